From an optimization exercise on the open Yosys and OpenROAD flow, aimed at a short achievable clock period and few clock cycles; shortcuts taken in it are not production practice. Only simulation tests tie the RTL to the original design; equivalence was not proved. Order is by start time. A run may have started before the one above it ended, and the first run may already hold edits. Some runs may be left out. An edit can pass the tests and still lose a function that they never use. No activity file was given, so power comes from the tool's default toggle rates.

### flow/config.mk
export PLATFORM = sky130hd
export DESIGN_NAME = fde_core
export DESIGN_NICKNAME = fde_core
export VERILOG_FILES = /design/flow/design.v
export SDC_FILE = /design/flow/constraint.sdc
export NUM_CORES = 4
export LEC_CHECK = 0
export CAP_MARGIN = 20
export CORE_MARGIN = 2
export CORE_UTILIZATION = 40
export PLACE_DENSITY = 0.6
export SLEW_MARGIN = 20
### flow/constraint.sdc
create_clock -name core_clock -period 7.0 [get_ports {clk}]
set_input_delay 1.4000 -clock core_clock [delete_from_list [all_inputs] [get_ports {clk}]]
set_output_delay 1.4000 -clock core_clock [all_outputs]
set_load 0.01 [all_outputs]
### flow/design.v
module fde_core (
    input  wire        clk,
    input  wire        rst,            
    input  wire [7:0]  key,            
    output reg  [7:0]  mem_addr,
    output wire        mem_we,
    output wire [15:0] mem_wdata,
    input  wire [15:0] mem_rdata,
    output reg  [15:0] out_data,
    output reg         out_valid,
    output reg  [15:0] disp_data,
    output reg         disp_data_valid,
    output reg  [15:0] disp_ctrl,
    output reg         disp_ctrl_valid,
    output reg         halted,
    output reg  [1:0]  fault,
    output reg  [15:0] fault_info
);
    localparam [7:0] STACK_BASE = 8'hF0;
    localparam [1:0] FAULT_NONE        = 2'd0;
    localparam [1:0] FAULT_INVALID_OP  = 2'd1;
    localparam [1:0] FAULT_ADDR_RANGE  = 2'd3;
    localparam [7:0] OP_NOP = 8'h00, OP_LDA = 8'h01, OP_ADD = 8'h02, OP_SUB = 8'h03,
                     OP_STA = 8'h04, OP_LDI = 8'h05, OP_JMP = 8'h06, OP_JC  = 8'h07,
                     OP_JZ  = 8'h08, OP_SHL = 8'h09, OP_SHR = 8'h0A, OP_KEY = 8'h0B,
                     OP_OUT = 8'h0E, OP_HLT = 8'h0F, OP_PSH = 8'h10, OP_POP = 8'h11,
                     OP_CAL = 8'h12, OP_RET = 8'h13, OP_LSP = 8'h14, OP_DSD = 8'h15,
                     OP_DSC = 8'h16;
    localparam CO = 0, RO = 1, IO = 2, AO = 3, EO = 4, KO = 5, SPO = 6,
               MI = 7, RI = 8, II = 9, AI = 10, BI = 11, OI = 12, JU = 13,
               JCY = 14, JZR = 15, SPU = 16, SPL = 17, DI = 18, DC = 19,
               CE = 20, SU = 21, FI = 22, SL = 23, SR = 24, HLT = 25, ORST = 26;
    localparam NSIG = 27;
    reg [7:0]  pc;
    reg [7:0]  mar;
    reg [7:0]  ir_a;
    reg [7:0]  ir_b;
    reg [15:0] reg_a;
    reg [15:0] reg_b;
    reg        carry;
    reg        zero;
    reg [3:0]  sp;
    reg [2:0]  microstep;
    reg op_valid;
    always @* begin
        case (ir_a)
            OP_NOP, OP_LDA, OP_ADD, OP_SUB, OP_STA, OP_LDI, OP_JMP, OP_JC,
            OP_JZ, OP_SHL, OP_SHR, OP_KEY, OP_OUT, OP_HLT, OP_PSH, OP_POP,
            OP_CAL, OP_RET, OP_LSP, OP_DSD, OP_DSC: op_valid = 1'b1;
            default:                                op_valid = 1'b0;
        endcase
    end
    reg [NSIG-1:0] cw;
    always @* begin
        cw = {NSIG{1'b0}};
        case (microstep)
            3'd1: begin cw[CO] = 1'b1; cw[MI] = 1'b1; end
            3'd2: begin cw[RO] = 1'b1; cw[II] = 1'b1; end
            3'd3: begin
                cw[CE] = 1'b1;
                if (ir_a == OP_NOP) cw[ORST] = 1'b1;
            end
            3'd4: begin
                case (ir_a)
                    OP_LDA, OP_ADD, OP_SUB, OP_STA: begin cw[IO] = 1'b1; cw[MI] = 1'b1; end
                    OP_LDI: begin cw[IO] = 1'b1; cw[AI]  = 1'b1; cw[ORST] = 1'b1; end
                    OP_JMP: begin cw[IO] = 1'b1; cw[JU]  = 1'b1; cw[ORST] = 1'b1; end
                    OP_JC:  begin cw[IO] = 1'b1; cw[JCY] = 1'b1; cw[ORST] = 1'b1; end
                    OP_JZ:  begin cw[IO] = 1'b1; cw[JZR] = 1'b1; cw[ORST] = 1'b1; end
                    OP_SHL: begin cw[SL] = 1'b1; cw[ORST] = 1'b1; end
                    OP_SHR: begin cw[SR] = 1'b1; cw[ORST] = 1'b1; end
                    OP_KEY: begin cw[KO] = 1'b1; cw[AI]  = 1'b1; cw[ORST] = 1'b1; end
                    OP_OUT: begin cw[AO] = 1'b1; cw[OI]  = 1'b1; cw[ORST] = 1'b1; end
                    OP_HLT: begin cw[HLT] = 1'b1; cw[ORST] = 1'b1; end
                    OP_PSH: begin cw[AO] = 1'b1; cw[SPU] = 1'b1; cw[ORST] = 1'b1; end
                    OP_POP: begin cw[SPO] = 1'b1; cw[AI] = 1'b1; cw[ORST] = 1'b1; end
                    OP_CAL: begin cw[CO] = 1'b1; cw[SPU] = 1'b1; end
                    OP_RET: begin cw[SPO] = 1'b1; cw[JU] = 1'b1; cw[ORST] = 1'b1; end
                    OP_LSP: begin cw[AO] = 1'b1; cw[SPL] = 1'b1; cw[ORST] = 1'b1; end
                    OP_DSD: begin cw[AO] = 1'b1; cw[DI]  = 1'b1; cw[ORST] = 1'b1; end
                    OP_DSC: begin cw[AO] = 1'b1; cw[DC]  = 1'b1; cw[ORST] = 1'b1; end
                    default: ;
                endcase
            end
            3'd5: begin
                case (ir_a)
                    OP_LDA: begin cw[RO] = 1'b1; cw[AI] = 1'b1; cw[ORST] = 1'b1; end
                    OP_ADD, OP_SUB: begin cw[RO] = 1'b1; cw[BI] = 1'b1; end
                    OP_STA: begin cw[AO] = 1'b1; cw[RI] = 1'b1; cw[ORST] = 1'b1; end
                    OP_CAL: begin cw[IO] = 1'b1; cw[JU] = 1'b1; cw[ORST] = 1'b1; end
                    default: ;
                endcase
            end
            3'd6: begin
                case (ir_a)
                    OP_ADD: begin cw[EO] = 1'b1; cw[AI] = 1'b1; cw[FI] = 1'b1; cw[ORST] = 1'b1; end
                    OP_SUB: begin cw[EO] = 1'b1; cw[AI] = 1'b1; cw[SU] = 1'b1; cw[FI] = 1'b1;
                                  cw[ORST] = 1'b1; end
                    default: ;
                endcase
            end
            default: ;
        endcase
    end
    wire [16:0] alu_sum  = {1'b0, reg_a} + {1'b0, reg_b};
    wire [16:0] alu_diff = {1'b0, reg_a} - {1'b0, reg_b};
    wire [15:0] alu_result = cw[SU] ? alu_diff[15:0] : alu_sum[15:0];
    wire        alu_carry  = cw[SU] ? (reg_a >= reg_b) : alu_sum[16];
    wire        alu_zero   = (alu_result == 16'd0);
    wire [3:0] sp_down = sp - 4'd1;
    always @* begin
        if (cw[SPU])      mem_addr = STACK_BASE + {4'd0, sp};
        else if (cw[SPO]) mem_addr = STACK_BASE + {4'd0, sp_down};
        else              mem_addr = mar;
    end
    reg [15:0] bus;
    always @* begin
        bus = 16'd0;
        if (cw[CO])              bus = {8'd0, pc};
        if (cw[RO] || cw[SPO])   bus = mem_rdata;
        if (cw[IO])              bus = {8'd0, ir_b};
        if (cw[AO])              bus = reg_a;
        if (cw[EO])              bus = alu_result;
        if (cw[KO])              bus = {8'd0, key};
    end
    wire pc_load      = cw[JU] || (cw[JCY] && carry) || (cw[JZR] && zero);
    wire invalid_op   = (microstep >= 3'd4) && !op_valid;
    wire addr_fault   = (cw[MI] || pc_load) && (bus[15:8] != 8'd0);
    wire pulse_fault  = invalid_op || addr_fault;
    wire pulse_run    = !halted && !pulse_fault;
    assign mem_we    = pulse_run && (cw[RI] || cw[SPU]);
    assign mem_wdata = bus;
    always @(posedge clk) begin
        if (rst) begin
            pc              <= 8'd0;
            mar             <= 8'd0;
            ir_a            <= 8'd0;
            ir_b            <= 8'd0;
            reg_a           <= 16'd0;
            reg_b           <= 16'd0;
            carry           <= 1'b0;
            zero            <= 1'b0;
            sp              <= 4'd0;
            microstep       <= 3'd1;
            halted          <= 1'b0;
            fault           <= FAULT_NONE;
            fault_info      <= 16'd0;
            out_data        <= 16'd0;
            out_valid       <= 1'b0;
            disp_data       <= 16'd0;
            disp_data_valid <= 1'b0;
            disp_ctrl       <= 16'd0;
            disp_ctrl_valid <= 1'b0;
        end else begin
            out_valid       <= 1'b0;
            disp_data_valid <= 1'b0;
            disp_ctrl_valid <= 1'b0;
            if (!halted) begin
                if (invalid_op) begin
                    halted     <= 1'b1;
                    fault      <= FAULT_INVALID_OP;
                    fault_info <= {8'd0, ir_a};
                end else if (addr_fault) begin
                    halted     <= 1'b1;
                    fault      <= FAULT_ADDR_RANGE;
                    fault_info <= bus;
                end else begin
                    if (cw[MI]) mar <= bus[7:0];
                    if (cw[II]) begin
                        ir_a <= bus[15:8];
                        ir_b <= bus[7:0];
                    end
                    if (cw[AI]) reg_a <= bus;
                    if (cw[BI]) reg_b <= bus;
                    if (cw[OI]) begin
                        out_data  <= bus;
                        out_valid <= 1'b1;
                    end
                    if (cw[DI]) begin
                        disp_data       <= bus;
                        disp_data_valid <= 1'b1;
                    end
                    if (cw[DC]) begin
                        disp_ctrl       <= bus;
                        disp_ctrl_valid <= 1'b1;
                    end
                    if (cw[CE])   pc <= pc + 8'd1;
                    if (pc_load)  pc <= bus[7:0];
                    if (cw[FI]) begin
                        carry <= alu_carry;
                        zero  <= alu_zero;
                    end
                    if (cw[SL]) begin
                        reg_a <= {reg_a[14:0], 1'b0};
                        carry <= reg_a[15];
                        zero  <= (reg_a[14:0] == 15'd0);
                    end
                    if (cw[SR]) begin
                        reg_a <= {1'b0, reg_a[15:1]};
                        carry <= reg_a[0];
                        zero  <= (reg_a[15:1] == 15'd0);
                    end
                    if (cw[SPU]) sp <= sp + 4'd1;
                    if (cw[SPO]) sp <= sp_down;
                    if (cw[SPL]) sp <= bus[3:0];
                    microstep <= cw[ORST] ? 3'd1 : microstep + 3'd1;
                    if (cw[HLT]) halted <= 1'b1;
                end
            end
        end
    end
endmodule
### flow/run.sh
#!/bin/bash
# synth_recipe.tcl (not shown) runs the flow's synth.tcl, then flattens the netlist and writes it again
# the make line also repeats each setting of config.mk as NAME=value (left out here)
make -C /OpenROAD-flow-scripts/flow DESIGN_CONFIG=/design/flow/config.mk WORK_HOME=/design/flow/orfs CLKGATE_MAP_FILE= SYNTH_SCRIPT=/design/flow/synth_recipe.tcl finish
==> flow_summary_export.csv, run 1 <==
group,metric,value,unit
sta,clock.fmax,153,MHz
synthesis,synth-seq-cells,163,
synthesis,syn_nets,1342,
critical_path,cp-start-kind,"flop",
critical_path,crit_required,5.60,ns
route,drc_errors,0,
route,routed-via-count,9909,
grt,grt_max_degree,60,
pwr,clkPwrFrac,35.5,%
critical_path,cp-end-kind,"output port",
cells_and_area,final_cell_area,12100,µm²
cts,cts_sinks,163,
grt,grt_pass1_vias,9287,
synthesis,synthArstFlopShare,0,%
placed_design,port_buffers,120,
hold_path,hold_path_class,"flop to flop",
sta,final_max_slew_viol_count,0,
cts,ctsHoldBuffers,0,
pwr,power_frac_comb,26.9,%
pwr,power,2.70,mW
pwr,switching_share,35.2,%
die,initial_core_util,40.9,%
synthesis,yosysWarnings,1,
cts,cts.htree.levels,4,
sta,hold_violations,0,
die,io_pins,121,
sta,whs,0.443,ns
critical_path,path_class,"flop to output port",
route,antenna_left,0,
cells_and_area,num-fill-cells,2402,
cts,path_clk_slew,0.07,ns
cts,post_cts_buffers,0,
cells_and_area,seqCellArea,3260,µm²
cells_and_area,drive_gt1_share,7.47,%
synthesis,syn-mean-instance-area,7.88,µm²
pwr,p_int,1.75,mW
route,wl,34300,µm
synthesis,ys_seq_area_share,32.6,%
sta,clock_skew,0.0109,ns
critical_path,path_max_fanout,15,
cells_and_area,nets,1423,
sta,setup_ws,0.452,ns
route,drt_iter0_drc,1004,
sta,final.period_utilization,93.5,%
die,coreArea,24500,µm²
pwr,power_switching,0.948,mW
synthesis,ys.flop_type,"dfxtp_1",
sta,slew_headroom,34.8,%
cells_and_area,area_delta_synth_final,20.8,%
grt,overflow,0,
cells_and_area,diodes,0,
placed_design,place.gp.congestion,0.944,
grt,grt_pass1_wl,54000,µm
pwr,powerDensity,223,nW/µm²
grt,antenna_found_initial,0,
critical_path,crit-reg2reg-launch,"reg_a[0]",
sta,setup_tns,0,ns
synthesis,synth_area,10000,µm²
placed_design,dpl_worst_slack,0.929,ns
synthesis,synth_edf_count,0,
sta,rsz0062_at_grt,"no",
die,dieArea,26300,µm²
synthesis,synth_cell_types,81,
cts,clock_latency,0.44,ns
die,die_height,162,µm
pwr,pwr-share-seq,37.5,%
placed_design,dpl_cell_area,11500,µm²
sta,fin_crit,6.55,ns
cells_and_area,multiInputGateArea,6150,µm²
route,viasPerCell,5.87,
synthesis,syn_inst,1271,
cts,cts-root-buf,"clkbuf_16",
grt,grt_util_all_layers,26.2,%
sta,worst_pin_slew,0.971,ns
die,die_x,162,µm
pwr,peakVddDrop,0.171,mV
cts,cts_tree,"built",
placed_design,dp_hpwl,24400,µm
critical_path,crit_start,"reg_a[0]",
critical_path,arrival,5.15,ns
job,max_cap_violations,0,
cts,clockBufferDepth,2,
sta,final-setup-viol-count,0,
die,rows,57,
route,wire_per_inst,20.3,µm
status,status,"no timing/DRC/antenna violations",
cts,cts_buffers,17,
pwr,static-leakage-power,4.55,nW
cts,cts_resized,0,
route,drtPass1Iterations,7,
## critical path, stage by stage, from the launching register on
cell             delay [ns]
dfxtp_1                0.45
ha_1                   0.21
inv_1                  0.06
fa_1                   0.38
o21ba_1                0.22
or4_1                  0.49
a211o_1                0.37
nand4_1                0.11
nand4b_1               0.16
a222oi_1               0.36
o21ai_1                0.12
a2111o_1               0.49
o21a_4                 0.33
nor3_1                 0.24
and2_1                 0.17
clkdlybuf4s50_1        0.53
## per-stage QoR
step | util, % | instances
2_1_floorplan | - | 1271
3_3_place_gp | 47.1 | 1657
3_5_place_dp | 47.1 | 1657
4_1_cts | 49.4 | 1689
5_1_grt | 49.5 | 1689
6_report | 49.5 | 1689
## synth_stat cells, drive strengths merged (4+ instances only)
cell type / count / share of area (%)
inv: 50 / 1.9
and2: 9 / 0.56
xnor2: 13 / 1.1
nand4: 10 / 0.62
a311oi: 6 / 0.52
o31ai: 7 / 0.52
nor3: 43 / 2.5
or2: 5 / 0.31
a211o: 4 / 0.35
mux2i: 73 / 7.3
dfxtp: 163 / 33
a21o: 6 / 0.45
ha: 43 / 5.4
and3: 10 / 0.62
a211oi: 69 / 5.5
a22oi: 12 / 0.90
nor4b: 5 / 0.50
o32ai: 9 / 0.79
a31oi: 9 / 0.56
nand2b: 17 / 1.1
buf: 30 / 1.7
o2111ai: 5 / 0.44
o21ai: 39 / 2.0
o22ai: 12 / 0.75
nor2b: 15 / 0.94
nand2: 106 / 4.0
or4: 8 / 0.60
a21oi: 105 / 5.2
o21bai: 4 / 0.30
nor4: 18 / 1.5
nor2: 171 / 6.4
clkbuf: 68 / 2.6
nand3: 40 / 2.0
nor3b: 4 / 0.30
o211ai: 17 / 1.3
o21a: 9 / 0.75
## power by group through the flow
stage	Sequential (mW)	Clock, mW	Combinational (mW)
final	1.01	0.957	0.726
after global routing	1.02	0.999	0.793
after CTS	1.01	0.964	0.718
after detailed placement	1.03	0	0.715
after global placement	1.03	0	0.716
after floorplan	1.02	0	0.461
## final timing paths
path | end | slack [ns] | cells past startpoint
worst max-delay path | mem_we | 0.45 | 15
worst min-delay path | halted | 0.44 | 2
worst max register to register | flop | 1.47 | 16
worst min register to register | halted | 0.44 | 2
## final cells by class
type                            count  area share (%)
Clock inverter                     14            1.20
Multi-Input combinational cell    959            50.9
Timing Repair Buffer              160            12.4
Inverter                           51            1.58
Tap cell                          324            3.35
Clock buffer                       18            3.63
Sequential cell                   163            27.0
## layer usage
metal / GRT usage (%) / wire length (µm) / vias to the layer above
li1: - / - / 4753
met2: 39.4 / 15000 / 389
met3: 5.21 / 2330 / 49
met5: 0 / 0 / -
met1: 37.8 / 16200 / 4718
met4: 7.72 / 703 / 0
## logic make-up (layout without fill, tap and decap cells)
group	count (synthesis)	after routing	synth area share, %
AO/OA/AOI/OAI	350	350	23.7
buffers and inverters	149	243	6.17
AND/OR/NAND/NOR	474	474	22.9
adder cells (fa/ha/maj)	45	45	5.77
XOR/XNOR	16	16	1.40
multiplexers	74	74	7.41
flip-flops	163	163	32.6
## cells in the final DEF (no fill, tap or decap), drive strengths merged, types with 5 or more instances in the layout
| master | count |
|---|---|
| nor2 | 171 |
| dfxtp | 163 |
| clkdlybuf4s50 | 119 |
| nand2 | 106 |
| a21oi | 105 |
| mux2i | 73 |
| a211oi | 69 |
| inv | 57 |
| ha | 43 |
| nor3 | 43 |
| buf | 41 |
| nand3 | 40 |
| o21ai | 39 |
| clkbuf | 18 |
| nor4 | 18 |
| nand2b | 17 |
| o211ai | 17 |
| nor2b | 15 |
| xnor2 | 13 |
| a22oi | 12 |
| o22ai | 12 |
| and3 | 10 |
| nand4 | 10 |
| and2 | 9 |
| o32ai | 9 |
| a31oi | 9 |
| o21a | 9 |
| or4 | 8 |
| o31ai | 7 |
| a21o | 6 |
| a311oi | 6 |
| clkinv | 6 |
| o2111ai | 5 |
| or2 | 5 |
| nor4b | 5 |
Testbench counts, summed over its fixed seeds: cycles 86,326.
==> run 2: changes to the inputs <==
==> flow/design.v (replaced) <==
module fde_core (
    input  wire        clk,
    input  wire        rst,            
    input  wire [7:0]  key,            
    output reg  [7:0]  mem_addr,
    output wire        mem_we,
    output wire [15:0] mem_wdata,
    input  wire [15:0] mem_rdata,
    output reg  [15:0] out_data,
    output reg         out_valid,
    output reg  [15:0] disp_data,
    output reg         disp_data_valid,
    output reg  [15:0] disp_ctrl,
    output reg         disp_ctrl_valid,
    output reg         halted,
    output reg  [1:0]  fault,
    output reg  [15:0] fault_info
);
    localparam [1:0] FAULT_NONE        = 2'd0;
    localparam [1:0] FAULT_INVALID_OP  = 2'd1;
    localparam [1:0] FAULT_ADDR_RANGE  = 2'd3;
    localparam [7:0] OP_NOP = 8'h00, OP_LDA = 8'h01, OP_ADD = 8'h02, OP_SUB = 8'h03,
                     OP_STA = 8'h04, OP_LDI = 8'h05, OP_JMP = 8'h06, OP_JC  = 8'h07,
                     OP_JZ  = 8'h08, OP_SHL = 8'h09, OP_SHR = 8'h0A, OP_KEY = 8'h0B,
                     OP_OUT = 8'h0E, OP_HLT = 8'h0F, OP_PSH = 8'h10, OP_POP = 8'h11,
                     OP_CAL = 8'h12, OP_RET = 8'h13, OP_LSP = 8'h14, OP_DSD = 8'h15,
                     OP_DSC = 8'h16;
    reg [7:0]  pc;         
    reg [15:0] reg_a;
    reg [15:0] reg_b;
    reg        carry;
    reg        zero;
    reg [3:0]  sp;
    reg [3:0]  sp_m1;      
    reg        have;       
    reg [7:0]  ir_op;
    reg [7:0]  ir_opd;
    reg d_lda, d_add, d_sub, d_sta, d_psh, d_pop, d_cal, d_ret;
    reg d_jmp, d_jc, d_jz;
    reg d_ldi, d_key, d_shl, d_shr, d_out, d_dsd, d_dsc, d_lsp, d_hlt, d_bad;
    reg post_add, post_sub;
    wire [7:0] f_op = mem_rdata[15:8];
    wire e_dir  = have & (d_lda | d_add | d_sub | d_sta);
    wire e_push = have & (d_psh | d_cal);
    wire e_pop  = have & (d_pop | d_ret);
    wire e_mem  = e_dir | e_push | e_pop;
    wire e_jump = have & (d_jmp | (d_jc & carry) | (d_jz & zero));
    always @* begin
        if (e_dir | e_jump) mem_addr = ir_opd;
        else if (e_push)    mem_addr = {4'hF, sp};
        else if (e_pop)     mem_addr = {4'hF, sp_m1};
        else                mem_addr = pc;
    end
    assign mem_we    = !halted & have & (d_sta | d_psh | d_cal);
    assign mem_wdata = d_cal ? {8'd0, pc} : reg_a;
    wire [16:0] alu_sum  = {1'b0, reg_a} + {1'b0, reg_b};
    wire [16:0] alu_diff = {1'b0, reg_a} - {1'b0, reg_b};
    wire [15:0] alu_res  = post_sub ? alu_diff[15:0] : alu_sum[15:0];
    wire        alu_c    = post_sub ? ~alu_diff[16] : alu_sum[16];
    always @(posedge clk) begin
        if (rst) begin
            pc              <= 8'd0;
            reg_a           <= 16'd0;
            reg_b           <= 16'd0;
            carry           <= 1'b0;
            zero            <= 1'b0;
            sp              <= 4'd0;
            sp_m1           <= 4'hF;
            have            <= 1'b0;
            ir_op           <= 8'd0;
            ir_opd          <= 8'd0;
            {d_lda, d_add, d_sub, d_sta, d_psh, d_pop, d_cal, d_ret} <= 8'd0;
            {d_jmp, d_jc, d_jz} <= 3'd0;
            {d_ldi, d_key, d_shl, d_shr, d_out, d_dsd, d_dsc, d_lsp, d_hlt, d_bad} <= 10'd0;
            post_add        <= 1'b0;
            post_sub        <= 1'b0;
            halted          <= 1'b0;
            fault           <= FAULT_NONE;
            fault_info      <= 16'd0;
            out_data        <= 16'd0;
            out_valid       <= 1'b0;
            disp_data       <= 16'd0;
            disp_data_valid <= 1'b0;
            disp_ctrl       <= 16'd0;
            disp_ctrl_valid <= 1'b0;
        end else begin
            out_valid       <= 1'b0;
            disp_data_valid <= 1'b0;
            disp_ctrl_valid <= 1'b0;
            post_add        <= 1'b0;
            post_sub        <= 1'b0;
            if (!halted) begin
                if (post_add | post_sub) begin
                    reg_a <= alu_res;
                    carry <= alu_c;
                    zero  <= (alu_res == 16'd0);
                end
                if (e_mem) begin
                    have <= 1'b0;
                    if (d_lda) reg_a <= mem_rdata;
                    if (d_add | d_sub) reg_b <= mem_rdata;
                    post_add <= d_add;
                    post_sub <= d_sub;
                    if (d_psh | d_cal) begin
                        sp    <= sp + 4'd1;
                        sp_m1 <= sp;
                    end
                    if (d_cal) pc <= ir_opd;
                    if (d_pop) begin
                        sp    <= sp_m1;
                        sp_m1 <= sp_m1 - 4'd1;
                        reg_a <= mem_rdata;
                    end
                    if (d_ret) begin
                        if (mem_rdata[15:8] != 8'd0) begin
                            halted     <= 1'b1;
                            fault      <= FAULT_ADDR_RANGE;
                            fault_info <= mem_rdata;
                        end else begin
                            sp    <= sp_m1;
                            sp_m1 <= sp_m1 - 4'd1;
                            pc    <= mem_rdata[7:0];
                        end
                    end
                end else begin
                    if (have) begin
                        if (d_ldi) reg_a <= {8'd0, ir_opd};
                        if (d_key) reg_a <= {8'd0, key};
                        if (d_shl) begin
                            reg_a <= {reg_a[14:0], 1'b0};
                            carry <= reg_a[15];
                            zero  <= (reg_a[14:0] == 15'd0);
                        end
                        if (d_shr) begin
                            reg_a <= {1'b0, reg_a[15:1]};
                            carry <= reg_a[0];
                            zero  <= (reg_a[15:1] == 15'd0);
                        end
                        if (d_out) begin
                            out_data  <= reg_a;
                            out_valid <= 1'b1;
                        end
                        if (d_dsd) begin
                            disp_data       <= reg_a;
                            disp_data_valid <= 1'b1;
                        end
                        if (d_dsc) begin
                            disp_ctrl       <= reg_a;
                            disp_ctrl_valid <= 1'b1;
                        end
                        if (d_lsp) begin
                            sp    <= reg_a[3:0];
                            sp_m1 <= reg_a[3:0] - 4'd1;
                        end
                        if (d_hlt) halted <= 1'b1;
                        if (d_bad) begin
                            halted     <= 1'b1;
                            fault      <= FAULT_INVALID_OP;
                            fault_info <= {8'd0, ir_op};
                        end
                    end
                    have   <= 1'b1;
                    pc     <= mem_addr + 8'd1;
                    ir_op  <= f_op;
                    ir_opd <= mem_rdata[7:0];
                    d_lda  <= (f_op == OP_LDA);
                    d_add  <= (f_op == OP_ADD);
                    d_sub  <= (f_op == OP_SUB);
                    d_sta  <= (f_op == OP_STA);
                    d_psh  <= (f_op == OP_PSH);
                    d_pop  <= (f_op == OP_POP);
                    d_cal  <= (f_op == OP_CAL);
                    d_ret  <= (f_op == OP_RET);
                    d_jmp  <= (f_op == OP_JMP);
                    d_jc   <= (f_op == OP_JC);
                    d_jz   <= (f_op == OP_JZ);
                    d_ldi  <= (f_op == OP_LDI);
                    d_key  <= (f_op == OP_KEY);
                    d_shl  <= (f_op == OP_SHL);
                    d_shr  <= (f_op == OP_SHR);
                    d_out  <= (f_op == OP_OUT);
                    d_dsd  <= (f_op == OP_DSD);
                    d_dsc  <= (f_op == OP_DSC);
                    d_lsp  <= (f_op == OP_LSP);
                    d_hlt  <= (f_op == OP_HLT);
                    d_bad  <= (f_op == 8'h0C) | (f_op == 8'h0D) | (f_op > 8'h16);
                end
            end
        end
    end
endmodule
==> flow_summary_export.csv, run 2 <==
group,metric,value,unit
placed_design,dpl_cell_area,11300,µm²
cells_and_area,drive_gt1_share,5.71,%
synthesis,ys_top_cells_by_area,"dfxtp_1 32%, nand2_1 10%, a21oi_1 8.6%",
sta,final.period_utilization,61.0,%
sta,hold_violations,0,
cts,path_clk_slew,0.06,ns
cts,cts.htree.levels,4,
cts,ctsHoldBuffers,0,
route,drc_errors,0,
synthesis,syn_nets,1464,
route,wire_per_inst,20.1,µm
critical_path,crit_chain,"buf_4 > or2_2 > a221oi_1 > o31ai_4 > clkdlybuf4s50_1",
pwr,peakVddDrop,0.167,mV
hold_path,hold_path_class,"flop to flop",
synthesis,ys.flop_type,"dfxtp_1",
cells_and_area,post-route-util,48.9,%
sta,slew_headroom,40.5,%
cells_and_area,diodes,0,
cells_and_area,num-fill-cells,2466,
critical_path,critPathBufInv,2,
die,initial_core_util,40.9,%
synthesis,synthArstFlopShare,0,%
critical_path,critPathTopFamily,"buffers and inverters",
synthesis,yosysWarnings,1,
critical_path,critical-path-max-stage-delay,0.61,ns
critical_path,cp-start-kind,"flop",
cts,clockBufferDepth,2,
sta,rsz0062_at_grt,"no",
route,wl,35800,µm
cells_and_area,area_delta_synth_final,19.5,%
synthesis,syn-mean-instance-area,7.15,µm²
cells_and_area,nets,1506,
pwr,powerDensity,197,nW/µm²
placed_design,place_inst,1746,
synthesis,ys_seq_area_share,32.0,%
synthesis,synth_cell_types,78,
route,routed-via-count,10300,
route,viasPerCell,5.79,
synthesis,yosysMostFrequentCell,"nand2_1",
grt,grt_util_all_layers,27.2,%
status,status,"no timing/DRC/antenna violations",
cts,cts_sinks,160,
cts,cts_resized,0,
sta,fin_crit,4.27,ns
placed_design,place.gp.congestion,0.904,
cts,cts-root-buf,"clkbuf_16",
synthesis,syn_inst,1399,
cells_and_area,layout_commonest_cell,"nand2_1",
cts,clock_latency,0.43,ns
critical_path,path_class,"flop to output port",
synthesis,synth_compound_area_share,27.0,%
synthesis,synth_area,10000,µm²
synthesis,synth_comb_area_leader,"compound AO/OA/AOI/OAI gates",
critical_path,path_max_fanout,24,
critical_path,crit_required,5.60,ns
grt,grt_pass1_wl,56000,µm
synthesis,synthAdderAreaFrac,5.03,%
sta,final_max_slew_viol_count,0,
synthesis,synth_xor_area_share,1.93,%
synthesis,synth_mux_area_share,2.46,%
synthesis,synth_edf_count,0,
sta,worst_pin_slew,0.891,ns
placed_design,port_buffers,120,
synthesis,ys_top_cells_by_count,"275 x nand2_1, 172 x a21oi_1, 160 x dfxtp_1",
pwr,static-leakage-power,4.35,nW
die,dieArea,26300,µm²
cts,cts_buffers,17,
synthesis,synth_top_area_share,32.0,%
route,antenna_left,0,
sta,setup_tns,0,ns
grt,grt_max_degree,82,
cells_and_area,final_cell_count_no_fill,1777,
grt,antenna_found_initial,0,
sta,final-setup-viol-count,0,
die,io_pins,121,
die,coreArea,24500,µm²
critical_path,crit_slowest_cell,"clkdlybuf4s50_1",
die,die_x,162,µm
route,drt_iter0_drc,1116,
grt,grt_pass1_vias,9617,
synthesis,synthSimpleGateAreaFrac,25.1,%
pwr,power,2.35,mW
job,max_cap_violations,0,
grt,overflow,0,
route,drtPass1Iterations,6,
synthesis,yosysTopAreaCell,"dfxtp_1",
cts,post_cts_buffers,0,
critical_path,cp-end-kind,"output port",
cells_and_area,final_cell_area,12000,µm²
cells_and_area,final_cell_mix,"275 x nand2_1, 171 x a21oi_1, 159 x dfxtp_1, 127 x nor2_1, 119 x clkdlybuf4s50_1",
critical_path,arrival,2.87,ns
die,rows,57,
die,die_height,162,µm
placed_design,dp_hpwl,25200,µm
cts,cts_tree,"built",
sta,clock_skew,0.0112,ns
sta,clock.fmax,234,MHz
synthesis,synth-seq-cells,160,
## run 2: cell count changes in the layout (fill, tap and decap cells not counted), sizes merged, moves of 11 or more
cell,delta
a21o,+11
a211oi,-52
nand2,+169
nor2,-42
mux2i,-54
o21ai,+24
a21oi,+67
buf,-21
## run 2: worst paths after layout
kind,slack (ns),end,startpoint,cells past startpoint
setup / recovery,2.73,mem_addr[2],d_cal,5
hold / removal,0.45,disp_ctrl[2],disp_ctrl[2],2
setup reg to reg,3.35,reg_a[12],reg_a[1],10
hold reg to reg,0.45,disp_ctrl[2],disp_ctrl[2],2
## run 2: cell type report
cell class	instances	area, µm²	area share (%)
Multi-Input combinational cell	1073	6170	51.6
Sequential cell	160	3200	26.8
Timing Repair Buffer	139	1340	11.2
Clock buffer	17	425	3.56
Tap cell	324	405	3.39
Clock inverter	14	229	1.91
Inverter	50	188	1.57
## run 2: tightest hold or removal path, delay by kind of cell, from the launching register on
kind | cells | cell delay, ns
flip-flops | 1 | 0.31
AO/OA/AOI/OAI | 1 | 0.05
AND/OR/NAND/NOR | 1 | 0.05
## run 2: metal layers
layer | share of wire (%) | vias up | global-route usage [%]
met2 | 45 | 378 | 41.4
li1 | - | 5013 | -
met5 | 0 | - | 0
met3 | 6.9 | 46 | 4.80
met1 | 47 | 4854 | 39.7
met4 | 1.8 | 0 | 6.96
## run 2: cell families (layout without fill, tap and decap cells)
group           count (synthesis)  count (layout)
fa+ha+maj                      39              39
simple gates                  568             568
mux                            24              24
buf+inv                       166             220
compound gates                420             420
flops                         160             160
xor+xnor                       22              22
## run 2: report_power, final
part | switching, mW | internal [mW] | leakage, nW
logic | 0.208 | 0.124 | 2.74
clock network | 0.411 | 0.640 | 0.313
registers | 0.0368 | 0.934 | 1.30
total | 0.656 | 1.70 | 4.35
## run 2: stage by stage
stage	worst slack [ns]	hold WS (ns)
3_5_place_dp	2.75	0.448
2_1_floorplan	3.87	0.437
6_report	2.73	0.454
4_1_cts	2.73	0.456
3_3_place_gp	2.79	0.443
5_1_grt	2.63	0.472
Testbench counts for the RTL of run 2, summed over its fixed seeds: cycles 30,075.
==> run 3: changes to the inputs <==
--- a/flow/config.mk
+++ b/flow/config.mk
@@ -5,8 +5,10 @@
 export SDC_FILE = /design/flow/constraint.sdc
 export NUM_CORES = 4
 export LEC_CHECK = 0
+export ABC_CLOCK_PERIOD_IN_PS = 2500
 export CAP_MARGIN = 20
 export CORE_MARGIN = 2
 export CORE_UTILIZATION = 40
 export PLACE_DENSITY = 0.6
+export SETUP_SLACK_MARGIN = 4.5
 export SLEW_MARGIN = 20
==> flow_summary_export.csv, run 3 <==
group,metric,value,unit
status,status,"no timing/DRC/antenna violations",
die,die_height,162,µm
sta,setup_ws,3.46,ns
critical_path,critPathBufInv,1,
placed_design,port_buffers,120,
cells_and_area,num-fill-cells,2170,
synthesis,synthArstFlopShare,0,%
route,drt_iter0_drc,1473,
cells_and_area,diodes,0,
grt,overflow,0,
critical_path,reg2reg_to,"reg_a[12]",
placed_design,dpl_cell_area,11500,µm²
sta,final_max_slew_viol_count,0,
synthesis,ys_top_cells_by_area,"dfxtp_1 32%, nand2_1 10%, a21oi_1 8.6%",
critical_path,crit-reg2reg-launch,"post_sub",
cells_and_area,final_cell_count_no_fill,1909,
cells_and_area,area_delta_synth_final,46.2,%
grt,grt_util_all_layers,30.0,%
grt,grt_pass1_wl,61500,µm
cells_and_area,layout_commonest_cell,"nand2_1",
placed_design,dp_hpwl,25300,µm
critical_path,critPathTopFamily,"compound AO/OA/AOI/OAI gates",
placed_design,place.gp.congestion,0.909,
cells_and_area,final_cell_mix,"267 x nand2_1, 156 x a21oi_1, 126 x dfxtp_1, 109 x nor2_1, 96 x buf_4",
sta,worst_pin_slew,0.852,ns
synthesis,synth_top_area_share,32.0,%
pwr,powerDensity,165,nW/µm²
job,max_cap_violations,0,
cts,clock_latency,0.44,ns
critical_path,arrival,2.14,ns
cts,clockBufferDepth,2,
die,coreArea,24500,µm²
synthesis,synth_area,10000,µm²
grt,grt_max_degree,106,
sta,rsz0062_at_grt,"yes",
synthesis,yosysTopAreaCell,"dfxtp_1",
grt,antenna_found_initial,0,
synthesis,syn-mean-instance-area,7.15,µm²
pwr,peakVddDrop,0.179,mV
hold_path,hold_path_end,"disp_data[3]",
cells_and_area,drive_gt1_share,28.7,%
sta,hold_violations,0,
placed_design,dpl_worst_slack,2.72,ns
critical_path,ff2ff_setup_slack,4.32,ns
synthesis,yosysWarnings,1,
sta,final-setup-viol-count,0,
cells_and_area,multiInputGateArea,7440,µm²
grt,grt_pass1_vias,10600,
synthesis,synth_edf_count,0,
cells_and_area,nets,1637,
synthesis,ys.flop_type,"dfxtp_1",
sta,clock.fmax,282,MHz
sta,clock_skew,0.0183,ns
critical_path,path_max_fanout,6,
placed_design,place_inst,1742,
synthesis,yosysMostFrequentCell,"nand2_1",
cts,cts.htree.levels,4,
cts,cts_sinks,160,
route,viasPerCell,6.06,
die,dieArea,26300,µm²
route,drtPass1Iterations,6,
critical_path,crit_slowest_cell,"or4_4",
critical_path,path_class,"flop to output port",
cts,cts-root-buf,"clkbuf_16",
hold_path,hold_path_class,"flop to flop",
route,routed-via-count,11600,
cts,path_clk_slew,0.08,ns
hold_path,hold_start,"disp_data[3]",
pwr,static-leakage-power,5.80,nW
synthesis,ys_top_cells_by_count,"275 x nand2_1, 172 x a21oi_1, 160 x dfxtp_1",
critical_path,cp-end-kind,"output port",
hold_path,hold_depth,2,
route,wl,41800,µm
sta,fin_crit,3.54,ns
cells_and_area,final_cell_area,14600,µm²
route,antenna_left,0,
die,io_pins,121,
synthesis,synth-seq-cells,160,
sta,setup_tns,0,ns
die,die_x,162,µm
route,drc_errors,0,
synthesis,syn_inst,1399,
synthesis,ys_seq_area_share,32.0,%
die,initial_core_util,40.9,%
cells_and_area,seqCellArea,3290,µm²
pwr,power,2.42,mW
synthesis,syn_nets,1464,
critical_path,ff2ff_path_depth,8,
die,rows,57,
critical_path,crit_chain,"or4_4 > o41a_1 > o22a_2 > buf_6",
cts,cts_buffers,17,
sta,slew_headroom,43.0,%
critical_path,cp-start-kind,"flop",
critical_path,crit_required,5.60,ns
synthesis,synth_cell_types,78,
route,wire_per_inst,21.9,µm
sta,final.period_utilization,50.6,%
critical_path,critical-path-max-stage-delay,0.59,ns
cts,cts_tree,"built",
run 3: cell counts after synthesis:
Identical to the previous run, type by type.
run 3: cells by family after synthesis:
group,share of synthesized area [%]
fa+ha+maj,5.03
simple gates,25.1
mux,2.46
compound gates,27.0
flops,32.0
buf+inv,6.49
xor+xnor,1.93
run 3: area by class of cell:
class                   count  share of cell area (%)
multi-input cells        1077                    50.8
flip-flops and latches    160                    22.5
repair buffers            266                    18.5
clock buffers              17                    2.91
well taps                 324                    2.77
inverters                  50                    1.41
clock inverters            15                    1.13
run 3: worst max-delay path by stage:
stage	end	from	cells past startpoint
after floorplan	mem_addr[2]	d_sta	5
after global placement	sp_m1[2]	mem_rdata[9]	9
after detailed placement	sp_m1[2]	mem_rdata[8]	9
after CTS	mem_addr[3]	d_lda	5
after global routing	mem_addr[4]	d_sub	4
final	mem_addr[4]	d_sub	4
run 3: report_power, final:
part	total [mW]	internal, mW	switching, mW
logic	0.517	0.231	0.285
clock network	0.939	0.478	0.461
registers	0.965	0.930	0.0347
total	2.42	1.64	0.781
run 3: worst min-delay path: stages, from the launching register on:
cell     delay [ns]
dfxtp_1        0.31
nand2_1        0.05
a21oi_1        0.05
run 3: routing by layer:
layer | routed length, µm | vias to the layer above | global-route usage (%)
met4 | 1480 | 0 | 10.1
met5 | 0 | - | 0
met3 | 3670 | 125 | 4.80
li1 | - | 5285 | -
met2 | 19000 | 632 | 46.6
met1 | 17700 | 5523 | 42.3
run 3: timing repair:
| item | 4_1_cts | 5_1_grt |
|---|---|---|
| hold buffers | 0 | 0 |
| endpoints found under the hold margin | 0 | 0 |
| gates resized for setup | 463 | 179 |
| pin swaps | 56 | 69 |
| setup buffers | 84 | 40 |
| gates cloned | 5 | 6 |
| endpoints found under the setup margin | 255 | 189 |
run 3: metrics by stage:
stage / hold slack (ns) / utilization, %
finish: 0.455 / 59.8
global route: 0.467 / 59.8
CTS: 0.454 / 55.5
detailed placement: 0.446 / 46.9
global placement: 0.442 / 46.9
floorplan: 0.437 / -
==> run 4: changes to the inputs <==
==> flow/design.v (replaced) <==
module fde_core (
    input  wire        clk,
    input  wire        rst,            
    input  wire [7:0]  key,            
    output wire [7:0]  mem_addr,
    output wire        mem_we,
    output wire [15:0] mem_wdata,
    input  wire [15:0] mem_rdata,
    output reg  [15:0] out_data,
    output reg         out_valid,
    output reg  [15:0] disp_data,
    output reg         disp_data_valid,
    output reg  [15:0] disp_ctrl,
    output reg         disp_ctrl_valid,
    output reg         halted,
    output reg  [1:0]  fault,
    output reg  [15:0] fault_info
);
    localparam [1:0] FAULT_NONE        = 2'd0;
    localparam [1:0] FAULT_INVALID_OP  = 2'd1;
    localparam [1:0] FAULT_ADDR_RANGE  = 2'd3;
    localparam [7:0] OP_NOP = 8'h00, OP_LDA = 8'h01, OP_ADD = 8'h02, OP_SUB = 8'h03,
                     OP_STA = 8'h04, OP_LDI = 8'h05, OP_JMP = 8'h06, OP_JC  = 8'h07,
                     OP_JZ  = 8'h08, OP_SHL = 8'h09, OP_SHR = 8'h0A, OP_KEY = 8'h0B,
                     OP_OUT = 8'h0E, OP_HLT = 8'h0F, OP_PSH = 8'h10, OP_POP = 8'h11,
                     OP_CAL = 8'h12, OP_RET = 8'h13, OP_LSP = 8'h14, OP_DSD = 8'h15,
                     OP_DSC = 8'h16;
    reg [15:0] reg_a;
    reg [15:0] reg_b;
    reg        carry;
    reg        zero;
    reg [3:0]  sp;
    reg [7:0]  ma;         
    reg [7:0]  ma_p1;      
    reg        mw;         
    reg [15:0] mwd;        
    reg        pk_fetch;   
    assign mem_addr  = ma;
    assign mem_we    = mw;
    assign mem_wdata = mwd;
    reg        have;
    reg        st;         
    reg [7:0]  ir_op;
    reg [7:0]  ir_opd;
    reg [7:0]  nseq;       
    reg [7:0]  nseq_p1;    
    reg d_lda, d_add, d_sub, d_sta, d_psh, d_pop, d_cal, d_ret;
    reg d_ldi, d_key, d_shl, d_shr, d_out, d_dsd, d_dsc, d_lsp, d_hlt, d_bad;
    reg post_add, post_sub;
    reg [15:0] c_data [0:63];
    reg [1:0]  c_tag  [0:63];
    reg [63:0] c_val;
    reg [15:0] pf_word;
    reg        pf_ok;
    wire jx     = have & !st & !halted;                  
    wire j_mem  = d_lda | d_add | d_sub | d_sta | d_psh | d_pop;    
    wire post_now  = post_add | post_sub;
    wire post_next = jx & (d_add | d_sub);
    wire ret_bad = d_ret & (mem_rdata[15:8] != 8'd0);
    wire halting = jx & (d_hlt | d_bad | ret_bad);
    wire [16:0] alu_sum  = {1'b0, reg_a} + {1'b0, reg_b};
    wire [16:0] alu_diff = {1'b0, reg_a} - {1'b0, reg_b};
    wire [15:0] alu_res  = post_sub ? alu_diff[15:0] : alu_sum[15:0];
    wire        alu_c    = post_sub ? ~alu_diff[16] : alu_sum[16];
    reg [15:0] a_aj;
    always @* begin
        a_aj = post_now ? alu_res : reg_a;
        if (jx) begin
            if (d_lda | d_pop) a_aj = mem_rdata;
            if (d_ldi)         a_aj = {8'd0, ir_opd};
            if (d_key)         a_aj = {8'd0, key};
            if (d_shl)         a_aj = {reg_a[14:0], 1'b0};
            if (d_shr)         a_aj = {1'b0, reg_a[15:1]};
        end
    end
    wire c_aj = (jx & d_shl) ? reg_a[15] : (jx & d_shr) ? reg_a[0] : carry;
    wire z_aj = (jx & d_shl) ? (reg_a[14:0] == 15'd0) :
                (jx & d_shr) ? (reg_a[15:1] == 15'd0) : zero;
    reg [3:0] sp_aj;
    always @* begin
        sp_aj = sp;
        if (jx) begin
            if (d_psh | d_cal) sp_aj = sp + 4'd1;
            if (d_pop | d_ret) sp_aj = sp - 4'd1;
            if (d_lsp)         sp_aj = reg_a[3:0];
        end
    end
    wire        pf_use = pf_ok & !(mw & (ma == nseq));
    wire        n_from_pf = !pk_fetch & !st & have & j_mem & pf_use;
    wire        n_valid = pk_fetch | st | n_from_pf;
    wire [15:0] n_word  = pk_fetch ? mem_rdata : st ? {ir_op, ir_opd} : pf_word;
    wire [7:0]  n_nseq  = pk_fetch ? ma_p1 : st ? nseq : nseq_p1;
    wire [7:0]  n_op    = n_word[15:8];
    wire [7:0]  n_opd   = n_word[7:0];
    wire n_lda = (n_op == OP_LDA), n_add = (n_op == OP_ADD), n_sub = (n_op == OP_SUB);
    wire n_sta = (n_op == OP_STA), n_psh = (n_op == OP_PSH), n_pop = (n_op == OP_POP);
    wire n_cal = (n_op == OP_CAL), n_ret = (n_op == OP_RET);
    wire n_jmp = (n_op == OP_JMP), n_jc = (n_op == OP_JC), n_jz = (n_op == OP_JZ);
    wire n_dir  = n_lda | n_add | n_sub | n_sta;
    wire n_push = n_psh | n_cal;
    wire n_popr = n_pop | n_ret;
    wire n_memop = n_dir | n_push | n_popr;
    wire n_usea = n_sta | n_psh | n_jc | n_jz | (n_op == OP_SHL) | (n_op == OP_SHR) |
                  (n_op == OP_OUT) | (n_op == OP_DSD) | (n_op == OP_DSC) | (n_op == OP_LSP);
    wire n_stall = n_valid & ((n_usea & post_next) | ((n_jc | n_jz) & post_now));
    wire n_taken = n_jmp | (n_jc & c_aj) | (n_jz & z_aj);
    reg [7:0]  ma_n;
    reg        mw_n;
    reg [15:0] mwd_n;
    reg        pk_n;
    always @* begin
        ma_n  = n_nseq;
        mw_n  = 1'b0;
        mwd_n = a_aj;
        pk_n  = 1'b1;
        if (n_valid) begin
            if (n_stall) begin
                pk_n = 1'b0;
            end else if (n_memop) begin
                pk_n = 1'b0;
                mw_n = n_sta | n_push;
                if (n_dir)       ma_n = n_opd;
                else if (n_push) ma_n = {4'hF, sp_aj};
                else             ma_n = {4'hF, sp_aj - 4'd1};
                if (n_cal) mwd_n = {8'd0, n_nseq};
            end else if (n_taken) begin
                ma_n = n_opd;
            end
        end else begin
            if (d_cal)      ma_n = ir_opd;
            else if (d_ret) ma_n = mem_rdata[7:0];
            else            ma_n = nseq;
        end
        if (halting) mw_n = 1'b0;
    end
    wire [5:0] ia = ma_p1[5:0];
    wire [5:0] ib = nseq_p1[5:0];
    wire       hit_a = c_val[ia] & (c_tag[ia] == ma_p1[7:6]);
    wire       hit_b = c_val[ib] & (c_tag[ib] == nseq_p1[7:6]);
    wire [15:0] word_a = c_data[ia];
    wire [15:0] word_b = c_data[ib];
    wire [5:0] iw = ma[5:0];
    wire       hit_w = c_val[iw] & (c_tag[iw] == ma[7:6]);
    always @(posedge clk) begin
        if (rst) begin
            c_val <= 64'd0;
        end else if (!halted) begin
            if (pk_fetch) begin
                c_data[iw] <= mem_rdata;
                c_tag[iw]  <= ma[7:6];
                c_val[iw]  <= 1'b1;
            end else if (mw & hit_w) begin
                c_data[iw] <= mwd;
            end
        end
    end
    always @(posedge clk) begin
        if (rst) begin
            reg_a           <= 16'd0;
            reg_b           <= 16'd0;
            carry           <= 1'b0;
            zero            <= 1'b0;
            sp              <= 4'd0;
            ma              <= 8'd0;
            ma_p1           <= 8'd1;
            mw              <= 1'b0;
            mwd             <= 16'd0;
            pk_fetch        <= 1'b1;
            have            <= 1'b0;
            st              <= 1'b0;
            ir_op           <= 8'd0;
            ir_opd          <= 8'd0;
            nseq            <= 8'd0;
            nseq_p1         <= 8'd0;
            {d_lda, d_add, d_sub, d_sta, d_psh, d_pop, d_cal, d_ret} <= 8'd0;
            {d_ldi, d_key, d_shl, d_shr, d_out, d_dsd, d_dsc, d_lsp, d_hlt, d_bad} <= 10'd0;
            post_add        <= 1'b0;
            post_sub        <= 1'b0;
            pf_word         <= 16'd0;
            pf_ok           <= 1'b0;
            halted          <= 1'b0;
            fault           <= FAULT_NONE;
            fault_info      <= 16'd0;
            out_data        <= 16'd0;
            out_valid       <= 1'b0;
            disp_data       <= 16'd0;
            disp_data_valid <= 1'b0;
            disp_ctrl       <= 16'd0;
            disp_ctrl_valid <= 1'b0;
        end else begin
            out_valid       <= 1'b0;
            disp_data_valid <= 1'b0;
            disp_ctrl_valid <= 1'b0;
            if (halted) begin
                mw <= 1'b0;
            end else begin
                post_add <= post_next & d_add;
                post_sub <= post_next & d_sub;
                if (post_now) begin
                    reg_a <= alu_res;
                    carry <= alu_c;
                    zero  <= (alu_res == 16'd0);
                end
                if (jx) begin
                    if (d_lda) reg_a <= mem_rdata;
                    if (d_add | d_sub) reg_b <= mem_rdata;
                    if (d_psh | d_cal) sp <= sp + 4'd1;
                    if (d_pop) begin
                        sp    <= sp - 4'd1;
                        reg_a <= mem_rdata;
                    end
                    if (d_ret) begin
                        if (ret_bad) begin
                            halted     <= 1'b1;
                            fault      <= FAULT_ADDR_RANGE;
                            fault_info <= mem_rdata;
                        end else begin
                            sp <= sp - 4'd1;
                        end
                    end
                    if (d_ldi) reg_a <= {8'd0, ir_opd};
                    if (d_key) reg_a <= {8'd0, key};
                    if (d_shl) begin
                        reg_a <= {reg_a[14:0], 1'b0};
                        carry <= reg_a[15];
                        zero  <= (reg_a[14:0] == 15'd0);
                    end
                    if (d_shr) begin
                        reg_a <= {1'b0, reg_a[15:1]};
                        carry <= reg_a[0];
                        zero  <= (reg_a[15:1] == 15'd0);
                    end
                    if (d_out) begin
                        out_data  <= reg_a;
                        out_valid <= 1'b1;
                    end
                    if (d_dsd) begin
                        disp_data       <= reg_a;
                        disp_data_valid <= 1'b1;
                    end
                    if (d_dsc) begin
                        disp_ctrl       <= reg_a;
                        disp_ctrl_valid <= 1'b1;
                    end
                    if (d_lsp) sp <= reg_a[3:0];
                    if (d_hlt) halted <= 1'b1;
                    if (d_bad) begin
                        halted     <= 1'b1;
                        fault      <= FAULT_INVALID_OP;
                        fault_info <= {8'd0, ir_op};
                    end
                end
                ma       <= ma_n;
                ma_p1    <= ma_n + 8'd1;
                mw       <= mw_n;
                mwd      <= mwd_n;
                pk_fetch <= pk_n;
                have     <= n_valid;
                st       <= n_stall;
                ir_op    <= n_op;
                ir_opd   <= n_opd;
                nseq     <= n_nseq;
                nseq_p1  <= n_nseq + 8'd1;
                d_lda    <= n_lda;
                d_add    <= n_add;
                d_sub    <= n_sub;
                d_sta    <= n_sta;
                d_psh    <= n_psh;
                d_pop    <= n_pop;
                d_cal    <= n_cal;
                d_ret    <= n_ret;
                d_ldi    <= (n_op == OP_LDI);
                d_key    <= (n_op == OP_KEY);
                d_shl    <= (n_op == OP_SHL);
                d_shr    <= (n_op == OP_SHR);
                d_out    <= (n_op == OP_OUT);
                d_dsd    <= (n_op == OP_DSD);
                d_dsc    <= (n_op == OP_DSC);
                d_lsp    <= (n_op == OP_LSP);
                d_hlt    <= (n_op == OP_HLT);
                d_bad    <= (n_op == 8'h0C) | (n_op == 8'h0D) | (n_op > 8'h16);
                if (pk_fetch) begin
                    pf_word <= word_a;
                    pf_ok   <= hit_a;
                end else if (!st) begin
                    pf_word <= word_b;
                    pf_ok   <= hit_b & !(mw & (ma == nseq_p1));
                end
            end
        end
    end
endmodule
--- a/flow/config.mk
+++ b/flow/config.mk
@@ -10,5 +10,5 @@
 export CORE_MARGIN = 2
 export CORE_UTILIZATION = 40
 export PLACE_DENSITY = 0.6
-export SETUP_SLACK_MARGIN = 4.5
+export SETUP_SLACK_MARGIN = 4.4
 export SLEW_MARGIN = 20
==> flow_summary_export.csv, run 4 <==
group,metric,value,unit
synthesis,yosysTopAreaCell,"edfxtp_1",
cells_and_area,final_cell_mix,"1,152 x edfxtp_1, 848 x mux4_2, 323 x nor2_1, 257 x nand2_1, 213 x a21oi_1",
sta,setup_tns,0,ns
grt,overflow,0,
synthesis,synth_edf_count,1152,
route,drt_iter0_drc,9053,
status,status,"no timing/DRC/antenna violations",
synthesis,syn_inst,4406,
sta,hold_violations,0,
grt,antenna_found_initial,49,
placed_design,dpl_worst_slack,1.67,ns
placed_design,dp_hpwl,153000,µm
sta,final-setup-viol-count,0,
critical_path,path_max_fanout,8,
sta,clock_skew,0.0799,ns
route,antenna_left,0,
grt,grt_pass1_vias,47300,
synthesis,ys_top_cells_by_count,"1,152 x edfxtp_1, 848 x mux4_2, 415 x nor2_1",
placed_design,place_inst,6587,
placed_design,place.gp.congestion,0.923,
sta,rsz0062_at_grt,"yes",
pwr,peakVddDrop,0.193,mV
die,dieArea,180000,µm²
critical_path,worst-path-stages,13,
sta,fin_crit,4.27,ns
sta,setup_ws,2.73,ns
critical_path,critPathTopFamily,"multiplexers",
synthesis,synth_area,70800,µm²
synthesis,yosysMostFrequentCell,"edfxtp_1",
grt,grt_max_degree,82,
critical_path,path_class,"flop to flop",
synthesis,synth-seq-cells,1447,
pwr,powerDensity,266,nW/µm²
cells_and_area,largest-register,"c_data",
critical_path,crit_required,7.55,ns
hold_path,hold_depth,2,
grt,grt_pass1_wl,386000,µm
cts,cts_sinks,1447,
die,die_height,425,µm
sta,final_max_slew_viol_count,0,
route,routed-via-count,51800,
critical_path,cp-end-kind,"flop",
sta,final.period_utilization,61.0,%
critical_path,ff2ff_path_depth,13,
cells_and_area,drive_gt1_share,46.8,%
cells_and_area,reg.largest.list,"c_data (1024), c_tag (128), c_val (64)",
route,viasPerCell,6.88,
synthesis,ys_seq_area_share,57.2,%
die,initial_core_util,40.2,%
cts,cts_buffers,155,
sta,slew_headroom,18.6,%
synthesis,synthArstFlopShare,0,%
die,coreArea,176000,µm²
cts,ctsHoldBuffers,0,
cts,clockBufferDepth,3,
synthesis,synth_top_area_share,48.9,%
cts,clock_latency,0.87,ns
die,die_x,425,µm
synthesis,yosysWarnings,1,
critical_path,critPathBufInv,7,
cells_and_area,final_cell_count_no_fill,7526,
cells_and_area,area_delta_synth_final,31.3,%
placed_design,port_buffers,120,
sta,whs,0.460,ns
cts,cts.htree.levels,4,
die,rows,154,
route,wire_per_inst,39.3,µm
synthesis,syn_nets,4474,
pwr,power,24.7,mW
synthesis,ys.flop_type,"edfxtp_1",
die,io_pins,121,
cells_and_area,layout_commonest_cell,"edfxtp_1",
sta,worst_pin_slew,1.22,ns
critical_path,arrival,4.82,ns
critical_path,critical-path-max-stage-delay,0.53,ns
hold_path,hold_path_class,"flop to flop",
cts,path_clk_slew,0.06,ns
route,drc_errors,0,
job,max_cap_violations,0,
cts,cts_tree,"built",
cells_and_area,nets,5094,
cts,cts-root-buf,"clkbuf_16",
critical_path,cp-start-kind,"flop",
synthesis,syn-mean-instance-area,16.1,µm²
critical_path,worst_path_most_repeated_cell,"buf_12",
route,wl,295000,µm
route,drtPass1Iterations,5,
pwr,static-leakage-power,30.1,nW
cells_and_area,largest_reg_flops,1024,
synthesis,ys_top_cells_by_area,"edfxtp_1 49%, mux4_2 27%, dfxtp_1 8.3%",
critical_path,crit_slowest_cell,"mux4_2",
grt,grt_util_all_layers,30.8,%
synthesis,synth_cell_types,80,
cells_and_area,num-fill-cells,13600,
critical_path,crit_chain,"buf_12 > mux4_2 > mux4_2 > mux4_2 > xor2_2 > nor4_4 > buf_6 > buf_4 > buf_12 > buf_12 > buf_12 > buf_16 > mux2_4",
sta,clock.fmax,234,MHz
## run 4: changes by cell type after synthesis, moves of 25 or more
cell / delta
mux4_2: +848
a21oi_1: +80
nor2_1: +287
mux2i_1: +50
buf_1: +71
clkbuf_1: +159
dfxtp_1: +135
edfxtp_1: +1152
nand2_1: +25
## run 4: final timing paths
| kind | startpoint | endpoint | slack, ns |
|---|---|---|---|
| max | flop | c_data[35][13] | 2.73 |
| min | fault_info[15] | fault_info[15] | 0.46 |
| max reg2reg | flop | c_data[35][13] | 2.73 |
| min reg2reg | fault_info[15] | fault_info[15] | 0.46 |
## run 4: what timing repair did
action	in CTS	in global routing
gates cloned	139	55
endpoints found under the hold margin	0	0
pin swaps	161	155
setup endpoints to repair	2508	2435
resized for setup	1145	278
setup buffers	308	120
## run 4: cell families after synthesis
group           share of synthesized area [%]
mux                                      28.3
xor+xnor                                0.680
fa+ha+maj                               0.764
flops                                    57.2
buf+inv                                  2.21
simple gates                             5.68
compound gates                           5.16
## run 4: final cells by class
class	count	area, µm²	area share (%)
clock inverter	93	981	1.06
timing repair buffer	737	11000	11.9
clock buffer	189	4140	4.46
antenna	35	87.6	0.0942
tap	2340	2930	3.15
inverter	49	196	0.211
multi-input combinational	2636	32800	35.3
sequential	1447	40800	43.9
## run 4: metal layers
metal | global-route usage [%] | vias to the layer above | part of all wire, % | routed length (µm)
li1 | - | 19500 | - | -
met2 | 44.9 | 4522 | 43 | 128000
met4 | 16.6 | 30 | 7.4 | 21800
met1 | 40.3 | 26700 | 34 | 101000
met5 | 1.03 | - | 0.15 | 453
met3 | 11.0 | 1046 | 15 | 43800
## run 4: report_power, final
group / switching [mW] / internal [mW]
logic: 3.70 / 2.85
clock network: 3.71 / 4.73
registers: 0.282 / 9.43
total: 7.70 / 17.0
## run 4: worst min-delay path: cells and delay by family (launching register included)
family	cells	cell delay, ns
flops	1	0.32
simple gates	1	0.05
compound gates	1	0.05
## run 4: metrics by stage
step,cell area [µm²],utilization (%)
finish,92900,52.8
global route,92900,52.8
CTS,89600,51.0
detailed placement,75400,42.9
global placement,75400,42.9
floorplan,72600,-
Testbench counts for the RTL of run 4, summed over its fixed seeds: cycles 23,472.
==> run 5: changes to the inputs <==
--- a/flow/design.v
+++ b/flow/design.v
@@ -26,7 +26,6 @@
                      OP_CAL = 8'h12, OP_RET = 8'h13, OP_LSP = 8'h14, OP_DSD = 8'h15,
                      OP_DSC = 8'h16;
     reg [15:0] reg_a;
-    reg [15:0] reg_b;
     reg        carry;
     reg        zero;
     reg [3:0]  sp;
@@ -39,43 +38,45 @@
     assign mem_we    = mw;
     assign mem_wdata = mwd;
     reg        have;
-    reg        st;         
     reg [7:0]  ir_op;
     reg [7:0]  ir_opd;
     reg [7:0]  nseq;       
     reg [7:0]  nseq_p1;    
     reg d_lda, d_add, d_sub, d_sta, d_psh, d_pop, d_cal, d_ret;
     reg d_ldi, d_key, d_shl, d_shr, d_out, d_dsd, d_dsc, d_lsp, d_hlt, d_bad;
-    reg post_add, post_sub;
-    reg [15:0] c_data [0:63];
-    reg [1:0]  c_tag  [0:63];
-    reg [63:0] c_val;
+    localparam CL = 5;
+    localparam NL = 1 << CL;
+    reg [NL-1:0] c_val;
     reg [15:0] pf_word;
     reg        pf_ok;
-    wire jx     = have & !st & !halted;                  
+    wire jx     = have & !halted;                        
     wire j_mem  = d_lda | d_add | d_sub | d_sta | d_psh | d_pop;    
-    wire post_now  = post_add | post_sub;
-    wire post_next = jx & (d_add | d_sub);
     wire ret_bad = d_ret & (mem_rdata[15:8] != 8'd0);
     wire halting = jx & (d_hlt | d_bad | ret_bad);
-    wire [16:0] alu_sum  = {1'b0, reg_a} + {1'b0, reg_b};
-    wire [16:0] alu_diff = {1'b0, reg_a} - {1'b0, reg_b};
-    wire [15:0] alu_res  = post_sub ? alu_diff[15:0] : alu_sum[15:0];
-    wire        alu_c    = post_sub ? ~alu_diff[16] : alu_sum[16];
+    wire [15:0] opb      = mem_rdata;
+    wire [16:0] alu_sum  = {1'b0, reg_a} + {1'b0, opb};
+    wire [16:0] alu_diff = {1'b0, reg_a} - {1'b0, opb};
+    wire [15:0] alu_res  = d_sub ? alu_diff[15:0] : alu_sum[15:0];
+    wire        alu_c    = d_sub ? ~alu_diff[16] : alu_sum[16];
+    wire        alu_z    = d_sub ? (reg_a == opb)
+                                 : ((reg_a ^ opb) == {reg_a[14:0] | opb[14:0], 1'b0});
     reg [15:0] a_aj;
     always @* begin
-        a_aj = post_now ? alu_res : reg_a;
+        a_aj = reg_a;
         if (jx) begin
             if (d_lda | d_pop) a_aj = mem_rdata;
+            if (d_add | d_sub) a_aj = alu_res;
             if (d_ldi)         a_aj = {8'd0, ir_opd};
             if (d_key)         a_aj = {8'd0, key};
             if (d_shl)         a_aj = {reg_a[14:0], 1'b0};
             if (d_shr)         a_aj = {1'b0, reg_a[15:1]};
         end
     end
-    wire c_aj = (jx & d_shl) ? reg_a[15] : (jx & d_shr) ? reg_a[0] : carry;
+    wire c_aj = (jx & d_shl) ? reg_a[15] : (jx & d_shr) ? reg_a[0] :
+                (jx & (d_add | d_sub)) ? alu_c : carry;
     wire z_aj = (jx & d_shl) ? (reg_a[14:0] == 15'd0) :
-                (jx & d_shr) ? (reg_a[15:1] == 15'd0) : zero;
+                (jx & d_shr) ? (reg_a[15:1] == 15'd0) :
+                (jx & (d_add | d_sub)) ? alu_z : zero;
     reg [3:0] sp_aj;
     always @* begin
         sp_aj = sp;
@@ -86,10 +87,10 @@
         end
     end
     wire        pf_use = pf_ok & !(mw & (ma == nseq));
-    wire        n_from_pf = !pk_fetch & !st & have & j_mem & pf_use;
-    wire        n_valid = pk_fetch | st | n_from_pf;
-    wire [15:0] n_word  = pk_fetch ? mem_rdata : st ? {ir_op, ir_opd} : pf_word;
-    wire [7:0]  n_nseq  = pk_fetch ? ma_p1 : st ? nseq : nseq_p1;
+    wire        n_from_pf = !pk_fetch & have & j_mem & pf_use;
+    wire        n_valid = pk_fetch | n_from_pf;
+    wire [15:0] n_word  = pk_fetch ? mem_rdata : pf_word;
+    wire [7:0]  n_nseq  = pk_fetch ? ma_p1 : nseq_p1;
     wire [7:0]  n_op    = n_word[15:8];
     wire [7:0]  n_opd   = n_word[7:0];
     wire n_lda = (n_op == OP_LDA), n_add = (n_op == OP_ADD), n_sub = (n_op == OP_SUB);
@@ -100,64 +101,79 @@
     wire n_push = n_psh | n_cal;
     wire n_popr = n_pop | n_ret;
     wire n_memop = n_dir | n_push | n_popr;
-    wire n_usea = n_sta | n_psh | n_jc | n_jz | (n_op == OP_SHL) | (n_op == OP_SHR) |
-                  (n_op == OP_OUT) | (n_op == OP_DSD) | (n_op == OP_DSC) | (n_op == OP_LSP);
-    wire n_stall = n_valid & ((n_usea & post_next) | ((n_jc | n_jz) & post_now));
     wire n_taken = n_jmp | (n_jc & c_aj) | (n_jz & z_aj);
     reg [7:0]  ma_n;
+    reg [7:0]  ma_p1_n;    
     reg        mw_n;
     reg [15:0] mwd_n;
     reg        pk_n;
     always @* begin
         ma_n  = n_nseq;
+        ma_p1_n = n_nseq + 8'd1;
         mw_n  = 1'b0;
         mwd_n = a_aj;
         pk_n  = 1'b1;
         if (n_valid) begin
-            if (n_stall) begin
-                pk_n = 1'b0;
-            end else if (n_memop) begin
+            if (n_memop) begin
                 pk_n = 1'b0;
                 mw_n = n_sta | n_push;
-                if (n_dir)       ma_n = n_opd;
-                else if (n_push) ma_n = {4'hF, sp_aj};
-                else             ma_n = {4'hF, sp_aj - 4'd1};
+                if (n_dir) begin
+                    ma_n = n_opd;          ma_p1_n = n_opd + 8'd1;
+                end else if (n_push) begin
+                    ma_n = {4'hF, sp_aj};  ma_p1_n = {4'hF, sp_aj + 4'd1};
+                end else begin
+                    ma_n = {4'hF, sp_aj - 4'd1};  ma_p1_n = {4'hF, sp_aj};
+                end
                 if (n_cal) mwd_n = {8'd0, n_nseq};
             end else if (n_taken) begin
-                ma_n = n_opd;
+                ma_n = n_opd;  ma_p1_n = n_opd + 8'd1;
             end
         end else begin
-            if (d_cal)      ma_n = ir_opd;
-            else if (d_ret) ma_n = mem_rdata[7:0];
-            else            ma_n = nseq;
+            if (d_cal) begin
+                ma_n = ir_opd;  ma_p1_n = ir_opd + 8'd1;
+            end else if (d_ret) begin
+                ma_n = mem_rdata[7:0];  ma_p1_n = mem_rdata[7:0] + 8'd1;
+            end else begin
+                ma_n = nseq;  ma_p1_n = nseq_p1;
+            end
         end
         if (halting) mw_n = 1'b0;
     end
-    wire [5:0] ia = ma_p1[5:0];
-    wire [5:0] ib = nseq_p1[5:0];
-    wire       hit_a = c_val[ia] & (c_tag[ia] == ma_p1[7:6]);
-    wire       hit_b = c_val[ib] & (c_tag[ib] == nseq_p1[7:6]);
-    wire [15:0] word_a = c_data[ia];
-    wire [15:0] word_b = c_data[ib];
-    wire [5:0] iw = ma[5:0];
-    wire       hit_w = c_val[iw] & (c_tag[iw] == ma[7:6]);
+    wire [16*NL-1:0] c_words;
+    wire [NL-1:0]    c_hit_a, c_hit_b;
+    genvar gi;
+    generate
+        for (gi = 0; gi < NL; gi = gi + 1) begin : line
+            reg [15:0]   data;
+            reg [7-CL:0] tag;
+            wire sel = (ma[CL-1:0] == gi);
+            wire upd = mw & c_val[gi] & (tag == ma[7:CL]);
+            always @(posedge clk) begin
+                if (!rst && !halted && sel && (pk_fetch || upd)) begin
+                    data <= pk_fetch ? mem_rdata : mwd;
+                    tag  <= ma[7:CL];
+                end
+            end
+            assign c_words[gi*16 +: 16] = data;
+            assign c_hit_a[gi] = c_val[gi] & (tag == ma_p1[7:CL]);
+            assign c_hit_b[gi] = c_val[gi] & (tag == nseq_p1[7:CL]);
+        end
+    endgenerate
+    wire [CL-1:0] ia = ma_p1[CL-1:0];
+    wire [CL-1:0] ib = nseq_p1[CL-1:0];
+    wire        hit_a  = c_hit_a[ia];
+    wire        hit_b  = c_hit_b[ib];
+    wire [15:0] word_a = c_words[ia*16 +: 16];
+    wire [15:0] word_b = c_words[ib*16 +: 16];
     always @(posedge clk) begin
-        if (rst) begin
-            c_val <= 64'd0;
-        end else if (!halted) begin
-            if (pk_fetch) begin
-                c_data[iw] <= mem_rdata;
-                c_tag[iw]  <= ma[7:6];
-                c_val[iw]  <= 1'b1;
-            end else if (mw & hit_w) begin
-                c_data[iw] <= mwd;
-            end
-        end
+        if (rst)
+            c_val <= {NL{1'b0}};
+        else if (!halted && pk_fetch)
+            c_val[ma[CL-1:0]] <= 1'b1;
     end
     always @(posedge clk) begin
         if (rst) begin
             reg_a           <= 16'd0;
-            reg_b           <= 16'd0;
             carry           <= 1'b0;
             zero            <= 1'b0;
             sp              <= 4'd0;
@@ -167,15 +183,12 @@
             mwd             <= 16'd0;
             pk_fetch        <= 1'b1;
             have            <= 1'b0;
-            st              <= 1'b0;
             ir_op           <= 8'd0;
             ir_opd          <= 8'd0;
             nseq            <= 8'd0;
             nseq_p1         <= 8'd0;
             {d_lda, d_add, d_sub, d_sta, d_psh, d_pop, d_cal, d_ret} <= 8'd0;
             {d_ldi, d_key, d_shl, d_shr, d_out, d_dsd, d_dsc, d_lsp, d_hlt, d_bad} <= 10'd0;
-            post_add        <= 1'b0;
-            post_sub        <= 1'b0;
             pf_word         <= 16'd0;
             pf_ok           <= 1'b0;
             halted          <= 1'b0;
@@ -194,16 +207,13 @@
             if (halted) begin
                 mw <= 1'b0;
             end else begin
-                post_add <= post_next & d_add;
-                post_sub <= post_next & d_sub;
-                if (post_now) begin
-                    reg_a <= alu_res;
-                    carry <= alu_c;
-                    zero  <= (alu_res == 16'd0);
-                end
                 if (jx) begin
                     if (d_lda) reg_a <= mem_rdata;
-                    if (d_add | d_sub) reg_b <= mem_rdata;
+                    if (d_add | d_sub) begin
+                        reg_a <= alu_res;
+                        carry <= alu_c;
+                        zero  <= alu_z;
+                    end
                     if (d_psh | d_cal) sp <= sp + 4'd1;
                     if (d_pop) begin
                         sp    <= sp - 4'd1;
@@ -251,12 +261,11 @@
                     end
                 end
                 ma       <= ma_n;
-                ma_p1    <= ma_n + 8'd1;
+                ma_p1    <= ma_p1_n;
                 mw       <= mw_n;
                 mwd      <= mwd_n;
                 pk_fetch <= pk_n;
                 have     <= n_valid;
-                st       <= n_stall;
                 ir_op    <= n_op;
                 ir_opd   <= n_opd;
                 nseq     <= n_nseq;
@@ -282,7 +291,7 @@
                 if (pk_fetch) begin
                     pf_word <= word_a;
                     pf_ok   <= hit_a;
-                end else if (!st) begin
+                end else begin
                     pf_word <= word_b;
                     pf_ok   <= hit_b & !(mw & (ma == nseq_p1));
                 end
--- a/flow/config.mk
+++ b/flow/config.mk
@@ -10,5 +10,6 @@
 export CORE_MARGIN = 2
 export CORE_UTILIZATION = 40
 export PLACE_DENSITY = 0.6
-export SETUP_SLACK_MARGIN = 4.4
+export SETUP_SLACK_MARGIN = 4.3
 export SLEW_MARGIN = 20
+export TNS_END_PERCENT = 5
==> flow_summary_export.csv, run 5 <==
group,metric,value,unit
status,status,"no timing/DRC/antenna violations",
die,coreArea,103000,µm²
job,max_cap_violations,0,
route,wire_per_inst,25.7,µm
cts,ctsHoldBuffers,0,
grt,overflow,0,
cells_and_area,final_cell_mix,"764 x nand2_1, 608 x edfxtp_1, 323 x nand3_1, 224 x nor2_1, 209 x a21oi_1",
die,io_pins,121,
cts,cts_sinks,834,
route,antenna_left,0,
pwr,power_switching,4.29,mW
pwr,peakVddDrop,0.233,mV
die,initial_core_util,40.2,%
synthesis,syn_nets,4216,
cts,cts.htree.levels,3,
cts,clockBufferDepth,3,
cells_and_area,area_delta_synth_final,20.5,%
pwr,switching_share,31.7,%
cts,cts_tree,"built",
synthesis,ys.flop_type,"edfxtp_1",
placed_design,place.gp.congestion,0.966,
sta,clock_skew,0.0577,ns
pwr,pwr-share-seq,41.8,%
synthesis,ys_top_cells_by_area,"edfxtp_1 44%, dfxtp_1 11%, nand2_1 6.9%",
pwr,static-leakage-power,17.8,nW
cells_and_area,layout_commonest_cell,"nand2_1",
cts,path_clk_slew,0.06,ns
grt,grt_pass1_wl,215000,µm
hold_path,hold_start,"fault_info[15]",
critical_path,critPathTopFamily,"simple AND/OR/NAND/NOR gates",
route,wl,147000,µm
sta,worst_pin_slew,0.963,ns
synthesis,synth_compound_area_share,12.1,%
cells_and_area,final_cell_area,50100,µm²
pwr,clkPwrFrac,35.1,%
critical_path,crit_required,7.57,ns
route,drc_errors,0,
die,die_height,326,µm
sta,hold_violations,0,
die,die_x,326,µm
sta,setup_ws,3.38,ns
synthesis,synth_top_area_share,43.9,%
synthesis,synth-seq-cells,834,
critical_path,path_max_fanout,5,
pwr,power,13.5,mW
critical_path,reg2reg_to,"ma[0]",
die,rows,118,
synthesis,syn-mean-instance-area,10.1,µm²
synthesis,yosysMostFrequentCell,"nand2_1",
sta,final-setup-viol-count,0,
synthesis,synth_mux_area_share,2.31,%
critical_path,arrival,4.18,ns
grt,antenna_found_initial,1,
sta,clock.fmax,277,MHz
cells_and_area,nets,4339,
critical_path,ff2ff_setup_slack,3.39,ns
cts,cts-root-buf,"clkbuf_16",
cells_and_area,largest-register,"line.data",
critical_path,cp-start-kind,"input pin",
critical_path,crit-reg2reg-launch,"reg_a[10]",
synthesis,yosysWarnings,1,
sta,final_max_slew_viol_count,0,
cells_and_area,drive_gt1_share,15.0,%
route,viasPerCell,5.92,
grt,grt_max_degree,83,
synthesis,synthArstFlopShare,0,%
route,routed-via-count,33800,
placed_design,port_buffers,120,
critical_path,path_class,"input pin to flop",
cts,clock_latency,0.69,ns
synthesis,ys_seq_area_share,54.8,%
placed_design,dp_hpwl,87300,µm
route,drtPass1Iterations,7,
cells_and_area,reg.largest.list,"line.data (512), line.tag (96), c_val (32)",
synthesis,synthSimpleGateAreaFrac,17.3,%
sta,slew_headroom,35.6,%
sta,setup_tns,0,ns
pwr,power_frac_comb,23.1,%
critical_path,worst_path_most_repeated_cell,"buf_6",
critical_path,critical-path-max-stage-delay,0.48,ns
placed_design,dpl_worst_slack,1.39,ns
placed_design,dpl_cell_area,44600,µm²
critical_path,ff2ff_path_depth,11,
sta,final.period_utilization,51.6,%
grt,grt_pass1_vias,31800,
synthesis,synth_cell_types,81,
synthesis,synth_edf_count,608,
die,dieArea,107000,µm²
grt,grt_util_all_layers,26.8,%
synthesis,synth_comb_area_leader,"simple AND/OR/NAND/NOR gates",
route,drt_iter0_drc,3512,
synthesis,syn_inst,4127,
synthesis,synthAdderAreaFrac,1.93,%
synthesis,synth_xor_area_share,7.77,%
cells_and_area,num-fill-cells,9298,
sta,rsz0062_at_grt,"yes",
critical_path,crit_start,"mem_rdata[4]",
hold_path,hold_depth,2,
critical_path,crit_chain,"buf_6 > buf_6 > clkinvlp_4 > ha_4 > or4_4 > o211ai_1 > buf_4 > o211a_4 > a221oi_4 > buf_12 > nor3_4 > mux2i_1 > nand2_1 > a221o_1",
critical_path,cp-end-kind,"flop",
cts,cts_buffers,90,
critical_path,crit_slowest_cell,"or4_4",
pwr,p_int,9.23,mW
synthesis,synth_area,41600,µm²
synthesis,ys_top_cells_by_count,"770 x nand2_1, 608 x edfxtp_1, 323 x nand3_1",
sta,fin_crit,3.62,ns
cells_and_area,largest_reg_flops,512,
synthesis,yosysTopAreaCell,"edfxtp_1",
sta,whs,0.451,ns
hold_path,hold_path_class,"flop to flop",
critical_path,critPathBufInv,5,
pwr,powerDensity,270,nW/µm²
hold_path,hold_path_end,"fault_info[15]",
==> run 5: power groups by stage <==
stage	combinational, mW	clock [mW]	sequential [mW]
after floorplan	1.66	0	5.67
final	3.12	4.74	5.65
after global routing	3.31	4.99	5.66
after detailed placement	2.53	0	5.75
after CTS	3.01	4.80	5.65
after global placement	2.51	0	5.75
==> run 5: per-layer routing <==
metal	GRT usage [%]	up-vias	share of wire (%)
li1	-	15100	-
met1	34.9	16600	40
met2	43.9	1681	47
met3	3.86	385	7.4
met4	12.8	2	5.0
met5	0	-	0.0088
==> run 5: what timing repair did <==
item | CTS | global route
gates cloned | 15 | 0
endpoints found under the setup margin | 864 | 840
resized for setup | 311 | 61
setup buffers | 68 | 43
pin swaps | 74 | 19
==> run 5: stage by stage <==
stage                     utilization [%]  instances
after global placement               43.1       5410
after CTS                            47.9       5660
after global routing                 48.5       5704
after detailed placement             43.1       5411
after floorplan                         -       4127
final                                48.5       5706
==> run 5: how the worst max path moves through the flow <==
stage                           to  slack [ns]  cells after the start
final                        ma[0]        3.38                     14
after global routing      ma_p1[2]        3.32                     16
after CTS                   mem_we        3.57                      2
after detailed placement     ma[1]        1.39                     12
after global placement       ma[1]        1.48                     12
after floorplan              ma[6]        3.05                     12
==> run 5: tightest hold or removal path, delay by kind of cell (launching register included) <==
kind | cells | cell delay, ns
AOI/OAI and AO/OA | 1 | 0.05
DFF | 1 | 0.30
and+or+nand+nor | 1 | 0.05
==> run 5: cells by family after synthesis <==
family / count (synthesis)
xor gates and xnor gates: 369
adders and majority gates: 63
buffers and inverters: 395
AOI/OAI and AO/OA: 751
muxes: 87
and+or+nand+nor: 1628
DFF: 834
==> run 5: cell type report <==
type	instances	area, µm²	share of cell area [%]
Antenna cell	2	5.00	0.00998
Clock buffer	113	2440	4.87
Clock inverter	53	497	0.991
Inverter	72	338	0.674
Multi-Input combinational cell	2898	18600	37.0
Sequential cell	834	22800	45.6
Tap cell	1380	1730	3.44
Timing Repair Buffer	351	3700	7.38
Timing Repair inverter	3	28.8	0.0574
Testbench counts for the RTL of run 5, summed over its fixed seeds: cycles 20,030.
==> run 6: changes to the inputs <==
--- a/flow/design.v
+++ b/flow/design.v
@@ -30,10 +30,10 @@
     reg        zero;
     reg [3:0]  sp;
     reg [7:0]  ma;         
-    reg [7:0]  ma_p1;      
     reg        mw;         
     reg [15:0] mwd;        
     reg        pk_fetch;   
+    wire [7:0] ma_p1 = ma + 8'd1;
     assign mem_addr  = ma;
     assign mem_we    = mw;
     assign mem_wdata = mwd;
@@ -103,13 +103,11 @@
     wire n_memop = n_dir | n_push | n_popr;
     wire n_taken = n_jmp | (n_jc & c_aj) | (n_jz & z_aj);
     reg [7:0]  ma_n;
-    reg [7:0]  ma_p1_n;    
     reg        mw_n;
     reg [15:0] mwd_n;
     reg        pk_n;
     always @* begin
         ma_n  = n_nseq;
-        ma_p1_n = n_nseq + 8'd1;
         mw_n  = 1'b0;
         mwd_n = a_aj;
         pk_n  = 1'b1;
@@ -117,25 +115,17 @@
             if (n_memop) begin
                 pk_n = 1'b0;
                 mw_n = n_sta | n_push;
-                if (n_dir) begin
-                    ma_n = n_opd;          ma_p1_n = n_opd + 8'd1;
-                end else if (n_push) begin
-                    ma_n = {4'hF, sp_aj};  ma_p1_n = {4'hF, sp_aj + 4'd1};
-                end else begin
-                    ma_n = {4'hF, sp_aj - 4'd1};  ma_p1_n = {4'hF, sp_aj};
-                end
+                if (n_dir)       ma_n = n_opd;
+                else if (n_push) ma_n = {4'hF, sp_aj};
+                else             ma_n = {4'hF, sp_aj - 4'd1};
                 if (n_cal) mwd_n = {8'd0, n_nseq};
             end else if (n_taken) begin
-                ma_n = n_opd;  ma_p1_n = n_opd + 8'd1;
+                ma_n = n_opd;
             end
         end else begin
-            if (d_cal) begin
-                ma_n = ir_opd;  ma_p1_n = ir_opd + 8'd1;
-            end else if (d_ret) begin
-                ma_n = mem_rdata[7:0];  ma_p1_n = mem_rdata[7:0] + 8'd1;
-            end else begin
-                ma_n = nseq;  ma_p1_n = nseq_p1;
-            end
+            if (d_cal)      ma_n = ir_opd;
+            else if (d_ret) ma_n = mem_rdata[7:0];
+            else            ma_n = nseq;
         end
         if (halting) mw_n = 1'b0;
     end
@@ -178,7 +168,6 @@
             zero            <= 1'b0;
             sp              <= 4'd0;
             ma              <= 8'd0;
-            ma_p1           <= 8'd1;
             mw              <= 1'b0;
             mwd             <= 16'd0;
             pk_fetch        <= 1'b1;
@@ -261,7 +250,6 @@
                     end
                 end
                 ma       <= ma_n;
-                ma_p1    <= ma_p1_n;
                 mw       <= mw_n;
                 mwd      <= mwd_n;
                 pk_fetch <= pk_n;
==> flow_summary_export.csv, run 6 <==
group,metric,value,unit
status,status,"no timing/DRC/antenna violations",
pwr,peakVddDrop,0.192,mV
pwr,static-leakage-power,19.1,nW
placed_design,port_buffers,120,
cells_and_area,largest_reg_flops,512,
pwr,powerDensity,296,nW/µm²
cells_and_area,final_cell_count_no_fill,5682,
pwr,clkPwrFrac,31.8,%
synthesis,syn_inst,3972,
sta,clock_skew,0.0384,ns
sta,final_max_slew_viol_count,0,
cts,cts-root-buf,"clkbuf_16",
pwr,power_frac_comb,32.3,%
die,die_height,323,µm
sta,final-setup-viol-count,0,
sta,final.period_utilization,49.3,%
cells_and_area,area_delta_synth_final,29.4,%
placed_design,place_inst,5265,
sta,rsz0062_at_grt,"yes",
cts,cts_sinks,826,
synthesis,synth-seq-cells,826,
grt,grt_util_all_layers,30.9,%
cells_and_area,reg.largest.list,"line.data (512), line.tag (96), c_val (32)",
synthesis,synth_top_area_share,44.8,%
synthesis,ys_seq_area_share,55.5,%
cts,path_clk_slew,0.07,ns
cells_and_area,final_cell_mix,"778 x nand2_1, 608 x edfxtp_1, 237 x nor2_1, 199 x buf_4, 197 x dfxtp_1",
synthesis,yosysMostFrequentCell,"nand2_1",
grt,overflow,0,
sta,hold_violations,0,
critical_path,cp-end-kind,"flop",
synthesis,synth_area,40700,µm²
synthesis,synthArstFlopShare,0,%
route,drt_iter0_drc,4368,
synthesis,synth_cell_types,91,
sta,setup_tns,0,ns
placed_design,place.gp.congestion,0.977,
placed_design,dp_hpwl,87900,µm
die,initial_core_util,40.2,%
route,antenna_left,0,
pwr,power_switching,5.29,mW
pwr,pwr-share-seq,35.9,%
die,die_x,323,µm
route,viasPerCell,6.10,
critical_path,path_class,"input pin to flop",
synthesis,yosysWarnings,1,
die,io_pins,121,
pwr,switching_share,33.8,%
grt,grt_pass1_vias,32800,
synthesis,synth_edf_count,608,
critical_path,cp-start-kind,"input pin",
synthesis,ys_top_cells_by_area,"edfxtp_1 45%, dfxtp_1 11%, nand2_1 7.2%",
cts,clockBufferDepth,3,
cts,cts.htree.levels,3,
critical_path,crit_required,7.58,ns
sta,fin_crit,3.45,ns
grt,grt_max_degree,88,
sta,worst_pin_slew,1.20,ns
cells_and_area,nets,4325,
synthesis,ys.flop_type,"edfxtp_1",
route,wl,163000,µm
cts,cts_tree,"built",
hold_path,hold_path_class,"flop to flop",
route,routed-via-count,34700,
route,drc_errors,0,
grt,grt_pass1_wl,234000,µm
grt,antenna_found_initial,1,
synthesis,syn-mean-instance-area,10.3,µm²
die,rows,117,
cells_and_area,num-fill-cells,8711,
sta,clock.fmax,290,MHz
cts,cts_buffers,91,
cells_and_area,largest-register,"line.data",
cells_and_area,drive_gt1_share,20.4,%
pwr,p_int,10.3,mW
synthesis,ys_top_cells_by_count,"784 x nand2_1, 608 x edfxtp_1, 247 x nor2_1",
cells_and_area,layout_commonest_cell,"nand2_1",
route,drtPass1Iterations,5,
cts,clock_latency,0.69,ns
die,dieArea,104000,µm²
die,coreArea,101000,µm²
synthesis,syn_nets,4060,
route,wire_per_inst,28.7,µm
synthesis,yosysTopAreaCell,"edfxtp_1",
critical_path,path_max_fanout,8,
job,max_cap_violations,0,
sta,slew_headroom,19.8,%
critical_path,arrival,4.03,ns
-- run 6: cell types whose count changed after synthesis, moves of 22 or more --
cell / before / now
a31oi_1: 61 / 32
nand3_1: 323 / 180
nor3_1: 83 / 145
a211oi_1: 63 / 35
xor2_1: 205 / 149
a311oi_1: 99 / 142
nor3b_1: 37 / 4
a21oi_1: 217 / 190
inv_1: 66 / 88
and3_1: 43 / 87
-- run 6: metal layers --
layer,up-vias,GRT usage (%),share of wire (%)
met1,17100,40.4,38
met4,0,17.0,5.9
met3,466,6.21,11
li1,14900,-,-
met2,2165,48.0,45
met5,-,0,0
-- run 6: cell families (layout without fill, tap and decap cells) --
group	Yosys count	in the layout	synth area share (%)
adder cells (fa/ha/maj)	62	62	1.94
flip-flops	826	826	55.5
multiplexers	67	67	1.77
other	0	2	0
XOR/XNOR	321	321	7.42
buffers and inverters	393	732	3.87
AND/OR/NAND/NOR	1578	1579	17.1
AO/OA/AOI/OAI	725	725	12.3
-- run 6: critical path, cell delays in order --
cell	delay, ns
buf_4	0.18
inv_2	0.08
ha_4	0.23
buf_12	0.13
nor3_2	0.20
nand4_1	0.22
o21bai_1	0.24
and4b_1	0.22
nand3b_1	0.26
a21oi_4	0.20
buf_12	0.14
mux2_4	0.30
a221oi_2	0.22
-- run 6: area by class of cell --
cell class	instances	area [µm²]	share of cell area, %
diodes	2	5.00	0.00949
clock buffers	112	2440	4.62
clock inverters	56	607	1.15
inverters	90	388	0.735
multi-input cells	2754	18800	35.6
flip-flops and latches	826	22700	43.0
well taps	1368	1710	3.25
repair buffers	466	6030	11.4
repair inverters	8	118	0.223
-- run 6: power groups by stage --
stage          clock [mW]  combinational (mW)  sequential [mW]
2_1_floorplan           0                1.97             5.64
3_3_place_gp            0                3.01             5.72
3_5_place_dp            0                3.03             5.73
4_1_cts              5.00                4.89             5.60
5_1_grt              5.20                5.21             5.62
6_report             4.97                5.04             5.61
-- run 6: timing repair --
item / in CTS / in global routing
gates resized for setup: 619 / 27
endpoints found under the setup margin: 836 / 784
pin swaps: 175 / 7
gates cloned: 55 / 0
setup buffers: 182 / 9
hold buffers: 0 / 0
-- run 6: final timing paths --
check	start	cells past startpoint	slack, ns	to
max	mem_rdata[11]	13	3.55	ma[6]
min	ir_op[0]	2	0.45	ir_op[0]
max reg2reg	reg_a[9]	11	3.71	ma[6]
min reg2reg	ir_op[0]	2	0.45	ir_op[0]
-- run 6: through the flow --
step	utilization (%)	hold WS (ns)	cell area, µm²	setup slack [ns]	power (mW)
after floorplan	-	0.420	41000	3.17	7.61
after global placement	43.2	0.436	43800	1.82	8.73
after detailed placement	43.2	0.435	43800	1.69	8.76
after CTS	51.8	0.446	52500	3.65	15.5
after global routing	52.0	0.465	52700	3.51	16.0
final	52.0	0.447	52700	3.55	15.6
Testbench counts for the RTL of run 6, summed over its fixed seeds: cycles 20,030.
==> run 7: changes to the inputs <==
--- a/flow/config.mk
+++ b/flow/config.mk
@@ -12,4 +12,4 @@
 export PLACE_DENSITY = 0.6
 export SETUP_SLACK_MARGIN = 4.3
 export SLEW_MARGIN = 20
-export TNS_END_PERCENT = 5
+export TNS_END_PERCENT = 100
==> flow_summary_export.csv, run 7 <==
group,metric,value,unit
sta,slew_headroom,26.9,%
cts,clockBufferDepth,3,
grt,antenna_found_initial,8,
sta,setup_tns,0,ns
cts,path_clk_slew,0.07,ns
synthesis,ys_top_cells_by_area,"edfxtp_1 45%, dfxtp_1 11%, nand2_1 7.2%",
critical_path,crit_start,"mem_rdata[0]",
cells_and_area,drive_gt1_share,27.3,%
sta,clock.fmax,297,MHz
synthesis,synth_area,40700,µm²
cts,cts_tree,"built",
synthesis,synth-seq-cells,826,
die,die_x,323,µm
job,max_cap_violations,0,
synthesis,synthArstFlopShare,0,%
sta,rsz0062_at_grt,"yes",
synthesis,yosysMostFrequentCell,"nand2_1",
pwr,pwr-share-seq,35.3,%
pwr,p_int,10.4,mW
sta,clock_skew,0.0353,ns
synthesis,yosysTopAreaCell,"edfxtp_1",
synthesis,ys_top_cells_by_count,"784 x nand2_1, 608 x edfxtp_1, 247 x nor2_1",
critical_path,cp-start-kind,"input pin",
synthesis,syn_nets,4060,
die,dieArea,104000,µm²
pwr,clkPwrFrac,30.5,%
pwr,static-leakage-power,19.7,nW
critical_path,reg2reg_to,"ma[5]",
sta,whs,0.446,ns
cells_and_area,final_cell_mix,"753 x nand2_1, 608 x edfxtp_1, 230 x nor2_1, 228 x buf_4, 173 x dfxtp_1",
cells_and_area,reg.largest.list,"line.data (512), line.tag (96), c_val (32)",
synthesis,syn_inst,3972,
status,status,"no timing/DRC/antenna violations",
placed_design,port_buffers,120,
critical_path,crit_required,7.59,ns
critical_path,cp-end-kind,"flop",
die,die_height,323,µm
route,wire_per_inst,29.0,µm
synthesis,ys_seq_area_share,55.5,%
synthesis,synth_cell_types,91,
critical_path,crit_end,"ma[5]",
route,drtPass1Iterations,8,
route,drc_errors,0,
cells_and_area,layout_commonest_cell,"nand2_1",
sta,worst_pin_slew,1.10,ns
route,drt_iter0_drc,4045,
cells_and_area,seqCellArea,22700,µm²
die,coreArea,101000,µm²
cts,clock_latency,0.70,ns
critical_path,ff2ff_path_depth,13,
pwr,powerDensity,292,nW/µm²
cts,ctsHoldBuffers,0,
die,rows,117,
route,wl,167000,µm
placed_design,dp_hpwl,86500,µm
placed_design,place.gp.congestion,0.942,
die,io_pins,121,
critical_path,path_class,"input pin to flop",
grt,grt_pass1_vias,32000,
cells_and_area,largest_reg_flops,512,
cts,cts.htree.levels,3,
critical_path,ff2ff_setup_slack,3.70,ns
die,initial_core_util,40.2,%
sta,final-setup-viol-count,0,
pwr,switching_share,34.6,%
grt,grt_util_all_layers,30.4,%
route,viasPerCell,6.09,
sta,final_max_slew_viol_count,0,
synthesis,synth_top_area_share,44.8,%
sta,final.period_utilization,48.1,%
route,routed-via-count,35000,
synthesis,syn-mean-instance-area,10.3,µm²
route,antenna_left,0,
critical_path,crit-reg2reg-launch,"reg_a[14]",
pwr,peakVddDrop,0.229,mV
critical_path,arrival,3.96,ns
critical_path,path_max_fanout,5,
cts,cts-root-buf,"clkbuf_16",
grt,grt_max_degree,90,
cells_and_area,largest-register,"line.data",
synthesis,yosysWarnings,1,
cts,cts_sinks,826,
sta,hold_violations,0,
pwr,power_frac_comb,34.2,%
synthesis,synth_edf_count,608,
hold_path,hold_path_class,"flop to flop",
pwr,power_switching,5.48,mW
cells_and_area,multiInputGateArea,19700,µm²
synthesis,ys.flop_type,"edfxtp_1",
cells_and_area,num-fill-cells,8566,
cells_and_area,nets,4395,
grt,overflow,0,
cells_and_area,area_delta_synth_final,33.0,%
hold_path,hold_start,"fault_info[12]",
cts,cts_buffers,91,
sta,fin_crit,3.36,ns
grt,grt_pass1_wl,230000,µm
==> run 7: changes by cell type in the layout (fill, tap and decap cells not counted), moves of 19 or more <==
cell and change:
clkdlybuf4s50_1 -91, buf_6 +48, buf_4 +29, clkdlybuf4s15_2 +29, nand2_1 -25, dfxtp_1 -24
a311oi_1 -21, a311oi_2 +21, clkbuf_2 +19, o21ai_0 -19
==> run 7: worst min-delay path by stage <==
stage	to	slack (ns)	cells past startpoint
floorplan	d_sta	0.42	2
global placement	ir_op[0]	0.43	2
detailed placement	fault_info[12]	0.44	2
CTS	fault_info[12]	0.45	2
global route	disp_ctrl[1]	0.46	2
finish	fault_info[12]	0.45	2
==> run 7: area by class of cell <==
class                   instances  share of cell area, %
diodes                          1                0.00462
clock buffers                 119                   4.56
clock inverters                47                  0.877
inverters                      90                  0.875
multi-input cells            2754                   36.3
flip-flops and latches        826                   42.0
well taps                    1368                   3.16
repair buffers                537                   12.0
repair inverters                7                  0.240
==> run 7: power by group through the flow <==
| stage | clock network [mW] | logic (mW) | registers [mW] |
|---|---|---|---|
| final | 4.83 | 5.42 | 5.60 |
| after global routing | 5.03 | 5.58 | 5.60 |
| after CTS | 4.86 | 4.44 | 5.59 |
| after detailed placement | 0 | 2.98 | 5.75 |
| after global placement | 0 | 2.96 | 5.75 |
| after floorplan | 0 | 2.04 | 5.64 |
==> run 7: per-layer routing <==
metal / up-vias / global-route usage, % / share of wire, %
met5: - / 0 / 0.016
met3: 562 / 5.63 / 10
met4: 4 / 16.6 / 6.6
li1: 15100 / - / -
met1: 17100 / 39.6 / 38
met2: 2256 / 47.8 / 45
==> run 7: what timing repair did <==
item / 4_1_cts / 5_1_grt
setup buffers: 194 / 84
cloned: 33 / 15
resized for setup: 871 / 316
pin swaps: 187 / 205
endpoints found under the setup margin: 872 / 399
==> run 7: cells by family after synthesis <==
logic type / Yosys count / share of synthesized area [%]
and+or+nand+nor: 1578 / 17.1
DFF: 826 / 55.5
AOI/OAI and AO/OA: 725 / 12.3
buffers and inverters: 393 / 3.87
xor gates and xnor gates: 321 / 7.42
muxes: 67 / 1.77
adders and majority gates: 62 / 1.94
==> run 7: stage by stage <==
| step | util (%) | setup slack (ns) | std cells | cell area, µm² | power [mW] |
|---|---|---|---|---|---|
| after floorplan | - | 3.17 | 3972 | 41600 | 7.68 |
| after global placement | 43.5 | 1.79 | 5256 | 44100 | 8.71 |
| after detailed placement | 43.5 | 1.75 | 5256 | 44100 | 8.73 |
| after CTS | 51.1 | 3.72 | 5649 | 51800 | 14.9 |
| after global routing | 53.4 | 3.56 | 5748 | 54200 | 16.2 |
| final | 53.4 | 3.64 | 5749 | 54200 | 15.8 |
==> run 7: worst max-delay path, cell delays in order <==
cell	delay [ns]
buf_12	0.11
ha_4	0.16
fa_2	0.36
o21bai_4	0.14
o211ai_1	0.13
a21boi_2	0.20
o21bai_1	0.08
and4b_1	0.20
nand3b_1	0.26
a21oi_4	0.21
buf_12	0.15
mux2_4	0.31
a221oi_2	0.25
==> run 8: changes to the inputs <==
--- a/flow/design.v
+++ b/flow/design.v
@@ -54,29 +54,50 @@
     wire ret_bad = d_ret & (mem_rdata[15:8] != 8'd0);
     wire halting = jx & (d_hlt | d_bad | ret_bad);
     wire [15:0] opb      = mem_rdata;
-    wire [16:0] alu_sum  = {1'b0, reg_a} + {1'b0, opb};
-    wire [16:0] alu_diff = {1'b0, reg_a} - {1'b0, opb};
-    wire [15:0] alu_res  = d_sub ? alu_diff[15:0] : alu_sum[15:0];
-    wire        alu_c    = d_sub ? ~alu_diff[16] : alu_sum[16];
+    wire [15:0] opx      = d_sub ? ~opb : opb;
+    reg  [16:0] pg_g, pg_p, pk_g, pk_p;
+    reg  [15:0] alu_res;
+    reg         alu_c;
+    integer     ki, kd;
+    always @* begin
+        pg_g[0] = d_sub;
+        pg_p[0] = 1'b0;
+        for (ki = 0; ki < 16; ki = ki + 1) begin
+            pg_g[ki+1] = reg_a[ki] & opx[ki];
+            pg_p[ki+1] = reg_a[ki] ^ opx[ki];
+        end
+        pk_g = pg_g;
+        pk_p = pg_p;
+        for (kd = 1; kd < 17; kd = kd * 2) begin
+            for (ki = 16; ki >= kd; ki = ki - 1) begin
+                pk_g[ki] = pk_g[ki] | (pk_p[ki] & pk_g[ki-kd]);
+                pk_p[ki] = pk_p[ki] & pk_p[ki-kd];
+            end
+        end
+        for (ki = 0; ki < 16; ki = ki + 1)
+            alu_res[ki] = pg_p[ki+1] ^ pk_g[ki];
+        alu_c = pk_g[16];
+    end
     wire        alu_z    = d_sub ? (reg_a == opb)
                                  : ((reg_a ^ opb) == {reg_a[14:0] | opb[14:0], 1'b0});
-    reg [15:0] a_aj;
-    always @* begin
-        a_aj = reg_a;
+    wire j_alu = jx & (d_add | d_sub);
+    reg [15:0] a_other;
+    always @* begin
+        a_other = reg_a;
         if (jx) begin
-            if (d_lda | d_pop) a_aj = mem_rdata;
-            if (d_add | d_sub) a_aj = alu_res;
-            if (d_ldi)         a_aj = {8'd0, ir_opd};
-            if (d_key)         a_aj = {8'd0, key};
-            if (d_shl)         a_aj = {reg_a[14:0], 1'b0};
-            if (d_shr)         a_aj = {1'b0, reg_a[15:1]};
-        end
-    end
-    wire c_aj = (jx & d_shl) ? reg_a[15] : (jx & d_shr) ? reg_a[0] :
-                (jx & (d_add | d_sub)) ? alu_c : carry;
-    wire z_aj = (jx & d_shl) ? (reg_a[14:0] == 15'd0) :
-                (jx & d_shr) ? (reg_a[15:1] == 15'd0) :
-                (jx & (d_add | d_sub)) ? alu_z : zero;
+            if (d_lda | d_pop) a_other = mem_rdata;
+            if (d_ldi)         a_other = {8'd0, ir_opd};
+            if (d_key)         a_other = {8'd0, key};
+            if (d_shl)         a_other = {reg_a[14:0], 1'b0};
+            if (d_shr)         a_other = {1'b0, reg_a[15:1]};
+        end
+    end
+    wire [15:0] a_aj = j_alu ? alu_res : a_other;
+    wire c_other = (jx & d_shl) ? reg_a[15] : (jx & d_shr) ? reg_a[0] : carry;
+    wire z_other = (jx & d_shl) ? (reg_a[14:0] == 15'd0) :
+                   (jx & d_shr) ? (reg_a[15:1] == 15'd0) : zero;
+    wire c_aj = j_alu ? alu_c : c_other;
+    wire z_aj = j_alu ? alu_z : z_other;
     reg [3:0] sp_aj;
     always @* begin
         sp_aj = sp;
@@ -102,12 +123,25 @@
     wire n_popr = n_pop | n_ret;
     wire n_memop = n_dir | n_push | n_popr;
     wire n_taken = n_jmp | (n_jc & c_aj) | (n_jz & z_aj);
+    wire use_opd = n_valid & (n_dir | (!n_memop & n_taken));
     reg [7:0]  ma_n;
     reg        mw_n;
     reg [15:0] mwd_n;
     reg        pk_n;
-    always @* begin
-        ma_n  = n_nseq;
+    reg [7:0]  ma_rest;
+    always @* begin
+        ma_rest = n_nseq;
+        if (n_valid) begin
+            if (n_push)      ma_rest = {4'hF, sp_aj};
+            else if (n_popr) ma_rest = {4'hF, sp_aj - 4'd1};
+        end else begin
+            if (d_cal)      ma_rest = ir_opd;
+            else if (d_ret) ma_rest = mem_rdata[7:0];
+            else            ma_rest = nseq;
+        end
+        ma_n = use_opd ? n_opd : ma_rest;
+    end
+    always @* begin
         mw_n  = 1'b0;
         mwd_n = a_aj;
         pk_n  = 1'b1;
@@ -115,17 +149,8 @@
             if (n_memop) begin
                 pk_n = 1'b0;
                 mw_n = n_sta | n_push;
-                if (n_dir)       ma_n = n_opd;
-                else if (n_push) ma_n = {4'hF, sp_aj};
-                else             ma_n = {4'hF, sp_aj - 4'd1};
                 if (n_cal) mwd_n = {8'd0, n_nseq};
-            end else if (n_taken) begin
-                ma_n = n_opd;
-            end
-        end else begin
-            if (d_cal)      ma_n = ir_opd;
-            else if (d_ret) ma_n = mem_rdata[7:0];
-            else            ma_n = nseq;
+            end
         end
         if (halting) mw_n = 1'b0;
     end
@@ -196,18 +221,12 @@
             if (halted) begin
                 mw <= 1'b0;
             end else begin
+                reg_a <= a_aj;
+                carry <= c_aj;
+                zero  <= z_aj;
                 if (jx) begin
-                    if (d_lda) reg_a <= mem_rdata;
-                    if (d_add | d_sub) begin
-                        reg_a <= alu_res;
-                        carry <= alu_c;
-                        zero  <= alu_z;
-                    end
                     if (d_psh | d_cal) sp <= sp + 4'd1;
-                    if (d_pop) begin
-                        sp    <= sp - 4'd1;
-                        reg_a <= mem_rdata;
-                    end
+                    if (d_pop) sp <= sp - 4'd1;
                     if (d_ret) begin
                         if (ret_bad) begin
                             halted     <= 1'b1;
@@ -216,18 +235,6 @@
                         end else begin
                             sp <= sp - 4'd1;
                         end
-                    end
-                    if (d_ldi) reg_a <= {8'd0, ir_opd};
-                    if (d_key) reg_a <= {8'd0, key};
-                    if (d_shl) begin
-                        reg_a <= {reg_a[14:0], 1'b0};
-                        carry <= reg_a[15];
-                        zero  <= (reg_a[14:0] == 15'd0);
-                    end
-                    if (d_shr) begin
-                        reg_a <= {1'b0, reg_a[15:1]};
-                        carry <= reg_a[0];
-                        zero  <= (reg_a[15:1] == 15'd0);
                     end
                     if (d_out) begin
                         out_data  <= reg_a;
--- a/flow/config.mk
+++ b/flow/config.mk
@@ -12,4 +12,4 @@
 export PLACE_DENSITY = 0.6
 export SETUP_SLACK_MARGIN = 4.3
 export SLEW_MARGIN = 20
-export TNS_END_PERCENT = 100
+export TNS_END_PERCENT = 5
==> flow_summary_export.csv, run 8 <==
group,metric,value,unit
synthesis,synth_edf_count,608,
critical_path,critical-path-max-stage-delay,0.29,ns
cts,path_clk_slew,0.06,ns
hold_path,hold_start,"fault_info[14]",
die,dieArea,102000,µm²
cts,cts-root-buf,"clkbuf_16",
route,wl_met1,58000,µm
critical_path,crit_required,7.61,ns
critical_path,critPathTopFamily,"compound AO/OA/AOI/OAI gates",
cts,cts.htree.levels,3,
cells_and_area,largest_reg_flops,512,
die,die_height,319,µm
cells_and_area,num-fill-cells,8877,
sta,hold_violations,0,
pwr,powerDensity,288,nW/µm²
synthesis,synth-seq-cells,826,
synthesis,syn_inst,3754,
route,drtPass1Iterations,5,
die,initial_core_util,40.4,%
cts,cts_sinks,826,
synthesis,ys_top_cells_by_area,"edfxtp_1 46%, dfxtp_1 11%, nand2_1 7.2%",
critical_path,critPathBufInv,4,
critical_path,crit_slowest_cell,"ha_1",
placed_design,port_buffers,120,
route,routed-via-count,30800,
cells_and_area,nets,3948,
cells_and_area,largest-register,"line.data",
placed_design,dpl_worst_slack,2.07,ns
route,wl_met2,62600,µm
pwr,peakVddDrop,0.189,mV
cells_and_area,area_delta_synth_final,19.7,%
grt,antenna_found_initial,1,
placed_design,place.gp.congestion,0.970,
critical_path,crit_start,"mem_rdata[0]",
critical_path,worst_path_most_repeated_cell,"buf_4",
synthesis,syn_nets,3824,
synthesis,yosysTopAreaCell,"edfxtp_1",
die,io_pins,121,
status,status,"no timing/DRC/antenna violations",
route,wire_per_inst,26.4,µm
route,drt_iter0_drc,3534,
grt,grt_util_all_layers,26.4,%
die,rows,115,
critical_path,path_max_fanout,2,
cells_and_area,post-route-util,48.3,%
pwr,static-leakage-power,16.9,nW
cells_and_area,seqCellArea,22700,µm²
hold_path,hold_path_class,"flop to flop",
critical_path,crit_chain,"buf_12 > xor2_1 > ha_1 > a21o_1 > a21oi_2 > nor3_2 > o31a_1 > o2111ai_2 > buf_4 > buf_4 > buf_6 > a21bo_4 > a211oi_4 > o22ai_2 > o21ai_1",
route,drc_errors,0,
die,die_x,319,µm
route,wl,138000,µm
sta,setup_ws,3.72,ns
sta,worst_pin_slew,1.11,ns
sta,fin_crit,3.28,ns
sta,final.period_utilization,46.8,%
synthesis,ys_top_cells_by_count,"765 x nand2_1, 608 x edfxtp_1, 222 x a21oi_1",
critical_path,path_class,"input pin to flop",
pwr,power,13.7,mW
sta,slew_headroom,26.2,%
grt,overflow,0,
cells_and_area,final_cell_mix,"763 x nand2_1, 608 x edfxtp_1, 195 x dfxtp_1, 186 x xnor2_1, 182 x nor2_1",
cts,cts_buffers,88,
synthesis,syn-mean-instance-area,10.6,µm²
synthesis,synth_top_area_share,45.9,%
sta,clock.fmax,305,MHz
route,antenna_left,0,
synthesis,synth_area,39800,µm²
synthesis,yosysWarnings,1,
grt,grt_pass1_vias,29200,
cells_and_area,reg.largest.list,"line.data (512), line.tag (96), c_val (32)",
cells_and_area,drive_gt1_share,14.5,%
synthesis,yosysMostFrequentCell,"nand2_1",
cts,cts_tree,"built",
grt,grt_max_degree,83,
route,top_layer_used,"met4",
sta,final_max_slew_viol_count,0,
critical_path,crit-reg2reg-launch,"reg_a[13]",
route,viasPerCell,5.88,
cells_and_area,layout_commonest_cell,"nand2_1",
sta,rsz0062_at_grt,"yes",
cts,clockBufferDepth,3,
grt,grt_pass1_wl,200000,µm
cells_and_area,multiInputGateArea,16500,µm²
die,coreArea,98400,µm²
sta,clock_skew,0.0561,ns
route,routed-wl-met3,12200,µm
job,max_cap_violations,0,
placed_design,dp_hpwl,75700,µm
sta,final-setup-viol-count,0,
critical_path,arrival,3.89,ns
critical_path,cp-end-kind,"flop",
synthesis,ys.flop_type,"edfxtp_1",
critical_path,cp-start-kind,"input pin",
synthesis,synthArstFlopShare,0,%
synthesis,synth_cell_types,91,
sta,setup_tns,0,ns
cts,clock_latency,0.68,ns
synthesis,ys_seq_area_share,56.9,%
[run 8: cell type report]
| class | count | area share (%) |
|---|---|---|
| Sequential cell | 826 | 47.7 |
| Multi-Input combinational cell | 2590 | 34.6 |
| Timing Repair Buffer | 315 | 7.70 |
| Clock buffer | 114 | 5.07 |
| Tap cell | 1287 | 3.38 |
| Clock inverter | 44 | 0.868 |
| Inverter | 53 | 0.563 |
| Timing Repair inverter | 4 | 0.0973 |
| Antenna cell | 4 | 0.0210 |
[run 8: where the power goes]
part           internal [mW]  switching, mW  total, mW  leakage, nW
Combinational           1.32           2.15       3.47         8.24
Sequential              5.42          0.197       5.62         7.30
Clock                   2.59           2.02       4.61         1.38
Total                   9.33           4.37       13.7         16.9
[run 8: worst reg2reg max path: stages, from the launching register on]
cell,delay (ns)
dfxtp_1,0.67
inv_1,0.23
ha_4,0.33
xnor2_1,0.08
nor4_1,0.19
nand4_1,0.18
o31ai_4,0.36
o21ai_2,0.10
o22ai_2,0.15
o21bai_4,0.16
buf_6,0.18
and3b_1,0.16
nor4_1,0.27
[run 8: metrics by stage]
step                std cells  hold WS, ns  cell area (µm²)
global placement         4958        0.432            42200
detailed placement       4958        0.442            42200
CTS                      5213        0.455            47100
global route             5234        0.471            47600
finish                   5237        0.450            47600
floorplan                3754        0.419            39800
[run 8: worst paths after layout]
path                          to  slack (ns)  cells past startpoint
hold / removal    fault_info[14]        0.45                      2
hold reg to reg   fault_info[14]        0.45                      2
setup reg to reg           ma[5]        3.82                     12
setup / recovery         mwd[12]        3.72                     15
[run 8: metal layers]
layer | global-route usage [%] | up-vias
met5 | 0 | -
met4 | 10.2 | 0
met3 | 4.52 | 282
met1 | 36.9 | 15200
met2 | 41.1 | 1503
li1 | - | 13800
[run 8: cells by family (layout without fill, tap and decap cells)]
logic type	count (synthesis)	count (layout)	synth area share, %
other	0	4	0
XOR/XNOR	349	349	7.91
AND/OR/NAND/NOR	1409	1409	16.3
flip-flops	826	826	56.9
adder cells (fa/ha/maj)	44	44	1.38
multiplexers	76	76	2.16
AO/OA/AOI/OAI	712	712	11.6
buffers and inverters	338	530	3.78
[run 8: what timing repair did]
action	4_1_cts	5_1_grt
cloned	26	1
hold buffers	0	0
setup buffers	71	19
endpoints found under the setup margin	842	739
pin swaps	68	34
resized for setup	299	76
Testbench counts for the RTL of run 8, summed over its fixed seeds: cycles 20,030.
==> run 9: changes to the inputs <==
--- a/flow/design.v
+++ b/flow/design.v
@@ -44,6 +44,8 @@
     reg [7:0]  nseq_p1;    
     reg d_lda, d_add, d_sub, d_sta, d_psh, d_pop, d_cal, d_ret;
     reg d_ldi, d_key, d_shl, d_shr, d_out, d_dsd, d_dsc, d_lsp, d_hlt, d_bad;
+    reg d_jc, d_jz;
+    reg d_guess;           
     localparam CL = 5;
     localparam NL = 1 << CL;
     reg [NL-1:0] c_val;
@@ -109,7 +111,8 @@
     end
     wire        pf_use = pf_ok & !(mw & (ma == nseq));
     wire        n_from_pf = !pk_fetch & have & j_mem & pf_use;
-    wire        n_valid = pk_fetch | n_from_pf;
+    wire        j_wrong = jx & d_guess & ((d_jc & carry) | (d_jz & zero));
+    wire        n_valid = (pk_fetch & !j_wrong) | n_from_pf;
     wire [15:0] n_word  = pk_fetch ? mem_rdata : pf_word;
     wire [7:0]  n_nseq  = pk_fetch ? ma_p1 : nseq_p1;
     wire [7:0]  n_op    = n_word[15:8];
@@ -122,7 +125,8 @@
     wire n_push = n_psh | n_cal;
     wire n_popr = n_pop | n_ret;
     wire n_memop = n_dir | n_push | n_popr;
-    wire n_taken = n_jmp | (n_jc & c_aj) | (n_jz & z_aj);
+    wire n_guess = j_alu & (n_jc | n_jz);
+    wire n_taken = n_jmp | (!j_alu & ((n_jc & c_other) | (n_jz & z_other)));
     wire use_opd = n_valid & (n_dir | (!n_memop & n_taken));
     reg [7:0]  ma_n;
     reg        mw_n;
@@ -135,7 +139,7 @@
             if (n_push)      ma_rest = {4'hF, sp_aj};
             else if (n_popr) ma_rest = {4'hF, sp_aj - 4'd1};
         end else begin
-            if (d_cal)      ma_rest = ir_opd;
+            if (d_cal | j_wrong) ma_rest = ir_opd;
             else if (d_ret) ma_rest = mem_rdata[7:0];
             else            ma_rest = nseq;
         end
@@ -164,7 +168,7 @@
             wire sel = (ma[CL-1:0] == gi);
             wire upd = mw & c_val[gi] & (tag == ma[7:CL]);
             always @(posedge clk) begin
-                if (!rst && !halted && sel && (pk_fetch || upd)) begin
+                if (sel && (pk_fetch || upd)) begin
                     data <= pk_fetch ? mem_rdata : mwd;
                     tag  <= ma[7:CL];
                 end
@@ -203,6 +207,7 @@
             nseq_p1         <= 8'd0;
             {d_lda, d_add, d_sub, d_sta, d_psh, d_pop, d_cal, d_ret} <= 8'd0;
             {d_ldi, d_key, d_shl, d_shr, d_out, d_dsd, d_dsc, d_lsp, d_hlt, d_bad} <= 10'd0;
+            {d_jc, d_jz, d_guess} <= 3'd0;
             pf_word         <= 16'd0;
             pf_ok           <= 1'b0;
             halted          <= 1'b0;
@@ -273,6 +278,9 @@
                 d_pop    <= n_pop;
                 d_cal    <= n_cal;
                 d_ret    <= n_ret;
+                d_jc     <= n_jc;
+                d_jz     <= n_jz;
+                d_guess  <= n_guess;
                 d_ldi    <= (n_op == OP_LDI);
                 d_key    <= (n_op == OP_KEY);
                 d_shl    <= (n_op == OP_SHL);
--- a/flow/config.mk
+++ b/flow/config.mk
@@ -12,4 +12,4 @@
 export PLACE_DENSITY = 0.6
 export SETUP_SLACK_MARGIN = 4.3
 export SLEW_MARGIN = 20
-export TNS_END_PERCENT = 5
+export TNS_END_PERCENT = 100
==> flow_summary_export.csv, run 9 <==
group,metric,value,unit
cells_and_area,largest-register,"line.data",
critical_path,cp-end-kind,"flop",
critical_path,crit_end,"mwd[14]",
cells_and_area,nets,4137,
cells_and_area,reg.largest.list,"line.data (512), line.tag (96), c_val (32)",
route,routed-via-count,33100,
route,antenna_left,0,
critical_path,path_max_fanout,3,
cells_and_area,layout_commonest_cell,"nand2_1",
route,drtPass1Iterations,6,
synthesis,ys_top_cells_by_area,"edfxtp_1 46%, dfxtp_1 11%, nand2_1 7.0%",
cells_and_area,num-fill-cells,8339,
critical_path,path_class,"input pin to flop",
die,coreArea,98300,µm²
status,status,"no timing/DRC/antenna violations",
critical_path,crit_required,7.56,ns
placed_design,place.gp.congestion,0.927,
cells_and_area,drive_gt1_share,23.1,%
cts,path_clk_slew,0.06,ns
sta,final.period_utilization,47.4,%
die,die_x,319,µm
sta,worst_pin_slew,1.23,ns
sta,clock.fmax,301,MHz
placed_design,dpl_cell_area,42700,µm²
sta,clock_skew,0.0337,ns
hold_path,hold_path_class,"flop to flop",
die,dieArea,102000,µm²
cells_and_area,final_cell_mix,"721 x nand2_1, 608 x edfxtp_1, 246 x nor2_1, 188 x dfxtp_1, 188 x buf_4",
cts,cts_tree,"built",
synthesis,syn_nets,3849,
die,rows,115,
synthesis,syn-mean-instance-area,10.5,µm²
critical_path,reg2reg_to,"mwd[14]",
cts,ctsHoldBuffers,0,
critical_path,ff2ff_setup_slack,3.79,ns
cts,clock_latency,0.67,ns
cells_and_area,largest_reg_flops,512,
synthesis,yosysWarnings,1,
grt,overflow,0,
synthesis,synth_cell_types,77,
synthesis,yosysTopAreaCell,"edfxtp_1",
grt,grt_pass1_wl,215000,µm
route,wire_per_inst,28.0,µm
sta,fin_crit,3.32,ns
sta,whs,0.449,ns
grt,grt_max_degree,87,
critical_path,crit_start,"mem_rdata[0]",
job,max_cap_violations,0,
sta,slew_headroom,17.6,%
cts,cts_buffers,90,
grt,grt_pass1_vias,30900,
cells_and_area,multiInputGateArea,17900,µm²
sta,hold_violations,0,
critical_path,crit-reg2reg-launch,"reg_a[1]",
cells_and_area,area_delta_synth_final,30.7,%
synthesis,yosysMostFrequentCell,"nand2_1",
sta,rsz0062_at_grt,"yes",
placed_design,dp_hpwl,76900,µm
die,io_pins,121,
critical_path,cp-start-kind,"input pin",
route,wl,152000,µm
pwr,peakVddDrop,0.258,mV
critical_path,arrival,3.88,ns
placed_design,port_buffers,120,
cts,cts.htree.levels,3,
cts,cts-root-buf,"clkbuf_16",
cells_and_area,final_cell_area,51800,µm²
synthesis,syn_inst,3779,
synthesis,ys_top_cells_by_count,"738 x nand2_1, 608 x edfxtp_1, 259 x nor2_1",
critical_path,ff2ff_path_depth,12,
cells_and_area,seqCellArea,22800,µm²
synthesis,synth_edf_count,608,
route,viasPerCell,6.09,
die,initial_core_util,40.4,%
sta,setup_tns,0,ns
synthesis,synth_top_area_share,46.0,%
route,drc_errors,0,
sta,final_max_slew_viol_count,0,
synthesis,ys_seq_area_share,57.2,%
synthesis,synth-seq-cells,829,
die,die_height,319,µm
synthesis,synthArstFlopShare,0,%
synthesis,synth_area,39700,µm²
synthesis,ys.flop_type,"edfxtp_1",
pwr,powerDensity,298,nW/µm²
sta,final-setup-viol-count,0,
pwr,static-leakage-power,19.2,nW
grt,antenna_found_initial,5,
cts,clockBufferDepth,3,
cts,cts_sinks,829,
grt,grt_util_all_layers,28.5,%
route,drt_iter0_drc,3565,
-- run 9: changes by cell type in the layout (fill, tap and decap cells not counted), sizes merged, moves of 18 or more --
cell and change:
dlygate4sd2 +26, a21oi -50, nor3 +73, nor2b -18, clkdlybuf4s50 -90, a41oi +27, buf +166, clkdlybuf4s15 +45
nand2 -27, nor2 +64, nand4 -22, a31oi -23
-- run 9: worst max-delay path, cell delays in order --
cell	delay, ns
buf_8	0.10
xor2_2	0.13
ha_1	0.31
a211oi_2	0.08
o211ai_1	0.34
nand2_2	0.13
o211ai_1	0.19
buf_4	0.16
a2111oi_4	0.07
o41ai_2	0.31
buf_4	0.17
xor2_1	0.16
o22ai_2	0.11
o31ai_1	0.21
-- run 9: cells by family (layout without fill, tap and decap cells) --
group           Yosys count  in the layout  synth area share, %
xor+xnor                343            343                 8.13
mux                      67             67                 1.73
simple gates           1460           1460                 16.4
compound gates          685            685                 11.7
buf+inv                 351            716                 3.52
flops                   829            829                 57.2
other cells               0              1                    0
fa+ha+maj                44             44                 1.39
-- run 9: timing repair --
action,CTS,global route
gates cloned,49,7
resized for setup,623,276
endpoints found under the setup margin,821,316
pin swaps,115,152
setup buffers,164,49
-- run 9: layout make-up --
type	instances	area share, %
diodes	1	0.00483
clock buffers	120	4.74
clock inverters	49	1.19
inverters	67	0.575
multi-input cells	2599	34.5
flip-flops and latches	829	43.9
well taps	1287	3.11
repair buffers	474	11.7
repair inverters	6	0.287
-- run 9: metal layers --
layer | wire (µm) | global-route usage [%] | up-vias
met5 | 46 | 0 | -
met4 | 7130 | 12.3 | 8
met3 | 15800 | 5.28 | 403
met2 | 69900 | 45.4 | 1996
met1 | 59100 | 38.2 | 16400
li1 | - | - | 14300
-- run 9: worst min-delay path by stage --
stage,endpoint,slack [ns],cells past startpoint,startpoint
after floorplan,pf_word[7],0.44,2,pf_word[7]
after global placement,out_data[13],0.44,2,out_data[13]
after detailed placement,fault_info[10],0.44,2,fault_info[10]
after CTS,disp_ctrl[2],0.45,2,disp_ctrl[2]
after global routing,disp_ctrl[11],0.47,2,disp_ctrl[11]
final,out_data[8],0.45,2,out_data[8]
-- run 9: stage by stage --
step	cells	setup WS, ns	util [%]	power [mW]
after floorplan	3779	3.25	-	7.51
after global placement	4993	2.13	43.4	8.42
after detailed placement	4993	2.10	43.4	8.44
after CTS	5375	3.72	51.0	14.9
after global routing	5431	3.59	52.7	15.9
final	5432	3.68	52.7	15.5
-- run 9: power breakdown --
group | internal, mW | switching [mW] | total, mW
combinational | 2.02 | 2.76 | 4.78
clock | 2.93 | 2.07 | 5.00
sequential | 5.50 | 0.186 | 5.68
total | 10.5 | 5.01 | 15.5
Testbench counts for the RTL of run 9, summed over its fixed seeds: cycles 20,098.
==> run 10: changes to the inputs <==
==> flow/config.mk (replaced) <==
export PLATFORM = sky130hd
export DESIGN_NAME = fde_core
export DESIGN_NICKNAME = fde_core
export VERILOG_FILES = /design/flow/design.v
export SDC_FILE = /design/flow/constraint.sdc
export NUM_CORES = 4
export LEC_CHECK = 0
export ABC_CLOCK_PERIOD_IN_PS = 1500
export CAP_MARGIN = 20
export CORE_MARGIN = 2
export CORE_UTILIZATION = 40
export PLACE_DENSITY = 0.6
export SETUP_SLACK_MARGIN = 4.5
export SLEW_MARGIN = 20
export TNS_END_PERCENT = 30
==> flow_summary_export.csv, run 10 <==
group,metric,value,unit
status,status,"no timing/DRC/antenna violations",
synthesis,synth_top_area_share,46.0,%
die,io_pins,121,
cts,ctsHoldBuffers,0,
synthesis,synthAdderAreaFrac,1.39,%
synthesis,syn-mean-instance-area,10.5,µm²
synthesis,synth_xor_area_share,8.13,%
hold_path,hold_path_class,"flop to flop",
critical_path,cp-end-kind,"flop",
route,viasPerCell,5.98,
grt,grt_pass1_vias,30400,
critical_path,path_max_fanout,3,
cells_and_area,diodes,0,
pwr,clkPwrFrac,32.3,%
hold_path,hold_start,"fault_info[11]",
cts,cts.htree.levels,3,
synthesis,synth_edf_count,608,
cts,cts_tree,"built",
critical_path,critPathTopFamily,"compound AO/OA/AOI/OAI gates",
route,wire_per_inst,26.9,µm
cells_and_area,final_cell_mix,"721 x nand2_1, 608 x edfxtp_1, 256 x buf_4, 246 x nor2_1, 167 x xnor2_1",
sta,final.period_utilization,47.3,%
critical_path,critPathBufInv,3,
die,dieArea,102000,µm²
critical_path,critical-path-max-stage-delay,0.39,ns
route,drc_errors,0,
synthesis,synthArstFlopShare,0,%
cells_and_area,post-route-util,53.2,%
cells_and_area,largest_reg_flops,512,
hold_path,hold_path_end,"fault_info[11]",
placed_design,dp_hpwl,76300,µm
critical_path,ff2ff_path_depth,17,
synthesis,ys_top_cells_by_count,"738 x nand2_1, 608 x edfxtp_1, 259 x nor2_1",
cells_and_area,layout_commonest_cell,"nand2_1",
synthesis,synth_comb_area_leader,"simple AND/OR/NAND/NOR gates",
synthesis,ys_top_cells_by_area,"edfxtp_1 46%, dfxtp_1 11%, nand2_1 7.0%",
cts,cts_sinks,829,
route,drtPass1Iterations,9,
job,max_cap_violations,0,
grt,overflow,0,
die,initial_core_util,40.4,%
sta,slew_headroom,28.8,%
die,die_height,319,µm
pwr,switching_share,32.7,%
route,antenna_left,0,
critical_path,crit-reg2reg-launch,"ma[0]",
critical_path,path_class,"input pin to flop",
sta,hold_violations,0,
critical_path,crit_slowest_cell,"a2111oi_2",
synthesis,synthSimpleGateAreaFrac,16.4,%
grt,grt_util_all_layers,26.8,%
cts,cts_buffers,91,
sta,clock.fmax,302,MHz
synthesis,syn_nets,3849,
route,wl,148000,µm
cells_and_area,largest-register,"line.data",
synthesis,ys_seq_area_share,57.2,%
grt,antenna_found_initial,1,
hold_path,hold_depth,2,
cells_and_area,nets,4207,
pwr,static-leakage-power,19.3,nW
cts,clockBufferDepth,3,
sta,final-setup-viol-count,0,
die,rows,115,
critical_path,arrival,3.88,ns
pwr,power_frac_comb,29.5,%
sta,final_max_slew_viol_count,0,
cts,path_clk_slew,0.06,ns
cts,clock_latency,0.69,ns
synthesis,yosysTopAreaCell,"edfxtp_1",
pwr,power_switching,4.87,mW
sta,rsz0062_at_grt,"yes",
pwr,peakVddDrop,0.189,mV
grt,grt_pass1_wl,205000,µm
critical_path,crit_chain,"buf_12 > xor2_1 > ha_1 > a211oi_2 > o211ai_1 > nand2_1 > o211ai_1 > a2111oi_2 > o41ai_1 > buf_4 > buf_4 > a21oi_4 > o221ai_2 > and3b_1",
critical_path,crit_required,7.56,ns
grt,grt_max_degree,83,
pwr,p_int,10.0,mW
cells_and_area,drive_gt1_share,26.8,%
synthesis,synth_mux_area_share,1.73,%
critical_path,reg2reg_to,"pf_word[8]",
die,coreArea,98300,µm²
synthesis,synth-seq-cells,829,
synthesis,synth_cell_types,77,
synthesis,syn_inst,3779,
pwr,powerDensity,285,nW/µm²
critical_path,cp-start-kind,"input pin",
synthesis,ys.flop_type,"edfxtp_1",
cts,cts-root-buf,"clkbuf_16",
synthesis,synth_area,39700,µm²
sta,worst_pin_slew,1.07,ns
sta,setup_tns,0,ns
sta,clock_skew,0.0473,ns
critical_path,ff2ff_setup_slack,3.88,ns
placed_design,port_buffers,120,
placed_design,place.gp.congestion,0.928,
route,routed-via-count,32900,
route,drt_iter0_drc,3681,
pwr,pwr-share-seq,38.2,%
die,die_x,319,µm
synthesis,synth_compound_area_share,11.7,%
sta,fin_crit,3.31,ns
cells_and_area,reg.largest.list,"line.data (512), line.tag (96), c_val (32)",
cells_and_area,area_delta_synth_final,31.8,%
synthesis,yosysWarnings,1,
synthesis,yosysMostFrequentCell,"nand2_1",
[run 10: power groups by stage]
stage | sequential [mW] | clock [mW] | combinational (mW)
floorplan | 5.70 | 0 | 1.78
global placement | 5.79 | 0 | 2.62
detailed placement | 5.79 | 0 | 2.65
CTS | 5.67 | 4.84 | 3.40
global route | 5.70 | 5.06 | 4.59
finish | 5.69 | 4.82 | 4.39
[run 10: per-stage QoR]
step	cells	total power [mW]	setup slack, ns	instance area [µm²]	hold WS (ns)
finish	5502	14.9	3.69	52300	0.457
floorplan	3779	7.48	3.25	40000	0.439
global placement	4998	8.41	2.04	42500	0.441
CTS	5365	13.9	3.79	49200	0.459
detailed placement	4998	8.43	2.05	42500	0.446
global route	5502	15.3	3.54	52300	0.471
[run 10: routing by layer]
layer,routed length (µm),track usage [%]
met1,59000,36.6
met2,68100,42.7
met5,8,0
met4,5840,10.5
met3,14800,4.37
[run 10: timing repair]
| item | CTS | global route |
|---|---|---|
| resized for setup | 986 | 303 |
| setup buffers | 174 | 117 |
| pin swaps | 102 | 147 |
| gates cloned | 22 | 20 |
| setup endpoints to repair | 1067 | 617 |
[run 10: final cells by class]
class | count | area [µm²]
repair inverters | 3 | 48.8
fillers | 8286 | 46000
well taps | 1287 | 1610
multi-input cells | 2601 | 17900
flip-flops and latches | 829 | 22900
clock inverters | 48 | 508
clock buffers | 123 | 2480
inverters | 67 | 298
repair buffers | 544 | 6530
[run 10: logic make-up (layout without fill, tap and decap cells)]
kind of cell | after synthesis | count (layout)
compound gates | 685 | 685
buf+inv | 351 | 785
mux | 67 | 69
flops | 829 | 829
simple gates | 1460 | 1460
xor+xnor | 343 | 343
fa+ha+maj | 44 | 44
[run 10: worst reg2reg max path: cells and delay by family (launching register included)]
family	cells	cell delay, ns
mux	1	0.20
simple gates	5	0.81
compound gates	2	0.39
flops	1	0.35
buf+inv	8	1.01
fa+ha+maj	1	0.27
[run 10: worst max path at each step]
stage	to	slack (ns)	from	cells after the start
2_1_floorplan	mwd[14]	3.25	mem_rdata[0]	12
3_3_place_gp	ma[2]	2.04	mem_rdata[12]	9
3_5_place_dp	ma[2]	2.05	mem_rdata[12]	9
4_1_cts	mwd[14]	3.79	mem_rdata[0]	13
5_1_grt	mwd[14]	3.54	mem_rdata[0]	13
6_report	carry	3.69	mem_rdata[0]	14
==> run 11: changes to the inputs <==
--- a/flow/design.v
+++ b/flow/design.v
@@ -25,15 +25,20 @@
                      OP_OUT = 8'h0E, OP_HLT = 8'h0F, OP_PSH = 8'h10, OP_POP = 8'h11,
                      OP_CAL = 8'h12, OP_RET = 8'h13, OP_LSP = 8'h14, OP_DSD = 8'h15,
                      OP_DSC = 8'h16;
-    reg [15:0] reg_a;
+    reg [7:0]  a_lo, a_h0, a_h1;
+    reg        a_cs;
+    wire [15:0] reg_a = {a_cs ? a_h1 : a_h0, a_lo};
     reg        carry;
     reg        zero;
     reg [3:0]  sp;
     reg [7:0]  ma;         
     reg        mw;         
-    reg [15:0] mwd;        
+    reg [7:0]  mwd_lo, mwd_h0, mwd_h1;    
+    reg        mwd_cs;
+    wire [15:0] mwd = {mwd_cs ? mwd_h1 : mwd_h0, mwd_lo};
     reg        pk_fetch;   
     wire [7:0] ma_p1 = ma + 8'd1;
+    wire [7:0] ma_m1 = ma - 8'd1;
     assign mem_addr  = ma;
     assign mem_we    = mw;
     assign mem_wdata = mwd;
@@ -55,31 +60,35 @@
     wire j_mem  = d_lda | d_add | d_sub | d_sta | d_psh | d_pop;    
     wire ret_bad = d_ret & (mem_rdata[15:8] != 8'd0);
     wire halting = jx & (d_hlt | d_bad | ret_bad);
-    wire [15:0] opb      = mem_rdata;
-    wire [15:0] opx      = d_sub ? ~opb : opb;
-    reg  [16:0] pg_g, pg_p, pk_g, pk_p;
-    reg  [15:0] alu_res;
-    reg         alu_c;
-    integer     ki, kd;
-    always @* begin
-        pg_g[0] = d_sub;
-        pg_p[0] = 1'b0;
-        for (ki = 0; ki < 16; ki = ki + 1) begin
-            pg_g[ki+1] = reg_a[ki] & opx[ki];
-            pg_p[ki+1] = reg_a[ki] ^ opx[ki];
-        end
-        pk_g = pg_g;
-        pk_p = pg_p;
-        for (kd = 1; kd < 17; kd = kd * 2) begin
-            for (ki = 16; ki >= kd; ki = ki - 1) begin
-                pk_g[ki] = pk_g[ki] | (pk_p[ki] & pk_g[ki-kd]);
-                pk_p[ki] = pk_p[ki] & pk_p[ki-kd];
+    function [8:0] add8;           
+        input [7:0] x, y;
+        input       ci;
+        reg   [8:0] g, p, pp;
+        integer     i, d;
+        begin
+            g[0] = ci;
+            p[0] = 1'b0;
+            for (i = 0; i < 8; i = i + 1) begin
+                g[i+1] = x[i] & y[i];
+                p[i+1] = x[i] ^ y[i];
             end
+            pp = p;
+            for (d = 1; d < 9; d = d * 2)
+                for (i = 8; i >= d; i = i - 1) begin
+                    g[i] = g[i] | (p[i] & g[i-d]);
+                    p[i] = p[i] & p[i-d];
+                end
+            for (i = 0; i < 8; i = i + 1)
+                add8[i] = pp[i+1] ^ g[i];
+            add8[8] = g[8];
         end
-        for (ki = 0; ki < 16; ki = ki + 1)
-            alu_res[ki] = pg_p[ki+1] ^ pk_g[ki];
-        alu_c = pk_g[16];
-    end
+    endfunction
+    wire [15:0] opb    = mem_rdata;
+    wire [15:0] opx    = d_sub ? ~opb : opb;
+    wire [8:0]  alu_l  = add8(reg_a[7:0],  opx[7:0],  d_sub);
+    wire [8:0]  alu_h0 = add8(reg_a[15:8], opx[15:8], 1'b0);
+    wire [8:0]  alu_h1 = add8(reg_a[15:8], opx[15:8], 1'b1);
+    wire        alu_c  = alu_l[8] ? alu_h1[8] : alu_h0[8];
     wire        alu_z    = d_sub ? (reg_a == opb)
                                  : ((reg_a ^ opb) == {reg_a[14:0] | opb[14:0], 1'b0});
     wire j_alu = jx & (d_add | d_sub);
@@ -94,7 +103,10 @@
             if (d_shr)         a_other = {1'b0, reg_a[15:1]};
         end
     end
-    wire [15:0] a_aj = j_alu ? alu_res : a_other;
+    wire [7:0]  aj_lo = j_alu ? alu_l[7:0]  : a_other[7:0];
+    wire [7:0]  aj_h0 = j_alu ? alu_h0[7:0] : a_other[15:8];
+    wire [7:0]  aj_h1 = j_alu ? alu_h1[7:0] : a_other[15:8];
+    wire        aj_cs = j_alu & alu_l[8];
     wire c_other = (jx & d_shl) ? reg_a[15] : (jx & d_shr) ? reg_a[0] : carry;
     wire z_other = (jx & d_shl) ? (reg_a[14:0] == 15'd0) :
                    (jx & d_shr) ? (reg_a[15:1] == 15'd0) : zero;
@@ -130,7 +142,8 @@
     wire use_opd = n_valid & (n_dir | (!n_memop & n_taken));
     reg [7:0]  ma_n;
     reg        mw_n;
-    reg [15:0] mwd_n;
+    reg [7:0]  mwd_lo_n, mwd_h0_n, mwd_h1_n;
+    reg        mwd_cs_n;
     reg        pk_n;
     reg [7:0]  ma_rest;
     always @* begin
@@ -147,13 +160,21 @@
     end
     always @* begin
         mw_n  = 1'b0;
-        mwd_n = a_aj;
+        mwd_lo_n = aj_lo;
+        mwd_h0_n = aj_h0;
+        mwd_h1_n = aj_h1;
+        mwd_cs_n = aj_cs;
         pk_n  = 1'b1;
         if (n_valid) begin
             if (n_memop) begin
                 pk_n = 1'b0;
                 mw_n = n_sta | n_push;
-                if (n_cal) mwd_n = {8'd0, n_nseq};
+                if (n_cal) begin
+                    mwd_lo_n = n_nseq;
+                    mwd_h0_n = 8'd0;
+                    mwd_h1_n = 8'd0;
+                    mwd_cs_n = 1'b0;
+                end
             end
         end
         if (halting) mw_n = 1'b0;
@@ -165,21 +186,21 @@
         for (gi = 0; gi < NL; gi = gi + 1) begin : line
             reg [15:0]   data;
             reg [7-CL:0] tag;
-            wire sel = (ma[CL-1:0] == gi);
-            wire upd = mw & c_val[gi] & (tag == ma[7:CL]);
+            wire sel = (ma_m1[CL-1:0] == gi);
+            wire upd = mw & c_val[gi] & (tag == ma_m1[7:CL]);
             always @(posedge clk) begin
                 if (sel && (pk_fetch || upd)) begin
                     data <= pk_fetch ? mem_rdata : mwd;
-                    tag  <= ma[7:CL];
+                    tag  <= ma_m1[7:CL];
                 end
             end
             assign c_words[gi*16 +: 16] = data;
-            assign c_hit_a[gi] = c_val[gi] & (tag == ma_p1[7:CL]);
-            assign c_hit_b[gi] = c_val[gi] & (tag == nseq_p1[7:CL]);
+            assign c_hit_a[gi] = c_val[gi] & (tag == ma[7:CL]);
+            assign c_hit_b[gi] = c_val[gi] & (tag == nseq[7:CL]);
         end
     endgenerate
-    wire [CL-1:0] ia = ma_p1[CL-1:0];
-    wire [CL-1:0] ib = nseq_p1[CL-1:0];
+    wire [CL-1:0] ia = ma[CL-1:0];       
+    wire [CL-1:0] ib = nseq[CL-1:0];     
     wire        hit_a  = c_hit_a[ia];
     wire        hit_b  = c_hit_b[ib];
     wire [15:0] word_a = c_words[ia*16 +: 16];
@@ -188,17 +209,23 @@
         if (rst)
             c_val <= {NL{1'b0}};
         else if (!halted && pk_fetch)
-            c_val[ma[CL-1:0]] <= 1'b1;
+            c_val[ma_m1[CL-1:0]] <= 1'b1;
     end
     always @(posedge clk) begin
         if (rst) begin
-            reg_a           <= 16'd0;
+            a_lo            <= 8'd0;
+            a_h0            <= 8'd0;
+            a_h1            <= 8'd0;
+            a_cs            <= 1'b0;
             carry           <= 1'b0;
             zero            <= 1'b0;
             sp              <= 4'd0;
             ma              <= 8'd0;
             mw              <= 1'b0;
-            mwd             <= 16'd0;
+            mwd_lo          <= 8'd0;
+            mwd_h0          <= 8'd0;
+            mwd_h1          <= 8'd0;
+            mwd_cs          <= 1'b0;
             pk_fetch        <= 1'b1;
             have            <= 1'b0;
             ir_op           <= 8'd0;
@@ -226,7 +253,10 @@
             if (halted) begin
                 mw <= 1'b0;
             end else begin
-                reg_a <= a_aj;
+                a_lo  <= aj_lo;
+                a_h0  <= aj_h0;
+                a_h1  <= aj_h1;
+                a_cs  <= aj_cs;
                 carry <= c_aj;
                 zero  <= z_aj;
                 if (jx) begin
@@ -263,7 +293,10 @@
                 end
                 ma       <= ma_n;
                 mw       <= mw_n;
-                mwd      <= mwd_n;
+                mwd_lo   <= mwd_lo_n;
+                mwd_h0   <= mwd_h0_n;
+                mwd_h1   <= mwd_h1_n;
+                mwd_cs   <= mwd_cs_n;
                 pk_fetch <= pk_n;
                 have     <= n_valid;
                 ir_op    <= n_op;
==> flow/config.mk (replaced) <==
export PLATFORM = sky130hd
export DESIGN_NAME = fde_core
export DESIGN_NICKNAME = fde_core
export VERILOG_FILES = /design/flow/design.v
export SDC_FILE = /design/flow/constraint.sdc
export NUM_CORES = 4
export LEC_CHECK = 0
export ABC_CLOCK_PERIOD_IN_PS = 2500
export CAP_MARGIN = 20
export CORE_MARGIN = 2
export CORE_UTILIZATION = 40
export PLACE_DENSITY = 0.6
export SETUP_SLACK_MARGIN = 4.3
export SLEW_MARGIN = 20
export TNS_END_PERCENT = 100
==> flow_summary_export.csv, run 11 <==
group,metric,value,unit
hold_path,hold_path_end,"out_data[0]",
critical_path,path_class,"flop to flop",
grt,grt_pass1_wl,208000,µm
route,drt_iter0_drc,3517,
die,io_pins,121,
sta,final_max_slew_viol_count,0,
critical_path,ff2ff_setup_slack,3.83,ns
synthesis,ys_top_cells_by_count,"608 x edfxtp_1, 329 x nor2_1, 304 x nand2_1",
sta,setup_ws,3.83,ns
synthesis,syn_nets,3331,
synthesis,synth_top_area_share,45.9,%
placed_design,dpl_worst_slack,2.50,ns
cells_and_area,post-route-util,54.1,%
critical_path,cp-start-kind,"flop",
grt,overflow,0,
synthesis,synth-seq-cells,847,
cells_and_area,seqCellArea,23200,µm²
sta,hold_violations,0,
status,status,"no timing/DRC/antenna violations",
cells_and_area,reg.largest.list,"line.data (512), line.tag (96), c_val (32)",
cells_and_area,drive_gt1_share,30.6,%
pwr,powerDensity,294,nW/µm²
synthesis,ys_seq_area_share,57.9,%
cts,cts_tree,"built",
cells_and_area,nets,3736,
synthesis,synth_area,39800,µm²
grt,grt_util_all_layers,28.0,%
cells_and_area,layout_commonest_cell,"edfxtp_1",
critical_path,cp-end-kind,"flop",
placed_design,dp_hpwl,78600,µm
critical_path,reg2reg_to,"line[21].data[15]",
placed_design,port_buffers,120,
critical_path,arrival,3.56,ns
critical_path,path_max_fanout,5,
cts,cts.htree.levels,3,
cts,clock_latency,0.70,ns
pwr,peakVddDrop,0.205,mV
hold_path,hold_depth,2,
synthesis,yosysTopAreaCell,"edfxtp_1",
synthesis,yosysMostFrequentCell,"edfxtp_1",
route,routed-via-count,31000,
cts,cts_sinks,847,
job,max_cap_violations,0,
sta,clock.fmax,316,MHz
die,die_height,319,µm
hold_path,hold_path_class,"flop to flop",
sta,clock_skew,0.0516,ns
cts,path_clk_slew,0.06,ns
grt,grt_max_degree,68,
synthesis,syn_inst,3260,
synthesis,yosysWarnings,1,
cts,ctsHoldBuffers,0,
grt,grt_pass1_vias,29100,
route,viasPerCell,6.17,
cells_and_area,diodes,0,
die,die_x,319,µm
route,wire_per_inst,30.8,µm
cts,cts-root-buf,"clkbuf_16",
sta,worst_pin_slew,1.03,ns
die,dieArea,102000,µm²
cells_and_area,num-fill-cells,8053,
cts,clockBufferDepth,3,
route,drtPass1Iterations,8,
cells_and_area,multiInputGateArea,17600,µm²
sta,slew_headroom,31.1,%
synthesis,syn-mean-instance-area,12.2,µm²
sta,setup_tns,0,ns
route,drc_errors,0,
critical_path,crit-reg2reg-launch,"ma[3]",
sta,rsz0062_at_grt,"yes",
sta,final-setup-viol-count,0,
route,wl,155000,µm
cells_and_area,largest_reg_flops,512,
cells_and_area,largest-register,"line.data",
die,initial_core_util,40.4,%
hold_path,hold_start,"out_data[0]",
pwr,static-leakage-power,19.1,nW
critical_path,crit_required,7.39,ns
placed_design,place.gp.congestion,0.983,
die,rows,115,
synthesis,synth_edf_count,608,
cells_and_area,final_cell_mix,"608 x edfxtp_1, 304 x nor2_1, 287 x nand2_1, 189 x dfxtp_1, 187 x buf_4",
route,antenna_left,0,
critical_path,ff2ff_path_depth,14,
cts,cts_buffers,89,
synthesis,ys_top_cells_by_area,"edfxtp_1 46%, dfxtp_1 12%, mux4_2 7.2%",
synthesis,synth_cell_types,80,
sta,fin_crit,3.17,ns
sta,final.period_utilization,45.3,%
synthesis,synthArstFlopShare,0,%
synthesis,ys.flop_type,"edfxtp_1",
die,coreArea,98400,µm²
cells_and_area,area_delta_synth_final,33.8,%
grt,antenna_found_initial,1,
[run 11: cell types whose count changed in the layout (fill, tap and decap cells not counted), moves of 31 or more]
| cell | before | now |
|---|---|---|
| buf_12 | 62 | 95 |
| xor2_1 | 148 | 182 |
| dfxtp_1 | 122 | 189 |
| a21oi_1 | 154 | 119 |
| buf_6 | 137 | 66 |
| nand3_1 | 35 | 66 |
| and3_1 | 125 | 21 |
| a31oi_1 | 70 | 35 |
| buf_4 | 256 | 187 |
| nor2_1 | 246 | 304 |
| nand2_1 | 721 | 287 |
| a211oi_2 | 52 | 6 |
| mux4_2 | 0 | 128 |
| dfxtp_2 | 80 | 21 |
[run 11: where the power goes]
group | leakage (nW) | internal, mW | switching, mW
Sequential | 7.48 | 5.82 | 0.246
Combinational | 10.1 | 2.00 | 2.50
Clock | 1.52 | 2.94 | 2.14
[run 11: final cells by class]
type                    instances  area share (%)
multi-input cells            2121            33.1
clock inverters                51            1.32
flip-flops and latches        847            43.5
well taps                    1287            3.02
clock buffers                 112            4.56
repair buffers                545            14.0
inverters                      61           0.498
[run 11: critical path, cell delays in order, from the launching register on]
cell,delay [ns]
dfxtp_4,0.38
nor3_4,0.19
nand2b_1,0.10
or4_4,0.46
xnor2_4,0.17
buf_12,0.16
buf_12,0.12
buf_16,0.12
buf_4,0.14
xnor2_4,0.12
nor2_2,0.15
a41oi_2,0.17
nor3_4,0.19
buf_12,0.18
clkbuf_16,0.17
[run 11: layer usage]
layer  part of all wire (%)  vias to the layer above  global-route usage [%]  routed length, µm
li1                       -                    13000                       -                  -
met2                     46                     1946                    45.1              71400
met4                    7.0                        2                    14.9              10800
met1                     37                    15500                    36.1              58000
met3                    9.4                      535                    4.99              14500
met5                 0.0071                        -                       0                 11
[run 11: repair_timing]
action / 4_1_cts / 5_1_grt
setup buffers: 166 / 81
setup endpoints to repair: 1203 / 782
pin swaps: 49 / 113
cloned: 47 / 40
gates resized for setup: 732 / 236
[run 11: how the worst max path moves through the flow]
stage	start	to	slack [ns]
floorplan	mem_rdata[8]	mwd_h1[6]	3.77
global placement	mem_rdata[15]	mwd_lo[2]	2.48
detailed placement	mem_rdata[15]	mwd_lo[2]	2.50
CTS	mwd_cs	mem_wdata[15]	3.87
global route	ma[3]	line[21].data[13]	3.81
finish	ma[3]	line[21].data[15]	3.83
[run 11: kinds of logic after synthesis]
family                   after synthesis  synth area share, %
AND/OR/NAND/NOR                      945                 10.5
flip-flops                           847                 57.9
AO/OA/AOI/OAI                        545                 9.48
XOR/XNOR                             377                 8.32
buffers and inverters                293                 2.99
multiplexers                         208                 9.33
adder cells (fa/ha/maj)               45                 1.43
[run 11: metrics by stage]
step / hold WS [ns] / area [µm²] / power [mW] / std cells
final: 0.452 / 53200 / 15.6 / 5024
after global routing: 0.471 / 53200 / 16.0 / 5024
after CTS: 0.455 / 50700 / 15.0 / 4903
after detailed placement: 0.446 / 43300 / 9.09 / 4527
after global placement: 0.441 / 43300 / 9.06 / 4527
after floorplan: 0.437 / 40700 / 8.08 / 3260
Testbench counts for the RTL of run 11, summed over its fixed seeds: cycles 20,098.
==> run 12: changes to the inputs <==
--- a/flow/config.mk
+++ b/flow/config.mk
@@ -12,4 +12,4 @@
 export PLACE_DENSITY = 0.6
 export SETUP_SLACK_MARGIN = 4.3
 export SLEW_MARGIN = 20
-export TNS_END_PERCENT = 100
+export TNS_END_PERCENT = 5
==> flow_summary_export.csv, run 12 <==
group,metric,value,unit
status,status,"no timing/DRC/antenna violations",
cells_and_area,layout_commonest_cell,"edfxtp_1",
cells_and_area,diodes,0,
synthesis,ys_top_cells_by_area,"edfxtp_1 46%, dfxtp_1 12%, mux4_2 7.2%",
cells_and_area,area_delta_synth_final,22.3,%
cts,clockBufferDepth,3,
critical_path,path_class,"flop to flop",
placed_design,place.gp.congestion,0.981,
synthesis,syn_nets,3331,
placed_design,port_buffers,120,
sta,hold_violations,0,
route,wire_per_inst,26.5,µm
cells_and_area,post-route-util,49.4,%
sta,final_max_slew_viol_count,0,
cts,clock_latency,0.67,ns
sta,clock.fmax,315,MHz
die,rows,115,
cts,cts.htree.levels,3,
route,drt_iter0_drc,3023,
synthesis,synth_edf_count,608,
sta,final-setup-viol-count,0,
synthesis,yosysMostFrequentCell,"edfxtp_1",
critical_path,critPathBufInv,6,
pwr,power,14.2,mW
grt,grt_pass1_vias,27400,
cells_and_area,nets,3550,
critical_path,arrival,3.52,ns
critical_path,worst_path_most_repeated_cell,"buf_12",
pwr,static-leakage-power,17.0,nW
route,viasPerCell,5.89,
die,dieArea,102000,µm²
synthesis,synth-seq-cells,847,
cts,path_clk_slew,0.06,ns
route,wl,128000,µm
cts,ctsHoldBuffers,0,
critical_path,crit_required,7.35,ns
synthesis,syn-mean-instance-area,12.2,µm²
synthesis,synth_top_area_share,45.9,%
pwr,switching_share,30.4,%
cells_and_area,drive_gt1_share,21.0,%
critical_path,path_max_fanout,19,
die,die_x,319,µm
route,drtPass1Iterations,7,
die,initial_core_util,40.4,%
synthesis,yosysTopAreaCell,"edfxtp_1",
synthesis,ys.flop_type,"edfxtp_1",
sta,worst_pin_slew,1.04,ns
critical_path,ff2ff_path_depth,14,
critical_path,crit_start,"ma[2]",
sta,fin_crit,3.17,ns
critical_path,critical-path-max-stage-delay,0.46,ns
cells_and_area,largest-register,"line.data",
synthesis,ys_seq_area_share,57.9,%
synthesis,synth_area,39800,µm²
pwr,p_int,9.87,mW
pwr,clkPwrFrac,32.7,%
sta,setup_tns,0,ns
cts,cts-root-buf,"clkbuf_16",
pwr,power_switching,4.31,mW
pwr,powerDensity,291,nW/µm²
pwr,pwr-share-seq,42.6,%
sta,rsz0062_at_grt,"yes",
sta,slew_headroom,30.6,%
sta,final.period_utilization,45.3,%
synthesis,syn_inst,3260,
cts,cts_sinks,847,
grt,antenna_found_initial,0,
cells_and_area,final_cell_mix,"608 x edfxtp_1, 317 x nor2_1, 294 x nand2_1, 214 x dfxtp_1, 187 x xor2_1",
die,coreArea,98400,µm²
cells_and_area,reg.largest.list,"line.data (512), line.tag (96), c_val (32)",
hold_path,hold_depth,2,
pwr,power_frac_comb,24.7,%
route,antenna_left,0,
critical_path,reg2reg_to,"line[2].data[1]",
hold_path,hold_path_end,"disp_data[5]",
critical_path,crit_chain,"buf_12 > nor3_4 > nand2b_1 > or4_4 > xnor2_4 > buf_6 > buf_16 > buf_12 > buf_12 > xnor2_1 > nor2_1 > a41oi_1 > nor3_4 > buf_12",
synthesis,yosysWarnings,1,
die,die_height,319,µm
grt,grt_pass1_wl,187000,µm
critical_path,crit-reg2reg-launch,"ma[2]",
cts,cts_buffers,87,
critical_path,ff2ff_setup_slack,3.83,ns
route,routed-via-count,28500,
synthesis,synthArstFlopShare,0,%
job,max_cap_violations,0,
synthesis,synth_cell_types,80,
critical_path,cp-start-kind,"flop",
sta,clock_skew,0.0374,ns
hold_path,hold_path_class,"flop to flop",
critical_path,critPathTopFamily,"simple AND/OR/NAND/NOR gates",
grt,overflow,0,
synthesis,ys_top_cells_by_count,"608 x edfxtp_1, 329 x nor2_1, 304 x nand2_1",
cts,cts_tree,"built",
hold_path,hold_start,"disp_data[5]",
critical_path,crit_slowest_cell,"or4_4",
pwr,peakVddDrop,0.196,mV
grt,grt_util_all_layers,24.6,%
grt,grt_max_degree,174,
critical_path,cp-end-kind,"flop",
placed_design,dp_hpwl,77100,µm
cells_and_area,largest_reg_flops,512,
die,io_pins,121,
route,drc_errors,0,
[run 12: cell families after synthesis]
family                     count (synthesis)  share of synthesized area, %
AOI/OAI and AO/OA                        545                          9.48
xor gates and xnor gates                 377                          8.32
adders and majority gates                 45                          1.43
buffers and inverters                    293                          2.99
DFF                                      847                          57.9
muxes                                    208                          9.33
and+or+nand+nor                          945                          10.5
[run 12: power groups by stage]
stage	clock (mW)	combinational (mW)	sequential, mW
2_1_floorplan	0	1.97	6.06
3_5_place_dp	0	2.87	6.15
5_1_grt	4.91	3.68	6.07
6_report	4.64	3.50	6.04
3_3_place_gp	0	2.85	6.14
4_1_cts	4.72	3.35	6.03
[run 12: metal layers]
metal | GRT usage [%] | share of wire [%] | vias to the layer above
met4 | 11.4 | 4.8 | 0
met5 | 0 | 0 | -
li1 | - | - | 12600
met1 | 32.5 | 40 | 14200
met2 | 39.5 | 47 | 1399
met3 | 4.31 | 8.1 | 332
[run 12: repair_timing]
action,in CTS,in global routing
endpoints found under the setup margin,1149,951
setup buffers,68,60
pin swaps,19,64
resized for setup,202,200
hold endpoints to repair,0,0
cloned,16,1
[run 12: worst max-delay path by stage]
| stage | to | slack [ns] | cells past startpoint |
|---|---|---|---|
| global placement | mwd_h1[5] | 2.69 | 10 |
| global route | line[24].data[5] | 3.77 | 13 |
| CTS | mem_wdata[3] | 3.85 | 1 |
| detailed placement | mwd_h1[5] | 2.63 | 10 |
| finish | line[2].data[1] | 3.83 | 14 |
| floorplan | mwd_h1[6] | 3.77 | 12 |
[run 12: worst register-to-register path, delay by kind of cell (launching register included)]
family | cells | cell delay [ns]
compound gates | 1 | 0.19
xor+xnor | 2 | 0.30
buf+inv | 6 | 0.87
flops | 1 | 0.35
simple gates | 5 | 1.12
[run 12: final cells by class]
cell class | count | area [µm²]
tap | 1287 | 1610
inverter | 61 | 243
clock buffer | 106 | 2320
fill | 8539 | 49800
timing repair buffer | 361 | 4070
multi-input combinational | 2121 | 16800
clock inverter | 55 | 502
sequential | 847 | 23100
[run 12: through the flow]
step | cell area [µm²] | std cells | hold slack [ns] | setup slack, ns
after global routing | 48700 | 4838 | 0.469 | 3.77
after global placement | 43000 | 4530 | 0.441 | 2.69
after CTS | 47600 | 4776 | 0.455 | 3.85
after detailed placement | 43100 | 4531 | 0.447 | 2.63
after floorplan | 40300 | 3260 | 0.437 | 3.77
final | 48700 | 4838 | 0.453 | 3.83
==> run 13: changes to the inputs <==
--- a/flow/design.v
+++ b/flow/design.v
@@ -38,7 +38,6 @@
     wire [15:0] mwd = {mwd_cs ? mwd_h1 : mwd_h0, mwd_lo};
     reg        pk_fetch;   
     wire [7:0] ma_p1 = ma + 8'd1;
-    wire [7:0] ma_m1 = ma - 8'd1;
     assign mem_addr  = ma;
     assign mem_we    = mw;
     assign mem_wdata = mwd;
@@ -53,7 +52,7 @@
     reg d_guess;           
     localparam CL = 5;
     localparam NL = 1 << CL;
-    reg [NL-1:0] c_val;
+    wire [NL-1:0] c_val;
     reg [15:0] pf_word;
     reg        pf_ok;
     wire jx     = have & !halted;                        
@@ -186,14 +185,23 @@
         for (gi = 0; gi < NL; gi = gi + 1) begin : line
             reg [15:0]   data;
             reg [7-CL:0] tag;
-            wire sel = (ma_m1[CL-1:0] == gi);
-            wire upd = mw & c_val[gi] & (tag == ma_m1[7:CL]);
+            wire [7-CL:0] wtag = (gi == NL - 1) ? ma[7:CL] - 1'b1 : ma[7:CL];
+            wire sel = (ma[CL-1:0] == (gi + 1) % NL);
+            wire upd = mw & c_val[gi] & (tag == wtag);
             always @(posedge clk) begin
                 if (sel && (pk_fetch || upd)) begin
                     data <= pk_fetch ? mem_rdata : mwd;
-                    tag  <= ma_m1[7:CL];
+                    tag  <= wtag;
                 end
             end
+            reg        val;
+            always @(posedge clk) begin
+                if (rst)
+                    val <= 1'b0;
+                else if (!halted && pk_fetch && sel)
+                    val <= 1'b1;
+            end
+            assign c_val[gi] = val;
             assign c_words[gi*16 +: 16] = data;
             assign c_hit_a[gi] = c_val[gi] & (tag == ma[7:CL]);
             assign c_hit_b[gi] = c_val[gi] & (tag == nseq[7:CL]);
@@ -206,12 +214,6 @@
     wire [15:0] word_a = c_words[ia*16 +: 16];
     wire [15:0] word_b = c_words[ib*16 +: 16];
     always @(posedge clk) begin
-        if (rst)
-            c_val <= {NL{1'b0}};
-        else if (!halted && pk_fetch)
-            c_val[ma_m1[CL-1:0]] <= 1'b1;
-    end
-    always @(posedge clk) begin
         if (rst) begin
             a_lo            <= 8'd0;
             a_h0            <= 8'd0;
--- a/flow/config.mk
+++ b/flow/config.mk
@@ -12,4 +12,4 @@
 export PLACE_DENSITY = 0.6
 export SETUP_SLACK_MARGIN = 4.3
 export SLEW_MARGIN = 20
-export TNS_END_PERCENT = 5
+export TNS_END_PERCENT = 100
==> flow_summary_export.csv, run 13 <==
group,metric,value,unit
pwr,switching_share,28.2,%
hold_path,hold_path_class,"flop to flop",
cts,clock_latency,0.69,ns
cts,path_clk_slew,0.06,ns
critical_path,crit_required,5.60,ns
route,wire_per_inst,28.4,µm
synthesis,synth_cell_types,86,
cts,cts_tree,"built",
grt,grt_max_degree,106,
hold_path,hold_start,"disp_ctrl[0]",
critical_path,path_max_fanout,5,
cells_and_area,final_cell_count_no_fill,4598,
synthesis,ys.flop_type,"edfxtp_1",
pwr,powerDensity,269,nW/µm²
synthesis,synthArstFlopShare,0,%
synthesis,syn_nets,3084,
grt,antenna_found_initial,3,
pwr,static-leakage-power,16.6,nW
die,die_x,316,µm
cells_and_area,layout_commonest_cell,"edfxtp_1",
job,max_cap_violations,0,
sta,clock.fmax,327,MHz
pwr,pwr-share-seq,45.3,%
critical_path,reg2reg_to,"pf_word[9]",
cells_and_area,num-fill-cells,8294,
die,die_height,316,µm
pwr,peakVddDrop,0.269,mV
pwr,power_switching,3.62,mW
synthesis,syn_inst,3013,
critical_path,crit_chain,"buf_12 > mux2_4 > buf_6",
cells_and_area,largest-register,"line.data",
sta,clock_skew,0.0407,ns
placed_design,place_inst,4279,
route,viasPerCell,5.93,
route,wl,131000,µm
sta,hold_violations,0,
sta,rsz0062_at_grt,"yes",
pwr,power_frac_comb,19.3,%
pwr,p_int,9.22,mW
cells_and_area,reg.largest.list,"line.data (512), line.tag (96), line.val (32)",
critical_path,arrival,1.66,ns
route,routed-via-count,27300,
synthesis,yosysMostFrequentCell,"edfxtp_1",
synthesis,synth-seq-cells,847,
critical_path,ff2ff_path_depth,12,
die,initial_core_util,40.4,%
route,drt_iter0_drc,2833,
cts,cts_buffers,89,
synthesis,syn-mean-instance-area,13.0,µm²
cells_and_area,nets,3320,
synthesis,ys_seq_area_share,59.0,%
sta,worst_pin_slew,1.04,ns
sta,slew_headroom,30.9,%
cts,cts_sinks,847,
placed_design,port_buffers,120,
cells_and_area,diodes,0,
route,drtPass1Iterations,8,
synthesis,yosysWarnings,1,
route,drc_errors,0,
critical_path,crit-reg2reg-launch,"ma[0]",
cells_and_area,drive_gt1_share,25.8,%
die,coreArea,96700,µm²
pwr,clkPwrFrac,35.4,%
critical_path,critical-path-max-stage-delay,0.37,ns
synthesis,synth_area,39100,µm²
grt,grt_util_all_layers,25.7,%
critical_path,cp-end-kind,"output port",
critical_path,cp-start-kind,"flop",
critical_path,crit_slowest_cell,"dfxtp_4",
grt,grt_pass1_vias,26900,
placed_design,dp_hpwl,78100,µm
pwr,power,12.8,mW
cells_and_area,final_cell_mix,"608 x edfxtp_1, 285 x nor2_1, 200 x dfxtp_1, 184 x nand2_1, 150 x xnor2_1",
status,status,"no timing/DRC/antenna violations",
synthesis,yosysTopAreaCell,"edfxtp_1",
placed_design,place.gp.congestion,0.936,
hold_path,hold_path_end,"disp_ctrl[0]",
critical_path,path_class,"flop to output port",
synthesis,synth_top_area_share,46.7,%
hold_path,hold_depth,2,
route,antenna_left,0,
die,dieArea,100000,µm²
sta,fin_crit,3.06,ns
cells_and_area,largest_reg_flops,512,
cts,cts-root-buf,"clkbuf_16",
die,rows,114,
cells_and_area,area_delta_synth_final,21.9,%
synthesis,synth_edf_count,608,
sta,final-setup-viol-count,0,
critical_path,ff2ff_setup_slack,4.26,ns
sta,setup_tns,0,ns
grt,overflow,0,
sta,final_max_slew_viol_count,0,
die,io_pins,121,
synthesis,ys_top_cells_by_area,"edfxtp_1 47%, dfxtp_1 12%, mux4_2 7.6%",
sta,final.period_utilization,43.7,%
cts,clockBufferDepth,3,
grt,grt_pass1_wl,187000,µm
synthesis,ys_top_cells_by_count,"608 x edfxtp_1, 294 x nor2_1, 239 x dfxtp_1",
cts,cts.htree.levels,3,
==> run 13: power by group through the flow <==
stage               combinational, mW  sequential [mW]  clock, mW
floorplan                        1.40             5.81          0
CTS                              2.35             5.80       4.62
global placement                 1.92             5.94          0
detailed placement               1.95             5.95          0
global route                     2.60             5.82       4.82
finish                           2.48             5.81       4.54
==> run 13: what timing repair did <==
item | in CTS | in global routing
gates cloned | 17 | 2
pin swaps | 38 | 65
hold buffers | 0 | 0
gates resized for setup | 536 | 172
setup buffers | 100 | 35
endpoints found under the hold margin | 0 | 0
setup endpoints to repair | 934 | 159
==> run 13: kinds of logic after synthesis <==
logic type               after synthesis  synth area share [%]
flip-flops                           847                  59.0
AO/OA/AOI/OAI                        565                  10.1
adder cells (fa/ha/maj)               45                  1.46
XOR/XNOR                             269                  6.03
multiplexers                         263                  11.2
AND/OR/NAND/NOR                      752                  8.97
buffers and inverters                272                  3.26
==> run 13: final cells by class <==
type,instances,area (µm²),share of cell area (%)
clock inverter,40,344,0.723
sequential,847,23100,48.6
timing repair buffer,356,3880,8.15
inverter,59,235,0.494
clock buffer,124,2440,5.13
multi-input combinational,1895,16000,33.6
timing repair inverter,1,5.00,0.0105
tap,1276,1600,3.35
==> run 13: how the worst max path moves through the flow <==
stage | from | end | slack (ns) | depth (start not counted)
finish | mwd_cs | mem_wdata[12] | 3.94 | 3
CTS | mwd_cs | mem_wdata[12] | 3.91 | 3
floorplan | mem_rdata[12] | a_h0[7] | 3.87 | 10
detailed placement | mem_rdata[15] | mwd_h0[0] | 2.43 | 8
global route | mwd_cs | mem_wdata[12] | 3.91 | 3
global placement | mem_rdata[15] | mwd_h1[7] | 2.52 | 8
==> run 13: metal layers <==
| layer | global-route usage [%] | vias up | wire [µm] | share of wire, % |
|---|---|---|---|---|
| met5 | 0 | - | 28 | 0.021 |
| met2 | 42.6 | 1269 | 63000 | 48 |
| met3 | 4.96 | 328 | 9910 | 7.6 |
| met1 | 32.5 | 13800 | 51300 | 39 |
| met4 | 12.5 | 4 | 6560 | 5.0 |
| li1 | - | 11900 | - | - |
==> run 13: critical path: cells and delay by family (launching register included) <==
family | cells | cell delay (ns)
flops | 1 | 0.37
buf+inv | 2 | 0.26
mux | 1 | 0.34
==> run 13: metrics by stage <==
stage / util [%] / hold WS (ns) / instance area [µm²] / worst slack (ns)
floorplan: - / 0.437 / 39600 / 3.87
global placement: 43.4 / 0.447 / 41900 / 2.52
detailed placement: 43.4 / 0.455 / 41900 / 2.43
CTS: 48.3 / 0.460 / 46700 / 3.91
global route: 49.2 / 0.475 / 47600 / 3.91
finish: 49.2 / 0.458 / 47600 / 3.94
Testbench counts for the RTL of run 13, summed over its fixed seeds: cycles 20,098.
==> run 14: changes to the inputs <==
--- a/flow/config.mk
+++ b/flow/config.mk
@@ -8,8 +8,8 @@
 export ABC_CLOCK_PERIOD_IN_PS = 2500
 export CAP_MARGIN = 20
 export CORE_MARGIN = 2
-export CORE_UTILIZATION = 40
-export PLACE_DENSITY = 0.6
+export CORE_UTILIZATION = 55
+export PLACE_DENSITY = 0.75
 export SETUP_SLACK_MARGIN = 4.3
 export SLEW_MARGIN = 20
 export TNS_END_PERCENT = 100
==> flow_summary_export.csv, run 14 <==
group,metric,value,unit
critical_path,critical-path-max-stage-delay,0.37,ns
sta,final.period_utilization,43.5,%
synthesis,synthArstFlopShare,0,%
critical_path,crit-reg2reg-launch,"pk_fetch",
die,dieArea,73200,µm²
synthesis,yosysMostFrequentCell,"edfxtp_1",
synthesis,yosysTopAreaCell,"edfxtp_1",
grt,grt_max_degree,96,
cts,cts.htree.levels,3,
cells_and_area,nets,3300,
critical_path,crit_chain,"buf_12 > mux2_4 > buf_6",
synthesis,synth_comb_area_leader,"multiplexers",
critical_path,ff2ff_path_depth,10,
die,die_height,270,µm
pwr,switching_share,27.8,%
synthesis,synth_edf_count,608,
synthesis,syn-mean-instance-area,13.0,µm²
placed_design,dpl_cell_area,41500,µm²
cts,ctsHoldBuffers,0,
die,rows,97,
grt,grt_pass1_wl,184000,µm
route,antenna_left,0,
cts,cts-root-buf,"clkbuf_16",
synthesis,synthAdderAreaFrac,1.46,%
cts,cts_tree,"built",
pwr,peakVddDrop,0.292,mV
synthesis,synth_compound_area_share,10.1,%
cells_and_area,final_cell_mix,"608 x edfxtp_1, 286 x nor2_1, 201 x dfxtp_1, 187 x nand2_1, 154 x buf_4",
critical_path,cp-end-kind,"output port",
sta,final-setup-viol-count,0,
route,viasPerCell,6.60,
route,drtPass1Iterations,7,
synthesis,synthSimpleGateAreaFrac,8.97,%
cells_and_area,largest-register,"line.data",
sta,slew_headroom,32.3,%
cells_and_area,reg.largest.list,"line.data (512), line.tag (96), line.val (32)",
synthesis,syn_nets,3084,
sta,worst_pin_slew,1.01,ns
pwr,clkPwrFrac,36.6,%
synthesis,ys_top_cells_by_area,"edfxtp_1 47%, dfxtp_1 12%, mux4_2 7.6%",
die,coreArea,70100,µm²
critical_path,critPathBufInv,2,
die,die_x,270,µm
synthesis,ys.flop_type,"edfxtp_1",
synthesis,syn_inst,3013,
synthesis,synth_area,39100,µm²
cells_and_area,layout_commonest_cell,"edfxtp_1",
critical_path,worst-path-stages,3,
status,status,"no timing/DRC/antenna violations",
critical_path,reg2reg_to,"pf_word[9]",
critical_path,crit_slowest_cell,"dfxtp_4",
synthesis,yosysWarnings,1,
sta,clock.fmax,328,MHz
cells_and_area,multiInputGateArea,15900,µm²
sta,clock_skew,0.0284,ns
route,drt_iter0_drc,3918,
cells_and_area,seqCellArea,23100,µm²
route,wire_per_inst,29.9,µm
sta,setup_tns,0,ns
critical_path,crit_required,5.60,ns
grt,grt_util_all_layers,34.1,%
sta,whs,0.453,ns
pwr,pwr-share-seq,45.2,%
pwr,static-leakage-power,16.5,nW
sta,final_max_slew_viol_count,0,
cts,clockBufferDepth,3,
critical_path,path_class,"flop to output port",
placed_design,dp_hpwl,74900,µm
cells_and_area,largest_reg_flops,512,
cts,clock_latency,0.67,ns
sta,hold_violations,0,
die,initial_core_util,55.7,%
synthesis,synth_cell_types,86,
pwr,power_switching,3.58,mW
synthesis,synth_top_area_share,46.7,%
grt,antenna_found_initial,2,
die,io_pins,121,
pwr,p_int,9.28,mW
cells_and_area,diodes,0,
critical_path,critPathTopFamily,"flip-flops",
critical_path,ff2ff_setup_slack,4.26,ns
cells_and_area,area_delta_synth_final,20.2,%
route,wl,127000,µm
cells_and_area,final_cell_area,46900,µm²
critical_path,arrival,1.64,ns
synthesis,synth_mux_area_share,11.2,%
pwr,powerDensity,274,nW/µm²
sta,fin_crit,3.04,ns
critical_path,crit_start,"mwd_cs",
route,routed-via-count,28000,
critical_path,cp-start-kind,"flop",
grt,grt_pass1_vias,27600,
critical_path,path_max_fanout,5,
cells_and_area,drive_gt1_share,24.2,%
job,max_cap_violations,0,
cts,path_clk_slew,0.06,ns
critical_path,crit_end,"mem_wdata[10]",
grt,overflow,0,
cts,cts_buffers,87,
synthesis,ys_seq_area_share,59.0,%
placed_design,port_buffers,120,
synthesis,synth_xor_area_share,6.03,%
pwr,power_frac_comb,18.2,%
sta,rsz0062_at_grt,"yes",
route,drc_errors,0,
hold_path,hold_start,"out_data[1]",
cells_and_area,num-fill-cells,4998,
synthesis,synth-seq-cells,847,
placed_design,place.gp.congestion,0.987,
cts,cts_sinks,847,
hold_path,hold_path_class,"flop to flop",
synthesis,ys_top_cells_by_count,"608 x edfxtp_1, 294 x nor2_1, 239 x dfxtp_1",
## run 14: cell count changes in the layout (fill, tap and decap cells not counted), moves of 6 or more
| cell | change |
|---|---|
| clkbuf_2 | -20 |
| buf_12 | -8 |
| buf_4 | +8 |
| dfxtp_2 | -7 |
| dfxtp_4 | +6 |
| buf_16 | -11 |
| buf_6 | -15 |
| buf_2 | -13 |
| clkbuf_1 | -8 |
| dlygate4sd2_1 | +41 |
## run 14: cell families (layout without fill, tap and decap cells)
group                      after synthesis  count (layout)
DFF                                    847             847
and+or+nand+nor                        752             753
AOI/OAI and AO/OA                      565             565
buffers and inverters                  272             560
xor gates and xnor gates               269             269
muxes                                  263             263
adders and majority gates               45              45
## run 14: area by class of cell
class	instances	share of cell area [%]
sequential	847	49.3
multi-input combinational	1895	33.9
timing repair buffer	338	7.54
clock buffer	118	5.19
tap	940	2.51
clock inverter	44	1.01
inverter	59	0.520
timing repair inverter	1	0.0107
## run 14: power by group through the flow
stage | sequential (mW) | combinational (mW) | clock (mW)
after floorplan | 5.81 | 1.40 | 0
after global placement | 5.95 | 1.88 | 0
after detailed placement | 5.96 | 1.91 | 0
after CTS | 5.80 | 2.19 | 4.73
after global routing | 5.82 | 2.45 | 4.93
final | 5.81 | 2.34 | 4.71
## run 14: stage by stage
stage	setup WS (ns)	utilization [%]	std cells	power, mW
floorplan	3.87	-	3013	7.22
global placement	2.52	59.1	3932	7.82
detailed placement	2.43	59.1	3932	7.87
CTS	3.94	65.5	4192	12.7
global route	3.93	66.9	4242	13.2
finish	3.96	66.9	4242	12.9
## run 14: worst reg2reg max path, cell delays in order, from the launching register on
cell and delay (ns):
dfxtp_4 0.42, buf_12 0.12, mux2i_4 0.23, buf_12 0.20, buf_12 0.14, mux4_2 0.50, nor2b_1 0.16, a211oi_2 0.23
a211oi_2 0.09, a211oi_4 0.46, a211oi_2 0.05
## run 14: what timing repair did
item / CTS / global route
resized for setup: 430 / 141
setup buffers: 88 / 47
endpoints found under the setup margin: 880 / 194
pin swaps: 25 / 61
cloned: 10 / 3
## run 14: how the worst min path moves through the flow
stage | endpoint | slack [ns] | depth (start not counted)
floorplan | mwd_h1[4] | 0.44 | 2
global placement | disp_data[1] | 0.45 | 2
detailed placement | disp_data[3] | 0.45 | 2
CTS | disp_data[1] | 0.45 | 2
global route | out_data[3] | 0.47 | 2
finish | out_data[1] | 0.45 | 2
## run 14: per-layer routing
metal  vias up  GRT usage (%)  routed length, µm
met2      1778           54.9              60000
met5         -              0                 12
met1     13900           44.1              46200
met3       453           7.02              12800
li1      11800              -                  -
met4         2           17.2               7690
==> run 15: changes to the inputs <==
--- a/flow/config.mk
+++ b/flow/config.mk
@@ -9,6 +9,8 @@
 export CAP_MARGIN = 20
 export CORE_MARGIN = 2
 export CORE_UTILIZATION = 55
+export CTS_CLUSTER_DIAMETER = 60
+export CTS_CLUSTER_SIZE = 30
 export PLACE_DENSITY = 0.75
 export SETUP_SLACK_MARGIN = 4.3
 export SLEW_MARGIN = 20
==> flow_summary_export.csv, run 15 <==
group,metric,value,unit
grt,grt_pass1_wl,182000,µm
cells_and_area,area_delta_synth_final,18.8,%
sta,hold_violations,0,
sta,final-setup-viol-count,0,
synthesis,synth_edf_count,608,
route,drc_errors,0,
critical_path,cp-end-kind,"output port",
cts,clock_latency,0.67,ns
route,wire_per_inst,29.9,µm
cts,cts_buffers,58,
cts,ctsHoldBuffers,0,
die,die_height,270,µm
critical_path,path_max_fanout,5,
sta,slew_headroom,24.6,%
synthesis,ys.flop_type,"edfxtp_1",
synthesis,synth_top_area_share,46.7,%
synthesis,yosysWarnings,1,
status,status,"no timing/DRC/antenna violations",
route,drt_iter0_drc,3586,
die,dieArea,73200,µm²
synthesis,ys_seq_area_share,59.0,%
cells_and_area,largest_reg_flops,512,
pwr,static-leakage-power,16.2,nW
route,routed-via-count,27900,
cells_and_area,final_cell_mix,"608 x edfxtp_1, 287 x nor2_1, 200 x dfxtp_1, 188 x nand2_1, 160 x buf_4",
route,drtPass1Iterations,6,
critical_path,cp-start-kind,"flop",
sta,final_max_slew_viol_count,0,
die,coreArea,70100,µm²
pwr,powerDensity,258,nW/µm²
sta,clock_skew,0.0409,ns
placed_design,dp_hpwl,74900,µm
synthesis,synth_area,39100,µm²
placed_design,place_inst,3932,
placed_design,port_buffers,120,
route,wl,126000,µm
synthesis,synth-seq-cells,847,
synthesis,ys_top_cells_by_count,"608 x edfxtp_1, 294 x nor2_1, 239 x dfxtp_1",
cells_and_area,final_cell_count_no_fill,4201,
synthesis,yosysMostFrequentCell,"edfxtp_1",
hold_path,hold_path_class,"flop to flop",
grt,antenna_found_initial,2,
synthesis,syn-mean-instance-area,13.0,µm²
cts,cts_sinks,847,
grt,grt_util_all_layers,33.7,%
die,initial_core_util,55.7,%
synthesis,synth_cell_types,86,
cells_and_area,largest-register,"line.data",
cells_and_area,nets,3282,
route,viasPerCell,6.64,
synthesis,syn_nets,3084,
critical_path,path_class,"flop to output port",
cells_and_area,layout_commonest_cell,"edfxtp_1",
die,die_x,270,µm
grt,grt_max_degree,96,
die,io_pins,121,
cells_and_area,reg.largest.list,"line.data (512), line.tag (96), line.val (32)",
sta,rsz0062_at_grt,"yes",
critical_path,crit_required,5.60,ns
critical_path,arrival,1.67,ns
job,max_cap_violations,0,
cts,cts_tree,"built",
synthesis,ys_top_cells_by_area,"edfxtp_1 47%, dfxtp_1 12%, mux4_2 7.6%",
cells_and_area,drive_gt1_share,24.5,%
grt,overflow,0,
sta,fin_crit,3.07,ns
placed_design,place.gp.congestion,0.987,
cells_and_area,diodes,0,
die,rows,97,
sta,clock.fmax,326,MHz
synthesis,synthArstFlopShare,0,%
sta,setup_tns,0,ns
cts,cts.htree.levels,2,
grt,grt_pass1_vias,27100,
cts,path_clk_slew,0.10,ns
sta,worst_pin_slew,1.13,ns
sta,final.period_utilization,43.8,%
pwr,peakVddDrop,0.311,mV
cells_and_area,num-fill-cells,5036,
cts,clockBufferDepth,3,
route,antenna_left,0,
synthesis,yosysTopAreaCell,"edfxtp_1",
synthesis,syn_inst,3013,
cts,cts-root-buf,"clkbuf_16",
## run 15: cell counts after synthesis
Identical to the previous run, type by type.
## run 15: metrics by stage
stage          setup slack [ns]  utilization [%]  hold slack (ns)  area [µm²]  power [mW]
2_1_floorplan              3.87                -            0.437       39600        7.22
3_3_place_gp               2.52             59.1            0.449       41500        7.82
3_5_place_dp               2.43             59.1            0.449       41500        7.87
4_1_cts                    3.91             64.5            0.459       45300        11.8
5_1_grt                    3.90             66.1            0.483       46400        12.3
6_report                   3.93             66.1            0.462       46400        12.0
## run 15: cell type report
cell class                 count  area [µm²]  area share, %
clock buffer                  61        1490           3.22
sequential                   847       23100           49.9
multi-input combinational   1895       16000           34.5
inverter                      59         239          0.515
tap                          940        1180           2.53
clock inverter                49         639           1.38
timing repair inverter         1        5.00         0.0108
timing repair buffer         349        3700           7.97
## run 15: worst paths after layout
kind	slack, ns	from	end	cells past startpoint
min reg2reg	0.46	disp_data[1]	disp_data[1]	2
max	3.93	mwd_cs	mem_wdata[10]	3
min	0.46	disp_data[1]	disp_data[1]	2
max reg2reg	4.25	ma[2]	line[2].data[7]	3
## run 15: worst max-delay path: stages (launching register included)
cell     delay (ns)
dfxtp_4        0.38
buf_12         0.14
mux2_4         0.35
buf_6          0.13
## run 15: per-layer routing
layer | vias to the layer above | global-route usage [%] | routed length [µm]
li1 | 11800 | - | -
met5 | - | 0 | 13
met2 | 1806 | 54.3 | 59600
met4 | 2 | 16.9 | 7740
met1 | 13900 | 43.9 | 45800
met3 | 461 | 6.59 | 12700
## run 15: where the power goes
group / switching, mW / total (mW) / internal, mW
Combinational: 1.37 / 2.38 / 1.01
Sequential: 0.197 / 5.81 / 5.61
Clock: 2.06 / 3.79 / 1.73
Total: 3.63 / 12.0 / 8.35
## run 15: cell families after synthesis
logic type / synth area share [%]
AO/OA/AOI/OAI: 10.1
XOR/XNOR: 6.03
adder cells (fa/ha/maj): 1.46
buffers and inverters: 3.26
flip-flops: 59.0
multiplexers: 11.2
AND/OR/NAND/NOR: 8.97
## run 15: timing repair
| action | CTS | global route |
|---|---|---|
| setup endpoints to repair | 877 | 311 |
| pin swaps | 27 | 58 |
| cloned | 12 | 3 |
| setup buffers | 84 | 60 |
| gates resized for setup | 457 | 189 |
==> run 16: changes to the inputs <==
==> flow/config.mk (replaced) <==
export PLATFORM = sky130hd
export DESIGN_NAME = fde_core
export DESIGN_NICKNAME = fde_core
export VERILOG_FILES = /design/flow/design.v
export SDC_FILE = /design/flow/constraint.sdc
export NUM_CORES = 4
export LEC_CHECK = 0
export ABC_CLOCK_PERIOD_IN_PS = 2000
export CAP_MARGIN = 20
export CORE_MARGIN = 2
export CORE_UTILIZATION = 55
export PLACE_DENSITY = 0.75
export SETUP_SLACK_MARGIN = 4.6
export SLEW_MARGIN = 20
export TNS_END_PERCENT = 100
==> flow_summary_export.csv, run 16 <==
group,metric,value,unit
critical_path,cp-end-kind,"output port",
cells_and_area,drive_gt1_share,32.2,%
cells_and_area,seqCellArea,23200,µm²
cells_and_area,area_delta_synth_final,27.0,%
cells_and_area,reg.largest.list,"line.data (512), line.tag (96), line.val (32)",
sta,setup_tns,0,ns
synthesis,synth_top_area_share,46.7,%
die,initial_core_util,55.7,%
pwr,clkPwrFrac,35.7,%
status,status,"no timing/DRC/antenna violations",
synthesis,synth_cell_types,86,
die,dieArea,73200,µm²
sta,final-setup-viol-count,0,
grt,grt_util_all_layers,35.9,%
sta,fin_crit,2.99,ns
synthesis,yosysMostFrequentCell,"edfxtp_1",
cells_and_area,multiInputGateArea,16600,µm²
pwr,power_frac_comb,21.1,%
pwr,power_switching,3.84,mW
route,drt_iter0_drc,3947,
grt,grt_pass1_vias,28200,
hold_path,hold_path_class,"flop to flop",
job,max_cap_violations,0,
sta,hold_violations,0,
cells_and_area,nets,3407,
pwr,switching_share,28.6,%
cts,ctsHoldBuffers,0,
synthesis,yosysTopAreaCell,"edfxtp_1",
die,die_height,270,µm
placed_design,dp_hpwl,71900,µm
die,io_pins,121,
synthesis,syn_inst,3013,
critical_path,ff2ff_setup_slack,4.26,ns
cts,cts_buffers,86,
cells_and_area,layout_commonest_cell,"edfxtp_1",
route,wl,137000,µm
sta,worst_pin_slew,1.06,ns
route,drc_errors,0,
die,coreArea,70100,µm²
cells_and_area,largest_reg_flops,512,
critical_path,crit_required,5.60,ns
synthesis,ys_top_cells_by_count,"608 x edfxtp_1, 294 x nor2_1, 239 x dfxtp_1",
cells_and_area,largest-register,"line.data",
cells_and_area,final_cell_mix,"608 x edfxtp_1, 280 x nor2_1, 184 x nand2_1, 183 x buf_4, 156 x buf_6",
pwr,static-leakage-power,17.6,nW
critical_path,cp-start-kind,"flop",
grt,grt_max_degree,93,
sta,setup_ws,4.01,ns
cts,path_clk_slew,0.06,ns
cts,clock_latency,0.67,ns
grt,overflow,0,
pwr,pwr-share-seq,43.2,%
placed_design,dpl_cell_area,41500,µm²
grt,antenna_found_initial,2,
synthesis,yosysWarnings,1,
synthesis,synth_edf_count,608,
sta,clock.fmax,334,MHz
sta,final_max_slew_viol_count,0,
synthesis,syn_nets,3084,
sta,slew_headroom,28.2,%
route,viasPerCell,6.72,
cts,cts-root-buf,"clkbuf_16",
route,antenna_left,0,
cells_and_area,num-fill-cells,4554,
grt,grt_pass1_wl,193000,µm
critical_path,path_max_fanout,5,
pwr,p_int,9.57,mW
cts,cts_tree,"built",
pwr,powerDensity,270,nW/µm²
cells_and_area,diodes,0,
synthesis,ys_top_cells_by_area,"edfxtp_1 47%, dfxtp_1 12%, mux4_2 7.6%",
route,routed-via-count,29200,
cts,cts.htree.levels,3,
synthesis,ys.flop_type,"edfxtp_1",
sta,rsz0062_at_grt,"yes",
cts,cts_sinks,847,
synthesis,synth-seq-cells,847,
cts,clockBufferDepth,3,
placed_design,place.gp.congestion,0.945,
die,die_x,270,µm
synthesis,syn-mean-instance-area,13.0,µm²
critical_path,path_class,"flop to output port",
die,rows,97,
route,wire_per_inst,31.6,µm
cells_and_area,final_cell_area,49600,µm²
placed_design,port_buffers,120,
synthesis,synth_area,39100,µm²
placed_design,dpl_worst_slack,2.44,ns
pwr,peakVddDrop,0.255,mV
synthesis,synthArstFlopShare,0,%
critical_path,arrival,1.59,ns
route,drtPass1Iterations,8,
synthesis,ys_seq_area_share,59.0,%
sta,final.period_utilization,42.7,%
sta,clock_skew,0.0400,ns
run 16: cell types whose count changed in the layout (fill, tap and decap cells not counted), sizes merged:
cell,change
buf,+170
bufinv,+8
clkbuf,+38
clkdlybuf4s15,-55
clkinv,+20
clkinvlp,+5
dlygate4sd2,-6
inv,-34
mux2i,+1
run 16: timing repair:
action                                  4_1_cts  5_1_grt
resized for setup                           934      162
cloned                                       25        9
pin swaps                                   101       96
setup buffers                               170       69
endpoints found under the setup margin     1395      671
run 16: path summary, 6_finish.rpt:
check	endpoint	start	cells past startpoint
min	fault_info[12]	fault_info[12]	2
max	mem_wdata[15]	mwd_cs	3
max reg2reg	pf_word[0]	nseq[0]	9
min reg2reg	fault_info[12]	fault_info[12]	2
run 16: routing by layer:
layer,GRT usage [%],vias up,share of wire [%]
met3,7.63,493,11
met4,16.3,2,5.7
met1,47.9,14700,37
met5,0,-,0.010
li1,-,12000,-
met2,56.7,2024,47
run 16: area by class of cell:
| type | count | area share [%] |
|---|---|---|
| well taps | 940 | 2.37 |
| multi-input cells | 1896 | 33.4 |
| clock inverters | 48 | 1.09 |
| clock buffers | 112 | 4.79 |
| inverters | 59 | 0.537 |
| repair inverters | 1 | 0.0101 |
| repair buffers | 445 | 11.0 |
| flip-flops and latches | 847 | 46.8 |
run 16: metrics by stage:
stage / instances / hold WS (ns) / power (mW) / utilization (%)
3_3_place_gp: 3914 / 0.445 / 7.82 / 59.1
2_1_floorplan: 3013 / 0.437 / 7.24 / -
4_1_cts: 4270 / 0.460 / 13.0 / 68.4
6_report: 4348 / 0.459 / 13.4 / 70.7
3_5_place_dp: 3915 / 0.445 / 7.87 / 59.1
5_1_grt: 4348 / 0.472 / 13.7 / 70.7
run 16: critical path, cell delays in order (launching register included):
cell and delay [ns]:
dfxtp_4 0.35, buf_12 0.14, mux2_4 0.32, buf_6 0.13
run 16: logic make-up after synthesis:
kind of cell / share of synthesized area, %
AO/OA/AOI/OAI: 10.1
XOR/XNOR: 6.03
adder cells (fa/ha/maj): 1.46
buffers and inverters: 3.26
flip-flops: 59.0
multiplexers: 11.2
AND/OR/NAND/NOR: 8.97
run 16: power by group through the flow:
stage          Sequential [mW]  Clock [mW]  Combinational (mW)
2_1_floorplan             5.81           0                1.42
3_3_place_gp              5.92           0                1.90
3_5_place_dp              5.93           0                1.93
4_1_cts                   5.78        4.77                2.48
5_1_grt                   5.81        4.97                2.91
6_report                  5.80        4.78                2.83
==> run 17: changes to the inputs <==
==> flow/config.mk (replaced) <==
export PLATFORM = sky130hd
export DESIGN_NAME = fde_core
export DESIGN_NICKNAME = fde_core
export VERILOG_FILES = /design/flow/design.v
export SDC_FILE = /design/flow/constraint.sdc
export NUM_CORES = 4
export LEC_CHECK = 0
export ABC_CLOCK_PERIOD_IN_PS = 1500
export CAP_MARGIN = 20
export CORE_MARGIN = 2
export CORE_UTILIZATION = 55
export PLACE_DENSITY = 0.75
export SETUP_SLACK_MARGIN = 4.8
export SLEW_MARGIN = 20
export TNS_END_PERCENT = 100
==> flow_summary_export.csv, run 17 <==
group,metric,value,unit
grt,grt_max_degree,97,
sta,clock_skew,0.0470,ns
synthesis,synth_top_area_share,46.7,%
sta,final_max_slew_viol_count,0,
critical_path,cp-end-kind,"output port",
critical_path,path_max_fanout,5,
cells_and_area,final_cell_count_no_fill,4464,
die,initial_core_util,55.7,%
sta,rsz0062_at_grt,"yes",
critical_path,crit_required,5.60,ns
sta,slew_headroom,27.2,%
hold_path,hold_depth,2,
critical_path,critical-path-max-stage-delay,0.37,ns
critical_path,crit_slowest_cell,"dfxtp_4",
pwr,peakVddDrop,0.210,mV
sta,hold_violations,0,
sta,fin_crit,3.07,ns
sta,final-setup-viol-count,0,
synthesis,yosysWarnings,1,
critical_path,path_class,"flop to output port",
route,drt_iter0_drc,4366,
placed_design,dpl_cell_area,41700,µm²
grt,grt_pass1_wl,193000,µm
synthesis,synth_cell_types,86,
cells_and_area,final_cell_area,52300,µm²
grt,overflow,0,
route,wl,140000,µm
placed_design,place_inst,3907,
pwr,p_int,9.73,mW
pwr,clkPwrFrac,35.2,%
cells_and_area,final_cell_mix,"608 x edfxtp_1, 260 x nor2_1, 228 x buf_4, 174 x nand2_1, 166 x buf_6",
synthesis,ys_top_cells_by_area,"edfxtp_1 47%, dfxtp_1 12%, mux4_2 7.6%",
cells_and_area,area_delta_synth_final,34.0,%
route,drtPass1Iterations,9,
die,rows,97,
cells_and_area,largest_reg_flops,512,
grt,grt_pass1_vias,29000,
critical_path,ff2ff_setup_slack,4.02,ns
route,wl_met1,48000,µm
cells_and_area,seqCellArea,23200,µm²
critical_path,crit_chain,"buf_12 > mux2_4 > buf_6",
synthesis,ys_seq_area_share,59.0,%
synthesis,yosysMostFrequentCell,"edfxtp_1",
critical_path,crit-reg2reg-launch,"pk_fetch",
cts,cts-root-buf,"clkbuf_16",
hold_path,hold_path_class,"flop to flop",
synthesis,yosysTopAreaCell,"edfxtp_1",
cts,ctsHoldBuffers,0,
cts,cts.htree.levels,3,
route,antenna_left,0,
cells_and_area,post-route-util,74.6,%
cells_and_area,largest-register,"line.data",
synthesis,syn-mean-instance-area,13.0,µm²
critical_path,arrival,1.67,ns
die,die_height,270,µm
cells_and_area,drive_gt1_share,38.9,%
cts,cts_sinks,847,
synthesis,ys_top_cells_by_count,"608 x edfxtp_1, 294 x nor2_1, 239 x dfxtp_1",
synthesis,synth_area,39100,µm²
route,routed-via-count,30200,
hold_path,hold_start,"fault_info[9]",
cts,clockBufferDepth,3,
pwr,switching_share,29.2,%
synthesis,syn_inst,3013,
synthesis,synthArstFlopShare,0,%
critical_path,reg2reg_to,"pf_word[11]",
synthesis,syn_nets,3084,
pwr,pwr-share-seq,42.3,%
status,status,"no timing/DRC/antenna violations",
hold_path,hold_path_end,"fault_info[9]",
pwr,power,13.7,mW
job,max_cap_violations,0,
sta,final.period_utilization,43.8,%
cells_and_area,nets,3523,
route,drc_errors,0,
placed_design,place.gp.congestion,0.990,
cells_and_area,reg.largest.list,"line.data (512), line.tag (96), line.val (32)",
sta,setup_ws,3.93,ns
cells_and_area,multiInputGateArea,17600,µm²
synthesis,ys.flop_type,"edfxtp_1",
pwr,static-leakage-power,18.6,nW
grt,antenna_found_initial,3,
cts,clock_latency,0.69,ns
pwr,power_switching,4.00,mW
cells_and_area,layout_commonest_cell,"edfxtp_1",
die,dieArea,73200,µm²
synthesis,synth-seq-cells,847,
die,io_pins,121,
route,top_layer_used,"met5",
cts,path_clk_slew,0.06,ns
grt,grt_util_all_layers,35.7,%
sta,setup_tns,0,ns
cts,cts_tree,"built",
placed_design,dp_hpwl,69700,µm
route,wl_met2,66600,µm
die,die_x,270,µm
placed_design,dpl_worst_slack,2.27,ns
route,viasPerCell,6.77,
sta,worst_pin_slew,1.09,ns
sta,whs,0.455,ns
cells_and_area,num-fill-cells,4050,
placed_design,port_buffers,120,
route,routed-wl-met3,14800,µm
critical_path,ff2ff_path_depth,11,
critical_path,cp-start-kind,"flop",
route,wire_per_inst,31.3,µm
synthesis,synth_edf_count,608,
pwr,power_frac_comb,22.6,%
sta,clock.fmax,326,MHz
pwr,powerDensity,262,nW/µm²
die,coreArea,70100,µm²
cts,cts_buffers,88,
==> run 17: cell counts after synthesis <==
No cell type changed its count.
==> run 17: final cells by class <==
class                      instances  share of cell area, %
antenna                            1                0.00478
clock inverter                    58                   1.20
tap                              940                   2.25
sequential                       847                   44.4
clock buffer                     103                   4.41
multi-input combinational       1898                   33.7
timing repair buffer             557                   13.5
timing repair inverter             1                 0.0143
inverter                          59                  0.514
==> run 17: what timing repair did <==
item                                    in CTS  in global routing
setup buffers                              218                129
pin swaps                                  161                154
gates cloned                                38                 10
resized for setup                         1095                264
endpoints found under the setup margin    1452                582
==> run 17: power by group through the flow <==
stage                     registers, mW  logic (mW)  clock network, mW
after floorplan                    5.82        1.45                  0
after global placement             5.90        1.89                  0
after detailed placement           5.91        1.93                  0
after CTS                          5.79        2.63               4.77
after global routing               5.82        3.18               5.02
final                              5.81        3.10               4.83
==> run 17: critical path: cells and delay by family (launching register included) <==
family	cells	cell delay, ns
buf+inv	2	0.27
flops	1	0.37
mux	1	0.34
==> run 17: metal layers <==
| layer | vias to the layer above | track usage [%] |
|---|---|---|
| li1 | 12300 | - |
| met3 | 683 | 7.64 |
| met4 | 4 | 19.6 |
| met1 | 14900 | 44.2 |
| met2 | 2351 | 58.7 |
| met5 | - | 0 |
==> run 17: logic make-up after synthesis <==
group                      count (synthesis)  share of synthesized area [%]
and+or+nand+nor                          752                           8.97
muxes                                    263                           11.2
DFF                                      847                           59.0
AOI/OAI and AO/OA                        565                           10.1
adders and majority gates                 45                           1.46
xor gates and xnor gates                 269                           6.03
buffers and inverters                    272                           3.26
==> run 17: worst max-delay path by stage <==
stage,cells after the start,from,to
global placement,8,mem_rdata[15],mwd_h0[0]
floorplan,10,mem_rdata[12],a_h0[7]
finish,3,mwd_cs,mem_wdata[9]
CTS,3,mwd_cs,mem_wdata[9]
detailed placement,8,mem_rdata[15],mwd_h1[7]
global route,3,mwd_cs,mem_wdata[9]
==> run 18: changes to the inputs <==
--- a/flow/config.mk
+++ b/flow/config.mk
@@ -10,6 +10,6 @@
 export CORE_MARGIN = 2
 export CORE_UTILIZATION = 55
 export PLACE_DENSITY = 0.75
-export SETUP_SLACK_MARGIN = 4.8
+export SETUP_SLACK_MARGIN = 4.6
 export SLEW_MARGIN = 20
 export TNS_END_PERCENT = 100
==> flow_summary_export.csv, run 18 <==
group,metric,value,unit
die,dieArea,73200,µm²
synthesis,ys.flop_type,"edfxtp_1",
cells_and_area,num-fill-cells,4554,
critical_path,crit_chain,"buf_12 > mux2_4 > buf_6",
critical_path,crit_slowest_cell,"dfxtp_4",
route,viasPerCell,6.72,
synthesis,synth_area,39100,µm²
synthesis,ys_top_cells_by_count,"608 x edfxtp_1, 294 x nor2_1, 239 x dfxtp_1",
route,drt_iter0_drc,3947,
cts,path_clk_slew,0.06,ns
route,drc_errors,0,
cts,clock_latency,0.67,ns
placed_design,place_inst,3915,
sta,fin_crit,2.99,ns
cells_and_area,post-route-util,70.7,%
synthesis,syn-mean-instance-area,13.0,µm²
pwr,powerDensity,270,nW/µm²
job,max_cap_violations,0,
synthesis,synth_edf_count,608,
synthesis,yosysWarnings,1,
grt,grt_pass1_vias,28200,
route,routed-via-count,29200,
grt,grt_max_degree,93,
hold_path,hold_start,"fault_info[12]",
cts,clockBufferDepth,3,
cells_and_area,largest_reg_flops,512,
cells_and_area,drive_gt1_share,32.2,%
sta,slew_headroom,28.2,%
cells_and_area,seqCellArea,23200,µm²
route,antenna_left,0,
sta,clock.fmax,334,MHz
pwr,power,13.4,mW
route,drtPass1Iterations,8,
hold_path,hold_path_class,"flop to flop",
die,rows,97,
sta,worst_pin_slew,1.06,ns
cells_and_area,final_cell_count_no_fill,4348,
pwr,peakVddDrop,0.255,mV
cts,cts.htree.levels,3,
synthesis,synth-seq-cells,847,
die,coreArea,70100,µm²
status,status,"no timing/DRC/antenna violations",
sta,setup_tns,0,ns
sta,hold_violations,0,
cts,cts_buffers,86,
critical_path,critical-path-max-stage-delay,0.35,ns
synthesis,synth_cell_types,86,
cts,ctsHoldBuffers,0,
sta,clock_skew,0.0400,ns
cells_and_area,nets,3407,
route,wl,137000,µm
sta,final.period_utilization,42.7,%
die,initial_core_util,55.7,%
critical_path,ff2ff_setup_slack,4.26,ns
critical_path,crit_start,"mwd_cs",
route,wire_per_inst,31.6,µm
critical_path,cp-end-kind,"output port",
critical_path,arrival,1.59,ns
cells_and_area,multiInputGateArea,16600,µm²
cts,cts_tree,"built",
sta,rsz0062_at_grt,"yes",
cells_and_area,diodes,0,
critical_path,cp-start-kind,"flop",
cells_and_area,largest-register,"line.data",
grt,overflow,0,
synthesis,synth_top_area_share,46.7,%
synthesis,syn_nets,3084,
synthesis,ys_top_cells_by_area,"edfxtp_1 47%, dfxtp_1 12%, mux4_2 7.6%",
critical_path,path_max_fanout,5,
pwr,static-leakage-power,17.6,nW
synthesis,yosysTopAreaCell,"edfxtp_1",
cells_and_area,final_cell_mix,"608 x edfxtp_1, 280 x nor2_1, 184 x nand2_1, 183 x buf_4, 156 x buf_6",
synthesis,ys_seq_area_share,59.0,%
critical_path,crit-reg2reg-launch,"nseq[0]",
synthesis,syn_inst,3013,
placed_design,place.gp.congestion,0.945,
cells_and_area,area_delta_synth_final,27.0,%
cells_and_area,reg.largest.list,"line.data (512), line.tag (96), line.val (32)",
grt,antenna_found_initial,2,
sta,final-setup-viol-count,0,
synthesis,synthArstFlopShare,0,%
critical_path,crit_required,5.60,ns
die,io_pins,121,
placed_design,dp_hpwl,71900,µm
cells_and_area,layout_commonest_cell,"edfxtp_1",
cts,cts-root-buf,"clkbuf_16",
placed_design,port_buffers,120,
die,die_x,270,µm
grt,grt_pass1_wl,193000,µm
cts,cts_sinks,847,
die,die_height,270,µm
critical_path,path_class,"flop to output port",
grt,grt_util_all_layers,35.9,%
synthesis,yosysMostFrequentCell,"edfxtp_1",
sta,final_max_slew_viol_count,0,
[run 18: timing repair]
item / 4_1_cts / 5_1_grt
pin swaps: 101 / 96
cloned: 25 / 9
endpoints found under the setup margin: 1395 / 671
gates resized for setup: 934 / 162
setup buffers: 170 / 69
[run 18: where the power goes]
group          internal (mW)  switching (mW)
Clock                   2.71            2.07
Sequential              5.62           0.177
Combinational           1.24            1.59
[run 18: cell type report]
cell class	instances	share of cell area, %
Sequential cell	847	46.8
Multi-Input combinational cell	1896	33.4
Timing Repair Buffer	445	11.0
Clock buffer	112	4.79
Tap cell	940	2.37
Clock inverter	48	1.09
Inverter	59	0.537
Timing Repair inverter	1	0.0101
[run 18: routing by layer]
| layer | track usage [%] | vias to the layer above | part of all wire (%) |
|---|---|---|---|
| li1 | - | 12000 | - |
| met1 | 47.9 | 14700 | 37 |
| met2 | 56.7 | 2024 | 47 |
| met3 | 7.63 | 493 | 11 |
| met4 | 16.3 | 2 | 5.7 |
| met5 | 0 | - | 0.010 |
[run 18: path summary, 6_finish.rpt]
kind | to | cells past startpoint
min | fault_info[12] | 2
max reg2reg | pf_word[0] | 9
max | mem_wdata[15] | 3
min reg2reg | fault_info[12] | 2
[run 18: critical path, delay by kind of cell (launching register included)]
family   cells  cell delay, ns
mux          1            0.32
buf+inv      2            0.27
flops        1            0.35
[run 18: kinds of logic after synthesis]
| family | share of synthesized area, % |
|---|---|
| flip-flops | 59.0 |
| XOR/XNOR | 6.03 |
| adder cells (fa/ha/maj) | 1.46 |
| AND/OR/NAND/NOR | 8.97 |
| multiplexers | 11.2 |
| AO/OA/AOI/OAI | 10.1 |
| buffers and inverters | 3.26 |
[run 18: stage by stage]
step,setup WS [ns],hold slack [ns],cell area (µm²)
global placement,2.53,0.445,41500
detailed placement,2.44,0.445,41500
finish,4.01,0.459,49600
CTS,4.00,0.460,48000
floorplan,3.87,0.437,39800
global route,3.98,0.472,49600

what the ideal ports hide:
In the flow no input, the clock included, has a driving cell. The finished layouts below were timed again as built, in two steps.
Step 1 assumes that a clkbuf_16 drives the clock port and a buf_2 every other input.
Step 2 adds t to the input delays and takes it off the output delays; t is the mean of the earliest and latest rising clock arrival at the registers after step 1. Input paths then give back, and output paths get back, about the clock's delay inside the block.
Three values: ideal, step 1, step 2; two values: the first two.
run | shift t [ns] | setup WS [ns] | slew at the worst register clock pin (ns)
run 1 | 0.480 | 0.452 / 0.403 / 0.883 | 0.08 / 0.08
run 2 | 0.469 | 2.733 / 2.686 / 2.657 | 0.07 / 0.07
run 3 | 0.481 | 3.458 / 3.412 / 3.871 | 0.08 / 0.08
run 4 | 0.913 | 2.733 / 2.733 / 2.078 | 0.07 / 0.07
run 5 | 0.734 | 3.385 / 3.385 / 2.651 | 0.07 / 0.07
run 6 | 0.742 | 3.547 / 3.561 / 2.819 | 0.07 / 0.07
run 7 | 0.748 | 3.635 / 3.650 / 2.901 | 0.07 / 0.07
run 8 | 0.725 | 3.723 / 3.740 / 3.015 | 0.07 / 0.07
run 9 | 0.727 | 3.681 / 3.710 / 2.983 | 0.07 / 0.07
run 10 | 0.735 | 3.687 / 3.703 / 2.968 | 0.07 / 0.07
run 11 | 0.755 | 3.832 / 3.795 / 3.485 | 0.07 / 0.07
run 12 | 0.730 | 3.830 / 3.782 / 3.372 | 0.07 / 0.07
run 13 | 0.733 | 3.944 / 3.882 / 3.578 | 0.07 / 0.07
run 14 | 0.714 | 3.956 / 3.892 / 3.530 | 0.07 / 0.07
run 15 | 0.712 | 3.931 / 3.871 / 3.506 | 0.11 / 0.11
run 16 | 0.714 | 4.009 / 3.945 / 3.546 | 0.07 / 0.07
run 17 | 0.728 | 3.933 / 3.866 / 3.478 | 0.07 / 0.07
run 18 | 0.714 | 4.009 / 3.945 / 3.546 | 0.07 / 0.07
After both steps every run listed still meets setup and hold.
